Context: an optimization exercise on an open-source flow, tuned for small area, a short achievable clock period and few clock cycles. The choices shown serve that exercise and are no tape-out recipe. Only simulation tests tie the RTL to the original design; equivalence was not proved. The runs stand in the order in which they began. Some may have run side by side, so a run need not build on the results above it, and the first need not be the original design. Not every run is shown, and edits may drop behaviour that the tests do not exercise.

## flow/design.v

```verilog
module rtp_sr_sender (
    input  wire        clk,
    input  wire        rst,
    input  wire        ev_valid,
    output wire        ev_ready,
    input  wire [1:0]  ev_kind,       
    input  wire        ev_ack,        
    input  wire [31:0] ev_seq,        
    input  wire [31:0] cfg_total,     
    input  wire [4:0]  cfg_window,    
    input  wire [31:0] cfg_rto,       
    input  wire [31:0] cfg_poll,      
    output wire        tx_valid,
    input  wire        tx_ready,
    output wire [31:0] tx_seq,
    output wire        running,
    output wire [31:0] base
);
    localparam W_MAX = 16;
    localparam EV_FRAME = 2'd0;
    localparam EV_TICK  = 2'd1;
    localparam EV_START = 2'd2;
    localparam S_IDLE  = 2'd0;
    localparam S_SLIDE = 2'd1;
    localparam S_PASS  = 2'd2;
    reg  [1:0]  state;
    reg         run_r;
    reg  [31:0] base_r;
    reg  [31:0] end_seq;
    reg  [4:0]  win;
    reg  [31:0] rto;
    reg  [31:0] poll;
    reg  [31:0] now;
    reg  [31:0] poll_start;
    reg  [31:0] pass_now;      
    reg  [31:0] q;             
    reg         acked [0:W_MAX-1];
    reg         sent  [0:W_MAX-1];
    reg  [31:0] timer [0:W_MAX-1];
    wire [32:0] base_w = {1'b0, base_r} + {28'd0, win};
    wire [31:0] wend   = (base_w > {1'b0, end_seq}) ? end_seq : base_w[31:0];
    wire [31:0] now_inc = now + 32'd1;
    wire [3:0]  qs       = q[3:0];
    wire [31:0] age      = pass_now - timer[qs];
    wire        q_in_win = (q < wend);
    wire        q_send   = !acked[qs] && (!sent[qs] || (age > rto));
    wire [3:0]  bs       = base_r[3:0];
    wire        can_slide = (base_r < end_seq) && acked[bs];
    assign ev_ready = (state == S_IDLE);
    assign tx_valid = (state == S_PASS) && q_in_win && q_send;
    assign tx_seq   = q;
    assign running  = run_r;
    assign base     = base_r;
    wire accept = ev_valid && ev_ready;
    integer i;
    always @(posedge clk) begin
        if (rst) begin
            state      <= S_IDLE;
            run_r      <= 1'b0;
            base_r     <= 32'd0;
            now        <= 32'd0;
        end else begin
            case (state)
            S_IDLE: begin
                if (accept) begin
                    case (ev_kind)
                    EV_TICK: begin
                        now <= now_inc;
                        if (run_r && (now_inc - poll_start) >= poll) begin
                            pass_now   <= now_inc;
                            poll_start <= now_inc;
                            q          <= base_r;
                            state      <= S_PASS;
                        end
                    end
                    EV_START: begin
                        if (!run_r) begin
                            end_seq <= cfg_total;
                            win     <= cfg_window;
                            rto     <= cfg_rto;
                            poll    <= cfg_poll;
                            base_r  <= 32'd0;
                            for (i = 0; i < W_MAX; i = i + 1) begin
                                acked[i] <= 1'b0;
                                sent[i]  <= 1'b0;
                                timer[i] <= 32'd0;
                            end
                            if (cfg_total != 32'd0) begin
                                run_r      <= 1'b1;
                                pass_now   <= now;
                                poll_start <= now;
                                q          <= 32'd0;
                                state      <= S_PASS;
                            end
                        end
                    end
                    EV_FRAME: begin
                        if (run_r) begin
                            if (ev_ack && ev_seq >= base_r && ev_seq < wend)
                                acked[ev_seq[3:0]] <= 1'b1;
                            state <= S_SLIDE;
                        end
                    end
                    default: ;
                    endcase
                end
            end
            S_SLIDE: begin
                if (can_slide) begin
                    acked[bs] <= 1'b0;
                    sent[bs]  <= 1'b0;
                    timer[bs] <= 32'd0;
                    base_r    <= base_r + 32'd1;
                end else if (base_r == end_seq) begin
                    run_r <= 1'b0;
                    state <= S_IDLE;
                end else begin
                    pass_now   <= now;
                    poll_start <= now;
                    q          <= base_r;
                    state      <= S_PASS;
                end
            end
            S_PASS: begin
                if (!q_in_win) begin
                    state <= S_IDLE;
                end else if (q_send) begin
                    if (tx_ready) begin
                        timer[qs] <= pass_now;
                        sent[qs]  <= 1'b1;
                        q         <= q + 32'd1;
                    end
                end else begin
                    q <= q + 32'd1;
                end
            end
            default: state <= S_IDLE;
            endcase
        end
    end
endmodule
```

## flow/run.sh

```bash
#!/bin/bash
# synth_recipe.tcl (not shown) runs the flow's synth.tcl, then flattens the netlist and writes it again
# the make line also repeats each setting of config.mk as NAME=value (left out here)
make -C /OpenROAD-flow-scripts/flow DESIGN_CONFIG=/design/flow/config.mk WORK_HOME=/design/flow/orfs CLKGATE_MAP_FILE= SYNTH_SCRIPT=/design/flow/synth_recipe.tcl finish
```

## flow/config.mk

```make
export PLATFORM = sky130hd
export DESIGN_NAME = rtp_sr_sender
export DESIGN_NICKNAME = rtp_sr_sender
export VERILOG_FILES = /design/flow/design.v
export SDC_FILE = /design/flow/constraint.sdc
export NUM_CORES = 4
export LEC_CHECK = 0
export CAP_MARGIN = 20
export CORE_MARGIN = 2
export CORE_UTILIZATION = 40
export PLACE_DENSITY = 0.6
export SLEW_MARGIN = 20
```

## flow/constraint.sdc

```tcl
create_clock -name core_clock -period 10.0 [get_ports {clk}]
set_input_delay 2.0000 -clock core_clock [delete_from_list [all_inputs] [get_ports {clk}]]
set_output_delay 2.0000 -clock core_clock [all_outputs]
set_load 0.01 [all_outputs]
```

==> results of run 1 <==
-- per-stage QoR --
step	instance area (um^2)	hold WS, ps	setup WS (ps)	TNS (ps)
2_1_floorplan	44300	470	-500	-33000
3_5_place_dp	48500	502	176	0
5_1_grt	51800	536	77.5	0
3_3_place_gp	48500	489	295	0
4_1_cts	51700	512	53.6	0
6_report	51800	508	421	0
-- worst paths after layout --
path	endpoint	slack [ps]
worst max-delay path	tx_valid	420
worst min-delay path	state[0]$_SDFFE_PP0P_	510
worst max register to register	timer[7][7]$_SDFFCE_PN0P_	1200
worst min register to register	state[0]$_SDFFE_PP0P_	510
-- synthesized netlist by cell type (7+ instances only) --
| cell type | instances | area (um^2) |
|---|---|---|
| edfxtp_1 | 709 | 21300 |
| nor2_1 | 539 | 2020 |
| ha_1 | 294 | 3680 |
| inv_1 | 244 | 916 |
| nand2_1 | 203 | 762 |
| mux4_2 | 172 | 3870 |
| clkbuf_1 | 156 | 586 |
| a21oi_1 | 143 | 716 |
| xnor2_1 | 136 | 1190 |
| o21ai_0 | 131 | 656 |
| and2_1 | 112 | 701 |
| nand3_1 | 77 | 385 |
| dfxtp_1 | 75 | 1500 |
| xor2_1 | 73 | 639 |
| nand4_1 | 70 | 438 |
| a21o_1 | 64 | 480 |
| and3_1 | 60 | 375 |
| nor3_1 | 50 | 250 |
| mux2i_1 | 45 | 450 |
| and4_1 | 39 | 342 |
| o211ai_1 | 33 | 248 |
| buf_2 | 29 | 145 |
| or3_1 | 28 | 175 |
| a211oi_1 | 26 | 195 |
| nor4_1 | 25 | 156 |
| nand2b_1 | 24 | 150 |
| buf_1 | 20 | 75.1 |
| nor2b_1 | 20 | 125 |
| o21a_1 | 18 | 135 |
| or2_2 | 14 | 87.6 |
| o21bai_1 | 12 | 90.1 |
| a31oi_1 | 10 | 62.6 |
| a211o_1 | 9 | 78.8 |
| or4_1 | 9 | 67.6 |
| o311ai_0 | 7 | 61.3 |
-- kinds of logic (layout without fill, tap and decap cells) --
group           Yosys count  after routing
simple gates           1290           1290
other cells               0              3
xor+xnor                209            209
flops                   784            784
compound gates          536            536
mux                     222            222
fa+ha+maj               299            299
buf+inv                 450            722
-- cell type report --
class	instances	area, um^2
fillers	9913	58400
flip-flops and latches	784	22800
multi-input cells	2556	20100
repair buffers	313	3020
clock buffers	105	2310
well taps	1488	1860
inverters	244	918
clock inverters	60	734
diodes	3	7.51
-- sequential cells by signal, indices dropped and copies added (netlist names), named ones only --
register,count
timer,512
base_r,32
end_seq,32
now,32
pass_now,32
poll,32
q,32
rto,32
acked,16
sent,16
win,5
state,2
run_r,1
-- critical path, delay by kind of cell (launching register included) --
family | cells | cell delay (ps)
AO/OA/AOI/OAI | 15 | 2660
XOR/XNOR | 1 | 170
adder cells (fa/ha/maj) | 3 | 770
buffers and inverters | 4 | 730
flip-flops | 1 | 420
multiplexers | 1 | 270
AND/OR/NAND/NOR | 7 | 1850
-- cell usage in the layout, fill, tap and decap left out, drive strengths merged, types with 28 or more instances in the layout --
cell type	Yosys	routed
edfxtp	709	709
nor2	539	539
ha	294	294
inv	244	245
clkdlybuf4s50	0	204
nand2	203	203
mux4	172	172
a21oi	144	144
o21ai	137	137
xnor2	136	136
and2	113	113
buf	50	108
clkbuf	156	105
nand3	77	77
dfxtp	75	75
xor2	73	73
nand4	72	72
a21o	65	65
and3	60	60
nor3	51	51
mux2i	45	45
and4	39	39
clkinv	0	37
o211ai	33	33
or3	28	28
-- timing repair --
item | 4_1_cts | 5_1_grt
endpoints found under the setup margin | 1 | 1
gates resized for setup | 19 | 11
setup buffers | 4 | 0
pin swaps | 2 | 4
hold buffers | 0 | 0
-- routing by layer --
| layer | track usage (%) | wire length, um | vias to the layer above |
|---|---|---|---|
| met5 | 0 | 30 | - |
| met4 | 8.05 | 4860 | 6 |
| met3 | 5.08 | 13200 | 254 |
| met2 | 39.5 | 64300 | 1473 |
| met1 | 34.8 | 60000 | 15800 |
| li1 | - | - | 14400 |
==> impl_metrics.env, run 1 <==
export IMPL_r2r_start="win[1]$_DFFE_PP_"
export IMPL_htreeDepth=3
export IMPL_synth_main_ff_cell="edfxtp_1"
export IMPL_nets=4424
export IMPL_path_clk_slew_ps=60
export IMPL_ys_ff_latch=784
export IMPL_clock_latency_ps=700
export IMPL_syn_area_um2=44200
export IMPL_die_area_um2=113000
export IMPL_synth_area_mux_share_pct=9.90
export IMPL_synth_seq_area_share_pct=51.5
export IMPL_drtIter0Drc=3303
export IMPL_yosysWarnings=1
export IMPL_dieHeight_um=337
export IMPL_drc=0
export IMPL_ys_types=84
export IMPL_cp_data_arrival_time_ps=7580
export IMPL_cts_buffers=88
export IMPL_grt_max_degree=74
export IMPL_initial_core_util_pct=40.1
export IMPL_avgSynthCellArea_um2=11.7
export IMPL_crit_top_cell="a21oi_1"
export IMPL_synth_comb_area_leader="simple AND/OR/NAND/NOR gates"
export IMPL_fin_util_pct=47.0
export IMPL_io_buffers=206
export IMPL_gp_congestion=0.905
export IMPL_grt_pass1_vias=31600
export IMPL_core_um2=110000
export IMPL_instances_no_fill=5553
export IMPL_hp_class="register to register"
export IMPL_fmax_mhz=104
export IMPL_chipWidth_um=337
export IMPL_wl_per_cell_um=25.7
export IMPL_worst_slew_pin_slew_ps=1160
export IMPL_hold_start="state[0]$_SDFFE_PP0P_"
export IMPL_netlist_instances=3790
export IMPL_reg2regPathDepth=33
export IMPL_syn_num_nets=4227
export IMPL_firstDrtPassIters=5
export IMPL_wl_mm=142
export IMPL_crit_start="win[1]$_DFFE_PP_"
export IMPL_cp_end_kind="primary output"
export IMPL_grt_use_total_pct=25.1
export IMPL_hold_depth=2
export IMPL_ant_nets=0
export IMPL_cp_slowest_cell="or3b_2"
export IMPL_hold_violations=0
export IMPL_maxCapViolations=0
export IMPL_rsz0062_at_grt="false"
export IMPL_slew_headroom_pct=22.6
export IMPL_cts_tree="built"
export IMPL_drive_gt1_share_pct=12.2
export IMPL_area_growth_pct=17.0
export IMPL_cts_buffer_depth=3
export IMPL_synth_edff_count=709
export IMPL_grt_pass1_wl_mm=210
export IMPL_period_needed_ps=9580
export IMPL_finClkSkew_ps=43.8
export IMPL_path_class="register to primary output"
export IMPL_synthXorXnorAreaFrac_pct=4.14
export IMPL_cp_start_kind="register"
export IMPL_rows=122
export IMPL_io_pins=207
export IMPL_status="no timing/DRC/antenna violations"
export IMPL_dp_cells=5379
export IMPL_via_count=31900
export IMPL_cts_sinks=784
export IMPL_finalSetupViolCount=0
export IMPL_grt_ovfl_total=0
export IMPL_worstPathMaxFanout=18
export IMPL_cpPeakStageDelay_ps=510
export IMPL_antenna_found_initial=6
export IMPL_async_reset_ff_share_pct=0
export IMPL_synth_adder_area_share_pct=8.49
export IMPL_clock_root_buffer="clkbuf_16"
export IMPL_required_ps=8000
export IMPL_synth_simple_area_share_pct=14.1
export IMPL_hpwl_mm=95.3
export IMPL_finalMaxSlewViolations=0
export IMPL_via_per_inst=5.74
export IMPL_synth_compound_area_share_pct=7.94
export IMPL_period_share_pct=95.8
Testbench counts, summed over its fixed seeds: cycles 84,675.
Power of run 1 is not shown: the default activity estimate is doubtful for this run.
==> inputs of run 2 (changes only) <==
==> flow/design.v (replaced) <==
module rtp_sr_sender (
    input  wire        clk,
    input  wire        rst,
    input  wire        ev_valid,
    output wire        ev_ready,
    input  wire [1:0]  ev_kind,       
    input  wire        ev_ack,        
    input  wire [31:0] ev_seq,        
    input  wire [31:0] cfg_total,     
    input  wire [4:0]  cfg_window,    
    input  wire [31:0] cfg_rto,       
    input  wire [31:0] cfg_poll,      
    output wire        tx_valid,
    input  wire        tx_ready,
    output wire [31:0] tx_seq,
    output wire        running,
    output wire [31:0] base
);
    reg         run_r;
    reg  [3:0]  lo;           
    reg  [27:0] hb;           
    reg  [31:0] rem;          
    reg  [4:0]  win;          
    reg  [31:0] xr;           
    reg  [31:0] pm1;          
    reg  [31:0] pcnt;         
    reg  [31:0] now;
    reg  [511:0] tmr;         
    reg  [15:0] acked, sent, e0, e1, pend;
    wire [27:0] hb1     = hb + 28'd1;
    wire [31:0] now1    = now + 32'd1;
    wire [31:0] now2    = now + 32'd2;
    wire [4:0]  wlen    = ((rem[31:5] != 27'd0) || (rem[4:0] >= win)) ? win : rem[4:0];
    reg  [15:0] inwin;
    integer i, j;
    always @* begin
        for (i = 0; i < 16; i = i + 1)
            inwin[i] = ({1'b0, 4'(i - lo)} < wlen);
    end
    reg  [15:0] arot;         
    reg  [4:0]  s1;           
    reg         run1;
    always @* begin
        for (i = 0; i < 16; i = i + 1)
            arot[i] = acked[4'(lo + i)];
        s1 = 5'd1;
        run1 = 1'b1;
        for (i = 1; i < 16; i = i + 1) begin
            run1 = run1 & arot[i];
            s1 = s1 + {4'd0, run1};
        end
    end
    wire [4:0]  lo_sum  = {1'b0, lo} + s1;
    wire [3:0]  lo_s    = lo_sum[3:0];
    wire [27:0] hb_s    = lo_sum[4] ? hb1 : hb;
    wire [31:0] rem_s   = rem - {27'd0, s1};
    wire        fin_s   = (rem == {27'd0, s1});
    wire [4:0]  wlen_s  = ((rem_s[31:5] != 27'd0) || (rem_s[4:0] >= win)) ? win : rem_s[4:0];
    reg  [15:0] clr_s, inwin_s;
    always @* begin
        for (i = 0; i < 16; i = i + 1) begin
            clr_s[i]   = ({1'b0, 4'(i - lo)} < s1);
            inwin_s[i] = ({1'b0, 4'(i - lo_s)} < wlen_s);
        end
    end
    wire [15:0] acked_s = acked & ~clr_s;
    wire [15:0] sent_s  = sent & ~clr_s;
    wire [15:0] m_slide = inwin_s & ~acked_s & (~sent_s | e0);
    wire [3:0]  fslot   = ev_seq[3:0];
    wire        hi_ok   = (fslot >= lo) ? (ev_seq[31:4] == hb) : (ev_seq[31:4] == hb1);
    wire        fvalid  = ev_ack && hi_ok && inwin[fslot];
    wire [15:0] hitmask = fvalid ? (16'd1 << fslot) : 16'd0;
    wire        hit_base = fvalid && (fslot == lo);
    wire [15:0] m_frame = inwin & ~acked & ~hitmask & (~sent | e0);
    wire        due     = (pcnt == 32'd0);
    wire [15:0] m_tick  = inwin & ~acked & (~sent | e1);
    wire [4:0]  wlen_st = ((cfg_total[31:5] != 27'd0) || (cfg_total[4:0] >= cfg_window)) ? cfg_window : cfg_total[4:0];
    reg  [15:0] m_start;
    always @* begin
        for (i = 0; i < 16; i = i + 1)
            m_start[i] = (i < wlen_st);
    end
    reg  [15:0] prot;         
    reg  [3:0]  first_off;
    reg         found;
    always @* begin
        for (i = 0; i < 16; i = i + 1)
            prot[i] = pend[4'(lo + i)];
        first_off = 4'd0;
        found = 1'b0;
        for (i = 0; i < 16; i = i + 1)
            if (!found && prot[i]) begin
                first_off = i[3:0];
                found = 1'b1;
            end
    end
    wire [3:0]  tslot   = lo + first_off;
    wire [15:0] tmask   = 16'd1 << tslot;
    assign tx_valid = (pend != 16'd0);
    assign tx_seq   = {(tslot >= lo) ? hb : hb1, tslot};
    wire        take    = tx_valid && tx_ready;
    wire        pend_one = ((pend & (pend - 16'd1)) == 16'd0);
    assign ev_ready = (pend == 16'd0) || (tx_ready && pend_one);
    assign running  = run_r;
    assign base     = {hb, lo};
    wire accept  = ev_valid && ev_ready;
    wire k_frame = (ev_kind == 2'd0);
    wire k_tick  = (ev_kind == 2'd1);
    wire k_start = (ev_kind == 2'd2);
    reg  [15:0] m;
    reg         do_pass;
    always @* begin
        m = 16'd0;
        do_pass = 1'b0;
        if (k_tick) begin
            do_pass = run_r && due;
            m = m_tick;
        end else if (k_start) begin
            do_pass = !run_r && (cfg_total != 32'd0);
            m = m_start;
        end else if (k_frame) begin
            do_pass = run_r && !(hit_base && fin_s);
            m = hit_base ? m_slide : m_frame;
        end
        if (!do_pass) m = 16'd0;
    end
    wire [31:0] stamp = k_tick ? now1 : now;
    reg  [15:0] eqx, eqy;
    always @* begin
        for (i = 0; i < 16; i = i + 1) begin
            eqx[i] = (tmr[32*i +: 32] == xr);
            eqy[i] = (tmr[32*i +: 32] == now2);
        end
    end
    always @(posedge clk) begin
        if (rst) begin
            run_r <= 1'b0;
            lo    <= 4'd0;
            hb    <= 28'd0;
            now   <= 32'd0;
            pend  <= 16'd0;
        end else begin
            if (accept) begin
                pend <= m;
                if (k_tick) begin
                    now  <= now1;
                    xr   <= xr + 32'd1;
                    e0   <= e1 & ~m;
                    e1   <= (e1 | eqx) & ~eqy & ~m;
                    pcnt <= do_pass ? pm1 : pcnt - 32'd1;
                    sent <= sent | m;
                end else if (k_start) begin
                    if (!run_r) begin
                        run_r <= (cfg_total != 32'd0);
                        lo    <= 4'd0;
                        hb    <= 28'd0;
                        rem   <= cfg_total;
                        win   <= cfg_window;
                        xr    <= now1 - cfg_rto;
                        pm1   <= cfg_poll - 32'd1;
                        pcnt  <= cfg_poll - 32'd1;
                        acked <= 16'd0;
                        sent  <= m;
                        e0    <= e0 & ~m;
                        e1    <= e1 & ~m;
                    end
                end else if (k_frame) begin
                    if (run_r) begin
                        if (hit_base) begin
                            lo    <= lo_s;
                            hb    <= hb_s;
                            rem   <= rem_s;
                            acked <= acked_s;
                            sent  <= sent_s | m;
                            if (fin_s) run_r <= 1'b0;
                        end else begin
                            acked <= acked | hitmask;
                            sent  <= sent | m;
                        end
                        if (do_pass) pcnt <= pm1;
                        e0 <= e0 & ~m;
                        e1 <= e1 & ~m;
                    end
                end
            end else if (take) begin
                pend <= pend & ~tmask;
            end
        end
    end
    always @(posedge clk) begin
        if (accept) begin
            for (j = 0; j < 16; j = j + 1)
                if (m[j]) tmr[32*j +: 32] <= stamp;
        end
    end
endmodule
==> run 2 against run 1 <==
- the layout now fails its checks (setup timing)
- cell area is 27% higher
- sequential share of layout area is 9.1 points lower
- clock-buffer cell count is 15 higher
- sequential cell count is 6 higher
- die area is 22% higher
- first-iteration DRC count is 74% higher
- area after synthesis is 22% higher
- clock skew is 35 ps higher
- critical path depth is 15 higher
==> impl_metrics.env, run 2 <==
export IMPL_drive_gt1_share_pct=14.3
export IMPL_clock_latency_ps=750
export IMPL_setup_tns_ps=-251590
export IMPL_ant_nets=0
export IMPL_violations="setup timing"
export IMPL_fin_ws_ps=-625
export IMPL_grt_pass1_wl_mm=310
export IMPL_clock_root_buffer="clkbuf_16"
export IMPL_core_um2=134000
export IMPL_cts_sinks=790
export IMPL_async_reset_ff_share_pct=0
export IMPL_reg2regPathDepth=46
export IMPL_required_ps=10450
export IMPL_final_cell_mix="xnor2_1 (782), edfxtp_1 (709), xor2_1 (500)"
export IMPL_cpPeakStageDelay_ps=560
export IMPL_synth_largest_area_cell="edfxtp_1"
export IMPL_instances_no_fill=7505
export IMPL_dieHeight_um=371
export IMPL_period_share_pct=106
export IMPL_io_buffers=206
export IMPL_dp_cells=7256
export IMPL_cts_tree="built"
export IMPL_ys_ff_latch=790
export IMPL_hp_class="register to register"
export IMPL_antenna_found_initial=9
export IMPL_firstDrtPassIters=6
export IMPL_finalMaxSlewViolations=0
export IMPL_grt_pass1_vias=43800
export IMPL_grt_max_degree=64
export IMPL_syn_num_nets=5549
export IMPL_dp_slack_ps=-1360
export IMPL_period_needed_ps=10620
export IMPL_path_clk_slew_ps=60
export IMPL_synthTopCellsByCount="xnor2_1 (817), edfxtp_1 (709), xor2_1 (527)"
export IMPL_finClkSkew_ps=78.9
export IMPL_hpwl_mm=144
export IMPL_nets=5966
export IMPL_yosysWarnings=1
export IMPL_area_growth_pct=21.6
export IMPL_worstPathMaxFanout=9
export IMPL_path_class="register to register"
export IMPL_hold_depth=2
export IMPL_worst_slew_pin_slew_ps=1360
export IMPL_initial_core_util_pct=40.4
export IMPL_chipWidth_um=371
export IMPL_crit_top_cell="and2_4"
export IMPL_io_pins=207
export IMPL_largest_reg_flops=512
export IMPL_cts_buffers=91
export IMPL_die_area_um2=138000
export IMPL_status="finished with violations"
export IMPL_synth_main_ff_cell="edfxtp_1"
export IMPL_htreeDepth=3
export IMPL_yosysMostFrequentCell="xnor2_1"
export IMPL_holdBufCountCts=0
export IMPL_maxCapViolations=0
export IMPL_cts_buffer_depth=3
export IMPL_gp_congestion=0.971
export IMPL_via_count=45600
export IMPL_cp_data_arrival_time_ps=11080
export IMPL_fmax_mhz=94.1
export IMPL_top_register="tmr"
export IMPL_ys_top_cells_by_area="edfxtp_1 (39%), xnor2_1 (13%), xor2_1 (8.6%)"
export IMPL_netlist_instances=5238
export IMPL_rows=134
export IMPL_grt_use_total_pct=31.1
export IMPL_wl_mm=221
export IMPL_cp_slowest_cell="fa_1"
export IMPL_synth_seq_area_share_pct=42.5
export IMPL_rsz0062_at_grt="true"
export IMPL_synth_edff_count=709
export IMPL_hold_violations=0
export IMPL_drc=0
export IMPL_finalSetupViolCount=573
export IMPL_synth_top_cell_area_share_pct=39.5
export IMPL_via_per_inst=6.08
export IMPL_cp_start_kind="register"
export IMPL_slew_headroom_pct=9.50
export IMPL_ys_types=99
export IMPL_avgSynthCellArea_um2=10.3
export IMPL_grt_ovfl_total=0
export IMPL_mostFrequentLayoutCell="xnor2_1"
export IMPL_syn_area_um2=54000
export IMPL_drtIter0Drc=5740
export IMPL_cp_end_kind="register"
export IMPL_wl_per_cell_um=29.5
## run 2: cell types whose count changed after synthesis, moves of 72 or more
cell | previous run | this run
o21ai_0 | 131 | 221
nand4_1 | 70 | 217
and2_1 | 112 | 40
mux4_2 | 172 | 48
ha_1 | 294 | 158
xnor2_1 | 136 | 817
nor2_1 | 539 | 259
nor4_1 | 25 | 148
nand2_1 | 203 | 311
xor2_1 | 73 | 527
a21oi_1 | 143 | 231
## run 2: final timing paths
| check | start | to | slack (ps) |
|---|---|---|---|
| max | lo[1]$_SDFFE_PP0P_ | tmr[84]$_DFFE_PP_ | -620 |
| min | now[31]$_SDFFE_PP0P_ | now[31]$_SDFFE_PP0P_ | 550 |
| max reg2reg | lo[1]$_SDFFE_PP0P_ | tmr[84]$_DFFE_PP_ | -620 |
| min reg2reg | now[31]$_SDFFE_PP0P_ | now[31]$_SDFFE_PP0P_ | 550 |
## run 2: final cells by class
class | instances | area (um^2)
sequential | 790 | 22900
inverter | 193 | 744
multi-input combinational | 3980 | 30900
antenna | 3 | 7.51
fill | 12200 | 68000
timing repair buffer | 599 | 5830
clock buffer | 120 | 2410
tap | 1768 | 2210
clock inverter | 52 | 589
## run 2: kinds of logic (layout without fill, tap and decap cells)
logic type      Yosys count  after routing  synth area share [%]
simple gates           1485           1488                  14.4
xor+xnor               1344           1344                  21.8
compound gates          813            813                  9.59
flops                   790            790                  42.5
buf+inv                 471            964                  3.39
fa+ha+maj               200            200                  4.68
mux                     135            135                  3.65
other cells               0              3                     0
## run 2: what timing repair did
action | CTS | global route
pin swaps | 46 | 20
setup buffers | 41 | 23
gates resized for setup | 56 | 58
setup endpoints to repair | 576 | 576
cloned | 7 | 17
## run 2: worst max-delay path, delay by kind of cell (launching register included)
| family | cells | cell delay (ps) |
|---|---|---|
| AO/OA/AOI/OAI | 7 | 1200 |
| XOR/XNOR | 1 | 180 |
| adder cells (fa/ha/maj) | 10 | 3720 |
| buffers and inverters | 9 | 1050 |
| flip-flops | 1 | 370 |
| multiplexers | 2 | 460 |
| AND/OR/NAND/NOR | 17 | 3380 |
## run 2: per-layer routing
metal | vias to the layer above | track usage, % | routed length, um
li1 | 19800 | - | -
met1 | 22200 | 38.7 | 82900
met2 | 2803 | 49.7 | 99200
met3 | 809 | 6.12 | 22200
met4 | 2 | 19.3 | 16900
met5 | - | 0 | 13
## run 2: metrics by stage
step | utilization, % | hold slack [ps] | area, um^2
detailed placement | 45.7 | 537 | 61100
finish | 49.1 | 553 | 65600
CTS | 48.5 | 545 | 64800
global route | 49.1 | 588 | 65600
floorplan | - | 485 | 54500
global placement | 45.7 | 528 | 61000
Testbench counts for the RTL of run 2, summed over its fixed seeds: cycles 12,213.
Power of run 2 is not shown: the default activity estimate is doubtful for this run.
==> inputs of run 3 (changes only) <==
==> flow/design.v (replaced) <==
module rtp_sr_sender (
    input  wire        clk,
    input  wire        rst,
    input  wire        ev_valid,
    output wire        ev_ready,
    input  wire [1:0]  ev_kind,       
    input  wire        ev_ack,        
    input  wire [31:0] ev_seq,        
    input  wire [31:0] cfg_total,     
    input  wire [4:0]  cfg_window,    
    input  wire [31:0] cfg_rto,       
    input  wire [31:0] cfg_poll,      
    output wire        tx_valid,
    input  wire        tx_ready,
    output wire [31:0] tx_seq,
    output wire        running,
    output wire [31:0] base
);
    reg         run_r;
    reg  [3:0]  lo;           
    reg  [27:0] hb;           
    reg  [31:0] rem;          
    reg  [4:0]  win;          
    reg  [31:0] rnm1;         
    reg  [31:0] xr;           
    reg  [31:0] poll;         
    reg  [31:0] pcnt;         
    reg         big;          
    reg         wchk;         
    reg         wpass;        
    reg  [511:0] tmr;         
    reg  [15:0] acked, sent, e0, pend;
    integer i, j, d;
    wire [27:0] hb1     = hb + 28'd1;
    wire [31:0] rn      = rnm1 + 32'd1;
    wire        rem_big = (rem[31:5] != 27'd0);
    reg  [3:0]  off [0:15];
    reg  [15:0] is_lo, ge_lo, lt_w, lt_r0, lt_r16, last_e;
    always @* begin
        for (i = 0; i < 16; i = i + 1) begin
            off[i]    = 4'(i) - lo;
            is_lo[i]  = (off[i] == 4'd0);
            ge_lo[i]  = (4'(i) >= lo);
            lt_w[i]   = ({1'b0, off[i]} < win);
            lt_r0[i]  = rem_big || ({1'b0, off[i]} < rem[4:0]);
            lt_r16[i] = rem_big || ({1'b1, off[i]} < rem[4:0]);
            last_e[i] = !rem_big && ({1'b0, off[i]} + 5'd1 == rem[4:0]);
        end
    end
    wire [15:0] inwin = lt_w & lt_r0;
    reg  [15:0] sf [0:4];
    reg  [15:0] sv [0:4];
    always @* begin
        sf[0] = is_lo;
        sv[0] = acked | is_lo;
        for (d = 0; d < 4; d = d + 1)
            for (i = 0; i < 16; i = i + 1) begin
                sf[d+1][i] = sf[d][i] | sf[d][(i + 16 - (1 << d)) % 16];
                sv[d+1][i] = sf[d][i] ? sv[d][i] : (sv[d][i] & sv[d][(i + 16 - (1 << d)) % 16]);
            end
    end
    wire [15:0] clr = sv[4];
    reg  [15:0] clr_w;
    reg  [3:0]  widx;
    always @* begin
        for (i = 0; i < 16; i = i + 1) begin
            widx     = i[3:0] - win[3:0];
            clr_w[i] = clr[widx];
        end
    end
    reg  [15:0] m_slide;
    always @* begin
        for (i = 0; i < 16; i = i + 1)
            m_slide[i] = clr[i] ? (lt_w[i] && clr_w[i] && lt_r16[i])
                                : ((lt_w[i] || clr_w[i]) && lt_r0[i] && !acked[i] && (!sent[i] || e0[i]));
    end
    wire        fin_s   = ((clr & last_e) != 16'd0);
    reg  [3:0]  lo_n;
    always @* begin
        lo_n = 4'd0;
        for (i = 0; i < 16; i = i + 1)
            if (clr[(i + 15) % 16] && !clr[i]) lo_n = lo_n | 4'(i);
        if (clr == 16'hffff) lo_n = lo;
    end
    wire [3:0]  s1_lo   = lo_n - lo;
    wire [4:0]  s1      = {(s1_lo == 4'd0), s1_lo};
    wire [31:0] rem_s   = rem - {27'd0, s1};
    wire [15:0] fdec    = 16'd1 << ev_seq[3:0];
    wire        eq_hb   = (ev_seq[31:4] == hb);
    wire        eq_hb1  = (ev_seq[31:4] == hb1);
    wire [15:0] hitmask = {16{ev_ack}} & fdec & inwin & ((ge_lo & {16{eq_hb}}) | (~ge_lo & {16{eq_hb1}}));
    wire        hit_base = ev_ack && eq_hb && ((fdec & is_lo) != 16'd0);
    wire [15:0] m_frame = inwin & ~acked & ~hitmask & (~sent | e0);
    wire        due     = (pcnt == 32'd1);
    wire [31:0] cmpv = wchk ? rnm1 : xr;
    reg  [15:0] eqc;
    always @* begin
        for (i = 0; i < 16; i = i + 1)
            eqc[i] = (tmr[32*i +: 32] == cmpv);
    end
    wire [15:0] m_tick  = inwin & ~acked & (~sent | e0 | eqc);
    wire [15:0] m_wrap  = inwin & ~acked & (~sent | (e0 & ~eqc));
    wire [4:0]  wlen_st = ((cfg_total[31:5] != 27'd0) || (cfg_total[4:0] >= cfg_window)) ? cfg_window : cfg_total[4:0];
    reg  [15:0] m_start;
    always @* begin
        for (i = 0; i < 16; i = i + 1)
            m_start[i] = (i < wlen_st);
    end
    reg  [15:0] pf [0:4];
    reg  [15:0] pv [0:4];
    always @* begin
        pf[0] = is_lo;
        pv[0] = pend;
        for (d = 0; d < 4; d = d + 1)
            for (i = 0; i < 16; i = i + 1) begin
                pf[d+1][i] = pf[d][i] | pf[d][(i + 16 - (1 << d)) % 16];
                pv[d+1][i] = pf[d][i] ? pv[d][i] : (pv[d][i] | pv[d][(i + 16 - (1 << d)) % 16]);
            end
    end
    reg  [15:0] tfirst;
    reg  [3:0]  tslot;
    always @* begin
        for (i = 0; i < 16; i = i + 1)
            tfirst[i] = pend[i] && (is_lo[i] || !pv[4][(i + 15) % 16]);
        tslot = 4'd0;
        for (i = 0; i < 16; i = i + 1)
            if (tfirst[i]) tslot = tslot | 4'(i);
    end
    assign tx_valid = (pend != 16'd0);
    assign tx_seq   = {((tfirst & ~ge_lo) != 16'd0) ? hb1 : hb, tslot};
    wire        take    = tx_valid && tx_ready;
    wire        pend_one = ((pend & (pend - 16'd1)) == 16'd0);
    assign ev_ready = !wchk && ((pend == 16'd0) || (tx_ready && pend_one));
    assign running  = run_r;
    assign base     = {hb, lo};
    wire accept  = ev_valid && ev_ready;
    wire k_frame = (ev_kind == 2'd0);
    wire k_tick  = (ev_kind == 2'd1);
    wire k_start = (ev_kind == 2'd2);
    reg  [15:0] m;
    reg         do_pass;
    always @* begin
        m = 16'd0;
        do_pass = 1'b0;
        if (wchk) begin
            do_pass = wpass;
            m = m_wrap;
        end else if (k_tick) begin
            do_pass = run_r && due && !big;
            m = m_tick;
        end else if (k_start) begin
            do_pass = !run_r && (cfg_total != 32'd0);
            m = m_start;
        end else if (k_frame) begin
            do_pass = run_r && !(hit_base && fin_s);
            m = hit_base ? m_slide : m_frame;
        end
        if (!do_pass) m = 16'd0;
    end
    wire [31:0] stamp = (k_tick && !wchk) ? rn : (k_start && !wchk) ? 32'hffffffff : rnm1;
    always @(posedge clk) begin
        if (rst) begin
            run_r <= 1'b0;
            lo    <= 4'd0;
            hb    <= 28'd0;
            pend  <= 16'd0;
            wchk  <= 1'b0;
        end else begin
            wchk <= 1'b0;
            if (wchk) begin
                e0   <= e0 & ~eqc & ~m;
                sent <= sent | m;
                pend <= m;
            end else if (accept) begin
                pend <= m;
                if (k_tick) begin
                    rnm1  <= rn;
                    xr    <= xr + 32'd1;
                    e0    <= (e0 | eqc) & ~m;
                    pcnt  <= (run_r && due) ? poll : pcnt - 32'd1;
                    sent  <= sent | m;
                    wchk  <= big;
                    wpass <= run_r && due;
                end else if (k_start) begin
                    if (!run_r) begin
                        run_r <= (cfg_total != 32'd0);
                        lo    <= 4'd0;
                        hb    <= 28'd0;
                        rem   <= cfg_total;
                        win   <= cfg_window;
                        rnm1  <= 32'hffffffff;
                        xr    <= ~cfg_rto;
                        poll  <= cfg_poll;
                        pcnt  <= cfg_poll;
                        big   <= cfg_rto[31] || cfg_poll[31];
                        acked <= 16'd0;
                        sent  <= m;
                        e0    <= e0 & ~m;
                    end
                end else if (k_frame) begin
                    if (run_r) begin
                        if (hit_base) begin
                            lo    <= lo_n;
                            hb    <= clr[15] ? hb1 : hb;
                            rem   <= rem_s;
                            acked <= acked & ~clr;
                            sent  <= (sent & ~clr) | m;
                            if (fin_s) run_r <= 1'b0;
                        end else begin
                            acked <= acked | hitmask;
                            sent  <= sent | m;
                        end
                        if (do_pass) pcnt <= poll;
                        e0 <= e0 & ~m;
                    end
                end
            end else if (take) begin
                pend <= pend & ~tfirst;
            end
        end
    end
    always @(posedge clk) begin
        if (accept || wchk) begin
            for (j = 0; j < 16; j = j + 1)
                if (m[j]) tmr[32*j +: 32] <= stamp;
        end
    end
endmodule
==> run 3 against run 2 <==
- the run now finishes clean
- utilization down 1.9 points
- wire length down 2.1%
- sequential share of layout area up 5.3 points
- cell area down 14%
- worst hold slack worse by 28 ps
- largest cell class unchanged
- highest routed layer unchanged
==> impl_metrics.env, run 3 <==
export IMPL_synth_main_ff_cell="edfxtp_1"
export IMPL_clock_latency_ps=710
export IMPL_die_area_um2=124000
export IMPL_dp_cells=6457
export IMPL_cts_buffers=89
export IMPL_dp_slack_ps=1420
export IMPL_path_class="register to primary output"
export IMPL_ys_ff_latch=777
export IMPL_wl_mm=216
export IMPL_cts_tree="built"
export IMPL_via_per_inst=6.25
export IMPL_final_cell_mix="edfxtp_1 (727), xnor2_1 (639), nand2_1 (389)"
export IMPL_hpwl_mm=152
export IMPL_finClkSkew_ps=37.3
export IMPL_yosysWarnings=6
export IMPL_gp_congestion=1.05
export IMPL_core_um2=120000
export IMPL_chipWidth_um=352
export IMPL_finalSetupViolCount=0
export IMPL_nets=5183
export IMPL_cts_buffer_depth=3
export IMPL_cts_repair_resized=0
export IMPL_io_pins=207
export IMPL_grt_pass1_vias=39100
export IMPL_status="no timing/DRC/antenna violations"
export IMPL_hp_class="register to register"
export IMPL_hold_violations=0
export IMPL_instances_no_fill=6625
export IMPL_synth_seq_area_share_pct=47.1
export IMPL_path_clk_slew_ps=60
export IMPL_avgSynthCellArea_um2=10.3
export IMPL_cp_start_kind="register"
export IMPL_holdBufCountCts=0
export IMPL_period_needed_ps=8850
export IMPL_period_share_pct=88.5
export IMPL_finalMaxSlewViolations=0
export IMPL_largest_reg_flops=512
export IMPL_ys_top_cells_by_area="edfxtp_1 (45%), xnor2_1 (12%), o21ai_0 (3.3%)"
export IMPL_clock_root_buffer="clkbuf_16"
export IMPL_cp_data_arrival_time_ps=6850
export IMPL_syn_num_nets=4971
export IMPL_wl_per_cell_um=32.7
export IMPL_postCtsSetupRepairBufs=0
export IMPL_via_count=41400
export IMPL_setup_tns_ps=0
export IMPL_cts_sinks=777
export IMPL_grt_ovfl_total=0
export IMPL_worst_slew_pin_slew_ps=1250
export IMPL_slew_headroom_pct=14.4
export IMPL_async_reset_ff_share_pct=0
export IMPL_netlist_instances=4726
export IMPL_synth_top_cell_area_share_pct=45.0
export IMPL_htreeDepth=3
export IMPL_synth_edff_count=727
export IMPL_drc=0
export IMPL_ys_types=104
export IMPL_grt_use_total_pct=33.9
export IMPL_synth_largest_area_cell="edfxtp_1"
export IMPL_maxCapViolations=0
export IMPL_rows=127
export IMPL_synthTopCellsByCount="edfxtp_1 (727), xnor2_1 (641), nand2_1 (389)"
export IMPL_fmax_mhz=113
export IMPL_rsz0062_at_grt="false"
export IMPL_initial_core_util_pct=40.4
export IMPL_antenna_found_initial=12
export IMPL_dieHeight_um=352
export IMPL_cp_end_kind="primary output"
export IMPL_io_buffers=206
export IMPL_ant_nets=0
export IMPL_worstPathMaxFanout=28
export IMPL_top_register="tmr"
export IMPL_firstDrtPassIters=5
export IMPL_hold_ws_ps=525
export IMPL_area_growth_pct=16.8
export IMPL_grt_pass1_wl_mm=303
export IMPL_drive_gt1_share_pct=10.3
export IMPL_grt_max_degree=77
export IMPL_syn_area_um2=48500
export IMPL_drtIter0Drc=5059
export IMPL_required_ps=8000
export IMPL_fin_ws_ps=1150
export IMPL_mostFrequentLayoutCell="edfxtp_1"
export IMPL_yosysMostFrequentCell="edfxtp_1"
==> run 3: kinds of logic after synthesis <==
kind of cell	share of synthesized area, %
and+or+nand+nor	15.2
AOI/OAI and AO/OA	14.8
DFF	47.1
xor gates and xnor gates	13.5
buffers and inverters	3.10
muxes	3.56
adders and majority gates	2.82
==> run 3: critical path, stage by stage (launching register included) <==
cell and delay [ps]:
dfxtp_1 330, buf_4 330, ha_1 380, nand2b_1 150
o211a_1 610, inv_4 220, a21oi_2 310, and4_1 560
o21ai_0 170, a21boi_0 740, nor2_1 190, a32o_1 270
a2111o_1 330, nor4_4 170, buf_4 380, nor3_1 100
xor2_1 250, clkdlybuf4s50_1 600
==> run 3: routing by layer <==
metal  track usage [%]  wire length, um
met1              43.7            87000
met2              55.4           101000
met5                 0               43
met4              14.6            10800
met3              6.59            17600
==> run 3: per-stage QoR <==
stage | cell area, um^2 | utilization, %
after detailed placement | 53700 | 44.7
after global placement | 53600 | 44.7
after CTS | 56600 | 47.1
final | 56700 | 47.2
after floorplan | 48500 | -
after global routing | 56700 | 47.2
==> run 3: path summary, 6_finish.rpt <==
check | from | endpoint | slack, ps | cells after the start
setup reg to reg | lo[1]$_SDFFE_PP0P_ | rem[28]$_DFFE_PP_ | 1260 | 26
hold / removal | big$_DFFE_PP_ | wchk$_SDFF_PN0_ | 520 | 1
setup / recovery | lo[2]$_SDFFE_PP0P_ | tx_seq[29] | 1150 | 17
hold reg to reg | big$_DFFE_PP_ | wchk$_SDFF_PN0_ | 520 | 1
==> run 3: area by class of cell <==
class / instances / area, um^2
multi-input cells: 3576 / 25000
flip-flops and latches: 777 / 22800
inverters: 109 / 412
clock inverters: 56 / 611
well taps: 1612 / 2020
repair buffers: 385 / 3430
diodes: 2 / 5.00
fillers: 11200 / 63400
clock buffers: 108 / 2350
Testbench counts for the RTL of run 3, summed over its fixed seeds: cycles 12,213.
Power of run 3 is not shown: the default activity estimate is doubtful for this run.
==> inputs of run 4 (changes only) <==
--- a/flow/design.v
+++ b/flow/design.v
@@ -31,3 +31,3 @@
     reg  [511:0] tmr;         
-    reg  [15:0] acked, sent, e0, pend;
+    reg  [15:0] acked, e0, pend;
     integer i, j, d;
@@ -50,14 +50,14 @@
     wire [15:0] inwin = lt_w & lt_r0;
-    reg  [15:0] sf [0:4];
-    reg  [15:0] sv [0:4];
-    always @* begin
-        sf[0] = is_lo;
-        sv[0] = acked | is_lo;
-        for (d = 0; d < 4; d = d + 1)
-            for (i = 0; i < 16; i = i + 1) begin
-                sf[d+1][i] = sf[d][i] | sf[d][(i + 16 - (1 << d)) % 16];
-                sv[d+1][i] = sf[d][i] ? sv[d][i] : (sv[d][i] & sv[d][(i + 16 - (1 << d)) % 16]);
-            end
-    end
-    wire [15:0] clr = sv[4];
+    wire [15:0] gacked = acked | is_lo;
+    reg  [15:0] run_hi, run_lo, clr;
+    always @* begin
+        run_hi[0] = gacked[0] | !ge_lo[0];
+        run_lo[0] = gacked[0];
+        for (i = 1; i < 16; i = i + 1) begin
+            run_hi[i] = run_hi[i-1] & (gacked[i] | !ge_lo[i]);
+            run_lo[i] = run_lo[i-1] & gacked[i];
+        end
+        for (i = 0; i < 16; i = i + 1)
+            clr[i] = ge_lo[i] ? run_hi[i] : (run_hi[15] & run_lo[i]);
+    end
     reg  [15:0] clr_w;
@@ -74,3 +74,3 @@
             m_slide[i] = clr[i] ? (lt_w[i] && clr_w[i] && lt_r16[i])
-                                : ((lt_w[i] || clr_w[i]) && lt_r0[i] && !acked[i] && (!sent[i] || e0[i]));
+                                : ((lt_w[i] || clr_w[i]) && lt_r0[i] && !acked[i] && (!inwin[i] || e0[i]));
     end
@@ -91,4 +91,4 @@
     wire [15:0] hitmask = {16{ev_ack}} & fdec & inwin & ((ge_lo & {16{eq_hb}}) | (~ge_lo & {16{eq_hb1}}));
-    wire        hit_base = ev_ack && eq_hb && ((fdec & is_lo) != 16'd0);
-    wire [15:0] m_frame = inwin & ~acked & ~hitmask & (~sent | e0);
+    wire        hit_base = ev_ack && eq_hb && (ev_seq[3:0] == lo);
+    wire [15:0] m_frame = inwin & ~acked & ~hitmask & e0;
     wire        due     = (pcnt == 32'd1);
@@ -100,4 +100,4 @@
     end
-    wire [15:0] m_tick  = inwin & ~acked & (~sent | e0 | eqc);
-    wire [15:0] m_wrap  = inwin & ~acked & (~sent | (e0 & ~eqc));
+    wire [15:0] m_tick  = inwin & ~acked & (e0 | eqc);
+    wire [15:0] m_wrap  = inwin & ~acked & e0 & ~eqc;
     wire [4:0]  wlen_st = ((cfg_total[31:5] != 27'd0) || (cfg_total[4:0] >= cfg_window)) ? cfg_window : cfg_total[4:0];
@@ -108,24 +108,26 @@
     end
-    reg  [15:0] pf [0:4];
-    reg  [15:0] pv [0:4];
-    always @* begin
-        pf[0] = is_lo;
-        pv[0] = pend;
-        for (d = 0; d < 4; d = d + 1)
-            for (i = 0; i < 16; i = i + 1) begin
-                pf[d+1][i] = pf[d][i] | pf[d][(i + 16 - (1 << d)) % 16];
-                pv[d+1][i] = pf[d][i] ? pv[d][i] : (pv[d][i] | pv[d][(i + 16 - (1 << d)) % 16]);
-            end
-    end
+    wire [15:0] pend_a  = pend & ge_lo;
+    wire [15:0] pend_b  = pend & ~ge_lo;
+    wire        any_a   = (pend_a != 16'd0);
     reg  [15:0] tfirst;
-    reg  [3:0]  tslot;
-    always @* begin
-        for (i = 0; i < 16; i = i + 1)
-            tfirst[i] = pend[i] && (is_lo[i] || !pv[4][(i + 15) % 16]);
-        tslot = 4'd0;
-        for (i = 0; i < 16; i = i + 1)
-            if (tfirst[i]) tslot = tslot | 4'(i);
-    end
+    reg  [3:0]  slot_a, slot_b;
+    reg         seen_a, seen_b;
+    always @* begin
+        seen_a = 1'b0;
+        seen_b = 1'b0;
+        for (i = 0; i < 16; i = i + 1) begin
+            tfirst[i] = any_a ? (pend_a[i] && !seen_a) : (pend_b[i] && !seen_b);
+            seen_a = seen_a | pend_a[i];
+            seen_b = seen_b | pend_b[i];
+        end
+        slot_a = 4'd0;
+        slot_b = 4'd0;
+        for (i = 15; i >= 0; i = i - 1) begin
+            if (pend_a[i]) slot_a = 4'(i);
+            if (pend_b[i]) slot_b = 4'(i);
+        end
+    end
+    wire [3:0]  tslot   = any_a ? slot_a : slot_b;
     assign tx_valid = (pend != 16'd0);
-    assign tx_seq   = {((tfirst & ~ge_lo) != 16'd0) ? hb1 : hb, tslot};
+    assign tx_seq   = {any_a ? hb : hb1, tslot};
     wire        take    = tx_valid && tx_ready;
@@ -171,3 +173,2 @@
                 e0   <= e0 & ~eqc & ~m;
-                sent <= sent | m;
                 pend <= m;
@@ -180,3 +181,2 @@
                     pcnt  <= (run_r && due) ? poll : pcnt - 32'd1;
-                    sent  <= sent | m;
                     wchk  <= big;
@@ -196,3 +196,2 @@
                         acked <= 16'd0;
-                        sent  <= m;
                         e0    <= e0 & ~m;
@@ -206,3 +205,2 @@
                             acked <= acked & ~clr;
-                            sent  <= (sent & ~clr) | m;
                             if (fin_s) run_r <= 1'b0;
@@ -210,3 +208,2 @@
                             acked <= acked | hitmask;
-                            sent  <= sent | m;
                         end
==> run 4 against run 3 <==
- via count decreased by 8.1%
- sequential share of layout area increased by 1.2 points
- first-iteration DRC count decreased by 12%
- wire length decreased by 16%
- cell area decreased by 5.0%
- cell count decreased by 6.1%
- sequential cell count decreased by 16
- clock-buffer cell count increased by 1
- utilization decreased by 0.079 points
- largest cell class unchanged
==> impl_metrics.env, run 4 <==
export IMPL_status="no timing/DRC/antenna violations"
export IMPL_crit_buf_inv=2
export IMPL_initial_core_util_pct=40.4
export IMPL_dieHeight_um=344
export IMPL_cp_end_kind="register"
export IMPL_r2r_start="lo[0]$_SDFFE_PP0P_"
export IMPL_path_clk_slew_ps=80
export IMPL_chipWidth_um=344
export IMPL_finClkSkew_ps=49.4
export IMPL_die_area_um2=118000
export IMPL_grt_ovfl_total=0
export IMPL_fmax_mhz=107
export IMPL_top_register="tmr"
export IMPL_period_needed_ps=9340
export IMPL_hold_violations=0
export IMPL_ys_top_cells_by_area="edfxtp_1 (46%), xnor2_1 (12%), ha_1 (3.1%)"
export IMPL_cp_data_arrival_time_ps=9730
export IMPL_maxCapViolations=0
export IMPL_slew_headroom_pct=21.2
export IMPL_io_pins=207
export IMPL_cp_slowest_cell="dfxtp_1"
export IMPL_nets=4897
export IMPL_cts_sinks=761
export IMPL_cp_start_kind="register"
export IMPL_mostFrequentLayoutCell="edfxtp_1"
export IMPL_via_per_inst=6.12
export IMPL_hold_start="big$_DFFE_PP_"
export IMPL_drtIter0Drc=4457
export IMPL_holdBufCountCts=0
export IMPL_cpPeakStageDelay_ps=760
export IMPL_rsz0062_at_grt="false"
export IMPL_synth_main_ff_cell="edfxtp_1"
export IMPL_synth_seq_area_share_pct=48.4
export IMPL_grt_pass1_vias=35200
export IMPL_worstPathMaxFanout=26
export IMPL_synthTopCellsByCount="edfxtp_1 (711), xnor2_1 (640), nand2_1 (360)"
export IMPL_grt_use_total_pct=30.1
export IMPL_cts_buffer_depth=3
export IMPL_avgSynthCellArea_um2=10.4
export IMPL_hold_depth=2
export IMPL_r2r_slack_ps=660
export IMPL_cts_repair_resized=0
export IMPL_gp_congestion=1.03
export IMPL_ys_types=101
export IMPL_syn_area_um2=46200
export IMPL_syn_num_nets=4677
export IMPL_largest_reg_flops=512
export IMPL_whs_endpoint="wchk$_SDFF_PN0_"
export IMPL_firstDrtPassIters=6
export IMPL_rows=124
export IMPL_setup_tns_ps=0
export IMPL_synth_top_cell_area_share_pct=46.2
export IMPL_postCtsSetupRepairBufs=0
export IMPL_area_growth_pct=16.7
export IMPL_htreeDepth=3
export IMPL_clock_root_buffer="clkbuf_16"
export IMPL_hpwl_mm=127
export IMPL_nFillCells=10600
export IMPL_yosysWarnings=2
export IMPL_final_cell_mix="edfxtp_1 (711), xnor2_1 (640), nand2_1 (360)"
export IMPL_async_reset_ff_share_pct=0
export IMPL_via_count=38100
export IMPL_crit_top_cell="o21ai_0"
export IMPL_finalMaxSlewViolations=0
export IMPL_netlist_instances=4422
export IMPL_ys_ff_latch=761
export IMPL_hp_class="register to register"
export IMPL_worst_slew_pin_slew_ps=1170
export IMPL_drc=0
export IMPL_finalSetupViolCount=0
export IMPL_reg2regPathDepth=27
export IMPL_cts_buffers=82
export IMPL_grt_max_degree=77
export IMPL_clock_latency_ps=680
export IMPL_yosysMostFrequentCell="edfxtp_1"
export IMPL_synth_largest_area_cell="edfxtp_1"
export IMPL_hold_ws_ps=547
export IMPL_wl_per_cell_um=29.2
export IMPL_ant_nets=0
export IMPL_period_share_pct=93.4
export IMPL_core_um2=114000
export IMPL_antenna_found_initial=4
export IMPL_io_buffers=206
export IMPL_synth_edff_count=711
export IMPL_drive_gt1_share_pct=8.71
export IMPL_wl_mm=182
export IMPL_cts_tree="built"
export IMPL_path_class="register to register"
export IMPL_grt_pass1_wl_mm=257
export IMPL_r2r_end="rem[31]$_DFFE_PP_"
export IMPL_required_ps=10390
export IMPL_critPathTopFamily="simple AND/OR/NAND/NOR gates"
-- run 4: cell types whose count changed after synthesis, moves of 13 or more --
cell,delta
nand2_1,-29
a21o_1,-22
a211oi_1,-17
nor2b_1,+13
inv_1,-15
a21oi_1,-34
mux4_2,-15
edfxtp_1,-16
o21ai_0,-89
buf_2,-26
o211ai_1,-34
-- run 4: worst max path at each step --
stage,cells after the start,from,endpoint
after floorplan,29,lo[2]$_SDFFE_PP0P_,rem[31]$_DFFE_PP_
after detailed placement,26,lo[0]$_SDFFE_PP0P_,rem[31]$_DFFE_PP_
after global routing,26,lo[0]$_SDFFE_PP0P_,rem[31]$_DFFE_PP_
after CTS,26,lo[0]$_SDFFE_PP0P_,rem[31]$_DFFE_PP_
after global placement,27,lo[0]$_SDFFE_PP0P_,rem[31]$_DFFE_PP_
final,27,lo[0]$_SDFFE_PP0P_,rem[31]$_DFFE_PP_
-- run 4: final cells by class --
| class | count | area (um^2) | share of cell area, % |
|---|---|---|---|
| sequential | 761 | 22400 | 41.5 |
| clock buffer | 109 | 2170 | 4.04 |
| multi-input combinational | 3343 | 23300 | 43.3 |
| clock inverter | 42 | 520 | 0.966 |
| timing repair buffer | 363 | 3280 | 6.08 |
| tap | 1512 | 1890 | 3.51 |
| inverter | 91 | 342 | 0.634 |
| antenna | 2 | 5.00 | 0.00929 |
-- run 4: layer usage --
metal / up-vias / wire, um / GRT usage, %
met5: - / 0 / 0
met4: 0 / 7420 / 10.9
met1: 18900 / 74900 / 40.6
met3: 320 / 14900 / 4.63
li1: 16900 / - / -
met2: 1895 / 84700 / 48.9
-- run 4: cells by family after synthesis --
| logic type | after synthesis | share of synthesized area (%) |
|---|---|---|
| flops | 761 | 48.4 |
| xor+xnor | 744 | 14.3 |
| mux | 129 | 2.91 |
| buf+inv | 318 | 2.68 |
| compound gates | 896 | 12.5 |
| simple gates | 1455 | 16.0 |
| fa+ha+maj | 119 | 3.24 |
-- run 4: stage by stage --
stage	setup WS, ps	instance area (um^2)	utilization, %	cells
after floorplan	2040	46200	-	4422
after global placement	733	51100	44.7	6068
after detailed placement	921	51100	44.7	6069
after CTS	891	53800	47.1	6220
after global routing	73.5	53900	47.1	6221
final	658	53900	47.1	6223
-- run 4: tightest hold or removal path: stages, from the launching register on --
cell,delay [ps]
edfxtp_1,350
inv_1,90
nor3_1,60
Testbench counts for the RTL of run 4, summed over its fixed seeds: cycles 12,213.
Power of run 4 is not shown: the default activity estimate is doubtful for this run.
==> inputs of run 5 (changes only) <==
--- a/flow/design.v
+++ b/flow/design.v
@@ -35,16 +35,25 @@
     wire [31:0] rn      = rnm1 + 32'd1;
+    function [15:0] below;            
+        input [5:0] x;
+        integer k;
+        begin
+            for (k = 0; k < 16; k = k + 1)
+                below[k] = (k < x);
+        end
+    endfunction
+    function [15:0] offs_below;       
+        input [15:0] gelo;
+        input [5:0]  e;               
+        begin
+            offs_below = (gelo & below(e)) | below((e >= 6'd16) ? e - 6'd16 : 6'd0);
+        end
+    endfunction
     wire        rem_big = (rem[31:5] != 27'd0);
-    reg  [3:0]  off [0:15];
-    reg  [15:0] is_lo, ge_lo, lt_w, lt_r0, lt_r16, last_e;
-    always @* begin
-        for (i = 0; i < 16; i = i + 1) begin
-            off[i]    = 4'(i) - lo;
-            is_lo[i]  = (off[i] == 4'd0);
-            ge_lo[i]  = (4'(i) >= lo);
-            lt_w[i]   = ({1'b0, off[i]} < win);
-            lt_r0[i]  = rem_big || ({1'b0, off[i]} < rem[4:0]);
-            lt_r16[i] = rem_big || ({1'b1, off[i]} < rem[4:0]);
-            last_e[i] = !rem_big && ({1'b0, off[i]} + 5'd1 == rem[4:0]);
-        end
-    end
+    wire [4:0]  rem5    = rem[4:0];
+    wire [4:0]  rem16   = (rem5 > 5'd16) ? rem5 - 5'd16 : 5'd0;
+    wire [15:0] ge_lo   = ~below({2'b0, lo});
+    wire [15:0] is_lo   = 16'd1 << lo;
+    wire [15:0] lt_w    = offs_below(ge_lo, {2'b0, lo} + {1'b0, win});
+    wire [15:0] lt_r0   = rem_big ? 16'hffff : offs_below(ge_lo, {2'b0, lo} + {1'b0, rem5});
+    wire [15:0] lt_r16  = rem_big ? 16'hffff : offs_below(ge_lo, {2'b0, lo} + {1'b0, rem16});
     wire [15:0] inwin = lt_w & lt_r0;
@@ -62,10 +71,6 @@
     end
-    reg  [15:0] clr_w;
-    reg  [3:0]  widx;
-    always @* begin
-        for (i = 0; i < 16; i = i + 1) begin
-            widx     = i[3:0] - win[3:0];
-            clr_w[i] = clr[widx];
-        end
-    end
+    wire [15:0] clr_r1  = win[0] ? {clr[14:0], clr[15]} : clr;
+    wire [15:0] clr_r2  = win[1] ? {clr_r1[13:0], clr_r1[15:14]} : clr_r1;
+    wire [15:0] clr_r4  = win[2] ? {clr_r2[11:0], clr_r2[15:12]} : clr_r2;
+    wire [15:0] clr_w   = win[3] ? {clr_r4[7:0], clr_r4[15:8]} : clr_r4;
     reg  [15:0] m_slide;
@@ -76,3 +81,3 @@
     end
-    wire        fin_s   = ((clr & last_e) != 16'd0);
+    wire        fin_s   = !rem_big && (rem5 <= 5'd16) && ((lt_r0 & ~clr) == 16'd0);
     reg  [3:0]  lo_n;
@@ -86,3 +91,5 @@
     wire [4:0]  s1      = {(s1_lo == 4'd0), s1_lo};
-    wire [31:0] rem_s   = rem - {27'd0, s1};
+    wire [5:0]  rem_sl  = {1'b0, rem5} - {1'b0, s1};
+    wire [26:0] rem_hd  = rem[31:5] - 27'd1;
+    wire [31:0] rem_s   = {rem_sl[5] ? rem_hd : rem[31:5], rem_sl[4:0]};
     wire [15:0] fdec    = 16'd1 << ev_seq[3:0];
@@ -153,6 +160,6 @@
         end else if (k_start) begin
-            do_pass = !run_r && (cfg_total != 32'd0);
+            do_pass = !run_r;
             m = m_start;
         end else if (k_frame) begin
-            do_pass = run_r && !(hit_base && fin_s);
+            do_pass = run_r;
             m = hit_base ? m_slide : m_frame;
@@ -209,3 +216,3 @@
                         end
-                        if (do_pass) pcnt <= poll;
+                        pcnt <= poll;
                         e0 <= e0 & ~m;
--- a/flow/config.mk
+++ b/flow/config.mk
@@ -7,2 +7,3 @@
 export LEC_CHECK = 0
+export ABC_AREA = 1
 export CAP_MARGIN = 20
@@ -11,2 +12,3 @@
 export PLACE_DENSITY = 0.6
+export SETUP_SLACK_MARGIN = 4
 export SLEW_MARGIN = 20
==> run 5 against run 4 <==
- largest cell class is now sequential cells
- still clean
- via count down 2.5%
- register-to-register slack improved by 3300 ps
- synthesized cell count increased by 6.4%
- die area decreased by 5.6%
- worst hold slack worse by 35 ps
- worst setup slack gained 3300 ps
- wire length is 9.1% lower
- critical path depth grew 7
- clock-buffer cell count shrank 10
- highest routed layer is now met5
- maximum frequency is 55% higher
- first-iteration DRC count decreased by 8.2%
==> impl_metrics.env, run 5 <==
export IMPL_syn_num_nets=4885
export IMPL_drive_gt1_share_pct=9.36
export IMPL_setup_tns_ps=0
export IMPL_via_per_inst=5.75
export IMPL_met3_length_mm=12.8
export IMPL_grt_ovfl_total=0
export IMPL_chipWidth_um=334
export IMPL_antenna_found_initial=9
export IMPL_top_register="tmr"
export IMPL_crit_start="lo[2]$_SDFFE_PP0P_"
export IMPL_rows=121
export IMPL_finalMaxSlewViolations=0
export IMPL_rsz0062_at_grt="true"
export IMPL_via_count=37100
export IMPL_critPathTopFamily="simple AND/OR/NAND/NOR gates"
export IMPL_m1WireLength_mm=66.1
export IMPL_netlist_instances=4705
export IMPL_grt_use_total_pct=28.7
export IMPL_wl_per_cell_um=25.6
export IMPL_synth_top_cell_area_share_pct=49.0
export IMPL_cts_buffer_depth=3
export IMPL_synth_main_ff_cell="edfxtp_1"
export IMPL_clock_root_buffer="clkbuf_16"
export IMPL_worst_slew_pin_slew_ps=1140
export IMPL_required_ps=10360
export IMPL_finClkSkew_ps=41.8
export IMPL_cp_data_arrival_time_ps=6380
export IMPL_hold_start="big$_DFFE_PP_"
export IMPL_hpwl_mm=116
export IMPL_cts_sinks=761
export IMPL_grt_pass1_vias=34600
export IMPL_synth_edff_count=711
export IMPL_synth_simple_area_share_pct=19.6
export IMPL_finalSetupViolCount=0
export IMPL_synthTopCellsByCount="nand2_1 (752), edfxtp_1 (711), nor2_1 (469)"
export IMPL_cp_end_kind="register"
export IMPL_period_share_pct=60.2
export IMPL_fin_area_um2=51100
export IMPL_ys_ff_latch=761
export IMPL_r2r_slack_ps=3980
export IMPL_io_buffers=206
export IMPL_drc=0
export IMPL_path_class="register to register"
export IMPL_ys_top_cells_by_area="edfxtp_1 (49%), nand2_1 (6.5%), xor2_1 (6.1%)"
export IMPL_multiInputGateArea_um2=19100
export IMPL_avgSynthCellArea_um2=9.26
export IMPL_io_pins=207
export IMPL_synthXorXnorAreaFrac_pct=11.4
export IMPL_worstPathMaxFanout=13
export IMPL_core_um2=108000
export IMPL_dieHeight_um=334
export IMPL_cts_tree="built"
export IMPL_cp_slowest_cell="fa_2"
export IMPL_ant_nets=0
export IMPL_path_clk_slew_ps=60
export IMPL_async_reset_ff_share_pct=0
export IMPL_seq_area_um2=22400
export IMPL_hp_class="register to register"
export IMPL_maxCapViolations=0
export IMPL_firstDrtPassIters=6
export IMPL_ys_types=70
export IMPL_grt_max_degree=97
export IMPL_htreeDepth=3
export IMPL_gp_congestion=1.02
export IMPL_crit_top_cell="nand2_1"
export IMPL_nets=5154
export IMPL_cts_buffers=83
export IMPL_final_cell_mix="nand2_1 (740), edfxtp_1 (711), nor2_1 (458)"
export IMPL_dp_slack_ps=3190
export IMPL_status="no timing/DRC/antenna violations"
export IMPL_drtIter0Drc=4091
export IMPL_synth_area_mux_share_pct=0.0689
export IMPL_nFillCells=10200
export IMPL_r2r_end="rem[25]$_DFFE_PP_"
export IMPL_synth_largest_area_cell="edfxtp_1"
export IMPL_grt_pass1_wl_mm=236
export IMPL_die_area_um2=112000
export IMPL_yosysWarnings=1
export IMPL_highest_layer="met5"
export IMPL_fmax_mhz=166
export IMPL_initial_core_util_pct=40.2
export IMPL_period_needed_ps=6020
export IMPL_cp_start_kind="register"
export IMPL_yosysMostFrequentCell="nand2_1"
export IMPL_largest_reg_flops=512
export IMPL_hold_ws_ps=512
export IMPL_synth_adder_area_share_pct=1.23
export IMPL_crit_buf_inv=9
export IMPL_synth_comb_area_leader="simple AND/OR/NAND/NOR gates"
export IMPL_fin_ws_ps=3980
export IMPL_synth_compound_area_share_pct=10.7
export IMPL_area_growth_pct=17.2
export IMPL_met2_length_mm=77.4
export IMPL_dpl_cell_area_um2=47800
export IMPL_whs_endpoint="wchk$_SDFF_PN0_"
export IMPL_hold_violations=0
export IMPL_clock_latency_ps=670
export IMPL_syn_area_um2=43600
export IMPL_synth_seq_area_share_pct=51.3
export IMPL_r2r_start="lo[2]$_SDFFE_PP0P_"
export IMPL_reg2regPathDepth=34
export IMPL_hold_depth=2
export IMPL_wl_mm=165
export IMPL_cpPeakStageDelay_ps=490
export IMPL_slew_headroom_pct=23.3
export IMPL_mostFrequentLayoutCell="nand2_1"
==> run 5: how the worst max path moves through the flow <==
stage	endpoint	slack, ps	depth (start not counted)
final	rem[25]$_DFFE_PP_	3980	34
after global routing	rem[19]$_DFFE_PP_	3750	34
after CTS	tx_seq[2]	3960	19
after detailed placement	tmr[456]$_DFFE_PP_	3190	20
after global placement	tmr[462]$_DFFE_PP_	3240	20
after floorplan	rem[10]$_DFFE_PP_	4210	29
==> run 5: metrics by stage <==
| step | util, % | cells |
|---|---|---|
| finish | 47.1 | 6452 |
| global route | 47.1 | 6451 |
| CTS | 46.9 | 6434 |
| detailed placement | 44.1 | 6272 |
| global placement | 44.1 | 6272 |
| floorplan | - | 4705 |
==> run 5: area by class of cell <==
class                      count  share of cell area [%]
sequential                   761                    43.8
clock buffer                  99                    4.26
antenna                        4                  0.0196
multi-input combinational   3296                    37.4
tap                         1414                    3.46
timing repair buffer         349                    6.38
inverter                     483                    3.59
clock inverter                46                    1.07
==> run 5: cells by family (layout without fill, tap and decap cells) <==
logic type / count (synthesis) / count (layout)
flip-flops: 761 / 761
AO/OA/AOI/OAI: 791 / 791
AND/OR/NAND/NOR: 1896 / 1896
buffers and inverters: 648 / 977
XOR/XNOR: 566 / 566
multiplexers: 3 / 3
other: 0 / 4
adder cells (fa/ha/maj): 40 / 40
==> run 5: worst reg2reg max path, delay by kind of cell, from the launching register on <==
kind                     cells  cell delay, ps
AND/OR/NAND/NOR             16            2280
buffers and inverters        9            1330
adder cells (fa/ha/maj)      3            1040
AO/OA/AOI/OAI                6             770
flip-flops                   1             360
==> run 5: metal layers <==
metal | track usage, % | vias to the layer above
met5 | 0 | -
met4 | 14.1 | 8
met3 | 4.53 | 419
met2 | 47.2 | 1775
met1 | 37.0 | 18000
li1 | - | 16900
==> run 5: repair_timing <==
item	in CTS	in global routing
cloned	3	0
hold buffers	0	0
setup endpoints to repair	168	602
pin swaps	6	12
resized for setup	44	56
setup buffers	14	14
Testbench counts for the RTL of run 5, summed over its fixed seeds: cycles 12,213.
Power of run 5 is not shown: the default activity estimate is doubtful for this run.
==> inputs of run 6 (changes only) <==
--- a/flow/config.mk
+++ b/flow/config.mk
@@ -7,3 +7,2 @@
 export LEC_CHECK = 0
-export ABC_AREA = 1
 export CAP_MARGIN = 20
==> run 6 against run 5 <==
- critical endpoint is now tx_seq[3]
- critical path depth decreased by 23
- non-clock buffer count is 79 higher
- sequential share of layout area down 2.0 points
==> impl_metrics.env, run 6 <==
export IMPL_core_um2=111000
export IMPL_yosysWarnings=1
export IMPL_io_buffers=206
export IMPL_grt_use_total_pct=30.0
export IMPL_clock_root_buffer="clkbuf_16"
export IMPL_r2r_start="lo[3]$_SDFFE_PP0P_"
export IMPL_grt_pass1_vias=35200
export IMPL_cts_buffer_depth=3
export IMPL_hp_class="register to register"
export IMPL_synthTopCellsByCount="edfxtp_1 (711), xnor2_1 (611), nand2_1 (320)"
export IMPL_slew_headroom_pct=16.2
export IMPL_drive_gt1_share_pct=12.4
export IMPL_finalMaxSlewViolations=0
export IMPL_drtIter0Drc=4898
export IMPL_reg2regPathDepth=23
export IMPL_final_cell_mix="edfxtp_1 (711), xnor2_1 (611), nand2_1 (313)"
export IMPL_io_pins=207
export IMPL_ys_types=110
export IMPL_largest_reg_flops=512
export IMPL_ys_ff_latch=761
export IMPL_synth_edff_count=711
export IMPL_yosysMostFrequentCell="edfxtp_1"
export IMPL_hold_violations=0
export IMPL_top_register="tmr"
export IMPL_cts_buffers=83
export IMPL_wl_mm=179
export IMPL_r2r_end="rem[9]$_DFFE_PP_"
export IMPL_worst_slew_pin_slew_ps=1240
export IMPL_period_needed_ps=6170
export IMPL_nFillCells=10200
export IMPL_via_count=38000
export IMPL_maxCapViolations=0
export IMPL_synth_seq_area_share_pct=49.9
export IMPL_setup_tns_ps=0
export IMPL_status="no timing/DRC/antenna violations"
export IMPL_cts_sinks=761
export IMPL_worstPathMaxFanout=32
export IMPL_synth_top_cell_area_share_pct=47.6
export IMPL_avgSynthCellArea_um2=10.6
export IMPL_r2r_slack_ps=3940
export IMPL_ys_top_cells_by_area="edfxtp_1 (48%), xnor2_1 (12%), nand2_1 (2.7%)"
export IMPL_cp_start_kind="register"
export IMPL_initial_core_util_pct=40.4
export IMPL_firstDrtPassIters=7
export IMPL_cp_end_kind="primary output"
export IMPL_crit_start="lo[2]$_SDFFE_PP0P_"
export IMPL_drc=0
export IMPL_rsz0062_at_grt="true"
export IMPL_fmax_mhz=162
export IMPL_path_clk_slew_ps=60
export IMPL_synth_main_ff_cell="edfxtp_1"
export IMPL_finalSetupViolCount=0
export IMPL_path_class="register to primary output"
export IMPL_via_per_inst=6.27
export IMPL_mostFrequentLayoutCell="edfxtp_1"
export IMPL_syn_area_um2=44800
export IMPL_grt_max_degree=72
export IMPL_htreeDepth=3
export IMPL_finClkSkew_ps=45.4
export IMPL_area_growth_pct=19.6
export IMPL_cp_data_arrival_time_ps=4170
export IMPL_nets=4689
export IMPL_hpwl_mm=116
export IMPL_synth_largest_area_cell="edfxtp_1"
export IMPL_cts_tree="built"
export IMPL_holdBufCountCts=0
export IMPL_grt_pass1_wl_mm=254
export IMPL_die_area_um2=115000
export IMPL_chipWidth_um=339
export IMPL_async_reset_ff_share_pct=0
export IMPL_wl_per_cell_um=29.5
export IMPL_gp_congestion=1.12
export IMPL_dieHeight_um=339
export IMPL_netlist_instances=4247
export IMPL_endpoint="tx_seq[3]"
export IMPL_required_ps=8000
export IMPL_period_share_pct=61.7
export IMPL_grt_ovfl_total=0
export IMPL_syn_num_nets=4427
export IMPL_rows=122
export IMPL_clock_latency_ps=680
export IMPL_ant_nets=0
export IMPL_antenna_found_initial=11
run 6: through the flow:
step | instance area [um^2] | utilization, % | setup WS, ps | cells | hold WS [ps]
2_1_floorplan | 44900 | - | 4000 | 4247 | 450
3_3_place_gp | 49300 | 44.4 | 2790 | 5809 | 475
3_5_place_dp | 49400 | 44.5 | 2630 | 5812 | 484
5_1_grt | 53600 | 48.3 | 3780 | 6068 | 523
6_report | 53600 | 48.3 | 3830 | 6070 | 496
4_1_cts | 52900 | 47.7 | 3760 | 6017 | 498
run 6: area by class of cell:
type	count	area [um^2]	share of cell area (%)
Antenna cell	6	15.0	0.0280
Clock inverter	46	584	1.09
Timing Repair Buffer	428	3980	7.43
Inverter	76	302	0.562
Clock buffer	106	2190	4.09
Timing Repair inverter	1	7.51	0.0140
Tap cell	1488	1860	3.47
Sequential cell	761	22400	41.7
Multi-Input combinational cell	3158	22300	41.6
run 6: timing repair:
action | in CTS | in global routing
setup buffers | 49 | 45
pin swaps | 18 | 29
gates resized for setup | 78 | 71
endpoints found under the hold margin | 0 | 0
cloned | 4 | 1
endpoints found under the setup margin | 445 | 511
run 6: per-layer routing:
layer	vias up	track usage, %	part of all wire, %
met4	2	14.0	5.8
met2	2505	48.3	46
met1	18500	38.7	38
met5	-	0	0.0067
li1	16400	-	-
met3	599	6.43	10
run 6: worst min-delay path by stage:
stage	startpoint	end	depth (start not counted)
3_3_place_gp	big$_DFFE_PP_	wchk$_SDFF_PN0_	1
5_1_grt	big$_DFFE_PP_	wchk$_SDFF_PN0_	1
6_report	big$_DFFE_PP_	wchk$_SDFF_PN0_	1
4_1_cts	big$_DFFE_PP_	wchk$_SDFF_PN0_	1
3_5_place_dp	big$_DFFE_PP_	wchk$_SDFF_PN0_	1
2_1_floorplan	big$_DFFE_PP_	wchk$_SDFF_PN0_	1
run 6: kinds of logic after synthesis:
logic type | share of synthesized area (%)
multiplexers | 3.16
XOR/XNOR | 13.6
AND/OR/NAND/NOR | 15.6
buffers and inverters | 3.10
AO/OA/AOI/OAI | 13.2
flip-flops | 49.9
adder cells (fa/ha/maj) | 1.51
run 6: critical path, cell delays in order (launching register included):
cell	delay [ps]
dfxtp_4	400
buf_12	180
nand4_1	190
buf_6	210
a21oi_1	240
o21ai_2	120
or4_1	460
buf_8	220
or3_4	450
or3b_4	500
o21ai_4	220
dlygate4sd2_1	300
Power of run 6 is not shown: the default activity estimate is doubtful for this run.
==> inputs of run 7 (changes only) <==
--- a/flow/design.v
+++ b/flow/design.v
@@ -22,2 +22,3 @@
     reg  [31:0] rem;          
+    reg         rem_big;      
     reg  [4:0]  win;          
@@ -50,3 +51,2 @@
     endfunction
-    wire        rem_big = (rem[31:5] != 27'd0);
     wire [4:0]  rem5    = rem[4:0];
@@ -94,2 +94,3 @@
     wire [31:0] rem_s   = {rem_sl[5] ? rem_hd : rem[31:5], rem_sl[4:0]};
+    wire        rem_big_s = rem_sl[5] ? (rem[31:6] != 26'd0) : rem_big;
     wire [15:0] fdec    = 16'd1 << ev_seq[3:0];
@@ -196,2 +197,3 @@
                         rem   <= cfg_total;
+                        rem_big <= (cfg_total[31:5] != 27'd0);
                         win   <= cfg_window;
@@ -211,2 +213,3 @@
                             rem   <= rem_s;
+                            rem_big <= rem_big_s;
                             acked <= acked & ~clr;
--- a/flow/config.mk
+++ b/flow/config.mk
@@ -7,2 +7,3 @@
 export LEC_CHECK = 0
+export ABC_AREA = 1
 export CAP_MARGIN = 20
@@ -11,3 +12,3 @@
 export PLACE_DENSITY = 0.6
-export SETUP_SLACK_MARGIN = 4
+export SETUP_SLACK_MARGIN = 5
 export SLEW_MARGIN = 20
==> run 7 against run 6 <==
- first-iteration DRC count shrank 11%
- critical path depth grew 22
- largest cell class unchanged
- wire length shrank 5.9%
- critical endpoint is now rem[8]$_DFFE_PP_
- critical path type is now register to register
- clock skew shrank 6.8 ps
- clock-buffer cell count grew 4
- non-clock buffer count grew 153
- area after synthesis shrank 2.5%
- synthesized cell count grew 11%
- global-route usage shrank 1.1 points
- cell count grew 10%
==> impl_metrics.env, run 7 <==
export IMPL_yosysMostFrequentCell="nand2_1"
export IMPL_yosysWarnings=1
export IMPL_synth_largest_area_cell="edfxtp_1"
export IMPL_core_um2=109000
export IMPL_period_share_pct=55.6
export IMPL_setup_tns_ps=0
export IMPL_wl_mm=168
export IMPL_multiInputGateArea_um2=21300
export IMPL_grt_pass1_vias=35800
export IMPL_largest_reg_flops=512
export IMPL_clock_latency_ps=680
export IMPL_drc=0
export IMPL_slew_headroom_pct=20.9
export IMPL_path_clk_slew_ps=60
export IMPL_crit_top_cell="nor2_4"
export IMPL_cts_tree="built"
export IMPL_top_register="tmr"
export IMPL_finalSetupViolCount=0
export IMPL_ys_types=75
export IMPL_io_pins=207
export IMPL_cp_slowest_cell="fa_2"
export IMPL_r2r_start="lo[1]$_SDFFE_PP0P_"
export IMPL_required_ps=10370
export IMPL_gp_congestion=1.10
export IMPL_via_count=38100
export IMPL_dieHeight_um=335
export IMPL_cts_sinks=762
export IMPL_crit_start="lo[1]$_SDFFE_PP0P_"
export IMPL_rows=121
export IMPL_syn_area_um2=43700
export IMPL_via_per_inst=5.70
export IMPL_maxCapViolations=0
export IMPL_clock_root_buffer="clkbuf_16"
export IMPL_antenna_found_initial=2
export IMPL_nets=5398
export IMPL_cpPeakStageDelay_ps=460
export IMPL_async_reset_ff_share_pct=0
export IMPL_grt_pass1_wl_mm=240
export IMPL_initial_core_util_pct=40.2
export IMPL_grt_max_degree=77
export IMPL_period_needed_ps=5560
export IMPL_reg2regPathDepth=33
export IMPL_synth_edff_count=712
export IMPL_chipWidth_um=335
export IMPL_mostFrequentLayoutCell="edfxtp_1"
export IMPL_synthTopCellsByCount="nand2_1 (717), edfxtp_1 (712), nor2_1 (484)"
export IMPL_cts_buffers=85
export IMPL_rsz0062_at_grt="true"
export IMPL_hold_depth=2
export IMPL_cts_buffer_depth=3
export IMPL_cp_data_arrival_time_ps=5930
export IMPL_cp_start_kind="register"
export IMPL_grt_use_total_pct=28.9
export IMPL_area_growth_pct=28.0
export IMPL_hp_class="register to register"
export IMPL_ys_ff_latch=762
export IMPL_drtIter0Drc=4357
export IMPL_finalMaxSlewViolations=0
export IMPL_drive_gt1_share_pct=20.6
export IMPL_holdBufCountCts=0
export IMPL_hold_violations=0
export IMPL_synth_main_ff_cell="edfxtp_1"
export IMPL_cp_end_kind="register"
export IMPL_fmax_mhz=180
export IMPL_grt_ovfl_total=0
export IMPL_final_cell_mix="edfxtp_1 (712), nand2_1 (636), nor2_1 (429)"
export IMPL_synth_seq_area_share_pct=51.2
export IMPL_hold_start="pend[0]$_SDFFE_PP0P_"
export IMPL_crit_buf_inv=9
export IMPL_path_class="register to register"
export IMPL_htreeDepth=3
export IMPL_critPathTopFamily="simple AND/OR/NAND/NOR gates"
export IMPL_worst_slew_pin_slew_ps=1190
export IMPL_ys_top_cells_by_area="edfxtp_1 (49%), xnor2_1 (6.4%), nand2_1 (6.2%)"
export IMPL_hpwl_mm=111
export IMPL_firstDrtPassIters=8
export IMPL_wl_per_cell_um=25.1
export IMPL_avgSynthCellArea_um2=9.32
export IMPL_synth_top_cell_area_share_pct=48.9
export IMPL_ant_nets=0
export IMPL_io_buffers=206
export IMPL_status="no timing/DRC/antenna violations"
export IMPL_seq_area_um2=22400
export IMPL_nFillCells=9772
export IMPL_netlist_instances=4693
export IMPL_crit_cells=33
export IMPL_worstPathMaxFanout=9
export IMPL_finClkSkew_ps=38.7
export IMPL_syn_num_nets=4873
export IMPL_die_area_um2=112000
==> run 7: cell types whose count changed in the layout (fill, tap and decap cells not counted), moves of 51 or more <==
cell,previous run,this run
nand3_1,119,188
nor2_1,273,429
xor2_1,84,268
nand2_1,313,636
xnor2_1,611,317
a21oi_1,220,123
buf_4,187,257
o21ai_2,8,70
nand2_2,5,61
or3_1,52,1
nor4_1,165,70
mux2i_1,78,2
inv_1,67,401
==> run 7: tightest hold or removal path, stage by stage, from the launching register on <==
cell	delay, ps
dfxtp_1	330
nand3_1	90
a21oi_1	60
==> run 7: layout make-up <==
type | instances | area share, %
repair buffers | 581 | 10.2
flip-flops and latches | 762 | 40.0
multi-input cells | 3302 | 38.0
clock buffers | 110 | 4.00
repair inverters | 17 | 0.228
inverters | 469 | 3.48
well taps | 1414 | 3.16
diodes | 1 | 0.00447
clock inverters | 40 | 0.814
==> run 7: path summary, 6_finish.rpt <==
check	end	slack, ps
max reg2reg	rem[8]$_DFFE_PP_	4440
max	rem[8]$_DFFE_PP_	4440
min reg2reg	pend[0]$_SDFFE_PP0P_	530
min	pend[0]$_SDFFE_PP0P_	530
==> run 7: cell families (layout without fill, tap and decap cells) <==
kind of cell	count (synthesis)	count (layout)	synth area share, %
flip-flops	762	762	51.2
buffers and inverters	633	1217	5.64
adder cells (fa/ha/maj)	41	41	1.25
XOR/XNOR	591	591	11.8
AO/OA/AOI/OAI	751	751	10.1
AND/OR/NAND/NOR	1912	1916	19.9
other	0	1	0
multiplexers	3	3	0.0773
==> run 7: through the flow <==
| step | instance area (um^2) | hold slack [ps] | std cells | setup slack (ps) | utilization (%) |
|---|---|---|---|---|---|
| final | 56000 | 527 | 6696 | 4440 | 51.5 |
| after floorplan | 43900 | 461 | 4693 | 4520 | - |
| after CTS | 53700 | 504 | 6601 | 4640 | 49.4 |
| after global routing | 56000 | 542 | 6696 | 4280 | 51.5 |
| after global placement | 47800 | 500 | 6222 | 2870 | 44.0 |
| after detailed placement | 47900 | 497 | 6223 | 2760 | 44.0 |
==> run 7: timing repair <==
action	4_1_cts	5_1_grt
resized for setup	453	357
pin swaps	65	86
setup buffers	203	84
cloned	25	9
endpoints found under the setup margin	1240	675
==> run 7: metal layers <==
layer / wire length (um) / up-vias / global-route usage, %
met2: 78900 / 1773 / 47.8
met5: 11 / - / 0
met3: 12400 / 397 / 4.07
met4: 8270 / 2 / 12.3
met1: 68700 / 18600 / 38.0
li1: - / 17400 / -
Testbench counts for the RTL of run 7, summed over its fixed seeds: cycles 12,213.
Power of run 7 is not shown: the default activity estimate is doubtful for this run.
==> inputs of run 8 (changes only) <==
--- a/flow/config.mk
+++ b/flow/config.mk
@@ -12,3 +12,4 @@
 export PLACE_DENSITY = 0.6
-export SETUP_SLACK_MARGIN = 5
+export SETUP_SLACK_MARGIN = 4.5
 export SLEW_MARGIN = 20
+export TNS_END_PERCENT = 10
==> run 8 against run 7 <==
- still clean on timing, DRC and antenna
- synthesized cell count unchanged
- cell area decreased by 5.5%
- register-to-register slack improved by 60 ps
- non-clock buffer count decreased by 131
- utilization decreased by 2.8 points
- largest cell class unchanged
==> impl_metrics.env, run 8 <==
export IMPL_grt_pass1_wl_mm=238
export IMPL_htreeDepth=3
export IMPL_io_pins=207
export IMPL_wl_mm=165
export IMPL_firstDrtPassIters=7
export IMPL_finalSetupViolCount=0
export IMPL_wl_per_cell_um=25.2
export IMPL_largest_reg_flops=512
export IMPL_initial_core_util_pct=40.2
export IMPL_yosysWarnings=1
export IMPL_synth_main_ff_cell="edfxtp_1"
export IMPL_via_count=37200
export IMPL_grt_ovfl_total=0
export IMPL_area_growth_pct=20.9
export IMPL_ys_types=75
export IMPL_ant_nets=0
export IMPL_r2r_start="lo[0]$_SDFFE_PP0P_"
export IMPL_grt_use_total_pct=28.6
export IMPL_drive_gt1_share_pct=13.9
export IMPL_avgSynthCellArea_um2=9.32
export IMPL_path_clk_slew_ps=70
export IMPL_r2r_slack_ps=4500
export IMPL_synthTopCellsByCount="nand2_1 (717), edfxtp_1 (712), nor2_1 (484)"
export IMPL_die_area_um2=112000
export IMPL_grt_max_degree=80
export IMPL_hp_class="register to register"
export IMPL_clock_latency_ps=690
export IMPL_fmax_mhz=182
export IMPL_synth_largest_area_cell="edfxtp_1"
export IMPL_rsz0062_at_grt="true"
export IMPL_cts_sinks=762
export IMPL_dieHeight_um=335
export IMPL_io_buffers=206
export IMPL_dp_cells=6243
export IMPL_path_class="register to register"
export IMPL_endpoint="tmr[19]$_DFFE_PP_"
export IMPL_cpPeakStageDelay_ps=400
export IMPL_cp_data_arrival_time_ps=5840
export IMPL_synth_seq_area_share_pct=51.2
export IMPL_finClkSkew_ps=52.6
export IMPL_worst_slew_pin_slew_ps=1200
export IMPL_yosysMostFrequentCell="nand2_1"
export IMPL_crit_buf_inv=7
export IMPL_gp_congestion=1.04
export IMPL_grt_pass1_vias=35600
export IMPL_required_ps=10340
export IMPL_nets=5253
export IMPL_slew_headroom_pct=19.9
export IMPL_setup_tns_ps=0
export IMPL_maxCapViolations=0
export IMPL_mostFrequentLayoutCell="edfxtp_1"
export IMPL_clock_root_buffer="clkbuf_16"
export IMPL_status="no timing/DRC/antenna violations"
export IMPL_syn_num_nets=4873
export IMPL_cts_buffers=85
export IMPL_async_reset_ff_share_pct=0
export IMPL_drc=0
export IMPL_top_register="tmr"
export IMPL_crit_top_cell="inv_1"
export IMPL_synth_edff_count=712
export IMPL_netlist_instances=4693
export IMPL_cp_start_kind="register"
export IMPL_ys_top_cells_by_area="edfxtp_1 (49%), xnor2_1 (6.4%), nand2_1 (6.2%)"
export IMPL_cp_end_kind="register"
export IMPL_period_needed_ps=5500
export IMPL_cts_tree="built"
export IMPL_chipWidth_um=335
export IMPL_via_per_inst=5.67
export IMPL_finalMaxSlewViolations=0
export IMPL_syn_area_um2=43700
export IMPL_worstPathMaxFanout=32
export IMPL_cp_slowest_cell="fa_1"
export IMPL_crit_cells=25
export IMPL_synth_top_cell_area_share_pct=48.9
export IMPL_period_share_pct=55.0
export IMPL_holdBufCountCts=0
export IMPL_instances_no_fill=6556
export IMPL_cts_buffer_depth=3
export IMPL_reg2regPathDepth=25
export IMPL_hpwl_mm=116
export IMPL_critPathTopFamily="simple AND/OR/NAND/NOR gates"
export IMPL_drtIter0Drc=3872
export IMPL_final_cell_mix="edfxtp_1 (712), nand2_1 (687), nor2_1 (454)"
export IMPL_antenna_found_initial=5
export IMPL_ys_ff_latch=762
export IMPL_r2r_end="tmr[19]$_DFFE_PP_"
export IMPL_hold_violations=0
export IMPL_crit_start="lo[0]$_SDFFE_PP0P_"
export IMPL_rows=121
export IMPL_core_um2=109000
[run 8: cell count changes in the layout (fill, tap and decap cells not counted), moves of 26 or more]
cell / delta
nand3_1: +60
inv_1: +26
nand2_2: -39
nand2_1: +51
buf_6: -43
buf_2: -26
nand3_4: -37
buf_12: -32
buf_4: -54
clkinvlp_4: -30
[run 8: final cells by class]
class	instances	area [um^2]
Fill cell	10200	55800
Sequential cell	762	22400
Multi-Input combinational cell	3303	19900
Timing Repair Buffer	450	4160
Clock buffer	95	2170
Inverter	469	1840
Tap cell	1414	1770
Clock inverter	59	624
Timing Repair inverter	2	15.0
Antenna cell	2	5.00
[run 8: per-layer routing]
metal  global-route usage, %  vias up  wire [um]
met2                    47.7     1476      78200
met5                       0        -         13
met4                    12.3        2       8280
met3                    3.57      364      10100
met1                    37.7    18300      68500
li1                        -    17100          -
[run 8: worst min path at each step]
stage	cells after the start	start	endpoint	slack [ps]
4_1_cts	2	pend[0]$_SDFFE_PP0P_	pend[0]$_SDFFE_PP0P_	500
3_5_place_dp	2	pend[0]$_SDFFE_PP0P_	pend[0]$_SDFFE_PP0P_	490
5_1_grt	2	pend[11]$_SDFFE_PP0P_	pend[11]$_SDFFE_PP0P_	520
3_3_place_gp	2	pend[11]$_SDFFE_PP0P_	pend[11]$_SDFFE_PP0P_	490
6_report	2	pend[11]$_SDFFE_PP0P_	pend[11]$_SDFFE_PP0P_	500
2_1_floorplan	2	pend[11]$_SDFFE_PP0P_	pend[11]$_SDFFE_PP0P_	460
[run 8: per-stage QoR]
step / instance area (um^2) / util [%] / hold slack [ps] / worst slack, ps
2_1_floorplan: 43800 / - / 461 / 3900
3_3_place_gp: 47800 / 44.0 / 486 / 2990
4_1_cts: 51900 / 47.7 / 500 / 4150
3_5_place_dp: 47900 / 44.0 / 491 / 2870
5_1_grt: 52900 / 48.6 / 516 / 4330
6_report: 52900 / 48.6 / 495 / 4500
[run 8: kinds of logic (layout without fill, tap and decap cells)]
family | Yosys count | after routing | synth area share, %
multiplexers | 3 | 3 | 0.0773
adder cells (fa/ha/maj) | 41 | 41 | 1.25
buffers and inverters | 633 | 1075 | 5.64
other | 0 | 2 | 0
flip-flops | 762 | 762 | 51.2
AO/OA/AOI/OAI | 751 | 751 | 10.1
XOR/XNOR | 591 | 591 | 11.8
AND/OR/NAND/NOR | 1912 | 1917 | 19.9
[run 8: what timing repair did]
action                     in CTS  in global routing
gates resized for setup       159                154
setup buffers                  87                 59
setup endpoints to repair     808                817
cloned                          9                  1
pin swaps                      44                 58
[run 8: tightest hold or removal path, delay by kind of cell, from the launching register on]
family | cells | cell delay, ps
and+or+nand+nor | 1 | 80
DFF | 1 | 310
AOI/OAI and AO/OA | 1 | 60
Power of run 8 is not shown: the default activity estimate is doubtful for this run.
==> inputs of run 9 (changes only) <==
--- a/flow/config.mk
+++ b/flow/config.mk
@@ -10,5 +10,5 @@
 export CORE_MARGIN = 2
-export CORE_UTILIZATION = 40
-export PLACE_DENSITY = 0.6
-export SETUP_SLACK_MARGIN = 4.5
+export CORE_UTILIZATION = 55
+export PLACE_DENSITY = 0.7
+export SETUP_SLACK_MARGIN = 5
 export SLEW_MARGIN = 20
==> run 9 against run 8 <==
- still clean
- die area fell by 27%
- critical path depth fell by 9
- global-route usage rose by 9.3 points
- worst hold slack improved by 7.8 ps
- largest cell class unchanged
==> impl_metrics.env, run 9 <==
export IMPL_via_count=38200
export IMPL_r2r_start="lo[2]$_SDFFE_PP0P_"
export IMPL_die_area_um2=81800
export IMPL_io_buffers=206
export IMPL_worstPathMaxFanout=9
export IMPL_path_class="register to primary output"
export IMPL_mostFrequentLayoutCell="edfxtp_1"
export IMPL_cts_buffer_depth=3
export IMPL_synth_largest_area_cell="edfxtp_1"
export IMPL_synth_seq_area_share_pct=51.2
export IMPL_critPathTopFamily="simple AND/OR/NAND/NOR gates"
export IMPL_drc=0
export IMPL_fmax_mhz=186
export IMPL_synth_main_ff_cell="edfxtp_1"
export IMPL_whs_endpoint="pend[11]$_SDFFE_PP0P_"
export IMPL_worst_slew_pin_slew_ps=1240
export IMPL_yosysWarnings=1
export IMPL_finalSetupViolCount=0
export IMPL_io_pins=207
export IMPL_cp_start_kind="register"
export IMPL_nFillCells=6404
export IMPL_yosysMostFrequentCell="nand2_1"
export IMPL_crit_chain="nand2_4 > nor2_4 > inv_1 > nand2_1 > inv_1 > nor2_1 > nand2_1 > nor2_2 > inv_1 > nor2_4 > buf_6 > clkinvlp_4 > buf_4 > nand2_1 > o21ai_0 > clkdlybuf4s15_2"
export IMPL_grt_pass1_vias=36000
export IMPL_cpPeakStageDelay_ps=470
export IMPL_ant_nets=0
export IMPL_via_per_inst=6.14
export IMPL_drive_gt1_share_pct=14.7
export IMPL_r2r_end="pend[4]$_SDFFE_PP0P_"
export IMPL_area_growth_pct=20.8
export IMPL_seq_area_um2=22400
export IMPL_hold_depth=2
export IMPL_largest_reg_flops=512
export IMPL_synth_edff_count=712
export IMPL_finClkSkew_ps=63.6
export IMPL_setup_tns_ps=0
export IMPL_slew_headroom_pct=17.1
export IMPL_holdBufCountCts=0
export IMPL_firstDrtPassIters=8
export IMPL_required_ps=8000
export IMPL_hpwl_mm=109
export IMPL_rows=103
export IMPL_grt_max_degree=77
export IMPL_hold_start="pend[11]$_SDFFE_PP0P_"
export IMPL_hold_ws_ps=503
export IMPL_antenna_found_initial=6
export IMPL_multiInputGateArea_um2=20000
export IMPL_dp_cells=5873
export IMPL_period_needed_ps=5390
export IMPL_drtIter0Drc=4682
export IMPL_final_cell_mix="edfxtp_1 (712), nand2_1 (678), nor2_1 (450)"
export IMPL_status="no timing/DRC/antenna violations"
export IMPL_netlist_instances=4693
export IMPL_syn_area_um2=43700
export IMPL_grt_ovfl_total=0
export IMPL_finalMaxSlewViolations=0
export IMPL_gp_congestion=1.09
export IMPL_initial_core_util_pct=55.4
export IMPL_crit_buf_inv=7
export IMPL_cp_data_arrival_time_ps=3390
export IMPL_chipWidth_um=286
export IMPL_nets=5277
export IMPL_path_clk_slew_ps=60
export IMPL_clock_root_buffer="clkbuf_16"
export IMPL_wl_per_cell_um=25.6
export IMPL_cts_tree="built"
export IMPL_hold_violations=0
export IMPL_clock_latency_ps=670
export IMPL_synthTopCellsByCount="nand2_1 (717), edfxtp_1 (712), nor2_1 (484)"
export IMPL_cts_sinks=762
export IMPL_reg2regPathDepth=37
export IMPL_cts_buffers=82
export IMPL_maxCapViolations=0
export IMPL_async_reset_ff_share_pct=0
export IMPL_hp_class="register to register"
export IMPL_avgSynthCellArea_um2=9.32
export IMPL_cp_end_kind="primary output"
export IMPL_ys_types=75
export IMPL_grt_pass1_wl_mm=231
export IMPL_ys_ff_latch=762
export IMPL_top_register="tmr"
export IMPL_syn_num_nets=4873
export IMPL_core_um2=78900
export IMPL_htreeDepth=3
export IMPL_instances_no_fill=6214
export IMPL_dieHeight_um=286
export IMPL_rsz0062_at_grt="true"
export IMPL_wl_mm=159
export IMPL_ys_top_cells_by_area="edfxtp_1 (49%), xnor2_1 (6.4%), nand2_1 (6.2%)"
export IMPL_period_share_pct=53.9
export IMPL_cp_slowest_cell="dfxtp_4"
export IMPL_grt_use_total_pct=38.0
export IMPL_r2r_slack_ps=4620
export IMPL_synth_top_cell_area_share_pct=48.9
==> run 9: cell counts after synthesis <==
No cell type changed its count.
==> run 9: layout make-up <==
| class | instances | area share [%] |
|---|---|---|
| antenna | 3 | 0.0142 |
| clock inverter | 46 | 1.01 |
| clock buffer | 102 | 4.07 |
| timing repair buffer | 480 | 8.58 |
| tap | 1050 | 2.49 |
| timing repair inverter | 4 | 0.0521 |
| multi-input combinational | 3298 | 37.9 |
| inverter | 469 | 3.48 |
| sequential | 762 | 42.4 |
==> run 9: what timing repair did <==
action	4_1_cts	5_1_grt
cloned	8	2
setup buffers	141	38
endpoints found under the setup margin	1075	950
pin swaps	55	38
resized for setup	294	96
==> run 9: tightest hold or removal path, delay by kind of cell (launching register included) <==
family          cells  cell delay (ps)
flops               1              310
simple gates        1               80
compound gates      1               60
==> run 9: logic make-up (layout without fill, tap and decap cells) <==
kind of cell	Yosys count	count (layout)	synth area share [%]
adder cells (fa/ha/maj)	41	41	1.25
AND/OR/NAND/NOR	1912	1912	19.9
flip-flops	762	762	51.2
XOR/XNOR	591	591	11.8
other	0	3	0
multiplexers	3	3	0.0773
buffers and inverters	633	1101	5.64
AO/OA/AOI/OAI	751	751	10.1
==> run 9: stage by stage <==
step | utilization [%] | area, um^2 | worst slack (ps)
4_1_cts | 66.0 | 52000 | 4690
3_5_place_dp | 60.1 | 47400 | 2720
6_report | 67.0 | 52800 | 4610
2_1_floorplan | - | 43800 | 4520
3_3_place_gp | 60.1 | 47400 | 2810
5_1_grt | 67.0 | 52800 | 4460
==> run 9: how the worst max path moves through the flow <==
stage | startpoint | endpoint | slack, ps | cells past startpoint
CTS | lo[1]$_SDFFE_PP0P_ | rem[30]$_DFFE_PP_ | 4690 | 33
global placement | lo[3]$_SDFFE_PP0P_ | rem[9]$_DFFE_PP_ | 2810 | 24
detailed placement | lo[3]$_SDFFE_PP0P_ | rem[6]$_DFFE_PP_ | 2720 | 24
finish | lo[2]$_SDFFE_PP0P_ | tx_seq[27] | 4610 | 16
floorplan | lo[2]$_SDFFE_PP0P_ | rem[10]$_DFFE_PP_ | 4520 | 29
global route | lo[2]$_SDFFE_PP0P_ | tx_seq[21] | 4460 | 15
==> run 9: metal layers <==
metal  wire length, um  GRT usage (%)  up-vias
met1             60900           49.3    18400
met5                29              0        -
li1                  -              -    17100
met3             15000           6.50      474
met4              9080           18.5        4
met2             74400           61.9     2191
Power of run 9 is not shown: the default activity estimate is doubtful for this run.
==> inputs of run 10 (changes only) <==
--- a/flow/design.v
+++ b/flow/design.v
@@ -33,2 +33,3 @@
     reg  [15:0] acked, e0, pend;
+    reg  [15:0] ge_lo, lt_w, lt_r0;
     integer i, j, d;
@@ -53,6 +54,3 @@
     wire [4:0]  rem16   = (rem5 > 5'd16) ? rem5 - 5'd16 : 5'd0;
-    wire [15:0] ge_lo   = ~below({2'b0, lo});
-    wire [15:0] is_lo   = 16'd1 << lo;
-    wire [15:0] lt_w    = offs_below(ge_lo, {2'b0, lo} + {1'b0, win});
-    wire [15:0] lt_r0   = rem_big ? 16'hffff : offs_below(ge_lo, {2'b0, lo} + {1'b0, rem5});
+    wire [15:0] is_lo   = ge_lo & ~{ge_lo[14:0], 1'b0};
     wire [15:0] lt_r16  = rem_big ? 16'hffff : offs_below(ge_lo, {2'b0, lo} + {1'b0, rem16});
@@ -141,3 +139,13 @@
     wire        take    = tx_valid && tx_ready;
-    wire        pend_one = ((pend & (pend - 16'd1)) == 16'd0);
+    reg         pend_two;         
+    reg         pend_seen;
+    always @* begin
+        pend_two  = 1'b0;
+        pend_seen = 1'b0;
+        for (i = 0; i < 16; i = i + 1) begin
+            pend_two  = pend_two | (pend_seen & pend[i]);
+            pend_seen = pend_seen | pend[i];
+        end
+    end
+    wire        pend_one = !pend_two;
     assign ev_ready = !wchk && ((pend == 16'd0) || (tx_ready && pend_one));
@@ -198,2 +206,5 @@
                         rem_big <= (cfg_total[31:5] != 27'd0);
+                        ge_lo <= 16'hffff;
+                        lt_w  <= below({1'b0, cfg_window});
+                        lt_r0 <= (cfg_total[31:4] != 28'd0) ? 16'hffff : below({2'b0, cfg_total[3:0]});
                         win   <= cfg_window;
@@ -214,2 +225,5 @@
                             rem_big <= rem_big_s;
+                            ge_lo <= clr[15] ? ~(clr & ~ge_lo) : (ge_lo & ~clr);
+                            lt_w  <= (clr & lt_w & clr_w) | (~clr & (lt_w | clr_w));
+                            lt_r0 <= (clr & lt_r16) | (~clr & lt_r0);
                             acked <= acked & ~clr;
--- a/flow/config.mk
+++ b/flow/config.mk
@@ -10,5 +10,5 @@
 export CORE_MARGIN = 2
-export CORE_UTILIZATION = 55
-export PLACE_DENSITY = 0.7
-export SETUP_SLACK_MARGIN = 5
+export CORE_UTILIZATION = 40
+export PLACE_DENSITY = 0.6
+export SETUP_SLACK_MARGIN = 4.5
 export SLEW_MARGIN = 20
==> run 10 against run 9 <==
- global-route usage shrank 11 points
- largest cell class unchanged
- highest routed layer unchanged
- area after synthesis up 3.7%
- clock-buffer cell count is 15 higher
- die area grew 42%
- synthesized cell count up 2.0%
- first-iteration DRC count fell by 12%
- wire length is essentially flat
- cell area up 0.57%
==> impl_metrics.env, run 10 <==
export IMPL_dieHeight_um=341
export IMPL_drive_gt1_share_pct=10.4
export IMPL_holdBufCountCts=0
export IMPL_yosysMostFrequentCell="nand2_1"
export IMPL_ant_nets=0
export IMPL_drc=0
export IMPL_syn_area_um2=45300
export IMPL_worstPathMaxFanout=32
export IMPL_ys_ff_latch=809
export IMPL_wl_per_cell_um=24.1
export IMPL_drtIter0Drc=4110
export IMPL_slew_headroom_pct=15.5
export IMPL_finClkSkew_ps=55.8
export IMPL_hold_ws_ps=536
export IMPL_cp_end_kind="register"
export IMPL_fin_area_um2=53100
export IMPL_cts_tree="built"
export IMPL_reg2regPathDepth=27
export IMPL_async_reset_ff_share_pct=0
export IMPL_rsz0062_at_grt="true"
export IMPL_fmax_mhz=179
export IMPL_synth_edff_count=759
export IMPL_syn_num_nets=4955
export IMPL_die_area_um2=116000
export IMPL_area_growth_pct=17.2
export IMPL_cts_buffer_depth=3
export IMPL_via_count=37200
export IMPL_finalSetupViolCount=0
export IMPL_firstDrtPassIters=6
export IMPL_grt_ovfl_total=0
export IMPL_r2r_slack_ps=4630
export IMPL_cts_buffers=90
export IMPL_dp_slack_ps=3390
export IMPL_ys_types=74
export IMPL_ys_top_cells_by_area="edfxtp_1 (50%), xnor2_1 (6.6%), nand2_1 (6.5%)"
export IMPL_fin_ws_ps=4410
export IMPL_cp_data_arrival_time_ps=5910
export IMPL_crit_start="cfg_window[1]"
export IMPL_maxCapViolations=0
export IMPL_via_per_inst=5.64
export IMPL_antenna_found_initial=8
export IMPL_hp_class="register to register"
export IMPL_required_ps=10320
export IMPL_hpwl_mm=111
export IMPL_status="no timing/DRC/antenna violations"
export IMPL_gp_congestion=1.04
export IMPL_netlist_instances=4785
export IMPL_path_class="input port to register"
export IMPL_hold_depth=2
export IMPL_path_clk_slew_ps=60
export IMPL_core_um2=112000
export IMPL_synth_top_cell_area_share_pct=50.3
export IMPL_grt_use_total_pct=26.5
export IMPL_synth_main_ff_cell="edfxtp_1"
export IMPL_rows=123
export IMPL_grt_pass1_vias=34900
export IMPL_top_register="tmr"
export IMPL_finalMaxSlewViolations=0
export IMPL_synthTopCellsByCount="nand2_1 (781), edfxtp_1 (759), nor2_1 (455)"
export IMPL_initial_core_util_pct=40.3
export IMPL_largest_reg_flops=512
export IMPL_r2r_start="ge_lo[0]$_SDFFCE_PP1P_"
export IMPL_period_needed_ps=5590
export IMPL_grt_pass1_wl_mm=231
export IMPL_io_buffers=206
export IMPL_io_pins=207
export IMPL_cp_start_kind="input port"
export IMPL_worst_slew_pin_slew_ps=1260
export IMPL_avgSynthCellArea_um2=9.48
export IMPL_setup_tns_ps=0
export IMPL_final_cell_mix="nand2_1 (760), edfxtp_1 (759), nor2_1 (445)"
export IMPL_dpl_cell_area_um2=49400
export IMPL_clock_root_buffer="clkbuf_16"
export IMPL_chipWidth_um=341
export IMPL_wl_mm=159
export IMPL_hold_violations=0
export IMPL_yosysWarnings=1
export IMPL_synth_largest_area_cell="edfxtp_1"
export IMPL_grt_max_degree=85
export IMPL_htreeDepth=3
export IMPL_cts_sinks=809
export IMPL_synth_seq_area_share_pct=52.5
export IMPL_mostFrequentLayoutCell="nand2_1"
export IMPL_clock_latency_ps=700
export IMPL_period_share_pct=55.9
export IMPL_nets=5205
export IMPL_hold_start="big$_DFFE_PP_"
## run 10: timing repair
action                     4_1_cts  5_1_grt
gates resized for setup         39       87
hold endpoints to repair         0        0
pin swaps                        4       27
setup endpoints to repair      467      870
gates cloned                     2        4
setup buffers                   28       21
## run 10: final cells by class
type | count | area [um^2]
multi-input cells | 3355 | 19700
repair inverters | 1 | 5.00
repair buffers | 341 | 3200
well taps | 1500 | 1880
flip-flops and latches | 809 | 23800
fillers | 10600 | 59400
inverters | 437 | 1670
clock inverters | 44 | 455
clock buffers | 117 | 2390
diodes | 1 | 2.50
## run 10: logic make-up after synthesis
kind of cell / after synthesis / synth area share [%]
and+or+nand+nor: 1984 / 20.0
DFF: 809 / 52.5
AOI/OAI and AO/OA: 742 / 9.60
buffers and inverters: 623 / 5.47
xor gates and xnor gates: 592 / 11.4
adders and majority gates: 30 / 0.877
muxes: 5 / 0.135
## run 10: final timing paths
kind	to
max	tmr[266]$_DFFE_PP_
min	wchk$_SDFF_PN0_
max reg2reg	rem[10]$_DFFE_PP_
min reg2reg	wchk$_SDFF_PN0_
## run 10: metal layers
layer  vias to the layer above  global-route usage (%)  routed length, um
li1                      17100                       -                  -
met1                     18000                    36.0              66200
met2                      1758                    43.3              73400
met3                       342                    4.02              13200
met4                        10                    9.44               6430
met5                         -                       0                 59
## run 10: critical path, stage by stage
cell and delay [ps]:
clkdlybuf4s50_1 640, inv_1 130, ha_1 280, o21a_1 100
o21a_1 160, o21ai_0 150, nand2_1 70, nand2_1 90
nand3b_1 180, o21ai_0 590, inv_1 160, nand3_1 160
nor3_1 70, a21oi_1 160, nand2_1 80, nand2_1 70
nand3_1 240, inv_1 130, buf_4 410
## run 10: per-stage QoR
step,util (%),std cells
2_1_floorplan,-,4785
3_3_place_gp,43.9,6387
3_5_place_dp,43.9,6388
4_1_cts,46.7,6579
5_1_grt,47.2,6605
6_report,47.2,6605
Testbench counts for the RTL of run 10, summed over its fixed seeds: cycles 12,213.
Power of run 10 is not shown: the default activity estimate is doubtful for this run.
==> inputs of run 11 (changes only) <==
--- a/flow/design.v
+++ b/flow/design.v
@@ -33,3 +33,2 @@
     reg  [15:0] acked, e0, pend;
-    reg  [15:0] ge_lo, lt_w, lt_r0;
     integer i, j, d;
@@ -54,3 +53,6 @@
     wire [4:0]  rem16   = (rem5 > 5'd16) ? rem5 - 5'd16 : 5'd0;
-    wire [15:0] is_lo   = ge_lo & ~{ge_lo[14:0], 1'b0};
+    wire [15:0] ge_lo   = ~below({2'b0, lo});
+    wire [15:0] is_lo   = 16'd1 << lo;
+    wire [15:0] lt_w    = offs_below(ge_lo, {2'b0, lo} + {1'b0, win});
+    wire [15:0] lt_r0   = rem_big ? 16'hffff : offs_below(ge_lo, {2'b0, lo} + {1'b0, rem5});
     wire [15:0] lt_r16  = rem_big ? 16'hffff : offs_below(ge_lo, {2'b0, lo} + {1'b0, rem16});
@@ -139,13 +141,3 @@
     wire        take    = tx_valid && tx_ready;
-    reg         pend_two;         
-    reg         pend_seen;
-    always @* begin
-        pend_two  = 1'b0;
-        pend_seen = 1'b0;
-        for (i = 0; i < 16; i = i + 1) begin
-            pend_two  = pend_two | (pend_seen & pend[i]);
-            pend_seen = pend_seen | pend[i];
-        end
-    end
-    wire        pend_one = !pend_two;
+    wire        pend_one = ((pend & (pend - 16'd1)) == 16'd0);
     assign ev_ready = !wchk && ((pend == 16'd0) || (tx_ready && pend_one));
@@ -206,5 +198,2 @@
                         rem_big <= (cfg_total[31:5] != 27'd0);
-                        ge_lo <= 16'hffff;
-                        lt_w  <= below({1'b0, cfg_window});
-                        lt_r0 <= (cfg_total[31:4] != 28'd0) ? 16'hffff : below({2'b0, cfg_total[3:0]});
                         win   <= cfg_window;
@@ -225,5 +214,2 @@
                             rem_big <= rem_big_s;
-                            ge_lo <= clr[15] ? ~(clr & ~ge_lo) : (ge_lo & ~clr);
-                            lt_w  <= (clr & lt_w & clr_w) | (~clr & (lt_w | clr_w));
-                            lt_r0 <= (clr & lt_r16) | (~clr & lt_r0);
                             acked <= acked & ~clr;
--- a/flow/config.mk
+++ b/flow/config.mk
@@ -10,5 +10,5 @@
 export CORE_MARGIN = 2
-export CORE_UTILIZATION = 40
-export PLACE_DENSITY = 0.6
-export SETUP_SLACK_MARGIN = 4.5
+export CORE_UTILIZATION = 65
+export PLACE_DENSITY = 0.8
+export SETUP_SLACK_MARGIN = 5
 export SLEW_MARGIN = 20
==> run 11 against run 10 <==
- synthesized cell count fell by 1.9%
- area after synthesis fell by 3.6%
- the run now fails in 5_1_grt
==> impl_metrics.env, run 11 <==
export IMPL_ys_types=75
export IMPL_holdBufCountCts=0
export IMPL_synthTopCellsByCount="nand2_1 (717), edfxtp_1 (712), nor2_1 (484)"
export IMPL_yosysMostFrequentCell="nand2_1"
export IMPL_timing_worst_endpoint_kind="register input"
export IMPL_worst_endpoint="rem[30]$_DFFE_PP_/DE"
export IMPL_async_reset_ff_share_pct=0
export IMPL_synth_main_ff_cell="edfxtp_1"
export IMPL_syn_area_um2=43700
export IMPL_avgSynthCellArea_um2=9.32
export IMPL_syn_num_nets=4873
export IMPL_cts_sinks=762
export IMPL_synth_seq_area_share_pct=51.2
export IMPL_ys_top_cells_by_area="edfxtp_1 (49%), xnor2_1 (6.4%), nand2_1 (6.2%)"
export IMPL_synth_top_cell_area_share_pct=48.9
export IMPL_initial_core_util_pct=65.3
export IMPL_cts_buffers=77
export IMPL_synth_largest_area_cell="edfxtp_1"
export IMPL_htreeDepth=3
export IMPL_io_buffers=206
export IMPL_yosysWarnings=1
export IMPL_grt_ovfl_total=193
export IMPL_status="did not finish"
export IMPL_synth_edff_count=712
export IMPL_gp_congestion=1.10
export IMPL_grt_max_degree=86
export IMPL_clock_root_buffer="clkbuf_16"
export IMPL_dpl_cell_area_um2=47100
export IMPL_error_line="[ERROR GRT-0232] Routing congestion too high. Check the congestion heatmap in the GUI."
export IMPL_ys_ff_latch=762
export IMPL_dieHeight_um=263
export IMPL_failing_step="5_1_grt"
export IMPL_io_pins=207
export IMPL_cts_buffer_depth=3
export IMPL_rows=95
export IMPL_chipWidth_um=263
export IMPL_hpwl_mm=117
export IMPL_grt_use_total_pct=75.5
export IMPL_netlist_instances=4693
[run 11: changes by cell type after synthesis, moves of 12 or more]
cell / previous run / this run
inv_1: 424 / 449
xnor2_1: 341 / 321
o21ai_1: 8 / 20
nor2_1: 455 / 484
edfxtp_1: 759 / 712
a21oi_1: 181 / 145
nand2_1: 781 / 717
nor3_1: 81 / 108
nand3_1: 283 / 257
o211ai_1: 51 / 32
o21ai_0: 314 / 344
nand4_1: 136 / 113
xor2_1: 251 / 270
nand2_2: 20 / 8
[run 11: repair_timing]
item,CTS
endpoints found under the setup margin,957
setup buffers,80
pin swaps,38
gates cloned,9
resized for setup,196
[run 11: kinds of logic after synthesis]
| group | count (synthesis) | share of synthesized area, % |
|---|---|---|
| flip-flops | 762 | 51.2 |
| AO/OA/AOI/OAI | 751 | 10.1 |
| adder cells (fa/ha/maj) | 41 | 1.25 |
| XOR/XNOR | 591 | 11.8 |
| AND/OR/NAND/NOR | 1912 | 19.9 |
| multiplexers | 3 | 0.0773 |
| buffers and inverters | 633 | 5.64 |
[run 11: routing by layer]
metal,overflow,track usage (%)
met5,2,32.0
met4,84,72.4
met2,93,92.4
met1,7,77.0
met3,7,58.9
[run 11: per-stage QoR]
stage | hold slack [ps] | cells | worst slack (ps)
after detailed placement | 498 | 5699 | 2950
after CTS | 506 | 5928 | 4580
after global placement | 483 | 5698 | 3010
after floorplan | 461 | 4693 | 4520
[run 11: how the worst min path moves through the flow]
stage / startpoint / endpoint / cells past startpoint
after floorplan: pend[11]$_SDFFE_PP0P_ / pend[11]$_SDFFE_PP0P_ / 2
after global placement: pend[11]$_SDFFE_PP0P_ / pend[11]$_SDFFE_PP0P_ / 2
after detailed placement: pend[11]$_SDFFE_PP0P_ / pend[11]$_SDFFE_PP0P_ / 2
after CTS: pend[11]$_SDFFE_PP0P_ / pend[11]$_SDFFE_PP0P_ / 2
Testbench counts for the RTL of run 11, summed over its fixed seeds: cycles 12,213.
==> inputs of run 12 (changes only) <==
--- a/flow/config.mk
+++ b/flow/config.mk
@@ -10,4 +10,4 @@
 export CORE_MARGIN = 2
-export CORE_UTILIZATION = 65
-export PLACE_DENSITY = 0.8
+export CORE_UTILIZATION = 60
+export PLACE_DENSITY = 0.74
 export SETUP_SLACK_MARGIN = 5
==> run 12 against run 11 <==
- now clean on timing, DRC and antenna
- synthesized cell count unchanged
- area after synthesis unchanged
==> impl_metrics.env, run 12 <==
export IMPL_status="no timing/DRC/antenna violations"
export IMPL_wl_mm=170
export IMPL_via_per_inst=6.55
export IMPL_ys_top_cells_by_area="edfxtp_1 (49%), xnor2_1 (6.4%), nand2_1 (6.2%)"
export IMPL_io_pins=207
export IMPL_maxCapViolations=0
export IMPL_setup_tns_ps=0
export IMPL_htreeDepth=3
export IMPL_netlist_instances=4693
export IMPL_drtIter0Drc=5765
export IMPL_cp_end_kind="register"
export IMPL_slew_headroom_pct=16.3
export IMPL_cp_data_arrival_time_ps=5680
export IMPL_rsz0062_at_grt="true"
export IMPL_cts_buffers=78
export IMPL_holdBufCountCts=0
export IMPL_finalMaxSlewViolations=0
export IMPL_grt_pass1_vias=38600
export IMPL_avgSynthCellArea_um2=9.32
export IMPL_via_count=40000
export IMPL_grt_max_degree=101
export IMPL_die_area_um2=75100
export IMPL_synth_edff_count=712
export IMPL_r2r_start="lo[1]$_SDFFE_PP0P_"
export IMPL_clock_latency_ps=670
export IMPL_cts_sinks=762
export IMPL_synth_top_cell_area_share_pct=48.9
export IMPL_period_needed_ps=5350
export IMPL_met2_length_mm=78.9
export IMPL_grt_ovfl_total=0
export IMPL_drc=0
export IMPL_met3_length_mm=19.9
export IMPL_mostFrequentLayoutCell="edfxtp_1"
export IMPL_hold_violations=0
export IMPL_r2r_slack_ps=4650
export IMPL_synth_largest_area_cell="edfxtp_1"
export IMPL_finClkSkew_ps=82.0
export IMPL_largest_reg_flops=512
export IMPL_required_ps=10330
export IMPL_initial_core_util_pct=60.9
export IMPL_seq_area_um2=22400
export IMPL_r2r_end="rem[9]$_DFFE_PP_"
export IMPL_rows=98
export IMPL_nFillCells=4899
export IMPL_syn_num_nets=4873
export IMPL_grt_use_total_pct=44.4
export IMPL_worstPathMaxFanout=7
export IMPL_syn_area_um2=43700
export IMPL_ys_types=75
export IMPL_antenna_found_initial=4
export IMPL_grt_pass1_wl_mm=246
export IMPL_synth_seq_area_share_pct=51.2
export IMPL_yosysMostFrequentCell="nand2_1"
export IMPL_nets=5283
export IMPL_reg2regPathDepth=37
export IMPL_area_growth_pct=20.3
export IMPL_io_buffers=206
export IMPL_m1WireLength_mm=58.7
export IMPL_wl_per_cell_um=27.9
export IMPL_final_cell_mix="edfxtp_1 (712), nand2_1 (678), nor2_1 (446)"
export IMPL_cts_buffer_depth=3
export IMPL_top_register="tmr"
export IMPL_cp_start_kind="register"
export IMPL_ant_nets=0
export IMPL_drive_gt1_share_pct=15.4
export IMPL_hold_start="pend[11]$_SDFFE_PP0P_"
export IMPL_hold_depth=2
export IMPL_cpPeakStageDelay_ps=460
export IMPL_highest_layer="met5"
export IMPL_fin_util_pct=73.2
export IMPL_yosysWarnings=1
export IMPL_period_share_pct=53.5
export IMPL_cts_tree="built"
export IMPL_ys_ff_latch=762
export IMPL_path_class="register to register"
export IMPL_firstDrtPassIters=8
export IMPL_hpwl_mm=113
export IMPL_fmax_mhz=187
export IMPL_clock_root_buffer="clkbuf_16"
export IMPL_synthTopCellsByCount="nand2_1 (717), edfxtp_1 (712), nor2_1 (484)"
export IMPL_hp_class="register to register"
export IMPL_multiInputGateArea_um2=20100
export IMPL_finalSetupViolCount=0
export IMPL_path_clk_slew_ps=70
export IMPL_whs_endpoint="pend[11]$_SDFFE_PP0P_"
export IMPL_core_um2=71900
export IMPL_chipWidth_um=274
export IMPL_worst_slew_pin_slew_ps=1260
export IMPL_gp_congestion=1.10
export IMPL_cp_slowest_cell="dfxtp_4"
export IMPL_dieHeight_um=274
export IMPL_synth_main_ff_cell="edfxtp_1"
export IMPL_async_reset_ff_share_pct=0
[run 12: cell counts after synthesis]
No cell type changed its count.
[run 12: critical path: cells and delay by family (launching register included)]
family	cells	cell delay (ps)
and+or+nand+nor	19	2300
adders and majority gates	2	510
buffers and inverters	11	1360
AOI/OAI and AO/OA	5	440
DFF	1	460
[run 12: worst max path at each step]
stage	startpoint	end	slack, ps	cells past startpoint
after floorplan	lo[2]$_SDFFE_PP0P_	rem[10]$_DFFE_PP_	4520	29
after global placement	lo[3]$_SDFFE_PP0P_	rem[16]$_DFFE_PP_	3180	30
after detailed placement	lo[3]$_SDFFE_PP0P_	rem[16]$_DFFE_PP_	3100	28
after CTS	cfg_total[0]	tmr[454]$_DFFE_PP_	4770	21
after global routing	lo[1]$_SDFFE_PP0P_	rem[9]$_DFFE_PP_	4450	34
final	lo[1]$_SDFFE_PP0P_	rem[9]$_DFFE_PP_	4650	37
[run 12: metrics by stage]
| stage | std cells | instance area, um^2 | worst slack [ps] | hold WS (ps) |
|---|---|---|---|---|
| floorplan | 4693 | 43800 | 4520 | 461 |
| global placement | 5773 | 47200 | 3180 | 493 |
| finish | 6114 | 52600 | 4650 | 491 |
| detailed placement | 5775 | 47300 | 3100 | 484 |
| global route | 6112 | 52600 | 4450 | 530 |
| CTS | 6073 | 51900 | 4770 | 491 |
[run 12: logic make-up after synthesis]
| group | after synthesis | share of synthesized area [%] |
|---|---|---|
| and+or+nand+nor | 1912 | 19.9 |
| DFF | 762 | 51.2 |
| AOI/OAI and AO/OA | 751 | 10.1 |
| buffers and inverters | 633 | 5.64 |
| xor gates and xnor gates | 591 | 11.8 |
| adders and majority gates | 41 | 1.25 |
| muxes | 3 | 0.0773 |
[run 12: routing by layer]
metal | vias to the layer above | global-route usage (%)
met5 | - | 0
met4 | 6 | 26.4
met3 | 806 | 9.59
met2 | 3202 | 71.7
met1 | 19000 | 55.0
li1 | 17100 | -
[run 12: layout make-up]
cell class              instances  area share, %
clock buffers                 100           3.91
diodes                          3         0.0143
flip-flops and latches        762           42.6
repair inverters                3         0.0428
inverters                     469           3.51
repair buffers                491           8.70
well taps                     950           2.26
clock inverters                38          0.840
multi-input cells            3298           38.1
[run 12: timing repair]
item | in CTS | in global routing
setup endpoints to repair | 928 | 758
hold endpoints to repair | 0 | 0
gates resized for setup | 392 | 83
cloned | 10 | 3
setup buffers | 150 | 35
pin swaps | 77 | 57
Power of run 12 is not shown: the default activity estimate is doubtful for this run.
==> inputs of run 13 (changes only) <==
--- a/flow/design.v
+++ b/flow/design.v
@@ -33,2 +33,3 @@
     reg  [15:0] acked, e0, pend;
+    reg  [15:0] ge_lo, lt_w, lt_r0;
     integer i, j, d;
@@ -53,6 +54,3 @@
     wire [4:0]  rem16   = (rem5 > 5'd16) ? rem5 - 5'd16 : 5'd0;
-    wire [15:0] ge_lo   = ~below({2'b0, lo});
-    wire [15:0] is_lo   = 16'd1 << lo;
-    wire [15:0] lt_w    = offs_below(ge_lo, {2'b0, lo} + {1'b0, win});
-    wire [15:0] lt_r0   = rem_big ? 16'hffff : offs_below(ge_lo, {2'b0, lo} + {1'b0, rem5});
+    wire [15:0] is_lo   = ge_lo & ~{ge_lo[14:0], 1'b0};
     wire [15:0] lt_r16  = rem_big ? 16'hffff : offs_below(ge_lo, {2'b0, lo} + {1'b0, rem16});
@@ -141,3 +139,13 @@
     wire        take    = tx_valid && tx_ready;
-    wire        pend_one = ((pend & (pend - 16'd1)) == 16'd0);
+    reg         pend_two;         
+    reg         pend_seen;
+    always @* begin
+        pend_two  = 1'b0;
+        pend_seen = 1'b0;
+        for (i = 0; i < 16; i = i + 1) begin
+            pend_two  = pend_two | (pend_seen & pend[i]);
+            pend_seen = pend_seen | pend[i];
+        end
+    end
+    wire        pend_one = !pend_two;
     assign ev_ready = !wchk && ((pend == 16'd0) || (tx_ready && pend_one));
@@ -198,2 +206,5 @@
                         rem_big <= (cfg_total[31:5] != 27'd0);
+                        ge_lo <= 16'hffff;
+                        lt_w  <= below({1'b0, cfg_window});
+                        lt_r0 <= (cfg_total[31:4] != 28'd0) ? 16'hffff : below({2'b0, cfg_total[3:0]});
                         win   <= cfg_window;
@@ -214,2 +225,5 @@
                             rem_big <= rem_big_s;
+                            ge_lo <= clr[15] ? ~(clr & ~ge_lo) : (ge_lo & ~clr);
+                            lt_w  <= (clr & lt_w & clr_w) | (~clr & (lt_w | clr_w));
+                            lt_r0 <= (clr & lt_r16) | (~clr & lt_r0);
                             acked <= acked & ~clr;
--- a/flow/config.mk
+++ b/flow/config.mk
@@ -10,4 +10,4 @@
 export CORE_MARGIN = 2
-export CORE_UTILIZATION = 60
-export PLACE_DENSITY = 0.74
+export CORE_UTILIZATION = 55
+export PLACE_DENSITY = 0.7
 export SETUP_SLACK_MARGIN = 5
==> run 13 against run 12 <==
- die area grew 13%
- clock-buffer cell count unchanged
- worst hold slack improved by 83 ps
- worst setup slack got worse by 65 ps
==> impl_metrics.env, run 13 <==
export IMPL_period_needed_ps=5420
export IMPL_drc=0
export IMPL_path_clk_slew_ps=70
export IMPL_firstDrtPassIters=9
export IMPL_cts_tree="built"
export IMPL_drtIter0Drc=4692
export IMPL_final_cell_mix="edfxtp_1 (759), nand2_1 (749), nor2_1 (441)"
export IMPL_wl_per_cell_um=25.8
export IMPL_instances_no_fill=6266
export IMPL_htreeDepth=3
export IMPL_async_reset_ff_share_pct=0
export IMPL_via_count=38500
export IMPL_core_um2=81800
export IMPL_nets=5294
export IMPL_required_ps=8000
export IMPL_cp_end_kind="primary output"
export IMPL_clock_root_buffer="clkbuf_16"
export IMPL_synth_main_ff_cell="edfxtp_1"
export IMPL_cpPeakStageDelay_ps=220
export IMPL_cts_buffers=87
export IMPL_io_pins=207
export IMPL_holdBufCountCts=0
export IMPL_synth_edff_count=759
export IMPL_io_buffers=206
export IMPL_yosysMostFrequentCell="nand2_1"
export IMPL_mostFrequentLayoutCell="edfxtp_1"
export IMPL_worst_slew_pin_slew_ps=1240
export IMPL_multiInputGateArea_um2=20000
export IMPL_via_per_inst=6.15
export IMPL_hpwl_mm=111
export IMPL_crit_start="tx_ready"
export IMPL_clock_latency_ps=680
export IMPL_status="no timing/DRC/antenna violations"
export IMPL_top_register="tmr"
export IMPL_seq_area_um2=23800
export IMPL_synth_top_cell_area_share_pct=50.3
export IMPL_cts_buffer_depth=3
export IMPL_hp_class="register to register"
export IMPL_finalSetupViolCount=0
export IMPL_cts_sinks=809
export IMPL_critPathTopFamily="compound AO/OA/AOI/OAI gates"
export IMPL_area_growth_pct=18.8
export IMPL_grt_use_total_pct=37.2
export IMPL_wl_mm=162
export IMPL_setup_tns_ps=0
export IMPL_rsz0062_at_grt="true"
export IMPL_gp_congestion=1.09
export IMPL_grt_pass1_wl_mm=235
export IMPL_largest_reg_flops=512
export IMPL_dp_cells=5951
export IMPL_cp_slowest_cell="nor2_1"
export IMPL_yosysWarnings=1
export IMPL_ant_nets=0
export IMPL_slew_headroom_pct=17.0
export IMPL_syn_num_nets=4955
export IMPL_r2r_start="rem[4]$_DFFE_PP_"
export IMPL_rows=105
export IMPL_grt_ovfl_total=0
export IMPL_chipWidth_um=291
export IMPL_synth_seq_area_share_pct=52.5
export IMPL_finalMaxSlewViolations=0
export IMPL_ys_ff_latch=809
export IMPL_avgSynthCellArea_um2=9.48
export IMPL_netlist_instances=4785
export IMPL_synthTopCellsByCount="nand2_1 (781), edfxtp_1 (759), nor2_1 (455)"
export IMPL_cp_start_kind="input port"
export IMPL_grt_pass1_vias=36200
export IMPL_period_share_pct=54.2
export IMPL_fmax_mhz=185
export IMPL_finClkSkew_ps=43.3
export IMPL_ys_types=74
export IMPL_syn_area_um2=45300
export IMPL_ys_top_cells_by_area="edfxtp_1 (50%), xnor2_1 (6.6%), nand2_1 (6.5%)"
export IMPL_crit_chain="buf_8 > nand2_4 > a221oi_2 > o21ai_1 > nor4_2 > o2111ai_1 > nor2_1 > nand4_1 > a21oi_2 > buf_2"
export IMPL_antenna_found_initial=5
export IMPL_nFillCells=6581
export IMPL_synth_largest_area_cell="edfxtp_1"
export IMPL_crit_buf_inv=2
export IMPL_hold_violations=0
export IMPL_dieHeight_um=291
export IMPL_grt_max_degree=90
export IMPL_path_class="input port to primary output"
export IMPL_worstPathMaxFanout=2
export IMPL_die_area_um2=84800
export IMPL_cp_data_arrival_time_ps=3420
export IMPL_drive_gt1_share_pct=13.3
export IMPL_maxCapViolations=0
export IMPL_hold_start="hb[3]$_SDFFE_PP0P_"
export IMPL_initial_core_util_pct=55.4
run 13: path summary, 6_finish.rpt:
check	endpoint	slack, ps	cells past startpoint
worst max register to register	tmr[201]$_DFFE_PP_	4730	22
worst min register to register	hb[3]$_SDFFE_PP0P_	570	2
worst min-delay path	hb[3]$_SDFFE_PP0P_	570	2
worst max-delay path	ev_ready	4580	10
run 13: kinds of logic after synthesis:
kind of cell	share of synthesized area, %
buffers and inverters	5.47
muxes	0.135
adders and majority gates	0.877
AOI/OAI and AO/OA	9.60
xor gates and xnor gates	11.4
and+or+nand+nor	20.0
DFF	52.5
run 13: routing by layer:
| layer | global-route usage (%) | wire length (um) | vias up |
|---|---|---|---|
| li1 | - | - | 17300 |
| met1 | 47.8 | 62200 | 18500 |
| met2 | 60.5 | 75400 | 2187 |
| met3 | 7.01 | 14600 | 528 |
| met4 | 18.7 | 9660 | 8 |
| met5 | 0 | 63 | - |
run 13: layout make-up:
type | instances | share of cell area, %
repair buffers | 434 | 7.59
multi-input cells | 3354 | 37.2
flip-flops and latches | 809 | 44.2
repair inverters | 1 | 0.0139
clock inverters | 60 | 1.15
inverters | 437 | 3.15
clock buffers | 100 | 4.21
diodes | 1 | 0.00465
well taps | 1070 | 2.49
run 13: worst register-to-register path, delay by kind of cell (launching register included):
| family | cells | cell delay, ps |
|---|---|---|
| simple gates | 13 | 2370 |
| buf+inv | 5 | 750 |
| compound gates | 2 | 710 |
| fa+ha+maj | 2 | 570 |
| flops | 1 | 490 |
run 13: what timing repair did:
| action | CTS | global route |
|---|---|---|
| setup endpoints to repair | 1209 | 1161 |
| cloned | 6 | 3 |
| pin swaps | 38 | 37 |
| hold endpoints to repair | 0 | 0 |
| setup buffers | 101 | 44 |
| gates resized for setup | 171 | 102 |
run 13: through the flow:
step	setup WS (ps)	cell area, um^2	utilization (%)	hold slack [ps]
after CTS	4480	53100	64.9	586
after global placement	2980	48800	59.6	552
after detailed placement	2960	48800	59.6	574
after floorplan	4030	45400	-	494
after global routing	4490	53900	65.8	613
final	4580	53900	65.8	574
Testbench counts for the RTL of run 13, summed over its fixed seeds: cycles 12,213.
Power of run 13 is not shown: the default activity estimate is doubtful for this run.
==> inputs of run 14 (changes only) <==
--- a/flow/design.v
+++ b/flow/design.v
@@ -33,3 +33,2 @@
     reg  [15:0] acked, e0, pend;
-    reg  [15:0] ge_lo, lt_w, lt_r0;
     integer i, j, d;
@@ -54,3 +53,6 @@
     wire [4:0]  rem16   = (rem5 > 5'd16) ? rem5 - 5'd16 : 5'd0;
-    wire [15:0] is_lo   = ge_lo & ~{ge_lo[14:0], 1'b0};
+    wire [15:0] ge_lo   = ~below({2'b0, lo});
+    wire [15:0] is_lo   = 16'd1 << lo;
+    wire [15:0] lt_w    = offs_below(ge_lo, {2'b0, lo} + {1'b0, win});
+    wire [15:0] lt_r0   = rem_big ? 16'hffff : offs_below(ge_lo, {2'b0, lo} + {1'b0, rem5});
     wire [15:0] lt_r16  = rem_big ? 16'hffff : offs_below(ge_lo, {2'b0, lo} + {1'b0, rem16});
@@ -139,13 +141,3 @@
     wire        take    = tx_valid && tx_ready;
-    reg         pend_two;         
-    reg         pend_seen;
-    always @* begin
-        pend_two  = 1'b0;
-        pend_seen = 1'b0;
-        for (i = 0; i < 16; i = i + 1) begin
-            pend_two  = pend_two | (pend_seen & pend[i]);
-            pend_seen = pend_seen | pend[i];
-        end
-    end
-    wire        pend_one = !pend_two;
+    wire        pend_one = ((pend & (pend - 16'd1)) == 16'd0);
     assign ev_ready = !wchk && ((pend == 16'd0) || (tx_ready && pend_one));
@@ -206,5 +198,2 @@
                         rem_big <= (cfg_total[31:5] != 27'd0);
-                        ge_lo <= 16'hffff;
-                        lt_w  <= below({1'b0, cfg_window});
-                        lt_r0 <= (cfg_total[31:4] != 28'd0) ? 16'hffff : below({2'b0, cfg_total[3:0]});
                         win   <= cfg_window;
@@ -225,5 +214,2 @@
                             rem_big <= rem_big_s;
-                            ge_lo <= clr[15] ? ~(clr & ~ge_lo) : (ge_lo & ~clr);
-                            lt_w  <= (clr & lt_w & clr_w) | (~clr & (lt_w | clr_w));
-                            lt_r0 <= (clr & lt_r16) | (~clr & lt_r0);
                             acked <= acked & ~clr;
--- a/flow/config.mk
+++ b/flow/config.mk
@@ -10,6 +10,6 @@
 export CORE_MARGIN = 2
-export CORE_UTILIZATION = 55
-export PLACE_DENSITY = 0.7
+export CORE_UTILIZATION = 60
+export PLACE_DENSITY = 0.74
 export SETUP_SLACK_MARGIN = 5
 export SLEW_MARGIN = 20
-export TNS_END_PERCENT = 10
+export TNS_END_PERCENT = 5
==> run 14 against run 13 <==
- worst setup slack better by 40 ps
- sequential cell count is 47 lower
- worst hold slack worse by 79 ps
- first-iteration DRC count is 30% higher
- largest cell class unchanged
- utilization is 7.4 points higher
- still clean
- clock skew is 41 ps higher
- die area is 11% lower
- critical path depth is 25 higher
==> impl_metrics.env, run 14 <==
export IMPL_status="no timing/DRC/antenna violations"
export IMPL_finalSetupViolCount=0
export IMPL_drtIter0Drc=6119
export IMPL_wl_per_cell_um=27.9
export IMPL_grt_pass1_wl_mm=246
export IMPL_yosysWarnings=1
export IMPL_async_reset_ff_share_pct=0
export IMPL_grt_max_degree=101
export IMPL_ys_top_cells_by_area="edfxtp_1 (49%), xnor2_1 (6.4%), nand2_1 (6.2%)"
export IMPL_rsz0062_at_grt="true"
export IMPL_cp_end_kind="register"
export IMPL_drc=0
export IMPL_reg2regPathDepth=35
export IMPL_gp_congestion=1.10
export IMPL_via_count=40100
export IMPL_firstDrtPassIters=8
export IMPL_die_area_um2=75100
export IMPL_io_pins=207
export IMPL_whs_endpoint="pend[11]$_SDFFE_PP0P_"
export IMPL_core_um2=71900
export IMPL_chipWidth_um=274
export IMPL_path_clk_slew_ps=70
export IMPL_hold_start="pend[11]$_SDFFE_PP0P_"
export IMPL_setup_tns_ps=0
export IMPL_grt_use_total_pct=44.4
export IMPL_clock_root_buffer="clkbuf_16"
export IMPL_syn_area_um2=43700
export IMPL_worst_slew_pin_slew_ps=1280
export IMPL_synth_top_cell_area_share_pct=48.9
export IMPL_path_class="register to register"
export IMPL_clock_latency_ps=670
export IMPL_synth_main_ff_cell="edfxtp_1"
export IMPL_grt_ovfl_total=0
export IMPL_slew_headroom_pct=14.4
export IMPL_fmax_mhz=186
export IMPL_hp_class="register to register"
export IMPL_area_growth_pct=20.2
export IMPL_hold_violations=0
export IMPL_hpwl_mm=113
export IMPL_antenna_found_initial=3
export IMPL_r2r_end="rem[9]$_DFFE_PP_"
export IMPL_synth_edff_count=712
export IMPL_required_ps=10330
export IMPL_mostFrequentLayoutCell="edfxtp_1"
export IMPL_r2r_slack_ps=4620
export IMPL_cp_data_arrival_time_ps=5710
export IMPL_htreeDepth=3
export IMPL_period_share_pct=53.8
export IMPL_cts_tree="built"
export IMPL_dieHeight_um=274
export IMPL_grt_pass1_vias=38600
export IMPL_netlist_instances=4693
export IMPL_finalMaxSlewViolations=0
export IMPL_maxCapViolations=0
export IMPL_avgSynthCellArea_um2=9.32
export IMPL_ys_ff_latch=762
export IMPL_r2r_start="lo[2]$_SDFFE_PP0P_"
export IMPL_crit_top_cell="nor2_4"
export IMPL_holdBufCountCts=0
export IMPL_yosysMostFrequentCell="nand2_1"
export IMPL_synth_seq_area_share_pct=51.2
export IMPL_finClkSkew_ps=84.0
export IMPL_initial_core_util_pct=60.9
export IMPL_via_per_inst=6.56
export IMPL_cp_start_kind="register"
export IMPL_period_needed_ps=5380
export IMPL_synth_largest_area_cell="edfxtp_1"
export IMPL_ant_nets=0
export IMPL_cts_buffer_depth=3
export IMPL_cts_sinks=762
export IMPL_largest_reg_flops=512
export IMPL_ys_types=75
export IMPL_cts_buffers=78
export IMPL_wl_mm=170
export IMPL_drive_gt1_share_pct=15.2
export IMPL_final_cell_mix="edfxtp_1 (712), nand2_1 (678), nor2_1 (447)"
export IMPL_hold_depth=2
export IMPL_synthTopCellsByCount="nand2_1 (717), edfxtp_1 (712), nor2_1 (484)"
export IMPL_nFillCells=4914
export IMPL_cp_slowest_cell="dfxtp_4"
export IMPL_nets=5282
export IMPL_rows=98
export IMPL_hold_ws_ps=495
export IMPL_syn_num_nets=4873
export IMPL_cpPeakStageDelay_ps=470
export IMPL_io_buffers=206
export IMPL_top_register="tmr"
export IMPL_worstPathMaxFanout=7
-- run 14: changes by cell type after synthesis, sizes merged, moves of 18 or more --
cell,delta
nand3,-35
o211ai,-18
inv,+27
nand2,-75
a21oi,-43
nor3,+21
nand4,-20
buf,-22
edfxtp,-47
xnor2,-20
xor2,+19
nor2,+30
o21ai,+41
-- run 14: area by class of cell --
cell class | count | area (um^2) | area share, %
sequential | 762 | 22400 | 42.6
multi-input combinational | 3298 | 20100 | 38.2
timing repair buffer | 490 | 4560 | 8.67
clock buffer | 100 | 2050 | 3.91
inverter | 469 | 1840 | 3.50
tap | 950 | 1190 | 2.26
clock inverter | 38 | 442 | 0.840
timing repair inverter | 3 | 22.5 | 0.0428
antenna | 2 | 5.00 | 0.00952
-- run 14: worst max-delay path by stage --
stage	start	endpoint	slack, ps	cells after the start
final	lo[2]$_SDFFE_PP0P_	rem[9]$_DFFE_PP_	4620	35
after global routing	lo[1]$_SDFFE_PP0P_	rem[9]$_DFFE_PP_	4460	34
after CTS	cfg_total[0]	tmr[454]$_DFFE_PP_	4770	21
after detailed placement	lo[3]$_SDFFE_PP0P_	rem[16]$_DFFE_PP_	3100	28
after global placement	lo[3]$_SDFFE_PP0P_	rem[16]$_DFFE_PP_	3180	30
after floorplan	lo[2]$_SDFFE_PP0P_	rem[10]$_DFFE_PP_	4520	29
-- run 14: critical path: cells and delay by family, from the launching register on --
family,cells,cell delay [ps]
buf+inv,11,1410
flops,1,470
compound gates,5,600
simple gates,17,2150
fa+ha+maj,2,470
-- run 14: per-stage QoR --
| stage | cell area (um^2) | worst slack [ps] | util (%) | cells |
|---|---|---|---|---|
| floorplan | 43800 | 4520 | - | 4693 |
| global placement | 47200 | 3180 | 65.8 | 5773 |
| detailed placement | 47300 | 3100 | 65.8 | 5775 |
| CTS | 51900 | 4770 | 72.2 | 6071 |
| global route | 52600 | 4460 | 73.2 | 6111 |
| finish | 52600 | 4620 | 73.2 | 6112 |
-- run 14: logic make-up after synthesis --
kind of cell | Yosys count | share of synthesized area (%)
AOI/OAI and AO/OA | 751 | 10.1
xor gates and xnor gates | 591 | 11.8
adders and majority gates | 41 | 1.25
buffers and inverters | 633 | 5.64
DFF | 762 | 51.2
muxes | 3 | 0.0773
and+or+nand+nor | 1912 | 19.9
-- run 14: layer usage --
metal / routed length (um) / track usage (%)
met4: 12500 / 25.8
met3: 20000 / 8.81
met2: 78900 / 72.1
met1: 58800 / 55.4
met5: 12 / 0
-- run 14: what timing repair did --
action	CTS	global route
setup buffers	149	37
pin swaps	77	57
gates resized for setup	363	83
setup endpoints to repair	928	760
gates cloned	9	2
Testbench counts for the RTL of run 14, summed over its fixed seeds: cycles 12,213.
Power of run 14 is not shown: the default activity estimate is doubtful for this run.
==> inputs of run 15 (changes only) <==
--- a/flow/config.mk
+++ b/flow/config.mk
@@ -14,2 +14,2 @@
 export SLEW_MARGIN = 20
-export TNS_END_PERCENT = 5
+export TNS_END_PERCENT = 0
==> run 15 against run 14 <==
- sequential share of layout area rose by 0.89 points
- worst setup slack worse by 16 ps
- maximum frequency down 0.30%
- non-clock buffer count shrank 64
- highest routed layer unchanged
- via count fell by 5.3%
- clock-buffer cell count unchanged
- cell area shrank 2.1%
- first-iteration DRC count down 20%
- still clean on timing, DRC and antenna
==> impl_metrics.env, run 15 <==
export IMPL_status="no timing/DRC/antenna violations"
export IMPL_finalSetupViolCount=0
export IMPL_r2r_slack_ps=4630
export IMPL_grt_use_total_pct=40.0
export IMPL_hold_violations=0
export IMPL_required_ps=10370
export IMPL_cp_data_arrival_time_ps=5760
export IMPL_worst_slew_pin_slew_ps=1190
export IMPL_yosysMostFrequentCell="nand2_1"
export IMPL_ys_types=75
export IMPL_rows=98
export IMPL_ys_ff_latch=762
export IMPL_wl_per_cell_um=25.3
export IMPL_cts_tree="built"
export IMPL_synth_largest_area_cell="edfxtp_1"
export IMPL_final_cell_mix="edfxtp_1 (712), nand2_1 (687), nor2_1 (464)"
export IMPL_htreeDepth=3
export IMPL_antenna_found_initial=5
export IMPL_m1WireLength_mm=56.4
export IMPL_mostFrequentLayoutCell="edfxtp_1"
export IMPL_firstDrtPassIters=7
export IMPL_fmax_mhz=185
export IMPL_r2r_start="lo[1]$_SDFFE_PP0P_"
export IMPL_synth_main_ff_cell="edfxtp_1"
export IMPL_drive_gt1_share_pct=12.4
export IMPL_maxCapViolations=0
export IMPL_nets=5218
export IMPL_cpPeakStageDelay_ps=550
export IMPL_clock_root_buffer="clkbuf_16"
export IMPL_synth_top_cell_area_share_pct=48.9
export IMPL_syn_area_um2=43700
export IMPL_dieHeight_um=274
export IMPL_die_area_um2=75100
export IMPL_async_reset_ff_share_pct=0
export IMPL_crit_top_cell="nand2_1"
export IMPL_core_um2=71900
export IMPL_chipWidth_um=274
export IMPL_top_register="tmr"
export IMPL_io_pins=207
export IMPL_grt_ovfl_total=0
export IMPL_crit_chain="clkdlybuf4s50_1 > xor2_1 > nor4_2 > nand2_1 > nor2_1 > nand2_2 > clkinvlp_4 > nand2_1 > buf_6 > nand3_1 > nor3_1 > a21oi_1 > nand2_1 > nand2_1 > nand3_1 > clkinvlp_4 > buf_6"
export IMPL_critPathTopFamily="buffers and inverters"
export IMPL_path_clk_slew_ps=60
export IMPL_cp_slowest_cell="clkdlybuf4s50_1"
export IMPL_worstPathMaxFanout=30
export IMPL_slew_headroom_pct=20.4
export IMPL_finClkSkew_ps=49.9
export IMPL_grt_max_degree=110
export IMPL_avgSynthCellArea_um2=9.32
export IMPL_r2r_end="tmr[41]$_DFFE_PP_"
export IMPL_syn_num_nets=4873
export IMPL_highest_layer="met5"
export IMPL_drtIter0Drc=4921
export IMPL_wl_mm=153
export IMPL_cp_end_kind="register"
export IMPL_area_growth_pct=17.7
export IMPL_crit_cells=17
export IMPL_nFillCells=5347
export IMPL_clock_latency_ps=660
export IMPL_io_buffers=206
export IMPL_cts_buffers=79
export IMPL_period_share_pct=53.9
export IMPL_finalMaxSlewViolations=0
export IMPL_cp_start_kind="input port"
export IMPL_period_needed_ps=5390
export IMPL_ys_top_cells_by_area="edfxtp_1 (49%), xnor2_1 (6.4%), nand2_1 (6.2%)"
export IMPL_met2_length_mm=71.1
export IMPL_grt_pass1_vias=35900
export IMPL_path_class="input port to register"
export IMPL_rsz0062_at_grt="true"
export IMPL_netlist_instances=4693
export IMPL_yosysWarnings=1
export IMPL_via_per_inst=6.27
export IMPL_setup_tns_ps=0
export IMPL_grt_pass1_wl_mm=223
export IMPL_synth_edff_count=712
export IMPL_hold_depth=2
export IMPL_initial_core_util_pct=60.9
export IMPL_met3_length_mm=16.0
export IMPL_reg2regPathDepth=23
export IMPL_drc=0
export IMPL_crit_buf_inv=5
export IMPL_hp_class="register to register"
export IMPL_whs_endpoint="pend[11]$_SDFFE_PP0P_"
export IMPL_via_count=38000
export IMPL_ant_nets=0
export IMPL_cts_sinks=762
export IMPL_synthTopCellsByCount="nand2_1 (717), edfxtp_1 (712), nor2_1 (484)"
export IMPL_synth_seq_area_share_pct=51.2
export IMPL_cts_buffer_depth=3
export IMPL_gp_congestion=1.09
export IMPL_hpwl_mm=106
export IMPL_hold_start="pend[11]$_SDFFE_PP0P_"
export IMPL_largest_reg_flops=512
[run 15: worst max path at each step]
stage,startpoint,endpoint,slack (ps)
floorplan,lo[1]$_SDFFE_PP0P_,rem[10]$_DFFE_PP_,4240
detailed placement,lo[2]$_SDFFE_PP0P_,rem[6]$_DFFE_PP_,3070
global placement,lo[2]$_SDFFE_PP0P_,rem[11]$_DFFE_PP_,3180
finish,ev_seq[12],tmr[41]$_DFFE_PP_,4610
global route,lo[1]$_SDFFE_PP0P_,rem_big$_DFFE_PP_,4440
CTS,lo[3]$_SDFFE_PP0P_,rem_big$_DFFE_PP_,4560
[run 15: timing repair]
item                                    CTS  global route
cloned                                    6             1
setup buffers                            88            25
pin swaps                                46            41
hold endpoints to repair                  0             0
hold buffers                              0             0
gates resized for setup                 184           105
endpoints found under the setup margin  710           889
[run 15: cells by family after synthesis]
family,synth area share (%)
adder cells (fa/ha/maj),1.25
XOR/XNOR,11.8
AO/OA/AOI/OAI,10.1
multiplexers,0.0773
AND/OR/NAND/NOR,19.9
buffers and inverters,5.64
flip-flops,51.2
[run 15: worst reg2reg max path: stages (launching register included)]
cell and delay (ps):
dfxtp_2 330, buf_12 140, buf_4 180, ha_1 280, nand2_1 40, nand2_1 50
a21oi_1 70, or2_2 290, nand2_1 60, nand2_1 340, nand2_4 250, clkinvlp_4 240
o211ai_1 480, nand2_1 170, nor2_1 320, inv_1 70, nor2_1 360, o21ai_0 130
a21oi_1 210, nand2_1 80, nand2_1 90, nand3_1 200, clkinvlp_4 290, buf_6 320
[run 15: area by class of cell]
type	count	area (um^2)	share of cell area [%]
sequential	762	22400	43.5
multi-input combinational	3298	19600	38.2
timing repair buffer	426	3940	7.64
clock buffer	100	2090	4.05
inverter	469	1840	3.58
tap	950	1190	2.31
clock inverter	44	367	0.712
timing repair inverter	2	15.0	0.0292
antenna	3	7.51	0.0146
[run 15: metal layers]
metal  track usage [%]  vias to the layer above
met5                 0                        -
met4              22.4                        4
met3              7.04                      494
met2              64.3                     2467
met1              51.3                    18100
li1                  -                    16900
[run 15: through the flow]
stage | instances | util [%] | setup WS, ps | area (um^2) | hold slack [ps]
3_5_place_dp | 5787 | 65.8 | 3070 | 47300 | 490
3_3_place_gp | 5787 | 65.8 | 3180 | 47300 | 483
5_1_grt | 6054 | 71.7 | 4440 | 51500 | 520
4_1_cts | 6025 | 70.9 | 4560 | 51000 | 498
6_report | 6054 | 71.7 | 4610 | 51500 | 513
2_1_floorplan | 4693 | - | 4240 | 43700 | 461
Power of run 15 is not shown: the default activity estimate is doubtful for this run.

[separate check: timing with driven ports]
How much do the figures lean on ideal ports? The routed layouts below were timed once more, with nothing changed but the port constraints.
Step 1 (the two cells are an assumption about what drives the block):
set clk [get_ports {clk}]
set_driving_cell -lib_cell sky130_fd_sc_hd__clkbuf_16 $clk
set_driving_cell -lib_cell sky130_fd_sc_hd__buf_2 [delete_from_list [all_inputs] $clk]
Step 2 moves the port delays by t, midway between the first and last clock arrival at a register: inputs arrive t later, outputs are due t later. That takes back most of the time a late clock gives input paths.
a / b / c = ideal ports / drivers / drivers and shift; a / b = the first two.
run	shift t [ns]	setup slack, ns	worst slew at a driven data input, ns	cell pins on the clock port's net
run 1	0.750	0.421 / 0.347 / 1.097	0.10	1
run 2	0.796	-0.625 / -0.625 / -0.625	0.08	1
run 3	0.764	1.155 / 1.077 / 1.261	0.09	1
run 4	0.724	0.658 / 0.658 / 0.658	0.09	1
run 5	0.714	3.979 / 3.979 / 3.507	0.10	1
run 6	0.730	3.833 / 3.760 / 3.440	0.17	1
run 7	0.730	4.443 / 4.443 / 4.264	0.08	1
run 8	0.733	4.502 / 4.465 / 3.853	0.10	1
run 9	0.710	4.614 / 4.543 / 4.071	0.09	1
run 10	0.744	4.410 / 4.373 / 3.695	0.16	1
run 12	0.706	4.647 / 4.624 / 4.042	0.11	1
run 13	0.726	4.581 / 4.524 / 4.040	0.11	1
run 14	0.706	4.622 / 4.560 / 4.113	0.11	1
run 15	0.712	4.605 / 4.583 / 3.929	0.10	1
The setup slack of run 10, which loses most, moves by -0.037 ns with the drivers and by -0.715 ns with both steps.
